Background: an optimization exercise with open tools, aiming at small area, a short achievable clock period and few clock cycles per item. Do not read the settings as production practice. At most, simulation tests tie the RTL to the original design; equivalence was not proved. The runs stand in the order in which they began. Some may have run side by side, so a run need not build on the results above it, and the first need not be the original design. Some runs may be left out. An edit can pass the tests and still lose a function that they never use. For runs 1, 3 and 4, only the layout was checked, not whether the RTL still works.

==> design.v <==
module aes_g_xor (input a, input b, output y);
  assign y = a ^ b;
endmodule
module aes_g_xnor (input a, input b, output y);
  assign y = ~(a ^ b);
endmodule
module aes_g_and (input a, input b, output y);
  assign y = a & b;
endmodule
module aes_sbox (
  input  [7:0] x,
  output [7:0] y
);
  wire U0 = x[7], U1 = x[6], U2 = x[5], U3 = x[4];
  wire U4 = x[3], U5 = x[2], U6 = x[1], U7 = x[0];
  wire T1;
  aes_g_xor g0 (.a(U0), .b(U3), .y(T1));
  wire T2;
  aes_g_xor g1 (.a(U0), .b(U5), .y(T2));
  wire T3;
  aes_g_xor g2 (.a(U0), .b(U6), .y(T3));
  wire T4;
  aes_g_xor g3 (.a(U3), .b(U5), .y(T4));
  wire T5;
  aes_g_xor g4 (.a(U4), .b(U6), .y(T5));
  wire T6;
  aes_g_xor g5 (.a(T1), .b(T5), .y(T6));
  wire T7;
  aes_g_xor g6 (.a(U1), .b(U2), .y(T7));
  wire T8;
  aes_g_xor g7 (.a(U7), .b(T6), .y(T8));
  wire T9;
  aes_g_xor g8 (.a(U7), .b(T7), .y(T9));
  wire T10;
  aes_g_xor g9 (.a(T6), .b(T7), .y(T10));
  wire T11;
  aes_g_xor g10 (.a(U1), .b(U5), .y(T11));
  wire T12;
  aes_g_xor g11 (.a(U2), .b(U5), .y(T12));
  wire T13;
  aes_g_xor g12 (.a(T3), .b(T4), .y(T13));
  wire T14;
  aes_g_xor g13 (.a(T6), .b(T11), .y(T14));
  wire T15;
  aes_g_xor g14 (.a(T5), .b(T11), .y(T15));
  wire T16;
  aes_g_xor g15 (.a(T5), .b(T12), .y(T16));
  wire T17;
  aes_g_xor g16 (.a(T9), .b(T16), .y(T17));
  wire T18;
  aes_g_xor g17 (.a(U3), .b(U7), .y(T18));
  wire T19;
  aes_g_xor g18 (.a(T7), .b(T18), .y(T19));
  wire T20;
  aes_g_xor g19 (.a(T1), .b(T19), .y(T20));
  wire T21;
  aes_g_xor g20 (.a(U6), .b(U7), .y(T21));
  wire T22;
  aes_g_xor g21 (.a(T7), .b(T21), .y(T22));
  wire T23;
  aes_g_xor g22 (.a(T2), .b(T22), .y(T23));
  wire T24;
  aes_g_xor g23 (.a(T2), .b(T10), .y(T24));
  wire T25;
  aes_g_xor g24 (.a(T20), .b(T17), .y(T25));
  wire T26;
  aes_g_xor g25 (.a(T3), .b(T16), .y(T26));
  wire T27;
  aes_g_xor g26 (.a(T1), .b(T12), .y(T27));
  wire M1;
  aes_g_and g27 (.a(T13), .b(T6), .y(M1));
  wire M2;
  aes_g_and g28 (.a(T23), .b(T8), .y(M2));
  wire M3;
  aes_g_xor g29 (.a(T14), .b(M1), .y(M3));
  wire M4;
  aes_g_and g30 (.a(T19), .b(U7), .y(M4));
  wire M5;
  aes_g_xor g31 (.a(M4), .b(M1), .y(M5));
  wire M6;
  aes_g_and g32 (.a(T3), .b(T16), .y(M6));
  wire M7;
  aes_g_and g33 (.a(T22), .b(T9), .y(M7));
  wire M8;
  aes_g_xor g34 (.a(T26), .b(M6), .y(M8));
  wire M9;
  aes_g_and g35 (.a(T20), .b(T17), .y(M9));
  wire M10;
  aes_g_xor g36 (.a(M9), .b(M6), .y(M10));
  wire M11;
  aes_g_and g37 (.a(T1), .b(T15), .y(M11));
  wire M12;
  aes_g_and g38 (.a(T4), .b(T27), .y(M12));
  wire M13;
  aes_g_xor g39 (.a(M12), .b(M11), .y(M13));
  wire M14;
  aes_g_and g40 (.a(T2), .b(T10), .y(M14));
  wire M15;
  aes_g_xor g41 (.a(M14), .b(M11), .y(M15));
  wire M16;
  aes_g_xor g42 (.a(M3), .b(M2), .y(M16));
  wire M17;
  aes_g_xor g43 (.a(M5), .b(T24), .y(M17));
  wire M18;
  aes_g_xor g44 (.a(M8), .b(M7), .y(M18));
  wire M19;
  aes_g_xor g45 (.a(M10), .b(M15), .y(M19));
  wire M20;
  aes_g_xor g46 (.a(M16), .b(M13), .y(M20));
  wire M21;
  aes_g_xor g47 (.a(M17), .b(M15), .y(M21));
  wire M22;
  aes_g_xor g48 (.a(M18), .b(M13), .y(M22));
  wire M23;
  aes_g_xor g49 (.a(M19), .b(T25), .y(M23));
  wire M24;
  aes_g_xor g50 (.a(M22), .b(M23), .y(M24));
  wire M25;
  aes_g_and g51 (.a(M22), .b(M20), .y(M25));
  wire M26;
  aes_g_xor g52 (.a(M21), .b(M25), .y(M26));
  wire M27;
  aes_g_xor g53 (.a(M20), .b(M21), .y(M27));
  wire M28;
  aes_g_xor g54 (.a(M23), .b(M25), .y(M28));
  wire M29;
  aes_g_and g55 (.a(M28), .b(M27), .y(M29));
  wire M30;
  aes_g_and g56 (.a(M26), .b(M24), .y(M30));
  wire M31;
  aes_g_and g57 (.a(M20), .b(M23), .y(M31));
  wire M32;
  aes_g_and g58 (.a(M27), .b(M31), .y(M32));
  wire M33;
  aes_g_xor g59 (.a(M27), .b(M25), .y(M33));
  wire M34;
  aes_g_and g60 (.a(M21), .b(M22), .y(M34));
  wire M35;
  aes_g_and g61 (.a(M24), .b(M34), .y(M35));
  wire M36;
  aes_g_xor g62 (.a(M24), .b(M25), .y(M36));
  wire M37;
  aes_g_xor g63 (.a(M21), .b(M29), .y(M37));
  wire M38;
  aes_g_xor g64 (.a(M32), .b(M33), .y(M38));
  wire M39;
  aes_g_xor g65 (.a(M23), .b(M30), .y(M39));
  wire M40;
  aes_g_xor g66 (.a(M35), .b(M36), .y(M40));
  wire M41;
  aes_g_xor g67 (.a(M38), .b(M40), .y(M41));
  wire M42;
  aes_g_xor g68 (.a(M37), .b(M39), .y(M42));
  wire M43;
  aes_g_xor g69 (.a(M37), .b(M38), .y(M43));
  wire M44;
  aes_g_xor g70 (.a(M39), .b(M40), .y(M44));
  wire M45;
  aes_g_xor g71 (.a(M42), .b(M41), .y(M45));
  wire M46;
  aes_g_and g72 (.a(M44), .b(T6), .y(M46));
  wire M47;
  aes_g_and g73 (.a(M40), .b(T8), .y(M47));
  wire M48;
  aes_g_and g74 (.a(M39), .b(U7), .y(M48));
  wire M49;
  aes_g_and g75 (.a(M43), .b(T16), .y(M49));
  wire M50;
  aes_g_and g76 (.a(M38), .b(T9), .y(M50));
  wire M51;
  aes_g_and g77 (.a(M37), .b(T17), .y(M51));
  wire M52;
  aes_g_and g78 (.a(M42), .b(T15), .y(M52));
  wire M53;
  aes_g_and g79 (.a(M45), .b(T27), .y(M53));
  wire M54;
  aes_g_and g80 (.a(M41), .b(T10), .y(M54));
  wire M55;
  aes_g_and g81 (.a(M44), .b(T13), .y(M55));
  wire M56;
  aes_g_and g82 (.a(M40), .b(T23), .y(M56));
  wire M57;
  aes_g_and g83 (.a(M39), .b(T19), .y(M57));
  wire M58;
  aes_g_and g84 (.a(M43), .b(T3), .y(M58));
  wire M59;
  aes_g_and g85 (.a(M38), .b(T22), .y(M59));
  wire M60;
  aes_g_and g86 (.a(M37), .b(T20), .y(M60));
  wire M61;
  aes_g_and g87 (.a(M42), .b(T1), .y(M61));
  wire M62;
  aes_g_and g88 (.a(M45), .b(T4), .y(M62));
  wire M63;
  aes_g_and g89 (.a(M41), .b(T2), .y(M63));
  wire L0;
  aes_g_xor g90 (.a(M61), .b(M62), .y(L0));
  wire L1;
  aes_g_xor g91 (.a(M50), .b(M56), .y(L1));
  wire L2;
  aes_g_xor g92 (.a(M46), .b(M48), .y(L2));
  wire L3;
  aes_g_xor g93 (.a(M47), .b(M55), .y(L3));
  wire L4;
  aes_g_xor g94 (.a(M54), .b(M58), .y(L4));
  wire L5;
  aes_g_xor g95 (.a(M49), .b(M61), .y(L5));
  wire L6;
  aes_g_xor g96 (.a(M62), .b(L5), .y(L6));
  wire L7;
  aes_g_xor g97 (.a(M46), .b(L3), .y(L7));
  wire L8;
  aes_g_xor g98 (.a(M51), .b(M59), .y(L8));
  wire L9;
  aes_g_xor g99 (.a(M52), .b(M53), .y(L9));
  wire L10;
  aes_g_xor g100 (.a(M53), .b(L4), .y(L10));
  wire L11;
  aes_g_xor g101 (.a(M60), .b(L2), .y(L11));
  wire L12;
  aes_g_xor g102 (.a(M48), .b(M51), .y(L12));
  wire L13;
  aes_g_xor g103 (.a(M50), .b(L0), .y(L13));
  wire L14;
  aes_g_xor g104 (.a(M52), .b(M61), .y(L14));
  wire L15;
  aes_g_xor g105 (.a(M55), .b(L1), .y(L15));
  wire L16;
  aes_g_xor g106 (.a(M56), .b(L0), .y(L16));
  wire L17;
  aes_g_xor g107 (.a(M57), .b(L1), .y(L17));
  wire L18;
  aes_g_xor g108 (.a(M58), .b(L8), .y(L18));
  wire L19;
  aes_g_xor g109 (.a(M63), .b(L4), .y(L19));
  wire L20;
  aes_g_xor g110 (.a(L0), .b(L1), .y(L20));
  wire L21;
  aes_g_xor g111 (.a(L1), .b(L7), .y(L21));
  wire L22;
  aes_g_xor g112 (.a(L3), .b(L12), .y(L22));
  wire L23;
  aes_g_xor g113 (.a(L18), .b(L2), .y(L23));
  wire L24;
  aes_g_xor g114 (.a(L15), .b(L9), .y(L24));
  wire L25;
  aes_g_xor g115 (.a(L6), .b(L10), .y(L25));
  wire L26;
  aes_g_xor g116 (.a(L7), .b(L9), .y(L26));
  wire L27;
  aes_g_xor g117 (.a(L8), .b(L10), .y(L27));
  wire L28;
  aes_g_xor g118 (.a(L11), .b(L14), .y(L28));
  wire L29;
  aes_g_xor g119 (.a(L11), .b(L17), .y(L29));
  wire S0;
  aes_g_xor g120 (.a(L6), .b(L24), .y(S0));
  wire S1;
  aes_g_xnor g121 (.a(L16), .b(L26), .y(S1));
  wire S2;
  aes_g_xnor g122 (.a(L19), .b(L28), .y(S2));
  wire S3;
  aes_g_xor g123 (.a(L6), .b(L21), .y(S3));
  wire S4;
  aes_g_xor g124 (.a(L20), .b(L22), .y(S4));
  wire S5;
  aes_g_xor g125 (.a(L25), .b(L29), .y(S5));
  wire S6;
  aes_g_xnor g126 (.a(L13), .b(L27), .y(S6));
  wire S7;
  aes_g_xnor g127 (.a(L6), .b(L23), .y(S7));
  assign y = {S0, S1, S2, S3, S4, S5, S6, S7};
endmodule
module aes_sbox_ed (
  input  [7:0] xe,
  input  [7:0] xd,
  input        enc,
  output [7:0] y
);
  function [7:0] inv_aff(input [7:0] b);
    inv_aff = {b[6:0], b[7]} ^ {b[4:0], b[7:5]} ^ {b[1:0], b[7:2]} ^ 8'h05;
  endfunction
  wire [7:0] u = enc ? xe : inv_aff(xd);
  wire [7:0] s;
  aes_sbox u_core (.x(u), .y(s));
  assign y = enc ? s : inv_aff(s);
endmodule
module aes_x8 (input [7:0] a, input [7:0] b, output [7:0] y);
  assign y = a ^ b;
endmodule
module aes_xt (input [7:0] a, output [7:0] y);
  assign y = {a[6:0], 1'b0} ^ (a[7] ? 8'h1b : 8'h00);
endmodule
module aes_mc_col (
  input  [7:0] a0, a1, a2, a3,
  output [7:0] y0, y1, y2, y3
);
  wire [7:0] p01, p12, p23, p30, x0, x1, x2, x3, q0, q1, q2, q3;
  aes_x8 u_p01 (.a(a0), .b(a1), .y(p01));
  aes_x8 u_p12 (.a(a1), .b(a2), .y(p12));
  aes_x8 u_p23 (.a(a2), .b(a3), .y(p23));
  aes_x8 u_p30 (.a(a3), .b(a0), .y(p30));
  aes_xt u_x0 (.a(p01), .y(x0));
  aes_xt u_x1 (.a(p12), .y(x1));
  aes_xt u_x2 (.a(p23), .y(x2));
  aes_xt u_x3 (.a(p30), .y(x3));
  aes_x8 u_q0 (.a(a1), .b(p23), .y(q0));
  aes_x8 u_q1 (.a(a2), .b(p30), .y(q1));
  aes_x8 u_q2 (.a(a3), .b(p01), .y(q2));
  aes_x8 u_q3 (.a(a0), .b(p12), .y(q3));
  aes_x8 u_y0 (.a(q0), .b(x0), .y(y0));
  aes_x8 u_y1 (.a(q1), .b(x1), .y(y1));
  aes_x8 u_y2 (.a(q2), .b(x2), .y(y2));
  aes_x8 u_y3 (.a(q3), .b(x3), .y(y3));
endmodule
module aes_p_col (
  input  [7:0] a0, a1, a2, a3,
  input        dec,
  output [7:0] y0, y1, y2, y3
);
  wire [7:0] e, f, e2, f2, e4, f4;
  aes_x8 u_e (.a(a0), .b(a2), .y(e));
  aes_x8 u_f (.a(a1), .b(a3), .y(f));
  aes_xt u_e2 (.a(e), .y(e2));
  aes_xt u_e4 (.a(e2), .y(e4));
  aes_xt u_f2 (.a(f), .y(f2));
  aes_xt u_f4 (.a(f2), .y(f4));
  wire [7:0] u = e4 & {8{dec}};
  wire [7:0] v = f4 & {8{dec}};
  aes_x8 u_y0 (.a(a0), .b(u), .y(y0));
  aes_x8 u_y1 (.a(a1), .b(v), .y(y1));
  aes_x8 u_y2 (.a(a2), .b(u), .y(y2));
  aes_x8 u_y3 (.a(a3), .b(v), .y(y3));
endmodule
module aes_round (
  input  [127:0] st_in,
  input  [127:0] rkey,
  input          enc,
  input          last,
  output [127:0] st_out
);
  wire [127:0] sb;     
  wire [127:0] ark;    
  wire [127:0] y;      
  wire [127:0] m;      
  wire [127:0] mc;
  wire [127:0] mk;     
  genvar i;
  generate
    for (i = 0; i < 16; i = i + 1) begin : g_sub
      localparam integer R = i % 4;
      localparam integer C = i / 4;
      localparam integer SE = R + 4 * ((C + R) % 4);       
      localparam integer SD = R + 4 * ((C - R + 4) % 4);   
      aes_sbox_ed u_sbox (.xe(st_in[127-8*SE -: 8]), .xd(st_in[127-8*SD -: 8]),
                          .enc(enc), .y(sb[127-8*i -: 8]));
      aes_x8 u_ark (.a(sb[127-8*i -: 8]), .b(rkey[127-8*i -: 8]), .y(ark[127-8*i -: 8]));
      assign y[127-8*i -: 8] = enc ? sb[127-8*i -: 8] : ark[127-8*i -: 8];
      aes_x8 u_mk (.a(mc[127-8*i -: 8]), .b(rkey[127-8*i -: 8] & {8{enc}}), .y(mk[127-8*i -: 8]));
    end
    for (i = 0; i < 4; i = i + 1) begin : g_mix
      aes_p_col u_p (.a0(y[127-32*i -: 8]), .a1(y[119-32*i -: 8]),
                     .a2(y[111-32*i -: 8]), .a3(y[103-32*i -: 8]), .dec(~enc),
                     .y0(m[127-32*i -: 8]), .y1(m[119-32*i -: 8]),
                     .y2(m[111-32*i -: 8]), .y3(m[103-32*i -: 8]));
      aes_mc_col u_mc (.a0(m[127-32*i -: 8]), .a1(m[119-32*i -: 8]),
                       .a2(m[111-32*i -: 8]), .a3(m[103-32*i -: 8]),
                       .y0(mc[127-32*i -: 8]), .y1(mc[119-32*i -: 8]),
                       .y2(mc[111-32*i -: 8]), .y3(mc[103-32*i -: 8]));
    end
  endgenerate
  assign st_out = last ? ark : mk;
endmodule
module aes_key_step (
  input  [255:0] r,
  input          dec,
  input  [1:0]   klen,
  input  [3:0]   rnd,
  output [127:0] nw       
);
  wire [31:0] s0 = r[255:224], s1 = r[223:192], s2 = r[191:160], s3 = r[159:128];
  wire [31:0] s4 = r[127:96],  s5 = r[95:64],   s6 = r[63:32],   s7 = r[31:0];
  reg [24:0] ctl;
  always @(*) begin
    case ({dec, klen, rnd})
      7'b0000000: ctl = {3'd5, 3'd0, 3'd0, 3'd0, 2'd0, 2'd0, 1'b1, 8'h01};
      7'b0000001: ctl = {3'd0, 3'd0, 3'd0, 3'd0, 2'd0, 2'd2, 1'b1, 8'h02};
      7'b0000010: ctl = {3'd0, 3'd0, 3'd0, 3'd0, 2'd0, 2'd2, 1'b1, 8'h04};
      7'b0000011: ctl = {3'd0, 3'd0, 3'd0, 3'd0, 2'd0, 2'd2, 1'b1, 8'h08};
      7'b0000100: ctl = {3'd0, 3'd0, 3'd0, 3'd0, 2'd0, 2'd2, 1'b1, 8'h10};
      7'b0000101: ctl = {3'd0, 3'd0, 3'd0, 3'd0, 2'd0, 2'd2, 1'b1, 8'h20};
      7'b0000110: ctl = {3'd0, 3'd0, 3'd0, 3'd0, 2'd0, 2'd2, 1'b1, 8'h40};
      7'b0000111: ctl = {3'd0, 3'd0, 3'd0, 3'd0, 2'd0, 2'd2, 1'b1, 8'h80};
      7'b0001000: ctl = {3'd0, 3'd0, 3'd0, 3'd0, 2'd0, 2'd2, 1'b1, 8'h1b};
      7'b0001001: ctl = {3'd0, 3'd0, 3'd0, 3'd0, 2'd0, 2'd2, 1'b1, 8'h36};
      7'b0001010: ctl = {3'd0, 3'd0, 3'd0, 3'd0, 2'd0, 2'd2, 1'b1, 8'h6c};
      7'b0001011: ctl = {3'd0, 3'd0, 3'd0, 3'd0, 2'd0, 2'd2, 1'b1, 8'hd8};
      7'b0001100: ctl = {3'd0, 3'd0, 3'd0, 3'd0, 2'd0, 2'd2, 1'b1, 8'hab};
      7'b0001101: ctl = {3'd0, 3'd0, 3'd0, 3'd0, 2'd0, 2'd2, 1'b1, 8'h4d};
      7'b0001110: ctl = {3'd0, 3'd0, 3'd0, 3'd0, 2'd0, 2'd2, 1'b1, 8'h9a};
      7'b0001111: ctl = {3'd0, 3'd0, 3'd0, 3'd0, 2'd0, 2'd2, 1'b1, 8'h8d};
      7'b0010000: ctl = {3'd6, 3'd0, 3'd0, 3'd0, 2'd0, 2'd0, 1'b1, 8'h01};
      7'b0010001: ctl = {3'd0, 3'd1, 3'd0, 3'd0, 2'd0, 2'd1, 1'b0, 8'h00};
      7'b0010010: ctl = {3'd0, 3'd0, 3'd0, 3'd0, 2'd0, 2'd1, 1'b1, 8'h02};
      7'b0010011: ctl = {3'd1, 3'd1, 3'd0, 3'd1, 2'd0, 2'd1, 1'b1, 8'h04};
      7'b0010100: ctl = {3'd0, 3'd1, 3'd0, 3'd0, 2'd0, 2'd1, 1'b0, 8'h00};
      7'b0010101: ctl = {3'd0, 3'd0, 3'd0, 3'd0, 2'd0, 2'd1, 1'b1, 8'h08};
      7'b0010110: ctl = {3'd1, 3'd1, 3'd0, 3'd1, 2'd0, 2'd1, 1'b1, 8'h10};
      7'b0010111: ctl = {3'd0, 3'd1, 3'd0, 3'd0, 2'd0, 2'd1, 1'b0, 8'h00};
      7'b0011000: ctl = {3'd0, 3'd0, 3'd0, 3'd0, 2'd0, 2'd1, 1'b1, 8'h20};
      7'b0011001: ctl = {3'd1, 3'd1, 3'd0, 3'd1, 2'd0, 2'd1, 1'b1, 8'h40};
      7'b0011010: ctl = {3'd0, 3'd1, 3'd0, 3'd0, 2'd0, 2'd1, 1'b0, 8'h00};
      7'b0011011: ctl = {3'd0, 3'd0, 3'd0, 3'd0, 2'd0, 2'd1, 1'b1, 8'h80};
      7'b0011100: ctl = {3'd1, 3'd1, 3'd0, 3'd1, 2'd0, 2'd1, 1'b1, 8'h1b};
      7'b0011101: ctl = {3'd0, 3'd1, 3'd0, 3'd0, 2'd0, 2'd1, 1'b0, 8'h00};
      7'b0011110: ctl = {3'd0, 3'd0, 3'd0, 3'd0, 2'd0, 2'd1, 1'b1, 8'h36};
      7'b0011111: ctl = {3'd1, 3'd1, 3'd0, 3'd1, 2'd0, 2'd1, 1'b1, 8'h6c};
      7'b0100000: ctl = {3'd6, 3'd0, 3'd0, 3'd0, 2'd0, 2'd0, 1'b1, 8'h01};
      7'b0100001: ctl = {3'd0, 3'd0, 3'd0, 3'd0, 2'd0, 2'd0, 1'b1, 8'h01};
      7'b0100010: ctl = {3'd0, 3'd0, 3'd0, 3'd0, 2'd0, 2'd0, 1'b0, 8'h00};
      7'b0100011: ctl = {3'd0, 3'd0, 3'd0, 3'd0, 2'd0, 2'd0, 1'b1, 8'h02};
      7'b0100100: ctl = {3'd0, 3'd0, 3'd0, 3'd0, 2'd0, 2'd0, 1'b0, 8'h00};
      7'b0100101: ctl = {3'd0, 3'd0, 3'd0, 3'd0, 2'd0, 2'd0, 1'b1, 8'h04};
      7'b0100110: ctl = {3'd0, 3'd0, 3'd0, 3'd0, 2'd0, 2'd0, 1'b0, 8'h00};
      7'b0100111: ctl = {3'd0, 3'd0, 3'd0, 3'd0, 2'd0, 2'd0, 1'b1, 8'h08};
      7'b0101000: ctl = {3'd0, 3'd0, 3'd0, 3'd0, 2'd0, 2'd0, 1'b0, 8'h00};
      7'b0101001: ctl = {3'd0, 3'd0, 3'd0, 3'd0, 2'd0, 2'd0, 1'b1, 8'h10};
      7'b0101010: ctl = {3'd0, 3'd0, 3'd0, 3'd0, 2'd0, 2'd0, 1'b0, 8'h00};
      7'b0101011: ctl = {3'd0, 3'd0, 3'd0, 3'd0, 2'd0, 2'd0, 1'b1, 8'h20};
      7'b0101100: ctl = {3'd0, 3'd0, 3'd0, 3'd0, 2'd0, 2'd0, 1'b0, 8'h00};
      7'b0101101: ctl = {3'd0, 3'd0, 3'd0, 3'd0, 2'd0, 2'd0, 1'b1, 8'h40};
      7'b0101110: ctl = {3'd0, 3'd0, 3'd0, 3'd0, 2'd0, 2'd0, 1'b0, 8'h00};
      7'b0101111: ctl = {3'd0, 3'd0, 3'd0, 3'd0, 2'd0, 2'd0, 1'b1, 8'h80};
      7'b1000000: ctl = {3'd2, 3'd4, 3'd3, 3'd4, 2'd1, 2'd2, 1'b1, 8'h8d};
      7'b1000001: ctl = {3'd2, 3'd4, 3'd3, 3'd4, 2'd1, 2'd2, 1'b1, 8'h01};
      7'b1000010: ctl = {3'd2, 3'd4, 3'd3, 3'd4, 2'd1, 2'd2, 1'b1, 8'h02};
      7'b1000011: ctl = {3'd2, 3'd4, 3'd3, 3'd4, 2'd1, 2'd2, 1'b1, 8'h04};
      7'b1000100: ctl = {3'd2, 3'd4, 3'd3, 3'd4, 2'd1, 2'd2, 1'b1, 8'h08};
      7'b1000101: ctl = {3'd2, 3'd4, 3'd3, 3'd4, 2'd1, 2'd2, 1'b1, 8'h10};
      7'b1000110: ctl = {3'd2, 3'd4, 3'd3, 3'd4, 2'd1, 2'd2, 1'b1, 8'h20};
      7'b1000111: ctl = {3'd2, 3'd4, 3'd3, 3'd4, 2'd1, 2'd2, 1'b1, 8'h40};
      7'b1001000: ctl = {3'd2, 3'd4, 3'd3, 3'd4, 2'd1, 2'd2, 1'b1, 8'h80};
      7'b1001001: ctl = {3'd2, 3'd4, 3'd3, 3'd4, 2'd1, 2'd2, 1'b1, 8'h1b};
      7'b1001010: ctl = {3'd2, 3'd4, 3'd3, 3'd4, 2'd1, 2'd2, 1'b1, 8'h36};
      7'b1001011: ctl = {3'd2, 3'd4, 3'd3, 3'd4, 2'd1, 2'd2, 1'b1, 8'h6c};
      7'b1001100: ctl = {3'd2, 3'd4, 3'd3, 3'd4, 2'd1, 2'd2, 1'b1, 8'hd8};
      7'b1001101: ctl = {3'd2, 3'd4, 3'd3, 3'd4, 2'd1, 2'd2, 1'b1, 8'hab};
      7'b1001110: ctl = {3'd2, 3'd4, 3'd3, 3'd4, 2'd1, 2'd2, 1'b1, 8'h4d};
      7'b1001111: ctl = {3'd2, 3'd4, 3'd3, 3'd4, 2'd1, 2'd2, 1'b1, 8'h9a};
      7'b1010000: ctl = {3'd0, 3'd3, 3'd2, 3'd3, 2'd2, 2'd1, 1'b0, 8'h00};
      7'b1010001: ctl = {3'd4, 3'd3, 3'd2, 3'd3, 2'd1, 2'd1, 1'b1, 8'h01};
      7'b1010010: ctl = {3'd3, 3'd3, 3'd4, 3'd3, 2'd2, 2'd1, 1'b1, 8'h02};
      7'b1010011: ctl = {3'd0, 3'd3, 3'd2, 3'd3, 2'd2, 2'd1, 1'b0, 8'h00};
      7'b1010100: ctl = {3'd4, 3'd3, 3'd2, 3'd3, 2'd1, 2'd1, 1'b1, 8'h04};
      7'b1010101: ctl = {3'd3, 3'd3, 3'd4, 3'd3, 2'd2, 2'd1, 1'b1, 8'h08};
      7'b1010110: ctl = {3'd0, 3'd3, 3'd2, 3'd3, 2'd2, 2'd1, 1'b0, 8'h00};
      7'b1010111: ctl = {3'd4, 3'd3, 3'd2, 3'd3, 2'd1, 2'd1, 1'b1, 8'h10};
      7'b1011000: ctl = {3'd3, 3'd3, 3'd4, 3'd3, 2'd2, 2'd1, 1'b1, 8'h20};
      7'b1011001: ctl = {3'd0, 3'd3, 3'd2, 3'd3, 2'd2, 2'd1, 1'b0, 8'h00};
      7'b1011010: ctl = {3'd4, 3'd3, 3'd2, 3'd3, 2'd1, 2'd1, 1'b1, 8'h40};
      7'b1011011: ctl = {3'd3, 3'd3, 3'd4, 3'd3, 2'd2, 2'd1, 1'b1, 8'h80};
      7'b1011100: ctl = {3'd0, 3'd3, 3'd2, 3'd3, 2'd2, 2'd1, 1'b0, 8'h00};
      7'b1011101: ctl = {3'd4, 3'd3, 3'd2, 3'd3, 2'd1, 2'd1, 1'b1, 8'h1b};
      7'b1011110: ctl = {3'd3, 3'd3, 3'd4, 3'd3, 2'd2, 2'd1, 1'b1, 8'h36};
      7'b1011111: ctl = {3'd0, 3'd3, 3'd2, 3'd3, 2'd2, 2'd1, 1'b0, 8'h00};
      7'b1100000: ctl = {3'd3, 3'd2, 3'd1, 3'd2, 2'd1, 2'd0, 1'b0, 8'h00};
      7'b1100001: ctl = {3'd3, 3'd2, 3'd1, 3'd2, 2'd1, 2'd0, 1'b1, 8'h01};
      7'b1100010: ctl = {3'd3, 3'd2, 3'd1, 3'd2, 2'd1, 2'd0, 1'b0, 8'h00};
      7'b1100011: ctl = {3'd3, 3'd2, 3'd1, 3'd2, 2'd1, 2'd0, 1'b1, 8'h02};
      7'b1100100: ctl = {3'd3, 3'd2, 3'd1, 3'd2, 2'd1, 2'd0, 1'b0, 8'h00};
      7'b1100101: ctl = {3'd3, 3'd2, 3'd1, 3'd2, 2'd1, 2'd0, 1'b1, 8'h04};
      7'b1100110: ctl = {3'd3, 3'd2, 3'd1, 3'd2, 2'd1, 2'd0, 1'b0, 8'h00};
      7'b1100111: ctl = {3'd3, 3'd2, 3'd1, 3'd2, 2'd1, 2'd0, 1'b1, 8'h08};
      7'b1101000: ctl = {3'd3, 3'd2, 3'd1, 3'd2, 2'd1, 2'd0, 1'b0, 8'h00};
      7'b1101001: ctl = {3'd3, 3'd2, 3'd1, 3'd2, 2'd1, 2'd0, 1'b1, 8'h10};
      7'b1101010: ctl = {3'd3, 3'd2, 3'd1, 3'd2, 2'd1, 2'd0, 1'b0, 8'h00};
      7'b1101011: ctl = {3'd3, 3'd2, 3'd1, 3'd2, 2'd1, 2'd0, 1'b1, 8'h20};
      7'b1101100: ctl = {3'd3, 3'd2, 3'd1, 3'd2, 2'd1, 2'd0, 1'b0, 8'h00};
      7'b1101101: ctl = {3'd3, 3'd2, 3'd1, 3'd2, 2'd1, 2'd0, 1'b1, 8'h40};
      7'b1101110: ctl = {3'd3, 3'd2, 3'd1, 3'd2, 2'd1, 2'd0, 1'b0, 8'h00};
      7'b1101111: ctl = {3'd3, 3'd2, 3'd1, 3'd2, 2'd1, 2'd0, 1'b1, 8'h80};
      default: ctl = 25'd0;
    endcase
  end
  wire [2:0] sin_sel = ctl[24:22];
  wire [2:0] x0_sel  = ctl[21:19];
  wire [2:0] x1_sel  = ctl[18:16];
  wire [2:0] x2_sel  = ctl[15:13];
  wire [1:0] x3_sel  = ctl[12:11];
  wire [1:0] b_sel   = ctl[10:9];
  wire       rot     = ctl[8];
  wire [7:0] rcon    = ctl[7:0];
  reg [31:0] sin;
  always @(*) begin
    case (sin_sel)
      3'd0:    sin = s7;
      3'd1:    sin = s3 ^ s2 ^ s7;
      3'd2:    sin = s4 ^ s5;
      3'd3:    sin = s4;
      3'd4:    sin = s6;
      3'd5:    sin = s3;
      default: sin = s5;
    endcase
  end
  wire [31:0] sw;
  genvar i;
  generate
    for (i = 0; i < 4; i = i + 1) begin : g_sub
      aes_sbox u_sbox (.x(sin[31-8*i -: 8]), .y(sw[31-8*i -: 8]));
    end
  endgenerate
  wire [31:0] t = rot ? ({sw[23:0], sw[31:24]} ^ {rcon, 24'h0}) : sw;
  wire [31:0] b0 = (b_sel == 2'd0) ? s0 : (b_sel == 2'd1) ? s2 : s4;
  wire [31:0] b1 = (b_sel == 2'd0) ? s1 : (b_sel == 2'd1) ? s3 : s5;
  wire [31:0] b2 = (b_sel == 2'd0) ? s2 : (b_sel == 2'd1) ? s4 : s6;
  wire [31:0] b3 = (b_sel == 2'd0) ? s3 : (b_sel == 2'd1) ? s5 : s7;
  reg [31:0] x0, x1, x2, x3;
  wire [31:0] n0, n1, n2, n3;
  always @(*) begin
    case (x0_sel)
      3'd0:    x0 = t;
      3'd1:    x0 = s7;
      3'd2:    x0 = s1;
      3'd3:    x0 = s3;
      default: x0 = s5;
    endcase
  end
  always @(*) begin
    case (x1_sel)
      3'd0:    x1 = n0;
      3'd1:    x1 = s2;
      3'd2:    x1 = s4;
      3'd3:    x1 = s6;
      default: x1 = t;
    endcase
  end
  always @(*) begin
    case (x2_sel)
      3'd0:    x2 = n1;
      3'd1:    x2 = t;
      3'd2:    x2 = s3;
      3'd3:    x2 = s5;
      default: x2 = s7;
    endcase
  end
  always @(*) begin
    case (x3_sel)
      2'd0:    x3 = n2;
      2'd1:    x3 = t;
      default: x3 = s6;
    endcase
  end
  assign n0 = b0 ^ x0;
  assign n1 = b1 ^ x1;
  assign n2 = b2 ^ x2;
  assign n3 = b3 ^ x3;
  assign nw = {n0, n1, n2, n3};
endmodule
module aes_ecb_core (
  input              clk,
  input              rst,         
  input              key_load,    
  input      [1:0]   key_len,
  input      [255:0] key_in,
  input              blk_start,   
  input              decrypt,     
  input      [127:0] blk_in,
  output             ready,
  output reg         done,        
  output     [127:0] blk_out
);
  reg  [1:0]   klen;      
  reg  [255:0] k0;        
  reg          k0x;       
  reg  [255:0] ke;        
  reg          kev;       
  reg  [127:0] ib;
  reg          ibv;       
  reg          ibdec;
  reg  [127:0] st;
  reg  [255:0] kr;        
  reg          busy;      
  reg          prep;      
  reg          ext;       
  reg          pend;      
  reg          pdec;
  reg          edec;
  reg  [1:0]   eklen;
  reg  [3:0]   rnd;
  reg          ecap;      
  wire [3:0] enr = (eklen == 2'd0) ? 4'd10 : (eklen == 2'd1) ? 4'd12 : 4'd14;
  wire [3:0] knr = (klen == 2'd0) ? 4'd10 : (klen == 2'd1) ? 4'd12 : 4'd14;
  wire [127:0] nw;
  aes_key_step u_key (.r(kr), .dec(edec), .klen(eklen), .rnd(rnd), .nw(nw));
  wire [255:0] kr_next = {kr[127:0], nw};
  wire [127:0] rk = edec ? {kr[31:0], kr[63:32], kr[95:64], kr[127:96]} : kr[127:0];
  wire         last = ext | (prep ? (rnd == enr - 4'd1) : edec ? (rnd == 4'd0) : (rnd == enr));
  wire [127:0] rout;
  aes_round u_round (.st_in(st), .rkey(rk), .enc(~edec), .last(last), .st_out(rout));
  wire cap  = busy & ~edec & ~ext & (prep | ecap) & (rnd == enr - 4'd1);
  wire fin  = busy & last & ~prep & ~ext;        
  wire free = ~busy | fin;                       
  wire wv    = pend | ibv;
  wire wdec  = pend ? pdec : ibdec;
  wire n_ext = ~k0x;
  wire n_prep = k0x & wdec & ~kev;
  wire go_ext   = free & wv & n_ext;
  wire go_prep  = free & wv & n_prep;
  wire go_start = free & wv & ~n_ext & ~n_prep;
  wire mv       = (go_ext | go_prep) & ~pend;    
  assign ready   = ~ibv & ~pend & ~fin;           
  assign blk_out = ib;
  wire acc_key = key_load & ready;
  wire acc_blk = blk_start & ready & ~key_load;
  wire [255:0] ke_new = {kr_next[31:0], kr_next[63:32], kr_next[95:64], kr_next[127:96],
                         kr_next[159:128], kr_next[191:160], kr_next[223:192], kr_next[255:224]};
  wire [127:0] rk_dec0 = {ke[159:128], ke[191:160], ke[223:192], ke[255:224]};
  always @(posedge clk) begin
    if (rst) begin
      busy <= 1'b0;
      prep <= 1'b0;
      ext  <= 1'b0;
      pend <= 1'b0;
      ibv  <= 1'b0;
      kev  <= 1'b0;
      k0x  <= 1'b0;
      done <= 1'b0;
    end else begin
      done <= fin;
      if (acc_key) begin
        k0   <= key_in;
        klen <= key_len;
        k0x  <= (key_len[1] == 1'b1);
        kev  <= 1'b0;
        ecap <= 1'b0;
      end else begin
        if (cap) begin
          ke  <= ke_new;
          kev <= 1'b1;
        end
        if (busy & ext) begin
          if (eklen == 2'd0) k0[127:0] <= nw;
          else               k0[63:0]  <= nw[127:64];
          k0x <= 1'b1;
        end
      end
      if (fin)
        ib <= rout;
      else if (acc_blk)
        ib <= blk_in;
      if (acc_blk) begin
        ibv   <= 1'b1;
        ibdec <= decrypt;
      end else if (mv | (go_start & ~pend))
        ibv <= 1'b0;
      if (busy) begin
        kr  <= kr_next;
        rnd <= edec ? rnd - 4'd1 : rnd + 4'd1;
        if (!prep && !ext) st <= rout;
        if (last) begin
          busy <= 1'b0;
          prep <= 1'b0;
          ext  <= 1'b0;
        end
      end
      if (mv) begin
        st   <= ib;
        pend <= 1'b1;
        pdec <= ibdec;
      end
      if (go_ext) begin
        kr    <= k0;
        busy  <= 1'b1;
        ext   <= 1'b1;
        edec  <= 1'b0;
        eklen <= klen;
        rnd   <= 4'd0;
      end else if (go_prep) begin
        kr    <= k0;
        busy  <= 1'b1;
        prep  <= 1'b1;
        edec  <= 1'b0;
        eklen <= klen;
        rnd   <= 4'd1;
      end else if (go_start) begin
        st    <= (pend ? st : ib) ^ (wdec ? rk_dec0 : k0[255:128]);
        kr    <= wdec ? ke : k0;
        busy  <= 1'b1;
        pend  <= 1'b0;
        edec  <= wdec;
        eklen <= klen;
        rnd   <= wdec ? knr - 4'd1 : 4'd1;
        ecap  <= 1'b1;
      end
    end
  end
endmodule
==> run.sh <==
#!/bin/bash
# synth_recipe.tcl (not shown) runs the flow's synth.tcl, then flattens the netlist and writes it again
# the make line also repeats each setting of config.mk as NAME=value (left out here)
make -C /OpenROAD-flow-scripts/flow DESIGN_CONFIG=/design/flow/config.mk WORK_HOME=/design/flow/orfs CLKGATE_MAP_FILE= SYNTH_SCRIPT=/design/flow/synth_recipe.tcl finish
==> config.mk <==
export PLATFORM = sky130hd
export DESIGN_NAME = aes_ecb_core
export DESIGN_NICKNAME = aes_ecb_core
export VERILOG_FILES = /design/flow/design.v
export SDC_FILE = /design/flow/constraint.sdc
export NUM_CORES = 4
export LEC_CHECK = 0
export CAP_MARGIN = 20
export CORE_MARGIN = 2
export CORE_UTILIZATION = 25
export PLACE_DENSITY = 0.35
export SLEW_MARGIN = 20
export SYNTH_HIERARCHICAL = 1
==> constraint.sdc <==
create_clock -name core_clock -period 11.0 [get_ports {clk}]
set_input_delay 2.2000 -clock core_clock [delete_from_list [all_inputs] [get_ports {clk}]]
set_output_delay 2.2000 -clock core_clock [all_outputs]
set_load 0.01 [all_outputs]
==> summary.md, run 1 <==
| Metric | Value |
|---|---|
| Outcome | `failed layout checks` |
| Failed Checks | `slew limit` |
| Initial antenna violation count | `93` |
| Cts-stage hold buffer count | `0` |
| Hold Slack | `approximately 450 ps` |
| GRT Resource Usage Total | `between 20% and 30%` |
| Buf/Inv on CP | `9` |
| RSZ-0062 raised after global routing | `true` |
| Remaining DRCs | `0` |
| Hold Path End | `ke[32]$_DFFE_PP_` |
| Pre-Repair DR Iteration Count | `10` |
| Die ar. | `451,900 sq um` |
| Worst-case register-to-register setup slack | `350 ps` |
| Port bufs | `520` |
| Worst skew pair latency | `between 900 and 1000 ps` |
| Final Skew | `around 80 ps` |
| FP Rows | `245` |
| MaxCap Viol Count | `0` |
| Die X-Extent | `about 670 microns` |
| Synth area leaders | `edfxtp_1 28%, xor2_1 23%, mux2_2 9.0%` |
| Post-DR wirelength/cell | `35.77 microns` |
| Fraction of layout cells with a size suffix above 1 | `19.96%` |
| Placer congestion estimate | `0.9569` |
| Reg-to-Reg Start | `rnd[0]$_SDFFCE_PP0P_` |
| Seq. cell area | `31,280 sq um` |
| Gr ovfl total | `0` |
| CP most frequent cell | `xor2_1` |
| Final min period | `10,650 ps` |
| Inserted Clock Buffers | `about 160` |
| Clock-pin slew on the worst setup and hold paths | `~60 ps` |
| Multi-input logic area | `roughly 76,000 sq um` |
| Cell family with most CP delay | `XOR/XNOR gates` |
| Syn. warnings | `9` |
| Max-slew headroom | `-2.710%` |
| Fin crit share | `96.82%` |
| Critical path launch point type | `flop` |
| Crit-path slowest cell | `xnor2_1` |
| Hold Path Stages | `0` |
| Vias/cell | `5.238` |
| Tightest Hold Check Type | `flop to flop` |
| Post-synthesis compound-gate area fraction | `a little under an eighth` |
| Hold Crit Start | `kr[64]$_DFFE_PP_` |
| Starting Density | `between 20% and 30%` |
| CTS root buffer | `clkbuf_16` |
| FF-to-FF path depth | `45` |
| Adder-cell share of the synthesized area | `less than 1%` |
| CTS H-tree lvls | `4` |
| Worst R2R End | `kr[9]$_DFFE_PP_` |
| Post-synthesis xor/xnor area fraction | `between 20% and 30%` |
| # setup viols final | `0` |
| Global-route wire length before repair | `about 840 mm` |
| Mapped Area | `about 110,000 sq um` |
| Top cell type by total area after synthesis | `edfxtp_1` |
| FF+latch count, synth | `~1,000` |
| Crit Path Class | `flop to flop` |
| CP Data Required Time | `roughly 12,000 ps` |
| Most used DFF post-synth | `edfxtp_1` |
| HPWL Detailed | `491.8 mm` |
| Fin. max-slew vios | `19` |
| Clock buffer depth | `4` |
| Synth Instances | `between 10,000 and 15,000` |
| Initial DRC Count | `11,465` |
| Pin count of the biggest net entering global routing | `128` |
| Routed wire length | `~640 mm` |
| Core area | `approximately 440,000 sq um` |
| Largest family of logic cells by synthesized area | `XOR/XNOR gates` |
| Hold Fails Final Rpt | `0` |
| Layout area overhead | `17.73%` |
| Post-synth EDFFs | `around 1,000` |
| Critical Path AT | `11,390 ps` |
| CP endpoint kind | `flop` |
| Worst slew pin tran | `1541 ps` |
| Simple-gate share of the synthesized area | `between 10% and 20%` |
| Yosys top cell area share | `27.87%` |
| Boundary Pins | `between 500 and 600` |
| Syn avg cell area | `between 9 and 10 sq um` |
| CTS tree | `done` |
| Sequential area share after synthesis | `between 20% and 30%` |
| Antenna viol nets, final | `0` |
| Fmax | `between 90 and 100 MHz` |
| Worst Path Max Fanout | `31` |
| Mux cell area share after synthesis | `roughly 14%` |
| Die H | `roughly 670 microns` |
| Post-synthesis cell type count | `100` |
| Final net count | `between 10,000 and 15,000` |
| Vias in the first global route | `a little over 90,000` |
| Ys async rst share | `0%` |
| Fillcell total | `roughly 46,000` |
| Syn Nets | `roughly 12,000` |
| Via count | `around 94,000` |
| Clk sinks | `1,044` |
| Crit path largest cell delay | `between 500 and 600 ps` |
-- cell usage in the layout, fill, tap and decap left out, types with 49 or more instances in the layout --
cell | Yosys | layout
mux2_4 | 188 | 189
o21ai_1 | 151 | 167
nand2_1 | 1265 | 1261
nand3_1 | 214 | 213
mux2i_1 | 230 | 228
mux2_2 | 892 | 890
a22oi_1 | 82 | 82
buf_4 | 348 | 698
clkbuf_16 | 0 | 159
edfxtp_1 | 1036 | 1036
a32oi_1 | 297 | 293
a222oi_1 | 102 | 102
and2_2 | 48 | 52
a21oi_1 | 373 | 364
xnor2_1 | 151 | 126
o31ai_1 | 129 | 129
xor2_1 | 2916 | 2821
and2_1 | 863 | 859
o21ai_0 | 324 | 296
a221o_1 | 50 | 50
xnor3_1 | 192 | 192
clkdlybuf4s50_1 | 0 | 520
a21o_1 | 49 | 49
xor2_2 | 0 | 93
nor2_1 | 231 | 220
nor3_1 | 57 | 57
-- per-layer routing --
metal | vias to the layer above | part of all wire, % | track usage, % | routed length (microns)
li1 | 40788 | - | - | -
met1 | 47616 | 43 | 36.09 | 273300
met2 | 4494 | 43 | 41.33 | 276000
met3 | 817 | 7.2 | 4.493 | 45800
met4 | 12 | 7.0 | 16.14 | 44860
met5 | - | 0.014 | 0.3082 | 88
-- Yosys stat by module, one instance, submodules excluded, excerpt --
module        cell area, sq um  cells inside  copies in the design
aes_g_xnor               8.758             1                    80
aes_xt                   63.81             8                    32
aes_sbox                 60.06             8                    20
aes_round                 3981           427                     1
aes_g_xor                8.758             1                  1800
aes_sbox_ed              520.5            51                    16
aes_x8                   70.07             8                   104
aes_key_step             13010          2080                     1
aes_ecb_core             54550          4156                     1
aes_p_col                126.4            17                     4
aes_g_and                6.256             1                   680
-- through the flow --
step / instances / area [sq um] / setup slack (ps) / utilization [%] / setup TNS [ps]
6_report: 17895 / 131400 / 349.4 / 29.55 / 0
3_3_place_gp: 17559 / 124800 / -373.8 / 28.06 / -4858
2_1_floorplan: 11355 / 111600 / 825.1 / - / 0
5_1_grt: 17870 / 131400 / -130.4 / 29.53 / -1545
3_5_place_dp: 17559 / 124900 / -140.8 / 28.07 / -474.1
4_1_cts: 17841 / 130200 / 16.15 / 29.27 / 0
-- kinds of logic after synthesis --
logic type,after synthesis
xor+xnor,3323
simple gates,2814
compound gates,1848
mux,1327
flops,1044
buf+inv,988
fa+ha+maj,11
-- worst reg2reg max path: cells and delay by family (launching register included) --
| kind | cells | cell delay (ps) |
|---|---|---|
| xor+xnor | 16 | 4000 |
| compound gates | 10 | 2270 |
| buf+inv | 9 | 1900 |
| simple gates | 8 | 1410 |
| flops | 1 | 420 |
| fa+ha+maj | 1 | 270 |
| mux | 1 | 170 |
-- repair_timing --
action                     4_1_cts  5_1_grt
setup endpoints to repair       28      343
setup buffers                    0       11
resized for setup                7      165
pin swaps                        0       14
-- state kept, by name (all words and copies together), names as in the netlist, 2 cells and up --
signal and flops:
klen 2, ib 128, eklen 2, rnd 4, st 128, k0 256
kr 256, ke 256
-- layout make-up --
cell class	count	share of cell area, %
clock buffers	179	3.085
clock inverters	103	0.9588
inverters	25	0.08474
repair buffers	1250	8.415
well taps	5928	5.644
diodes	43	0.08188
flip-flops and latches	1044	23.80
multi-input cells	9323	57.93
-- synthesized netlist by cell type (230+ instances only) --
cell	n
a21oi_1	373
a32oi_1	297
and2_1	863
buf_4	348
clkbuf_1	375
edfxtp_1	1036
mux2_2	892
mux2i_1	230
nand2_1	1265
nor2_1	231
o21ai_0	324
xor2_1	2916
-- worst max-delay path by stage --
stage / startpoint / end / slack (ps) / cells after the start
floorplan: rnd[1]$_SDFFCE_PP0P_ / kr[26]$_DFFE_PP_ / 830 / 47
global placement: st[51]$_DFFE_PN_ / ib[12]$_DFFE_PP_ / -370 / 33
detailed placement: edec$_SDFFCE_PP0P_ / st[66]$_DFFE_PN_ / -140 / 38
CTS: st[11]$_DFFE_PN_ / st[66]$_DFFE_PN_ / 20 / 33
global route: st[11]$_DFFE_PN_ / ib[92]$_DFFE_PP_ / -130 / 35
finish: rnd[0]$_SDFFCE_PP0P_ / kr[9]$_DFFE_PP_ / 350 / 45
Power of run 1 is not shown: default switching activity piles up to over one toggle a cycle in this logic, so the estimate is an artifact.
==> inputs of run 2 (changes only) <==
--- a/design.v
+++ b/design.v
@@ -6,4 +6,10 @@
 endmodule
-module aes_g_and (input a, input b, output y);
-  assign y = a & b;
+module aes_g_nand (input a, input b, output y);
+  assign y = ~(a & b);
+endmodule
+module aes_g_nor (input a, input b, output y);
+  assign y = ~(a | b);
+endmodule
+module aes_g_andn (input a, input b, output y);
+  assign y = ~a & b;
 endmodule
@@ -38,3 +44,3 @@
   wire T12;
-  aes_g_xor g11 (.a(U2), .b(U5), .y(T12));
+  aes_g_xnor g11 (.a(U2), .b(U5), .y(T12));
   wire T13;
@@ -46,3 +52,3 @@
   wire T16;
-  aes_g_xor g15 (.a(T5), .b(T12), .y(T16));
+  aes_g_xnor g15 (.a(T5), .b(T12), .y(T16));
   wire T17;
@@ -68,7 +74,7 @@
   wire T27;
-  aes_g_xor g26 (.a(T1), .b(T12), .y(T27));
+  aes_g_xnor g26 (.a(T1), .b(T12), .y(T27));
   wire M1;
-  aes_g_and g27 (.a(T13), .b(T6), .y(M1));
+  aes_g_nand g27 (.a(T13), .b(T6), .y(M1));
   wire M2;
-  aes_g_and g28 (.a(T23), .b(T8), .y(M2));
+  aes_g_nand g28 (.a(T23), .b(T8), .y(M2));
   wire M3;
@@ -76,9 +82,9 @@
   wire M4;
-  aes_g_and g30 (.a(T19), .b(U7), .y(M4));
+  aes_g_nand g30 (.a(T19), .b(U7), .y(M4));
   wire M5;
-  aes_g_xor g31 (.a(M4), .b(M1), .y(M5));
+  aes_g_xnor g31 (.a(M4), .b(M1), .y(M5));
   wire M6;
-  aes_g_and g32 (.a(T3), .b(T16), .y(M6));
+  aes_g_nand g32 (.a(T3), .b(T16), .y(M6));
   wire M7;
-  aes_g_and g33 (.a(T22), .b(T9), .y(M7));
+  aes_g_nand g33 (.a(T22), .b(T9), .y(M7));
   wire M8;
@@ -86,3 +92,3 @@
   wire M9;
-  aes_g_and g35 (.a(T20), .b(T17), .y(M9));
+  aes_g_nand g35 (.a(T20), .b(T17), .y(M9));
   wire M10;
@@ -90,5 +96,5 @@
   wire M11;
-  aes_g_and g37 (.a(T1), .b(T15), .y(M11));
+  aes_g_nand g37 (.a(T1), .b(T15), .y(M11));
   wire M12;
-  aes_g_and g38 (.a(T4), .b(T27), .y(M12));
+  aes_g_nand g38 (.a(T4), .b(T27), .y(M12));
   wire M13;
@@ -96,3 +102,3 @@
   wire M14;
-  aes_g_and g40 (.a(T2), .b(T10), .y(M14));
+  aes_g_nand g40 (.a(T2), .b(T10), .y(M14));
   wire M15;
@@ -100,11 +106,11 @@
   wire M16;
-  aes_g_xor g42 (.a(M3), .b(M2), .y(M16));
+  aes_g_xnor g42 (.a(M3), .b(M2), .y(M16));
   wire M17;
-  aes_g_xor g43 (.a(M5), .b(T24), .y(M17));
+  aes_g_xnor g43 (.a(M5), .b(T24), .y(M17));
   wire M18;
-  aes_g_xor g44 (.a(M8), .b(M7), .y(M18));
+  aes_g_xnor g44 (.a(M8), .b(M7), .y(M18));
   wire M19;
-  aes_g_xor g45 (.a(M10), .b(M15), .y(M19));
+  aes_g_xnor g45 (.a(M10), .b(M15), .y(M19));
   wire M20;
-  aes_g_xor g46 (.a(M16), .b(M13), .y(M20));
+  aes_g_xnor g46 (.a(M16), .b(M13), .y(M20));
   wire M21;
@@ -112,9 +118,9 @@
   wire M22;
-  aes_g_xor g48 (.a(M18), .b(M13), .y(M22));
+  aes_g_xnor g48 (.a(M18), .b(M13), .y(M22));
   wire M23;
-  aes_g_xor g49 (.a(M19), .b(T25), .y(M23));
+  aes_g_xnor g49 (.a(M19), .b(T25), .y(M23));
   wire M24;
-  aes_g_xor g50 (.a(M22), .b(M23), .y(M24));
+  aes_g_xnor g50 (.a(M22), .b(M23), .y(M24));
   wire M25;
-  aes_g_and g51 (.a(M22), .b(M20), .y(M25));
+  aes_g_nand g51 (.a(M22), .b(M20), .y(M25));
   wire M26;
@@ -122,3 +128,3 @@
   wire M27;
-  aes_g_xor g53 (.a(M20), .b(M21), .y(M27));
+  aes_g_xnor g53 (.a(M20), .b(M21), .y(M27));
   wire M28;
@@ -126,9 +132,9 @@
   wire M29;
-  aes_g_and g55 (.a(M28), .b(M27), .y(M29));
+  aes_g_nor g55 (.a(M28), .b(M27), .y(M29));
   wire M30;
-  aes_g_and g56 (.a(M26), .b(M24), .y(M30));
+  aes_g_nor g56 (.a(M26), .b(M24), .y(M30));
   wire M31;
-  aes_g_and g57 (.a(M20), .b(M23), .y(M31));
+  aes_g_nand g57 (.a(M20), .b(M23), .y(M31));
   wire M32;
-  aes_g_and g58 (.a(M27), .b(M31), .y(M32));
+  aes_g_nor g58 (.a(M27), .b(M31), .y(M32));
   wire M33;
@@ -136,5 +142,5 @@
   wire M34;
-  aes_g_and g60 (.a(M21), .b(M22), .y(M34));
+  aes_g_nand g60 (.a(M21), .b(M22), .y(M34));
   wire M35;
-  aes_g_and g61 (.a(M24), .b(M34), .y(M35));
+  aes_g_nor g61 (.a(M24), .b(M34), .y(M35));
   wire M36;
@@ -160,37 +166,37 @@
   wire M46;
-  aes_g_and g72 (.a(M44), .b(T6), .y(M46));
+  aes_g_nand g72 (.a(M44), .b(T6), .y(M46));
   wire M47;
-  aes_g_and g73 (.a(M40), .b(T8), .y(M47));
+  aes_g_nand g73 (.a(M40), .b(T8), .y(M47));
   wire M48;
-  aes_g_and g74 (.a(M39), .b(U7), .y(M48));
+  aes_g_nand g74 (.a(M39), .b(U7), .y(M48));
   wire M49;
-  aes_g_and g75 (.a(M43), .b(T16), .y(M49));
+  aes_g_nand g75 (.a(M43), .b(T16), .y(M49));
   wire M50;
-  aes_g_and g76 (.a(M38), .b(T9), .y(M50));
+  aes_g_nand g76 (.a(M38), .b(T9), .y(M50));
   wire M51;
-  aes_g_and g77 (.a(M37), .b(T17), .y(M51));
+  aes_g_nand g77 (.a(M37), .b(T17), .y(M51));
   wire M52;
-  aes_g_and g78 (.a(M42), .b(T15), .y(M52));
+  aes_g_nand g78 (.a(M42), .b(T15), .y(M52));
   wire M53;
-  aes_g_and g79 (.a(M45), .b(T27), .y(M53));
+  aes_g_nand g79 (.a(M45), .b(T27), .y(M53));
   wire M54;
-  aes_g_and g80 (.a(M41), .b(T10), .y(M54));
+  aes_g_nand g80 (.a(M41), .b(T10), .y(M54));
   wire M55;
-  aes_g_and g81 (.a(M44), .b(T13), .y(M55));
+  aes_g_nand g81 (.a(M44), .b(T13), .y(M55));
   wire M56;
-  aes_g_and g82 (.a(M40), .b(T23), .y(M56));
+  aes_g_nand g82 (.a(M40), .b(T23), .y(M56));
   wire M57;
-  aes_g_and g83 (.a(M39), .b(T19), .y(M57));
+  aes_g_nand g83 (.a(M39), .b(T19), .y(M57));
   wire M58;
-  aes_g_and g84 (.a(M43), .b(T3), .y(M58));
+  aes_g_nand g84 (.a(M43), .b(T3), .y(M58));
   wire M59;
-  aes_g_and g85 (.a(M38), .b(T22), .y(M59));
+  aes_g_nand g85 (.a(M38), .b(T22), .y(M59));
   wire M60;
-  aes_g_and g86 (.a(M37), .b(T20), .y(M60));
+  aes_g_nand g86 (.a(M37), .b(T20), .y(M60));
   wire M61;
-  aes_g_and g87 (.a(M42), .b(T1), .y(M61));
+  aes_g_nand g87 (.a(M42), .b(T1), .y(M61));
   wire M62;
-  aes_g_and g88 (.a(M45), .b(T4), .y(M62));
+  aes_g_nand g88 (.a(M45), .b(T4), .y(M62));
   wire M63;
-  aes_g_and g89 (.a(M41), .b(T2), .y(M63));
+  aes_g_nand g89 (.a(M41), .b(T2), .y(M63));
   wire L0;
@@ -198,3 +204,3 @@
   wire L1;
-  aes_g_xor g91 (.a(M50), .b(M56), .y(L1));
+  aes_g_xnor g91 (.a(M50), .b(M56), .y(L1));
   wire L2;
@@ -202,3 +208,3 @@
   wire L3;
-  aes_g_xor g93 (.a(M47), .b(M55), .y(L3));
+  aes_g_xnor g93 (.a(M47), .b(M55), .y(L3));
   wire L4;
@@ -206,5 +212,5 @@
   wire L5;
-  aes_g_xor g95 (.a(M49), .b(M61), .y(L5));
+  aes_g_xnor g95 (.a(M49), .b(M61), .y(L5));
   wire L6;
-  aes_g_xor g96 (.a(M62), .b(L5), .y(L6));
+  aes_g_xnor g96 (.a(M62), .b(L5), .y(L6));
   wire L7;
@@ -212,7 +218,7 @@
   wire L8;
-  aes_g_xor g98 (.a(M51), .b(M59), .y(L8));
+  aes_g_xnor g98 (.a(M51), .b(M59), .y(L8));
   wire L9;
-  aes_g_xor g99 (.a(M52), .b(M53), .y(L9));
+  aes_g_xnor g99 (.a(M52), .b(M53), .y(L9));
   wire L10;
-  aes_g_xor g100 (.a(M53), .b(L4), .y(L10));
+  aes_g_xnor g100 (.a(M53), .b(L4), .y(L10));
   wire L11;
@@ -220,3 +226,3 @@
   wire L12;
-  aes_g_xor g102 (.a(M48), .b(M51), .y(L12));
+  aes_g_xnor g102 (.a(M48), .b(M51), .y(L12));
   wire L13;
@@ -224,3 +230,3 @@
   wire L14;
-  aes_g_xor g104 (.a(M52), .b(M61), .y(L14));
+  aes_g_xnor g104 (.a(M52), .b(M61), .y(L14));
   wire L15;
@@ -228,3 +234,3 @@
   wire L16;
-  aes_g_xor g106 (.a(M56), .b(L0), .y(L16));
+  aes_g_xnor g106 (.a(M56), .b(L0), .y(L16));
   wire L17;
@@ -234,7 +240,7 @@
   wire L19;
-  aes_g_xor g109 (.a(M63), .b(L4), .y(L19));
+  aes_g_xnor g109 (.a(M63), .b(L4), .y(L19));
   wire L20;
-  aes_g_xor g110 (.a(L0), .b(L1), .y(L20));
+  aes_g_xnor g110 (.a(L0), .b(L1), .y(L20));
   wire L21;
-  aes_g_xor g111 (.a(L1), .b(L7), .y(L21));
+  aes_g_xnor g111 (.a(L1), .b(L7), .y(L21));
   wire L22;
@@ -246,11 +252,11 @@
   wire L25;
-  aes_g_xor g115 (.a(L6), .b(L10), .y(L25));
+  aes_g_xnor g115 (.a(L6), .b(L10), .y(L25));
   wire L26;
-  aes_g_xor g116 (.a(L7), .b(L9), .y(L26));
+  aes_g_xnor g116 (.a(L7), .b(L9), .y(L26));
   wire L27;
-  aes_g_xor g117 (.a(L8), .b(L10), .y(L27));
+  aes_g_xnor g117 (.a(L8), .b(L10), .y(L27));
   wire L28;
-  aes_g_xor g118 (.a(L11), .b(L14), .y(L28));
+  aes_g_xnor g118 (.a(L11), .b(L14), .y(L28));
   wire L29;
-  aes_g_xor g119 (.a(L11), .b(L17), .y(L29));
+  aes_g_xnor g119 (.a(L11), .b(L17), .y(L29));
   wire S0;
@@ -260,5 +266,5 @@
   wire S2;
-  aes_g_xnor g122 (.a(L19), .b(L28), .y(S2));
+  aes_g_xor g122 (.a(L19), .b(L28), .y(S2));
   wire S3;
-  aes_g_xor g123 (.a(L6), .b(L21), .y(S3));
+  aes_g_xnor g123 (.a(L6), .b(L21), .y(S3));
   wire S4;
@@ -268,8 +274,8 @@
   wire S6;
-  aes_g_xnor g126 (.a(L13), .b(L27), .y(S6));
+  aes_g_xor g126 (.a(L13), .b(L27), .y(S6));
   wire S7;
-  aes_g_xnor g127 (.a(L6), .b(L23), .y(S7));
+  aes_g_xor g127 (.a(L6), .b(L23), .y(S7));
   assign y = {S0, S1, S2, S3, S4, S5, S6, S7};
 endmodule
-module aes_sbox_ed (
+module aes_sbox_pre (
   input  [7:0] xe,
@@ -282,6 +288,3 @@
   endfunction
-  wire [7:0] u = enc ? xe : inv_aff(xd);
-  wire [7:0] s;
-  aes_sbox u_core (.x(u), .y(s));
-  assign y = enc ? s : inv_aff(s);
+  assign y = enc ? xe : inv_aff(xd);
 endmodule
@@ -334,4 +337,32 @@
 endmodule
-module aes_round (
+module aes_round_pre (
   input  [127:0] st_in,
+  input          enc,
+  output [127:0] u
+);
+  genvar i;
+  generate
+    for (i = 0; i < 16; i = i + 1) begin : g_pre
+      localparam integer R = i % 4;
+      localparam integer C = i / 4;
+      localparam integer SE = R + 4 * ((C + R) % 4);       
+      localparam integer SD = R + 4 * ((C - R + 4) % 4);   
+      aes_sbox_pre u_pre (.xe(st_in[127-8*SE -: 8]), .xd(st_in[127-8*SD -: 8]),
+                          .enc(enc), .y(u[127-8*i -: 8]));
+    end
+  endgenerate
+endmodule
+module aes_round1 (
+  input  [127:0] u,
+  output [127:0] sy
+);
+  genvar i;
+  generate
+    for (i = 0; i < 16; i = i + 1) begin : g_sub
+      aes_sbox u_sbox (.x(u[127-8*i -: 8]), .y(sy[127-8*i -: 8]));
+    end
+  endgenerate
+endmodule
+module aes_round2 (
+  input  [127:0] sy,
   input  [127:0] rkey,
@@ -341,2 +372,5 @@
 );
+  function [7:0] inv_aff(input [7:0] b);
+    inv_aff = {b[6:0], b[7]} ^ {b[4:0], b[7:5]} ^ {b[1:0], b[7:2]} ^ 8'h05;
+  endfunction
   wire [127:0] sb;     
@@ -349,9 +383,4 @@
   generate
-    for (i = 0; i < 16; i = i + 1) begin : g_sub
-      localparam integer R = i % 4;
-      localparam integer C = i / 4;
-      localparam integer SE = R + 4 * ((C + R) % 4);       
-      localparam integer SD = R + 4 * ((C - R + 4) % 4);   
-      aes_sbox_ed u_sbox (.xe(st_in[127-8*SE -: 8]), .xd(st_in[127-8*SD -: 8]),
-                          .enc(enc), .y(sb[127-8*i -: 8]));
+    for (i = 0; i < 16; i = i + 1) begin : g_byte
+      assign sb[127-8*i -: 8] = enc ? sy[127-8*i -: 8] : inv_aff(sy[127-8*i -: 8]);
       aes_x8 u_ark (.a(sb[127-8*i -: 8]), .b(rkey[127-8*i -: 8]), .y(ark[127-8*i -: 8]));
@@ -373,12 +402,8 @@
 endmodule
-module aes_key_step (
-  input  [255:0] r,
-  input          dec,
-  input  [1:0]   klen,
-  input  [3:0]   rnd,
-  output [127:0] nw       
+module aes_key_ctl (
+  input             dec,
+  input      [1:0]  klen,
+  input      [3:0]  rnd,
+  output reg [24:0] ctl
 );
-  wire [31:0] s0 = r[255:224], s1 = r[223:192], s2 = r[191:160], s3 = r[159:128];
-  wire [31:0] s4 = r[127:96],  s5 = r[95:64],   s6 = r[63:32],   s7 = r[31:0];
-  reg [24:0] ctl;
   always @(*) begin
@@ -484,11 +509,10 @@
   end
-  wire [2:0] sin_sel = ctl[24:22];
-  wire [2:0] x0_sel  = ctl[21:19];
-  wire [2:0] x1_sel  = ctl[18:16];
-  wire [2:0] x2_sel  = ctl[15:13];
-  wire [1:0] x3_sel  = ctl[12:11];
-  wire [1:0] b_sel   = ctl[10:9];
-  wire       rot     = ctl[8];
-  wire [7:0] rcon    = ctl[7:0];
-  reg [31:0] sin;
+endmodule
+module aes_key_sin (
+  input  [255:0] r,
+  input  [2:0]   sin_sel,
+  output reg [31:0] sin
+);
+  wire [31:0] s2 = r[191:160], s3 = r[159:128];
+  wire [31:0] s4 = r[127:96],  s5 = r[95:64],   s6 = r[63:32],   s7 = r[31:0];
   always @(*) begin
@@ -504,2 +528,9 @@
   end
+endmodule
+module aes_key_sub (
+  input  [31:0] sin,
+  input         rot,
+  input  [7:0]  rcon,
+  output [31:0] t
+);
   wire [31:0] sw;
@@ -511,3 +542,17 @@
   endgenerate
-  wire [31:0] t = rot ? ({sw[23:0], sw[31:24]} ^ {rcon, 24'h0}) : sw;
+  assign t = rot ? ({sw[23:0], sw[31:24]} ^ {rcon, 24'h0}) : sw;
+endmodule
+module aes_key_step (
+  input  [255:0] r,
+  input  [31:0]  t,
+  input  [24:0]  ctl,
+  output [127:0] nw       
+);
+  wire [31:0] s0 = r[255:224], s1 = r[223:192], s2 = r[191:160], s3 = r[159:128];
+  wire [31:0] s4 = r[127:96],  s5 = r[95:64],   s6 = r[63:32],   s7 = r[31:0];
+  wire [2:0] x0_sel  = ctl[21:19];
+  wire [2:0] x1_sel  = ctl[18:16];
+  wire [2:0] x2_sel  = ctl[15:13];
+  wire [1:0] x3_sel  = ctl[12:11];
+  wire [1:0] b_sel   = ctl[10:9];
   wire [31:0] b0 = (b_sel == 2'd0) ? s0 : (b_sel == 2'd1) ? s2 : s4;
@@ -571,2 +616,3 @@
 );
+  reg          ph;        
   reg  [1:0]   klen;      
@@ -577,37 +623,55 @@
   reg  [127:0] ib;
-  reg          ibv;       
+  reg          ibv;
   reg          ibdec;
-  reg  [127:0] st;
+  reg  [127:0] x, y, ob;
+  reg          xv, yv;
+  reg  [127:0] rk;        
+  reg          sdec;      
+  reg          slast;     
   reg  [255:0] kr;        
-  reg          busy;      
-  reg          prep;      
-  reg          ext;       
-  reg          pend;      
-  reg          pdec;
-  reg          edec;
-  reg  [1:0]   eklen;
-  reg  [3:0]   rnd;
+  reg  [31:0]  ks;        
+  reg  [31:0]  kt;        
+  reg  [24:0]  kctl;      
+  reg  [3:0]   kn;        
+  reg          pact;      
+  reg          kext;      
+  reg          kprep;     
+  reg          pdec;      
+  reg  [1:0]   pklen;
   reg          ecap;      
-  wire [3:0] enr = (eklen == 2'd0) ? 4'd10 : (eklen == 2'd1) ? 4'd12 : 4'd14;
+  reg          jstart;    
   wire [3:0] knr = (klen == 2'd0) ? 4'd10 : (klen == 2'd1) ? 4'd12 : 4'd14;
+  wire [3:0] pnr = (pklen == 2'd0) ? 4'd10 : (pklen == 2'd1) ? 4'd12 : 4'd14;
+  wire [31:0]  t;
   wire [127:0] nw;
-  aes_key_step u_key (.r(kr), .dec(edec), .klen(eklen), .rnd(rnd), .nw(nw));
+  aes_key_sub  u_ksub (.sin(ks), .rot(kctl[8]), .rcon(kctl[7:0]), .t(t));
+  aes_key_step u_kstp (.r(kr), .t(kt), .ctl(kctl), .nw(nw));
   wire [255:0] kr_next = {kr[127:0], nw};
-  wire [127:0] rk = edec ? {kr[31:0], kr[63:32], kr[95:64], kr[127:96]} : kr[127:0];
-  wire         last = ext | (prep ? (rnd == enr - 4'd1) : edec ? (rnd == 4'd0) : (rnd == enr));
-  wire [127:0] rout;
-  aes_round u_round (.st_in(st), .rkey(rk), .enc(~edec), .last(last), .st_out(rout));
-  wire cap  = busy & ~edec & ~ext & (prep | ecap) & (rnd == enr - 4'd1);
-  wire fin  = busy & last & ~prep & ~ext;        
-  wire free = ~busy | fin;                       
-  wire wv    = pend | ibv;
-  wire wdec  = pend ? pdec : ibdec;
-  wire n_ext = ~k0x;
-  wire n_prep = k0x & wdec & ~kev;
-  wire go_ext   = free & wv & n_ext;
-  wire go_prep  = free & wv & n_prep;
-  wire go_start = free & wv & ~n_ext & ~n_prep;
-  wire mv       = (go_ext | go_prep) & ~pend;    
-  assign ready   = ~ibv & ~pend & ~fin;           
-  assign blk_out = ib;
+  wire [127:0] s1, s2, u;
+  aes_round1 u_r1 (.u(x), .sy(s1));
+  aes_round2 u_r2 (.sy(y), .rkey(rk), .enc(~sdec), .last(slast), .st_out(s2));
+  aes_round_pre u_pre (.st_in((go_a | go_b) ? (ib ^ rk0) : s2),
+                       .enc((go_a | go_b) ? ~ibdec : ~sdec), .u(u));
+  wire [127:0] rk0 = ibdec ? {ke[159:128], ke[191:160], ke[223:192], ke[255:224]} : k0[255:128];
+  wire kfree   = ~kext & ~kprep & (~pact | slast);
+  wire can_go  = ~ph & kfree & ibv;
+  wire go_ext  = can_go & ~k0x;
+  wire go_prep = can_go & k0x & ibdec & ~kev;
+  wire go_a    = can_go & k0x & ~(ibdec & ~kev);           
+  wire go_b    = ph & jstart & ibv & (ibdec == pdec);      
+  wire step    = ~ph & (kext | kprep | (pact & ~slast));
+  wire cap     = step & ~pdec & (kprep | ecap) & (kn == pnr - 4'd1);
+  wire fin     = yv & slast;
+  wire [255:0] kr_n    = (go_ext | go_prep) ? k0 : go_a ? (ibdec ? ke : k0) :
+                         step ? kr_next : kr;
+  wire [3:0]   kn_n    = go_ext ? 4'd0 : go_prep ? 4'd1 : go_a ? (ibdec ? knr - 4'd1 : 4'd1) :
+                         step ? (pdec ? kn - 4'd1 : kn + 4'd1) : kn;
+  wire         pdec_n  = (go_ext | go_prep) ? 1'b0 : go_a ? ibdec : pdec;
+  wire [1:0]   pklen_n = (go_ext | go_prep | go_a) ? klen : pklen;
+  wire [24:0]  kctl_n;
+  wire [31:0]  ks_n;
+  aes_key_ctl u_kctl (.dec(pdec_n), .klen(pklen_n), .rnd(kn_n), .ctl(kctl_n));
+  aes_key_sin u_ksin (.r(kr_n), .sin_sel(kctl_n[24:22]), .sin(ks_n));
+  assign ready   = ~ibv | go_a | go_b;
+  assign blk_out = ob;
   wire acc_key = key_load & ready;
@@ -616,15 +680,55 @@
                          kr_next[159:128], kr_next[191:160], kr_next[223:192], kr_next[255:224]};
-  wire [127:0] rk_dec0 = {ke[159:128], ke[191:160], ke[223:192], ke[255:224]};
+  always @(posedge clk) begin
+    y  <= s1;
+    x  <= u;
+    kt <= t;
+    ks <= ks_n;
+    kctl <= kctl_n;
+    if (fin) ob <= s2;
+    if (ph) begin
+      rk    <= pdec ? {kr[31:0], kr[63:32], kr[95:64], kr[127:96]} : kr[127:0];
+      sdec  <= pdec;
+      slast <= (kn == (pdec ? 4'd0 : pnr));
+    end
+  end
   always @(posedge clk) begin
     if (rst) begin
-      busy <= 1'b0;
-      prep <= 1'b0;
-      ext  <= 1'b0;
-      pend <= 1'b0;
-      ibv  <= 1'b0;
-      kev  <= 1'b0;
-      k0x  <= 1'b0;
-      done <= 1'b0;
+      ph     <= 1'b0;
+      xv     <= 1'b0;
+      yv     <= 1'b0;
+      done   <= 1'b0;
+      ibv    <= 1'b0;
+      kev    <= 1'b0;
+      k0x    <= 1'b0;
+      pact   <= 1'b0;
+      kext   <= 1'b0;
+      kprep  <= 1'b0;
+      jstart <= 1'b0;
     end else begin
+      ph   <= ~ph;
       done <= fin;
+      yv   <= xv;
+      xv   <= go_a | go_b | (yv & ~slast);
+      if (acc_blk) begin
+        ib    <= blk_in;
+        ibv   <= 1'b1;
+        ibdec <= decrypt;
+      end else if (go_a | go_b)
+        ibv <= 1'b0;
+      kr    <= kr_n;
+      kn    <= kn_n;
+      pdec  <= pdec_n;
+      pklen <= pklen_n;
+      if (~ph) begin
+        if (kext) kext <= 1'b0;
+        if (kprep & (kn == pnr - 4'd1)) kprep <= 1'b0;
+        if (pact & slast) pact <= 1'b0;
+      end
+      jstart <= go_a;
+      if (go_ext)  kext  <= 1'b1;
+      if (go_prep) kprep <= 1'b1;
+      if (go_a) begin
+        pact <= 1'b1;
+        ecap <= 1'b1;
+      end
       if (acc_key) begin
@@ -632,3 +736,3 @@
         klen <= key_len;
-        k0x  <= (key_len[1] == 1'b1);
+        k0x  <= key_len[1];
         kev  <= 1'b0;
@@ -640,4 +744,4 @@
         end
-        if (busy & ext) begin
-          if (eklen == 2'd0) k0[127:0] <= nw;
+        if (~ph & kext) begin
+          if (pklen == 2'd0) k0[127:0] <= nw;
           else               k0[63:0]  <= nw[127:64];
@@ -646,50 +750,2 @@
       end
-      if (fin)
-        ib <= rout;
-      else if (acc_blk)
-        ib <= blk_in;
-      if (acc_blk) begin
-        ibv   <= 1'b1;
-        ibdec <= decrypt;
-      end else if (mv | (go_start & ~pend))
-        ibv <= 1'b0;
-      if (busy) begin
-        kr  <= kr_next;
-        rnd <= edec ? rnd - 4'd1 : rnd + 4'd1;
-        if (!prep && !ext) st <= rout;
-        if (last) begin
-          busy <= 1'b0;
-          prep <= 1'b0;
-          ext  <= 1'b0;
-        end
-      end
-      if (mv) begin
-        st   <= ib;
-        pend <= 1'b1;
-        pdec <= ibdec;
-      end
-      if (go_ext) begin
-        kr    <= k0;
-        busy  <= 1'b1;
-        ext   <= 1'b1;
-        edec  <= 1'b0;
-        eklen <= klen;
-        rnd   <= 4'd0;
-      end else if (go_prep) begin
-        kr    <= k0;
-        busy  <= 1'b1;
-        prep  <= 1'b1;
-        edec  <= 1'b0;
-        eklen <= klen;
-        rnd   <= 4'd1;
-      end else if (go_start) begin
-        st    <= (pend ? st : ib) ^ (wdec ? rk_dec0 : k0[255:128]);
-        kr    <= wdec ? ke : k0;
-        busy  <= 1'b1;
-        pend  <= 1'b0;
-        edec  <= wdec;
-        eklen <= klen;
-        rnd   <= wdec ? knr - 4'd1 : 4'd1;
-        ecap  <= 1'b1;
-      end
     end
--- a/config.mk
+++ b/config.mk
@@ -9,4 +9,4 @@
 export CORE_MARGIN = 2
-export CORE_UTILIZATION = 25
-export PLACE_DENSITY = 0.35
+export CORE_UTILIZATION = 40
+export PLACE_DENSITY = 0.55
 export SLEW_MARGIN = 20
==> run 2 against run 1 <==
The run now finishes clean. Flip-flop and latch count rose by 474. Register-to-register slack better by 4000 ps. Clock skew grew 33 ps. Die area down 35%. Hold slack got worse by 3.8 ps. Final cell count down 14%. Core utilization up 15 points. Synthesized cell count shrank 0.38%. Cell area down 1.4%. Critical path type is now flop to primary output. Setup slack improved by 3700 ps. Maximum frequency increased by 54%.
==> summary.md, run 2 <==
| Metric | Value |
|---|---|
| MaxCap Viol Count | `0 (unchanged)` |
| Vias in the first global route | `83,524 (was 91,119)` |
| Non-filler cells, final | `15,381 (was 17,895)` |
| Placer congestion estimate | `0.9644 (was 0.9569)` |
| Critical Path AT | `4720 ps (was 11,390 ps)` |
| Crit Path Class | `flop to primary output (was flop to flop)` |
| Fin crit share | `62.88% (was 96.82%)` |
| HPWL Detailed | `340.3 mm (was 491.8 mm)` |
| Syn. warnings | `12 (was 9)` |
| Most frequent cells in the layout | `2,247 x xor2_1, 1,586 x nand2_1, 1,165 x edfxtp_1 (was 2,821 x xor2_1, 1,261 x nand2_1, 1,036 x edfxtp_1)` |
| Top Registers | `k0: 256 flops, ke: 256 flops, kr: 256 flops (unchanged)` |
| Die H | `543.8 microns (was 672.2 microns)` |
| GRT Resource Usage Total | `29.51% (was 27.17%)` |
| Worst R2R End | `x[17]$_DFF_P_ (was kr[9]$_DFFE_PP_)` |
| CP Data Required Time | `8800 ps (was 11,730 ps)` |
| Hold Crit Start | `xv$_SDFF_PP0_ (was kr[64]$_DFFE_PP_)` |
| Pre-Repair DR Iteration Count | `6 (was 10)` |
| Global-route wire length before repair | `627.1 mm (was 843.2 mm)` |
| Tightest Hold Check Type | `flop to flop (unchanged)` |
| Fin. max-slew vios | `0 (was 19)` |
| Syn avg cell area | `10.30 sq um (was 9.830 sq um)` |
| FP Rows | `198 (was 245)` |
| Reg-to-Reg Start | `sdec$_DFFE_PP_ (was rnd[0]$_SDFFCE_PP0P_)` |
| Hold Fails Final Rpt | `0 (unchanged)` |
| CTS tree | `done (unchanged)` |
| Fmax | `144.6 MHz (was 93.89 MHz)` |
| Clock buffer depth | `4 (unchanged)` |
| Vias/cell | `5.535 (was 5.238)` |
| # setup viols final | `0 (unchanged)` |
| RSZ-0062 raised after global routing | `false (was true)` |
| Cts-stage hold buffer count | `0 (unchanged)` |
| Via count | `85,138 (was 93,727)` |
| Port bufs | `520 (unchanged)` |
| Pin count of the biggest net entering global routing | `211 (was 128)` |
| Initial DRC Count | `8,653 (was 11,465)` |
| FF-to-FF path depth | `19 (was 45)` |
| Hold Path Stages | `1 (was 0)` |
| Antenna viol nets, final | `0 (unchanged)` |
| Worst-case register-to-register setup slack | `4360 ps (was 350 ps)` |
| Hold Path End | `yv$_SDFF_PP0_ (was ke[32]$_DFFE_PP_)` |
| Seq. cell area | `42,080 sq um (was 31,280 sq um)` |
| Setup TNS | `0 ps (unchanged)` |
| Worst skew pair latency | `920 ps (was 950 ps)` |
| Final Skew | `113.4 ps (was 80.40 ps)` |
| Initial antenna violation count | `32 (was 93)` |
| Outcome | `timing/DRC/antenna clean (was failed layout checks)` |
| Final net count | `11,729 (was 12,203)` |
| Routed wire length | `449.6 mm (was 640.0 mm)` |
| Critical path launch point type | `flop (unchanged)` |
| Syn Nets | `11,722 (was 11,757)` |
| Synth Instances | `11,312 (was 11,355)` |
| Remaining DRCs | `0 (unchanged)` |
| Core area | `290,300 sq um (was 444,800 sq um)` |
| Clk sinks | `1,518 (was 1,044)` |
| Post-CTS Setup Inserts | `0 (unchanged)` |
| Multi-input logic area | `69,400 sq um (was 76,130 sq um)` |
| Leading cell type in the layout, fill and taps excluded | `xor2_1 (unchanged)` |
| Worst Path Max Fanout | `39 (was 31)` |
| Boundary Pins | `521 (unchanged)` |
| Max-slew headroom | `16.58% (was -2.710%)` |
| Final min period | `6917 ps (was 10,650 ps)` |
| Post-Place Cells | `15,031 (was 17,559)` |
| Fillcell total | `27,307 (was 46,119)` |
| Inserted Clock Buffers | `186 (was 157)` |
| Fraction of layout cells with a size suffix above 1 | `12.58% (was 19.96%)` |
| Final Util | `44.62% (was 29.55%)` |
| CP endpoint kind | `primary output (was flop)` |
| Die X-Extent | `543.8 microns (was 672.2 microns)` |
| Starting Density | `40.14% (was 25.10%)` |
| Gr ovfl total | `0 (unchanged)` |
| Mapped Area | `116,600 sq um (was 111,600 sq um)` |
| CTS root buffer | `clkbuf_16 (unchanged)` |
| CTS H-tree lvls | `4 (unchanged)` |
| Clock-pin slew on the worst setup and hold paths | `60 ps (about the same)` |
| Die ar. | `295,700 sq um (was 451,900 sq um)` |
| Layout area overhead | `11.14% (was 17.73%)` |
| Worst slew pin tran | `1251 ps (was 1541 ps)` |
| Post-DR wirelength/cell | `29.23 microns (was 35.77 microns)` |
| Post_cts resized | `0 (was 7)` |
run 2: stage by stage:
step | worst slack [ps] | hold slack, ps | cell area, sq um
after floorplan | 1431 | 413.8 | 116600
after global placement | 4518 | 420.2 | 123200
after detailed placement | 4477 | 433.4 | 123200
after CTS | 3976 | 445.6 | 129500
after global routing | 3832 | 473.6 | 129500
final | 4083 | 445.5 | 129500
run 2: layer usage:
metal  vias up  share of wire (%)  GRT usage (%)
li1      38558                  -              -
met1     42371                 43          39.97
met2      3467                 45          46.14
met3       722                7.8          5.264
met4        20                4.8          12.54
met5         -              0.031              0
run 2: critical path: stages, from the launching register on:
cell             delay, ps
edfxtp_1               930
buf_4                  650
xor2_1                 170
o21ai_1                260
o21bai_4               170
buf_4                  390
buf_4                  550
clkdlybuf4s50_1        670
run 2: area by class of cell:
class	count	area share (%)
Clock inverter	103	0.8780
Tap cell	3900	3.767
Sequential cell	1518	32.48
Timing Repair Buffer	647	4.887
Multi-Input combinational cell	8821	53.58
Antenna cell	9	0.01739
Inverter	145	0.4337
Clock buffer	238	3.956
run 2: worst max-delay path by stage:
stage                          from           endpoint  slack [ps]  cells after the start
global route        ibdec$_DFFE_PP_              ready        3830                      7
finish              ibdec$_DFFE_PP_              ready        4080                      7
floorplan             ph$_SDFF_PP0_    ke[0]$_DFFE_PP_        1430                      7
CTS                 ibdec$_DFFE_PP_              ready        3980                      7
global placement     sdec$_DFFE_PP_       x[2]$_DFF_P_        4520                     19
detailed placement  ibdec$_DFFE_PP_  k0[109]$_DFFE_PP_        4480                     11
Testbench counts for the RTL of run 2, summed over its fixed seeds: cycles 16,253, items 1,080.
Power of run 2 is left out for the same reason.
==> inputs of run 3 (changes only) <==
--- a/design.v
+++ b/design.v
@@ -318,20 +318,17 @@
 endmodule
-module aes_p_col (
+module aes_corr (
   input  [7:0] a0, a1, a2, a3,
-  input        dec,
-  output [7:0] y0, y1, y2, y3
+  output [7:0] w, z
 );
-  wire [7:0] e, f, e2, f2, e4, f4;
-  aes_x8 u_e (.a(a0), .b(a2), .y(e));
-  aes_x8 u_f (.a(a1), .b(a3), .y(f));
-  aes_xt u_e2 (.a(e), .y(e2));
-  aes_xt u_e4 (.a(e2), .y(e4));
-  aes_xt u_f2 (.a(f), .y(f2));
-  aes_xt u_f4 (.a(f2), .y(f4));
-  wire [7:0] u = e4 & {8{dec}};
-  wire [7:0] v = f4 & {8{dec}};
-  aes_x8 u_y0 (.a(a0), .b(u), .y(y0));
-  aes_x8 u_y1 (.a(a1), .b(v), .y(y1));
-  aes_x8 u_y2 (.a(a2), .b(u), .y(y2));
-  aes_x8 u_y3 (.a(a3), .b(v), .y(y3));
+  function [7:0] m4(input [7:0] a);    
+    m4 = {a[5:0], 2'b00} ^ (a[7] ? 8'h36 : 8'h00) ^ (a[6] ? 8'h1b : 8'h00);
+  endfunction
+  function [7:0] m8(input [7:0] a);    
+    m8 = {a[4:0], 3'b000} ^ (a[7] ? 8'h6c : 8'h00) ^ (a[6] ? 8'h36 : 8'h00) ^ (a[5] ? 8'h1b : 8'h00);
+  endfunction
+  wire [7:0] e = a0 ^ a2;
+  wire [7:0] f = a1 ^ a3;
+  wire [7:0] s8 = m8(e ^ f);
+  assign w = s8 ^ m4(e);
+  assign z = s8 ^ m4(f);
 endmodule
@@ -368,4 +365,4 @@
   input  [127:0] rkey,
-  input          enc,
-  input          last,
+  input  [3:0]   dec,
+  input  [1:0]   last,
   output [127:0] st_out
@@ -378,5 +375,5 @@
   wire [127:0] y;      
-  wire [127:0] m;      
   wire [127:0] mc;
-  wire [127:0] mk;     
+  wire [127:0] kk;     
+  wire [127:0] mk;
   genvar i;
@@ -384,14 +381,16 @@
     for (i = 0; i < 16; i = i + 1) begin : g_byte
-      assign sb[127-8*i -: 8] = enc ? sy[127-8*i -: 8] : inv_aff(sy[127-8*i -: 8]);
+      localparam integer C = i / 4;
+      assign sb[127-8*i -: 8] = dec[C] ? inv_aff(sy[127-8*i -: 8]) : sy[127-8*i -: 8];
       aes_x8 u_ark (.a(sb[127-8*i -: 8]), .b(rkey[127-8*i -: 8]), .y(ark[127-8*i -: 8]));
-      assign y[127-8*i -: 8] = enc ? sb[127-8*i -: 8] : ark[127-8*i -: 8];
-      aes_x8 u_mk (.a(mc[127-8*i -: 8]), .b(rkey[127-8*i -: 8] & {8{enc}}), .y(mk[127-8*i -: 8]));
+      assign y[127-8*i -: 8] = dec[C] ? ark[127-8*i -: 8] : sb[127-8*i -: 8];
+      aes_x8 u_mk (.a(mc[127-8*i -: 8]), .b(kk[127-8*i -: 8]), .y(mk[127-8*i -: 8]));
+      assign st_out[127-8*i -: 8] = last[C / 2] ? ark[127-8*i -: 8] : mk[127-8*i -: 8];
     end
     for (i = 0; i < 4; i = i + 1) begin : g_mix
-      aes_p_col u_p (.a0(y[127-32*i -: 8]), .a1(y[119-32*i -: 8]),
-                     .a2(y[111-32*i -: 8]), .a3(y[103-32*i -: 8]), .dec(~enc),
-                     .y0(m[127-32*i -: 8]), .y1(m[119-32*i -: 8]),
-                     .y2(m[111-32*i -: 8]), .y3(m[103-32*i -: 8]));
-      aes_mc_col u_mc (.a0(m[127-32*i -: 8]), .a1(m[119-32*i -: 8]),
-                       .a2(m[111-32*i -: 8]), .a3(m[103-32*i -: 8]),
+      wire [7:0] w, z;
+      aes_corr u_corr (.a0(y[127-32*i -: 8]), .a1(y[119-32*i -: 8]),
+                       .a2(y[111-32*i -: 8]), .a3(y[103-32*i -: 8]), .w(w), .z(z));
+      assign kk[127-32*i -: 32] = dec[i] ? {w, z, w, z} : rkey[127-32*i -: 32];
+      aes_mc_col u_mc (.a0(y[127-32*i -: 8]), .a1(y[119-32*i -: 8]),
+                       .a2(y[111-32*i -: 8]), .a3(y[103-32*i -: 8]),
                        .y0(mc[127-32*i -: 8]), .y1(mc[119-32*i -: 8]),
@@ -400,3 +399,2 @@
   endgenerate
-  assign st_out = last ? ark : mk;
 endmodule
@@ -630,2 +628,6 @@
   reg          slast;     
+  reg  [1:0]   sdec_p;    
+  reg  [1:0]   sdec_n;    
+  reg          slast_p;   
+  reg          slast_n;   
   reg  [255:0] kr;        
@@ -644,2 +646,3 @@
   wire [3:0] pnr = (pklen == 2'd0) ? 4'd10 : (pklen == 2'd1) ? 4'd12 : 4'd14;
+  wire       last_n = (kn == (pdec ? 4'd0 : pnr));    
   wire [31:0]  t;
@@ -651,3 +654,4 @@
   aes_round1 u_r1 (.u(x), .sy(s1));
-  aes_round2 u_r2 (.sy(y), .rkey(rk), .enc(~sdec), .last(slast), .st_out(s2));
+  aes_round2 u_r2 (.sy(y), .rkey(rk), .dec({sdec_p[0], ~sdec_n[0], sdec_p[1], ~sdec_n[1]}),
+                   .last({slast_p, ~slast_n}), .st_out(s2));
   aes_round_pre u_pre (.st_in((go_a | go_b) ? (ib ^ rk0) : s2),
@@ -690,3 +694,7 @@
       sdec  <= pdec;
-      slast <= (kn == (pdec ? 4'd0 : pnr));
+      slast <= last_n;
+      sdec_p  <= {pdec, pdec_n};
+      sdec_n  <= {~pdec, ~pdec_n};
+      slast_p <= last_n;
+      slast_n <= ~last_n;
     end
==> run 3 against run 2 <==
Critical path depth grew 9. Core utilization rose by 0.12 points. First-iteration DRC count increased by 6.8%. Global-route usage up 1.2 points. Largest cell class unchanged.
==> summary.md, run 3 <==
| Metric | Value |
|---|---|
| Outcome | `timing/DRC/antenna clean (unchanged)` |
| Vias/cell | `5.623 (was 5.535)` |
| HPWL Detailed | `359.0 mm (was 340.3 mm)` |
| Initial antenna violation count | `42 (was 32)` |
| Most frequent cells in the layout | `2,024 x xor2_1, 1,522 x nand2_1, 1,169 x edfxtp_1 (was 2,247 x xor2_1, 1,586 x nand2_1, 1,165 x edfxtp_1)` |
| Final min period | `6786 ps (was 6917 ps)` |
| MaxCap Viol Count | `0 (unchanged)` |
| Clock buffer depth | `4 (unchanged)` |
| Placer congestion estimate | `0.9653 (was 0.9644)` |
| Top Registers | `k0: 256 flops, ke: 256 flops, kr: 256 flops (unchanged)` |
| CP Data Required Time | `11,790 ps (was 8800 ps)` |
| Crit-path slowest cell | `o21ai_4 (was edfxtp_1)` |
| Clock-pin slew on the worst setup and hold paths | `60 ps (about the same)` |
| Post_cts resized | `0 (unchanged)` |
| Critical path launch point type | `flop (unchanged)` |
| Worst-case register-to-register setup slack | `4210 ps (was 4360 ps)` |
| Hold Fails Final Rpt | `0 (unchanged)` |
| CP most frequent cell | `buf_4 (unchanged)` |
| Initial DRC Count | `9,239 (was 8,653)` |
| Via count | `85,980 (was 85,138)` |
| Tightest Hold Check Type | `flop to flop (unchanged)` |
| FP Rows | `199 (was 198)` |
| Synth Instances | `11,105 (was 11,312)` |
| Critical Path AT | `7570 ps (was 4720 ps)` |
| Global-route wire length before repair | `651.9 mm (was 627.1 mm)` |
| Routed wire length | `474.5 mm (was 449.6 mm)` |
| Port bufs | `520 (unchanged)` |
| Leading cell type in the layout, fill and taps excluded | `xor2_1 (unchanged)` |
| Clk sinks | `1,522 (was 1,518)` |
| Max-slew headroom | `10.40% (was 16.58%)` |
| Fin. max-slew vios | `0 (unchanged)` |
| Worst R2R End | `ks[7]$_DFF_P_ (was x[17]$_DFF_P_)` |
| Final Skew | `106.5 ps (was 113.4 ps)` |
| Boundary Pins | `521 (unchanged)` |
| Post-Place Cell Area | `124,600 sq um (was 123,200 sq um)` |
| Antenna viol nets, final | `0 (unchanged)` |
| CTS root buffer | `clkbuf_16 (unchanged)` |
| Worst Path Max Fanout | `183 (was 39)` |
| Mapped Area | `117,500 sq um (was 116,600 sq um)` |
| Syn avg cell area | `10.58 sq um (was 10.30 sq um)` |
| Hold Crit Start | `xv$_SDFF_PP0_ (unchanged)` |
| Final Cell Area | `131,100 sq um (was 129,500 sq um)` |
| Buf/Inv on CP | `5 (was 4)` |
| Hold Path Stages | `1 (unchanged)` |
| Cts-stage hold buffer count | `0 (unchanged)` |
| Cell family with most CP delay | `buffers and inverters (unchanged)` |
| Vias in the first global route | `83,229 (was 83,524)` |
| Cells along the critical path | `buf_4 > nand2b_1 > nand4b_4 > buf_12 > or2_2 > a21oi_2 > buf_4 > nor3b_1 > a211o_1 > mux2i_1 > o21ai_4 > buf_4 > buf_4 > mux2_4 > a22o_1 > o32a_1 (was buf_4 > xor2_1 > o21ai_1 > o21bai_4 > buf_4 > buf_4 > clkdlybuf4s50_1)` |
| Core area | `293,100 sq um (was 290,300 sq um)` |
| Die X-Extent | `546.1 microns (was 543.8 microns)` |
| Pre-Repair DR Iteration Count | `6 (unchanged)` |
| Layout area overhead | `11.54% (was 11.14%)` |
| Fin crit share | `61.69% (was 62.88%)` |
| Worst slew pin tran | `1307 ps (was 1251 ps)` |
| Syn. warnings | `13 (was 12)` |
| Remaining DRCs | `0 (unchanged)` |
| # setup viols final | `0 (unchanged)` |
| Crit path largest cell delay | `630 ps (was 930 ps)` |
| Pin count of the biggest net entering global routing | `184 (was 211)` |
| Hold Slack | `448.4 ps (was 445.5 ps)` |
| Post-DR wirelength/cell | `31.03 microns (was 29.23 microns)` |
| Crit Path Class | `flop to flop (was flop to primary output)` |
| Syn Nets | `11,514 (was 11,722)` |
| RSZ-0062 raised after global routing | `false (unchanged)` |
| Fmax | `147.4 MHz (was 144.6 MHz)` |
| Die ar. | `298,200 sq um (was 295,700 sq um)` |
| Gr ovfl total | `0 (unchanged)` |
| Post-CTS Setup Inserts | `0 (unchanged)` |
| CTS H-tree lvls | `4 (unchanged)` |
| Inserted Clock Buffers | `186 (unchanged)` |
| Die H | `546.1 microns (was 543.8 microns)` |
| Hold Path End | `yv$_SDFF_PP0_ (unchanged)` |
| Final net count | `11,612 (was 11,729)` |
| Reg-to-Reg Start | `slast_p$_DFFE_PP_ (was sdec$_DFFE_PP_)` |
| GRT Resource Usage Total | `30.66% (was 29.51%)` |
| CTS tree | `done (unchanged)` |
| Starting Density | `40.11% (was 40.14%)` |
| Setup TNS | `0 ps (unchanged)` |
| Fraction of layout cells with a size suffix above 1 | `14.34% (was 12.58%)` |
| Worst skew pair latency | `920 ps (about the same)` |
| CP endpoint kind | `flop (was primary output)` |
| FF-to-FF path depth | `16 (was 19)` |
[run 3: layout make-up]
class                           instances  area [sq um]
Clock buffer                          231          5039
Fill cell                           27526        162000
Antenna cell                           13         32.53
Sequential cell                      1522         42200
Multi-Input combinational cell       8676         70530
Tap cell                             3919          4903
Clock inverter                        113          1354
Timing Repair Buffer                  665          6476
Inverter                              152         580.6
[run 3: per-layer routing]
metal	GRT usage, %	part of all wire [%]	vias up
li1	-	-	38371
met1	41.14	42	42642
met2	46.32	43	4059
met3	6.087	8.3	898
met4	16.66	6.3	10
met5	0	0.015	-
[run 3: worst max-delay path by stage]
stage	end	depth (start not counted)	startpoint
2_1_floorplan	ke[0]$_DFFE_PP_	7	ph$_SDFF_PP0_
3_3_place_gp	ks[8]$_DFF_P_	16	slast_p$_DFFE_PP_
3_5_place_dp	ks[7]$_DFF_P_	16	slast_p$_DFFE_PP_
4_1_cts	ready	7	slast_p$_DFFE_PP_
5_1_grt	ks[7]$_DFF_P_	16	slast_p$_DFFE_PP_
6_report	ks[7]$_DFF_P_	16	slast_p$_DFFE_PP_
[run 3: stage by stage]
step	cells	setup WS [ps]	util, %
3_5_place_dp	14931	4340	42.51
2_1_floorplan	11105	1377	-
5_1_grt	15282	3979	44.73
3_3_place_gp	14930	4483	42.50
6_report	15291	4214	44.74
4_1_cts	15275	4228	44.69
[run 3: worst reg2reg max path, stage by stage (launching register included)]
cell and delay (ps):
edfxtp_1 330, buf_4 510, nand2b_1 350, nand4b_4 450, buf_12 490, or2_2 520
a21oi_2 160, buf_4 410, nor3b_1 320, a211o_1 240, mux2i_1 140, o21ai_4 630
buf_4 510, buf_4 570, mux2_4 430, a22o_1 230, o32a_1 360
Power of run 3 is left out for the same reason.
==> inputs of run 4 (changes only) <==
--- a/design.v
+++ b/design.v
@@ -404,3 +404,3 @@
   input      [3:0]  rnd,
-  output reg [24:0] ctl
+  output reg [36:0] ctl
 );
@@ -408,99 +408,99 @@
     case ({dec, klen, rnd})
-      7'b0000000: ctl = {3'd5, 3'd0, 3'd0, 3'd0, 2'd0, 2'd0, 1'b1, 8'h01};
-      7'b0000001: ctl = {3'd0, 3'd0, 3'd0, 3'd0, 2'd0, 2'd2, 1'b1, 8'h02};
-      7'b0000010: ctl = {3'd0, 3'd0, 3'd0, 3'd0, 2'd0, 2'd2, 1'b1, 8'h04};
-      7'b0000011: ctl = {3'd0, 3'd0, 3'd0, 3'd0, 2'd0, 2'd2, 1'b1, 8'h08};
-      7'b0000100: ctl = {3'd0, 3'd0, 3'd0, 3'd0, 2'd0, 2'd2, 1'b1, 8'h10};
-      7'b0000101: ctl = {3'd0, 3'd0, 3'd0, 3'd0, 2'd0, 2'd2, 1'b1, 8'h20};
-      7'b0000110: ctl = {3'd0, 3'd0, 3'd0, 3'd0, 2'd0, 2'd2, 1'b1, 8'h40};
-      7'b0000111: ctl = {3'd0, 3'd0, 3'd0, 3'd0, 2'd0, 2'd2, 1'b1, 8'h80};
-      7'b0001000: ctl = {3'd0, 3'd0, 3'd0, 3'd0, 2'd0, 2'd2, 1'b1, 8'h1b};
-      7'b0001001: ctl = {3'd0, 3'd0, 3'd0, 3'd0, 2'd0, 2'd2, 1'b1, 8'h36};
-      7'b0001010: ctl = {3'd0, 3'd0, 3'd0, 3'd0, 2'd0, 2'd2, 1'b1, 8'h6c};
-      7'b0001011: ctl = {3'd0, 3'd0, 3'd0, 3'd0, 2'd0, 2'd2, 1'b1, 8'hd8};
-      7'b0001100: ctl = {3'd0, 3'd0, 3'd0, 3'd0, 2'd0, 2'd2, 1'b1, 8'hab};
-      7'b0001101: ctl = {3'd0, 3'd0, 3'd0, 3'd0, 2'd0, 2'd2, 1'b1, 8'h4d};
-      7'b0001110: ctl = {3'd0, 3'd0, 3'd0, 3'd0, 2'd0, 2'd2, 1'b1, 8'h9a};
-      7'b0001111: ctl = {3'd0, 3'd0, 3'd0, 3'd0, 2'd0, 2'd2, 1'b1, 8'h8d};
-      7'b0010000: ctl = {3'd6, 3'd0, 3'd0, 3'd0, 2'd0, 2'd0, 1'b1, 8'h01};
-      7'b0010001: ctl = {3'd0, 3'd1, 3'd0, 3'd0, 2'd0, 2'd1, 1'b0, 8'h00};
-      7'b0010010: ctl = {3'd0, 3'd0, 3'd0, 3'd0, 2'd0, 2'd1, 1'b1, 8'h02};
-      7'b0010011: ctl = {3'd1, 3'd1, 3'd0, 3'd1, 2'd0, 2'd1, 1'b1, 8'h04};
-      7'b0010100: ctl = {3'd0, 3'd1, 3'd0, 3'd0, 2'd0, 2'd1, 1'b0, 8'h00};
-      7'b0010101: ctl = {3'd0, 3'd0, 3'd0, 3'd0, 2'd0, 2'd1, 1'b1, 8'h08};
-      7'b0010110: ctl = {3'd1, 3'd1, 3'd0, 3'd1, 2'd0, 2'd1, 1'b1, 8'h10};
-      7'b0010111: ctl = {3'd0, 3'd1, 3'd0, 3'd0, 2'd0, 2'd1, 1'b0, 8'h00};
-      7'b0011000: ctl = {3'd0, 3'd0, 3'd0, 3'd0, 2'd0, 2'd1, 1'b1, 8'h20};
-      7'b0011001: ctl = {3'd1, 3'd1, 3'd0, 3'd1, 2'd0, 2'd1, 1'b1, 8'h40};
-      7'b0011010: ctl = {3'd0, 3'd1, 3'd0, 3'd0, 2'd0, 2'd1, 1'b0, 8'h00};
-      7'b0011011: ctl = {3'd0, 3'd0, 3'd0, 3'd0, 2'd0, 2'd1, 1'b1, 8'h80};
-      7'b0011100: ctl = {3'd1, 3'd1, 3'd0, 3'd1, 2'd0, 2'd1, 1'b1, 8'h1b};
-      7'b0011101: ctl = {3'd0, 3'd1, 3'd0, 3'd0, 2'd0, 2'd1, 1'b0, 8'h00};
-      7'b0011110: ctl = {3'd0, 3'd0, 3'd0, 3'd0, 2'd0, 2'd1, 1'b1, 8'h36};
-      7'b0011111: ctl = {3'd1, 3'd1, 3'd0, 3'd1, 2'd0, 2'd1, 1'b1, 8'h6c};
-      7'b0100000: ctl = {3'd6, 3'd0, 3'd0, 3'd0, 2'd0, 2'd0, 1'b1, 8'h01};
-      7'b0100001: ctl = {3'd0, 3'd0, 3'd0, 3'd0, 2'd0, 2'd0, 1'b1, 8'h01};
-      7'b0100010: ctl = {3'd0, 3'd0, 3'd0, 3'd0, 2'd0, 2'd0, 1'b0, 8'h00};
-      7'b0100011: ctl = {3'd0, 3'd0, 3'd0, 3'd0, 2'd0, 2'd0, 1'b1, 8'h02};
-      7'b0100100: ctl = {3'd0, 3'd0, 3'd0, 3'd0, 2'd0, 2'd0, 1'b0, 8'h00};
-      7'b0100101: ctl = {3'd0, 3'd0, 3'd0, 3'd0, 2'd0, 2'd0, 1'b1, 8'h04};
-      7'b0100110: ctl = {3'd0, 3'd0, 3'd0, 3'd0, 2'd0, 2'd0, 1'b0, 8'h00};
-      7'b0100111: ctl = {3'd0, 3'd0, 3'd0, 3'd0, 2'd0, 2'd0, 1'b1, 8'h08};
-      7'b0101000: ctl = {3'd0, 3'd0, 3'd0, 3'd0, 2'd0, 2'd0, 1'b0, 8'h00};
-      7'b0101001: ctl = {3'd0, 3'd0, 3'd0, 3'd0, 2'd0, 2'd0, 1'b1, 8'h10};
-      7'b0101010: ctl = {3'd0, 3'd0, 3'd0, 3'd0, 2'd0, 2'd0, 1'b0, 8'h00};
-      7'b0101011: ctl = {3'd0, 3'd0, 3'd0, 3'd0, 2'd0, 2'd0, 1'b1, 8'h20};
-      7'b0101100: ctl = {3'd0, 3'd0, 3'd0, 3'd0, 2'd0, 2'd0, 1'b0, 8'h00};
-      7'b0101101: ctl = {3'd0, 3'd0, 3'd0, 3'd0, 2'd0, 2'd0, 1'b1, 8'h40};
-      7'b0101110: ctl = {3'd0, 3'd0, 3'd0, 3'd0, 2'd0, 2'd0, 1'b0, 8'h00};
-      7'b0101111: ctl = {3'd0, 3'd0, 3'd0, 3'd0, 2'd0, 2'd0, 1'b1, 8'h80};
-      7'b1000000: ctl = {3'd2, 3'd4, 3'd3, 3'd4, 2'd1, 2'd2, 1'b1, 8'h8d};
-      7'b1000001: ctl = {3'd2, 3'd4, 3'd3, 3'd4, 2'd1, 2'd2, 1'b1, 8'h01};
-      7'b1000010: ctl = {3'd2, 3'd4, 3'd3, 3'd4, 2'd1, 2'd2, 1'b1, 8'h02};
-      7'b1000011: ctl = {3'd2, 3'd4, 3'd3, 3'd4, 2'd1, 2'd2, 1'b1, 8'h04};
-      7'b1000100: ctl = {3'd2, 3'd4, 3'd3, 3'd4, 2'd1, 2'd2, 1'b1, 8'h08};
-      7'b1000101: ctl = {3'd2, 3'd4, 3'd3, 3'd4, 2'd1, 2'd2, 1'b1, 8'h10};
-      7'b1000110: ctl = {3'd2, 3'd4, 3'd3, 3'd4, 2'd1, 2'd2, 1'b1, 8'h20};
-      7'b1000111: ctl = {3'd2, 3'd4, 3'd3, 3'd4, 2'd1, 2'd2, 1'b1, 8'h40};
-      7'b1001000: ctl = {3'd2, 3'd4, 3'd3, 3'd4, 2'd1, 2'd2, 1'b1, 8'h80};
-      7'b1001001: ctl = {3'd2, 3'd4, 3'd3, 3'd4, 2'd1, 2'd2, 1'b1, 8'h1b};
-      7'b1001010: ctl = {3'd2, 3'd4, 3'd3, 3'd4, 2'd1, 2'd2, 1'b1, 8'h36};
-      7'b1001011: ctl = {3'd2, 3'd4, 3'd3, 3'd4, 2'd1, 2'd2, 1'b1, 8'h6c};
-      7'b1001100: ctl = {3'd2, 3'd4, 3'd3, 3'd4, 2'd1, 2'd2, 1'b1, 8'hd8};
-      7'b1001101: ctl = {3'd2, 3'd4, 3'd3, 3'd4, 2'd1, 2'd2, 1'b1, 8'hab};
-      7'b1001110: ctl = {3'd2, 3'd4, 3'd3, 3'd4, 2'd1, 2'd2, 1'b1, 8'h4d};
-      7'b1001111: ctl = {3'd2, 3'd4, 3'd3, 3'd4, 2'd1, 2'd2, 1'b1, 8'h9a};
-      7'b1010000: ctl = {3'd0, 3'd3, 3'd2, 3'd3, 2'd2, 2'd1, 1'b0, 8'h00};
-      7'b1010001: ctl = {3'd4, 3'd3, 3'd2, 3'd3, 2'd1, 2'd1, 1'b1, 8'h01};
-      7'b1010010: ctl = {3'd3, 3'd3, 3'd4, 3'd3, 2'd2, 2'd1, 1'b1, 8'h02};
-      7'b1010011: ctl = {3'd0, 3'd3, 3'd2, 3'd3, 2'd2, 2'd1, 1'b0, 8'h00};
-      7'b1010100: ctl = {3'd4, 3'd3, 3'd2, 3'd3, 2'd1, 2'd1, 1'b1, 8'h04};
-      7'b1010101: ctl = {3'd3, 3'd3, 3'd4, 3'd3, 2'd2, 2'd1, 1'b1, 8'h08};
-      7'b1010110: ctl = {3'd0, 3'd3, 3'd2, 3'd3, 2'd2, 2'd1, 1'b0, 8'h00};
-      7'b1010111: ctl = {3'd4, 3'd3, 3'd2, 3'd3, 2'd1, 2'd1, 1'b1, 8'h10};
-      7'b1011000: ctl = {3'd3, 3'd3, 3'd4, 3'd3, 2'd2, 2'd1, 1'b1, 8'h20};
-      7'b1011001: ctl = {3'd0, 3'd3, 3'd2, 3'd3, 2'd2, 2'd1, 1'b0, 8'h00};
-      7'b1011010: ctl = {3'd4, 3'd3, 3'd2, 3'd3, 2'd1, 2'd1, 1'b1, 8'h40};
-      7'b1011011: ctl = {3'd3, 3'd3, 3'd4, 3'd3, 2'd2, 2'd1, 1'b1, 8'h80};
-      7'b1011100: ctl = {3'd0, 3'd3, 3'd2, 3'd3, 2'd2, 2'd1, 1'b0, 8'h00};
-      7'b1011101: ctl = {3'd4, 3'd3, 3'd2, 3'd3, 2'd1, 2'd1, 1'b1, 8'h1b};
-      7'b1011110: ctl = {3'd3, 3'd3, 3'd4, 3'd3, 2'd2, 2'd1, 1'b1, 8'h36};
-      7'b1011111: ctl = {3'd0, 3'd3, 3'd2, 3'd3, 2'd2, 2'd1, 1'b0, 8'h00};
-      7'b1100000: ctl = {3'd3, 3'd2, 3'd1, 3'd2, 2'd1, 2'd0, 1'b0, 8'h00};
-      7'b1100001: ctl = {3'd3, 3'd2, 3'd1, 3'd2, 2'd1, 2'd0, 1'b1, 8'h01};
-      7'b1100010: ctl = {3'd3, 3'd2, 3'd1, 3'd2, 2'd1, 2'd0, 1'b0, 8'h00};
-      7'b1100011: ctl = {3'd3, 3'd2, 3'd1, 3'd2, 2'd1, 2'd0, 1'b1, 8'h02};
-      7'b1100100: ctl = {3'd3, 3'd2, 3'd1, 3'd2, 2'd1, 2'd0, 1'b0, 8'h00};
-      7'b1100101: ctl = {3'd3, 3'd2, 3'd1, 3'd2, 2'd1, 2'd0, 1'b1, 8'h04};
-      7'b1100110: ctl = {3'd3, 3'd2, 3'd1, 3'd2, 2'd1, 2'd0, 1'b0, 8'h00};
-      7'b1100111: ctl = {3'd3, 3'd2, 3'd1, 3'd2, 2'd1, 2'd0, 1'b1, 8'h08};
-      7'b1101000: ctl = {3'd3, 3'd2, 3'd1, 3'd2, 2'd1, 2'd0, 1'b0, 8'h00};
-      7'b1101001: ctl = {3'd3, 3'd2, 3'd1, 3'd2, 2'd1, 2'd0, 1'b1, 8'h10};
-      7'b1101010: ctl = {3'd3, 3'd2, 3'd1, 3'd2, 2'd1, 2'd0, 1'b0, 8'h00};
-      7'b1101011: ctl = {3'd3, 3'd2, 3'd1, 3'd2, 2'd1, 2'd0, 1'b1, 8'h20};
-      7'b1101100: ctl = {3'd3, 3'd2, 3'd1, 3'd2, 2'd1, 2'd0, 1'b0, 8'h00};
-      7'b1101101: ctl = {3'd3, 3'd2, 3'd1, 3'd2, 2'd1, 2'd0, 1'b1, 8'h40};
-      7'b1101110: ctl = {3'd3, 3'd2, 3'd1, 3'd2, 2'd1, 2'd0, 1'b0, 8'h00};
-      7'b1101111: ctl = {3'd3, 3'd2, 3'd1, 3'd2, 2'd1, 2'd0, 1'b1, 8'h80};
-      default: ctl = 25'd0;
+      7'b0000000: ctl = {7'b0100000, 5'b00001, 5'b00001, 5'b00001, 3'b001, 3'b001, 1'b1, 8'h01};
+      7'b0000001: ctl = {7'b0000001, 5'b00001, 5'b00001, 5'b00001, 3'b001, 3'b100, 1'b1, 8'h02};
+      7'b0000010: ctl = {7'b0000001, 5'b00001, 5'b00001, 5'b00001, 3'b001, 3'b100, 1'b1, 8'h04};
+      7'b0000011: ctl = {7'b0000001, 5'b00001, 5'b00001, 5'b00001, 3'b001, 3'b100, 1'b1, 8'h08};
+      7'b0000100: ctl = {7'b0000001, 5'b00001, 5'b00001, 5'b00001, 3'b001, 3'b100, 1'b1, 8'h10};
+      7'b0000101: ctl = {7'b0000001, 5'b00001, 5'b00001, 5'b00001, 3'b001, 3'b100, 1'b1, 8'h20};
+      7'b0000110: ctl = {7'b0000001, 5'b00001, 5'b00001, 5'b00001, 3'b001, 3'b100, 1'b1, 8'h40};
+      7'b0000111: ctl = {7'b0000001, 5'b00001, 5'b00001, 5'b00001, 3'b001, 3'b100, 1'b1, 8'h80};
+      7'b0001000: ctl = {7'b0000001, 5'b00001, 5'b00001, 5'b00001, 3'b001, 3'b100, 1'b1, 8'h1b};
+      7'b0001001: ctl = {7'b0000001, 5'b00001, 5'b00001, 5'b00001, 3'b001, 3'b100, 1'b1, 8'h36};
+      7'b0001010: ctl = {7'b0000001, 5'b00001, 5'b00001, 5'b00001, 3'b001, 3'b100, 1'b1, 8'h6c};
+      7'b0001011: ctl = {7'b0000001, 5'b00001, 5'b00001, 5'b00001, 3'b001, 3'b100, 1'b1, 8'hd8};
+      7'b0001100: ctl = {7'b0000001, 5'b00001, 5'b00001, 5'b00001, 3'b001, 3'b100, 1'b1, 8'hab};
+      7'b0001101: ctl = {7'b0000001, 5'b00001, 5'b00001, 5'b00001, 3'b001, 3'b100, 1'b1, 8'h4d};
+      7'b0001110: ctl = {7'b0000001, 5'b00001, 5'b00001, 5'b00001, 3'b001, 3'b100, 1'b1, 8'h9a};
+      7'b0001111: ctl = {7'b0000001, 5'b00001, 5'b00001, 5'b00001, 3'b001, 3'b100, 1'b1, 8'h8d};
+      7'b0010000: ctl = {7'b1000000, 5'b00001, 5'b00001, 5'b00001, 3'b001, 3'b001, 1'b1, 8'h01};
+      7'b0010001: ctl = {7'b0000001, 5'b00010, 5'b00001, 5'b00001, 3'b001, 3'b010, 1'b0, 8'h00};
+      7'b0010010: ctl = {7'b0000001, 5'b00001, 5'b00001, 5'b00001, 3'b001, 3'b010, 1'b1, 8'h02};
+      7'b0010011: ctl = {7'b0000010, 5'b00010, 5'b00001, 5'b00010, 3'b001, 3'b010, 1'b1, 8'h04};
+      7'b0010100: ctl = {7'b0000001, 5'b00010, 5'b00001, 5'b00001, 3'b001, 3'b010, 1'b0, 8'h00};
+      7'b0010101: ctl = {7'b0000001, 5'b00001, 5'b00001, 5'b00001, 3'b001, 3'b010, 1'b1, 8'h08};
+      7'b0010110: ctl = {7'b0000010, 5'b00010, 5'b00001, 5'b00010, 3'b001, 3'b010, 1'b1, 8'h10};
+      7'b0010111: ctl = {7'b0000001, 5'b00010, 5'b00001, 5'b00001, 3'b001, 3'b010, 1'b0, 8'h00};
+      7'b0011000: ctl = {7'b0000001, 5'b00001, 5'b00001, 5'b00001, 3'b001, 3'b010, 1'b1, 8'h20};
+      7'b0011001: ctl = {7'b0000010, 5'b00010, 5'b00001, 5'b00010, 3'b001, 3'b010, 1'b1, 8'h40};
+      7'b0011010: ctl = {7'b0000001, 5'b00010, 5'b00001, 5'b00001, 3'b001, 3'b010, 1'b0, 8'h00};
+      7'b0011011: ctl = {7'b0000001, 5'b00001, 5'b00001, 5'b00001, 3'b001, 3'b010, 1'b1, 8'h80};
+      7'b0011100: ctl = {7'b0000010, 5'b00010, 5'b00001, 5'b00010, 3'b001, 3'b010, 1'b1, 8'h1b};
+      7'b0011101: ctl = {7'b0000001, 5'b00010, 5'b00001, 5'b00001, 3'b001, 3'b010, 1'b0, 8'h00};
+      7'b0011110: ctl = {7'b0000001, 5'b00001, 5'b00001, 5'b00001, 3'b001, 3'b010, 1'b1, 8'h36};
+      7'b0011111: ctl = {7'b0000010, 5'b00010, 5'b00001, 5'b00010, 3'b001, 3'b010, 1'b1, 8'h6c};
+      7'b0100000: ctl = {7'b1000000, 5'b00001, 5'b00001, 5'b00001, 3'b001, 3'b001, 1'b1, 8'h01};
+      7'b0100001: ctl = {7'b0000001, 5'b00001, 5'b00001, 5'b00001, 3'b001, 3'b001, 1'b1, 8'h01};
+      7'b0100010: ctl = {7'b0000001, 5'b00001, 5'b00001, 5'b00001, 3'b001, 3'b001, 1'b0, 8'h00};
+      7'b0100011: ctl = {7'b0000001, 5'b00001, 5'b00001, 5'b00001, 3'b001, 3'b001, 1'b1, 8'h02};
+      7'b0100100: ctl = {7'b0000001, 5'b00001, 5'b00001, 5'b00001, 3'b001, 3'b001, 1'b0, 8'h00};
+      7'b0100101: ctl = {7'b0000001, 5'b00001, 5'b00001, 5'b00001, 3'b001, 3'b001, 1'b1, 8'h04};
+      7'b0100110: ctl = {7'b0000001, 5'b00001, 5'b00001, 5'b00001, 3'b001, 3'b001, 1'b0, 8'h00};
+      7'b0100111: ctl = {7'b0000001, 5'b00001, 5'b00001, 5'b00001, 3'b001, 3'b001, 1'b1, 8'h08};
+      7'b0101000: ctl = {7'b0000001, 5'b00001, 5'b00001, 5'b00001, 3'b001, 3'b001, 1'b0, 8'h00};
+      7'b0101001: ctl = {7'b0000001, 5'b00001, 5'b00001, 5'b00001, 3'b001, 3'b001, 1'b1, 8'h10};
+      7'b0101010: ctl = {7'b0000001, 5'b00001, 5'b00001, 5'b00001, 3'b001, 3'b001, 1'b0, 8'h00};
+      7'b0101011: ctl = {7'b0000001, 5'b00001, 5'b00001, 5'b00001, 3'b001, 3'b001, 1'b1, 8'h20};
+      7'b0101100: ctl = {7'b0000001, 5'b00001, 5'b00001, 5'b00001, 3'b001, 3'b001, 1'b0, 8'h00};
+      7'b0101101: ctl = {7'b0000001, 5'b00001, 5'b00001, 5'b00001, 3'b001, 3'b001, 1'b1, 8'h40};
+      7'b0101110: ctl = {7'b0000001, 5'b00001, 5'b00001, 5'b00001, 3'b001, 3'b001, 1'b0, 8'h00};
+      7'b0101111: ctl = {7'b0000001, 5'b00001, 5'b00001, 5'b00001, 3'b001, 3'b001, 1'b1, 8'h80};
+      7'b1000000: ctl = {7'b0000100, 5'b10000, 5'b01000, 5'b10000, 3'b010, 3'b100, 1'b1, 8'h8d};
+      7'b1000001: ctl = {7'b0000100, 5'b10000, 5'b01000, 5'b10000, 3'b010, 3'b100, 1'b1, 8'h01};
+      7'b1000010: ctl = {7'b0000100, 5'b10000, 5'b01000, 5'b10000, 3'b010, 3'b100, 1'b1, 8'h02};
+      7'b1000011: ctl = {7'b0000100, 5'b10000, 5'b01000, 5'b10000, 3'b010, 3'b100, 1'b1, 8'h04};
+      7'b1000100: ctl = {7'b0000100, 5'b10000, 5'b01000, 5'b10000, 3'b010, 3'b100, 1'b1, 8'h08};
+      7'b1000101: ctl = {7'b0000100, 5'b10000, 5'b01000, 5'b10000, 3'b010, 3'b100, 1'b1, 8'h10};
+      7'b1000110: ctl = {7'b0000100, 5'b10000, 5'b01000, 5'b10000, 3'b010, 3'b100, 1'b1, 8'h20};
+      7'b1000111: ctl = {7'b0000100, 5'b10000, 5'b01000, 5'b10000, 3'b010, 3'b100, 1'b1, 8'h40};
+      7'b1001000: ctl = {7'b0000100, 5'b10000, 5'b01000, 5'b10000, 3'b010, 3'b100, 1'b1, 8'h80};
+      7'b1001001: ctl = {7'b0000100, 5'b10000, 5'b01000, 5'b10000, 3'b010, 3'b100, 1'b1, 8'h1b};
+      7'b1001010: ctl = {7'b0000100, 5'b10000, 5'b01000, 5'b10000, 3'b010, 3'b100, 1'b1, 8'h36};
+      7'b1001011: ctl = {7'b0000100, 5'b10000, 5'b01000, 5'b10000, 3'b010, 3'b100, 1'b1, 8'h6c};
+      7'b1001100: ctl = {7'b0000100, 5'b10000, 5'b01000, 5'b10000, 3'b010, 3'b100, 1'b1, 8'hd8};
+      7'b1001101: ctl = {7'b0000100, 5'b10000, 5'b01000, 5'b10000, 3'b010, 3'b100, 1'b1, 8'hab};
+      7'b1001110: ctl = {7'b0000100, 5'b10000, 5'b01000, 5'b10000, 3'b010, 3'b100, 1'b1, 8'h4d};
+      7'b1001111: ctl = {7'b0000100, 5'b10000, 5'b01000, 5'b10000, 3'b010, 3'b100, 1'b1, 8'h9a};
+      7'b1010000: ctl = {7'b0000001, 5'b01000, 5'b00100, 5'b01000, 3'b100, 3'b010, 1'b0, 8'h00};
+      7'b1010001: ctl = {7'b0010000, 5'b01000, 5'b00100, 5'b01000, 3'b010, 3'b010, 1'b1, 8'h01};
+      7'b1010010: ctl = {7'b0001000, 5'b01000, 5'b10000, 5'b01000, 3'b100, 3'b010, 1'b1, 8'h02};
+      7'b1010011: ctl = {7'b0000001, 5'b01000, 5'b00100, 5'b01000, 3'b100, 3'b010, 1'b0, 8'h00};
+      7'b1010100: ctl = {7'b0010000, 5'b01000, 5'b00100, 5'b01000, 3'b010, 3'b010, 1'b1, 8'h04};
+      7'b1010101: ctl = {7'b0001000, 5'b01000, 5'b10000, 5'b01000, 3'b100, 3'b010, 1'b1, 8'h08};
+      7'b1010110: ctl = {7'b0000001, 5'b01000, 5'b00100, 5'b01000, 3'b100, 3'b010, 1'b0, 8'h00};
+      7'b1010111: ctl = {7'b0010000, 5'b01000, 5'b00100, 5'b01000, 3'b010, 3'b010, 1'b1, 8'h10};
+      7'b1011000: ctl = {7'b0001000, 5'b01000, 5'b10000, 5'b01000, 3'b100, 3'b010, 1'b1, 8'h20};
+      7'b1011001: ctl = {7'b0000001, 5'b01000, 5'b00100, 5'b01000, 3'b100, 3'b010, 1'b0, 8'h00};
+      7'b1011010: ctl = {7'b0010000, 5'b01000, 5'b00100, 5'b01000, 3'b010, 3'b010, 1'b1, 8'h40};
+      7'b1011011: ctl = {7'b0001000, 5'b01000, 5'b10000, 5'b01000, 3'b100, 3'b010, 1'b1, 8'h80};
+      7'b1011100: ctl = {7'b0000001, 5'b01000, 5'b00100, 5'b01000, 3'b100, 3'b010, 1'b0, 8'h00};
+      7'b1011101: ctl = {7'b0010000, 5'b01000, 5'b00100, 5'b01000, 3'b010, 3'b010, 1'b1, 8'h1b};
+      7'b1011110: ctl = {7'b0001000, 5'b01000, 5'b10000, 5'b01000, 3'b100, 3'b010, 1'b1, 8'h36};
+      7'b1011111: ctl = {7'b0000001, 5'b01000, 5'b00100, 5'b01000, 3'b100, 3'b010, 1'b0, 8'h00};
+      7'b1100000: ctl = {7'b0001000, 5'b00100, 5'b00010, 5'b00100, 3'b010, 3'b001, 1'b0, 8'h00};
+      7'b1100001: ctl = {7'b0001000, 5'b00100, 5'b00010, 5'b00100, 3'b010, 3'b001, 1'b1, 8'h01};
+      7'b1100010: ctl = {7'b0001000, 5'b00100, 5'b00010, 5'b00100, 3'b010, 3'b001, 1'b0, 8'h00};
+      7'b1100011: ctl = {7'b0001000, 5'b00100, 5'b00010, 5'b00100, 3'b010, 3'b001, 1'b1, 8'h02};
+      7'b1100100: ctl = {7'b0001000, 5'b00100, 5'b00010, 5'b00100, 3'b010, 3'b001, 1'b0, 8'h00};
+      7'b1100101: ctl = {7'b0001000, 5'b00100, 5'b00010, 5'b00100, 3'b010, 3'b001, 1'b1, 8'h04};
+      7'b1100110: ctl = {7'b0001000, 5'b00100, 5'b00010, 5'b00100, 3'b010, 3'b001, 1'b0, 8'h00};
+      7'b1100111: ctl = {7'b0001000, 5'b00100, 5'b00010, 5'b00100, 3'b010, 3'b001, 1'b1, 8'h08};
+      7'b1101000: ctl = {7'b0001000, 5'b00100, 5'b00010, 5'b00100, 3'b010, 3'b001, 1'b0, 8'h00};
+      7'b1101001: ctl = {7'b0001000, 5'b00100, 5'b00010, 5'b00100, 3'b010, 3'b001, 1'b1, 8'h10};
+      7'b1101010: ctl = {7'b0001000, 5'b00100, 5'b00010, 5'b00100, 3'b010, 3'b001, 1'b0, 8'h00};
+      7'b1101011: ctl = {7'b0001000, 5'b00100, 5'b00010, 5'b00100, 3'b010, 3'b001, 1'b1, 8'h20};
+      7'b1101100: ctl = {7'b0001000, 5'b00100, 5'b00010, 5'b00100, 3'b010, 3'b001, 1'b0, 8'h00};
+      7'b1101101: ctl = {7'b0001000, 5'b00100, 5'b00010, 5'b00100, 3'b010, 3'b001, 1'b1, 8'h40};
+      7'b1101110: ctl = {7'b0001000, 5'b00100, 5'b00010, 5'b00100, 3'b010, 3'b001, 1'b0, 8'h00};
+      7'b1101111: ctl = {7'b0001000, 5'b00100, 5'b00010, 5'b00100, 3'b010, 3'b001, 1'b1, 8'h80};
+      default: ctl = 37'd0;
     endcase
@@ -510,4 +510,4 @@
   input  [255:0] r,
-  input  [2:0]   sin_sel,
-  output reg [31:0] sin
+  input  [6:0]   sin_sel,    
+  output [31:0]  sin
 );
@@ -515,13 +515,5 @@
   wire [31:0] s4 = r[127:96],  s5 = r[95:64],   s6 = r[63:32],   s7 = r[31:0];
-  always @(*) begin
-    case (sin_sel)
-      3'd0:    sin = s7;
-      3'd1:    sin = s3 ^ s2 ^ s7;
-      3'd2:    sin = s4 ^ s5;
-      3'd3:    sin = s4;
-      3'd4:    sin = s6;
-      3'd5:    sin = s3;
-      default: sin = s5;
-    endcase
-  end
+  assign sin = ({32{sin_sel[0]}} & s7) | ({32{sin_sel[1]}} & (s3 ^ s2 ^ s7)) |
+               ({32{sin_sel[2]}} & (s4 ^ s5)) | ({32{sin_sel[3]}} & s4) |
+               ({32{sin_sel[4]}} & s6) | ({32{sin_sel[5]}} & s3) | ({32{sin_sel[6]}} & s5);
 endmodule
@@ -545,3 +537,3 @@
   input  [31:0]  t,
-  input  [24:0]  ctl,
+  input  [36:0]  ctl,
   output [127:0] nw       
@@ -550,47 +542,19 @@
   wire [31:0] s4 = r[127:96],  s5 = r[95:64],   s6 = r[63:32],   s7 = r[31:0];
-  wire [2:0] x0_sel  = ctl[21:19];
-  wire [2:0] x1_sel  = ctl[18:16];
-  wire [2:0] x2_sel  = ctl[15:13];
-  wire [1:0] x3_sel  = ctl[12:11];
-  wire [1:0] b_sel   = ctl[10:9];
-  wire [31:0] b0 = (b_sel == 2'd0) ? s0 : (b_sel == 2'd1) ? s2 : s4;
-  wire [31:0] b1 = (b_sel == 2'd0) ? s1 : (b_sel == 2'd1) ? s3 : s5;
-  wire [31:0] b2 = (b_sel == 2'd0) ? s2 : (b_sel == 2'd1) ? s4 : s6;
-  wire [31:0] b3 = (b_sel == 2'd0) ? s3 : (b_sel == 2'd1) ? s5 : s7;
-  reg [31:0] x0, x1, x2, x3;
+  wire [4:0] x0s = ctl[29:25];
+  wire [4:0] x1s = ctl[24:20];
+  wire [4:0] x2s = ctl[19:15];
+  wire [2:0] x3s = ctl[14:12];
+  wire [2:0] bs  = ctl[11:9];
+  wire [31:0] b0 = ({32{bs[0]}} & s0) | ({32{bs[1]}} & s2) | ({32{bs[2]}} & s4);
+  wire [31:0] b1 = ({32{bs[0]}} & s1) | ({32{bs[1]}} & s3) | ({32{bs[2]}} & s5);
+  wire [31:0] b2 = ({32{bs[0]}} & s2) | ({32{bs[1]}} & s4) | ({32{bs[2]}} & s6);
+  wire [31:0] b3 = ({32{bs[0]}} & s3) | ({32{bs[1]}} & s5) | ({32{bs[2]}} & s7);
   wire [31:0] n0, n1, n2, n3;
-  always @(*) begin
-    case (x0_sel)
-      3'd0:    x0 = t;
-      3'd1:    x0 = s7;
-      3'd2:    x0 = s1;
-      3'd3:    x0 = s3;
-      default: x0 = s5;
-    endcase
-  end
-  always @(*) begin
-    case (x1_sel)
-      3'd0:    x1 = n0;
-      3'd1:    x1 = s2;
-      3'd2:    x1 = s4;
-      3'd3:    x1 = s6;
-      default: x1 = t;
-    endcase
-  end
-  always @(*) begin
-    case (x2_sel)
-      3'd0:    x2 = n1;
-      3'd1:    x2 = t;
-      3'd2:    x2 = s3;
-      3'd3:    x2 = s5;
-      default: x2 = s7;
-    endcase
-  end
-  always @(*) begin
-    case (x3_sel)
-      2'd0:    x3 = n2;
-      2'd1:    x3 = t;
-      default: x3 = s6;
-    endcase
-  end
+  wire [31:0] x0 = ({32{x0s[0]}} & t)  | ({32{x0s[1]}} & s7) | ({32{x0s[2]}} & s1) |
+                   ({32{x0s[3]}} & s3) | ({32{x0s[4]}} & s5);
+  wire [31:0] x1 = ({32{x1s[0]}} & n0) | ({32{x1s[1]}} & s2) | ({32{x1s[2]}} & s4) |
+                   ({32{x1s[3]}} & s6) | ({32{x1s[4]}} & t);
+  wire [31:0] x2 = ({32{x2s[0]}} & n1) | ({32{x2s[1]}} & t)  | ({32{x2s[2]}} & s3) |
+                   ({32{x2s[3]}} & s5) | ({32{x2s[4]}} & s7);
+  wire [31:0] x3 = ({32{x3s[0]}} & n2) | ({32{x3s[1]}} & t)  | ({32{x3s[2]}} & s6);
   assign n0 = b0 ^ x0;
@@ -635,3 +599,3 @@
   reg  [31:0]  kt;        
-  reg  [24:0]  kctl;      
+  reg  [36:0]  kctl;      
   reg  [3:0]   kn;        
@@ -674,10 +638,25 @@
   wire [1:0]   pklen_n = (go_ext | go_prep | go_a) ? klen : pklen;
-  wire [24:0]  kctl_n;
+  wire [36:0]  kctl_n;
   wire [31:0]  ks_n;
   aes_key_ctl u_kctl (.dec(pdec_n), .klen(pklen_n), .rnd(kn_n), .ctl(kctl_n));
-  aes_key_sin u_ksin (.r(kr_n), .sin_sel(kctl_n[24:22]), .sin(ks_n));
-  assign ready   = ~ibv | go_a | go_b;
+  aes_key_sin u_ksin (.r(kr_n), .sin_sel(kctl_n[36:30]), .sin(ks_n));
+  assign ready   = ready_r;
   assign blk_out = ob;
-  wire acc_key = key_load & ready;
-  wire acc_blk = blk_start & ready & ~key_load;
+  wire acc_key = key_load & ready_r;
+  wire acc_blk = blk_start & ready_r & ~key_load;
+  reg          ready_r;
+  wire ph_nx     = ~ph;
+  wire ibv_nx    = acc_blk | (ibv & ~(go_a | go_b));
+  wire ibdec_nx  = acc_blk ? decrypt : ibdec;
+  wire kext_nx   = go_ext | (kext & ph);
+  wire kprep_nx  = go_prep | (kprep & ~(~ph & (kn == pnr - 4'd1)));
+  wire pact_nx   = go_a | (pact & ~(~ph & slast));
+  wire slast_nx = ph ? last_n : slast;
+  wire k0x_nx    = acc_key ? key_len[1] : (k0x | (~ph & kext));
+  wire kev_nx    = ~acc_key & (kev | cap);
+  wire jstart_nx = go_a;
+  wire kfree_nx  = ~kext_nx & ~kprep_nx & (~pact_nx | slast_nx);
+  wire go_a_nx   = ~ph_nx & kfree_nx & ibv_nx & k0x_nx & ~(ibdec_nx & ~kev_nx);
+  wire go_b_nx   = ph_nx & jstart_nx & ibv_nx & (ibdec_nx == pdec_n);
+  wire ready_nx  = ~ibv_nx | go_a_nx | go_b_nx;
   wire [255:0] ke_new = {kr_next[31:0], kr_next[63:32], kr_next[95:64], kr_next[127:96],
@@ -714,3 +693,5 @@
       jstart <= 1'b0;
+      ready_r <= 1'b1;
     end else begin
+      ready_r <= ready_nx;
       ph   <= ~ph;
--- a/config.mk
+++ b/config.mk
@@ -11,3 +11,3 @@
 export PLACE_DENSITY = 0.55
-export SLEW_MARGIN = 20
+export SLEW_MARGIN = 40
 export SYNTH_HIERARCHICAL = 1
==> run 4 against run 3 <==
The flow now stops in 1_2_yosys.
==> summary.md, run 4 <==
| Metric | Value |
|---|---|
| Last stage reached | `1_2_yosys` |
| Syn. warnings | `5 (was 13)` |
| Error | `ERROR: TCL interpreter returned an error: Source files actually used in the design:` |
| Outcome | `did not finish (was timing/DRC/antenna clean)` |
==> inputs of run 5 (changes only) <==
==> design.v: back to that of run 2 <==
--- a/config.mk
+++ b/config.mk
@@ -11,3 +11,4 @@
 export PLACE_DENSITY = 0.55
-export SLEW_MARGIN = 40
+export SETUP_SLACK_MARGIN = 5
+export SLEW_MARGIN = 20
 export SYNTH_HIERARCHICAL = 1
==> run 5 against run 4 <==
Now clean on timing, DRC and antenna.
==> summary.md, run 5 <==
| Metric | Value |
|---|---|
| Outcome | `timing/DRC/antenna clean (was did not finish)` |
| Fmax | `around 170 MHz` |
| Worst skew pair latency | `between 900 and 1000 ps` |
| Seq. cell area | `42,080 sq um` |
| Via count | `around 86,000` |
| RSZ-0062 raised after global routing | `true` |
| Hold Fails Final Rpt | `0` |
| Tightest Hold Check Type | `flop to flop` |
| Clock buffer depth | `4` |
| Reg-to-Reg Start | `ks[9]$_DFF_P_` |
| Gr ovfl total | `0` |
| FP Rows | `slightly below 200` |
| FF-to-FF path depth | `16` |
| Cts-stage hold buffer count | `0` |
| Fin. max-slew vios | `0` |
| Leading cell type in the layout, fill and taps excluded | `xor2_1` |
| Die H | `about 540 microns` |
| Placer congestion estimate | `0.9682` |
| Worst Path Max Fanout | `5` |
| # setup viols final | `0` |
| Syn avg cell area | `about 10 sq um` |
| HPWL Detailed | `roughly 340 mm` |
| Final Util | `~45%` |
| Clk sinks | `1,518` |
| MaxCap Viol Count | `0` |
| Antenna viol nets, final | `0` |
| GRT Resource Usage Total | `around 30%` |
| Hold Path End | `yv$_SDFF_PP0_` |
| Hold Path Stages | `1` |
| Port bufs | `520` |
| CTS tree | `done` |
| Vias/cell | `5.600` |
| Pin count of the biggest net entering global routing | `between 100 and 150` |
| Inserted Clock Buffers | `185` |
| Boundary Pins | `about 520` |
| Layout area overhead | `11.57%` |
| CTS H-tree lvls | `4` |
| Max-slew headroom | `around 12%` |
| Top Registers | `k0: 256 flops, ke: 256 flops, kr: 256 flops` |
| Setup TNS | `0 ps` |
| Multi-input logic area | `69,660 sq um` |
| Hold Crit Start | `xv$_SDFF_PP0_` |
| Syn Nets | `11,722` |
| Synth Instances | `11,312` |
| Starting Density | `between 40 and 50%` |
| Fillcell total | `about 27,000` |
| Crit Path Class | `flop to flop` |
| Core area | `290,300 sq um` |
| CP endpoint kind | `flop` |
| Vias in the first global route | `between 80,000 and 90,000` |
| Worst R2R End | `kt[8]$_DFF_P_` |
| Die ar. | `~300,000 sq um` |
| Critical path launch point type | `flop` |
| Most frequent cells in the layout | `2,221 x xor2_1, 1,586 x nand2_1, 1,165 x edfxtp_1` |
| Fraction of layout cells with a size suffix above 1 | `12.99%` |
| Worst-case register-to-register setup slack | `5090 ps` |
| Mapped Area | `116,600 sq um` |
| Initial DRC Count | `between 9,000 and 10,000` |
| CP Data Required Time | `11,810 ps` |
| Post-DR wirelength/cell | `29.90 microns` |
| Die X-Extent | `about 540 microns` |
| Final min period | `5911 ps` |
| Critical Path AT | `6720 ps` |
| Pre-Repair DR Iteration Count | `6` |
| Routed wire length | `approximately 460 mm` |
| CTS root buffer | `clkbuf_16` |
| Remaining DRCs | `0` |
| Syn. warnings | `12 (was 5)` |
| Final Skew | `94.25 ps` |
| Global-route wire length before repair | `637.1 mm` |
| Fin crit share | `a little over half` |
| Clock-pin slew on the worst setup and hold paths | `~60 ps` |
| Initial antenna violation count | `45` |
| Worst slew pin tran | `roughly 1300 ps` |
| Final net count | `11,761` |
run 5: worst max-delay path, stage by stage, from the launching register on:
cell and delay [ps]:
dfxtp_1 540, xor2_1 500, xor2_2 390, xor2_1 360, nand2_1 110, xor2_1 280
xnor2_1 140, xnor2_1 410, xnor2_1 260, xor2_1 220, xor2_1 480, xor2_1 310
xor2_1 220, nand2_1 130, xnor2_1 510, xor2_1 680, mux2_2 280
run 5: cell type report:
type	count	share of cell area, %
Antenna cell	9	0.01732
Multi-Input combinational cell	8825	53.57
Inverter	145	0.4455
Timing Repair inverter	2	0.01347
Clock buffer	251	3.998
Tap cell	3900	3.752
Sequential cell	1518	32.36
Clock inverter	90	0.7755
Timing Repair Buffer	674	5.074
run 5: timing repair:
action                                  in CTS  in global routing
gates cloned                                 6                  2
endpoints found under the setup margin     195                 73
pin swaps                                    2                  4
resized for setup                           47                 24
hold endpoints to repair                     0                  0
setup buffers                                4                  7
run 5: worst max-delay path by stage:
stage	from	end	slack, ps	cells past startpoint
after floorplan	key_load	ke[0]$_DFFE_PP_	1890	4
after global routing	sdec$_DFFE_PP_	x[96]$_DFF_P_	4970	21
final	ks[9]$_DFF_P_	kt[8]$_DFF_P_	5090	16
after global placement	sdec$_DFFE_PP_	x[2]$_DFF_P_	4120	20
after CTS	pdec$_DFFE_PN_	ready	5000	6
after detailed placement	sdec$_DFFE_PP_	x[98]$_DFF_P_	4190	21
run 5: layer usage:
| metal | GRT usage, % | part of all wire (%) | up-vias |
|---|---|---|---|
| li1 | - | - | 38585 |
| met1 | 40.78 | 43 | 43117 |
| met2 | 46.89 | 44 | 3847 |
| met3 | 5.273 | 7.7 | 765 |
| met4 | 13.46 | 5.2 | 10 |
| met5 | 0 | 0.016 | - |
run 5: per-stage QoR:
step                hold slack [ps]  std cells  setup WS, ps  cell area, sq um
global route                  460.2      15408          4969            130000
global placement              421.3      15042          4121            123200
detailed placement            435.0      15043          4190            123200
CTS                           448.2      15394          4999            129700
floorplan                     413.8      11312          1893            116600
finish                        446.4      15414          5089            130000
Testbench counts for the RTL of run 5, summed over its fixed seeds: cycles 16,253, items 1,080.
Power of run 5 is left out for the same reason.
==> inputs of run 6 (changes only) <==
--- a/design.v
+++ b/design.v
@@ -318,20 +318,17 @@
 endmodule
-module aes_p_col (
+module aes_corr (
   input  [7:0] a0, a1, a2, a3,
-  input        dec,
-  output [7:0] y0, y1, y2, y3
+  output [7:0] w, z
 );
-  wire [7:0] e, f, e2, f2, e4, f4;
-  aes_x8 u_e (.a(a0), .b(a2), .y(e));
-  aes_x8 u_f (.a(a1), .b(a3), .y(f));
-  aes_xt u_e2 (.a(e), .y(e2));
-  aes_xt u_e4 (.a(e2), .y(e4));
-  aes_xt u_f2 (.a(f), .y(f2));
-  aes_xt u_f4 (.a(f2), .y(f4));
-  wire [7:0] u = e4 & {8{dec}};
-  wire [7:0] v = f4 & {8{dec}};
-  aes_x8 u_y0 (.a(a0), .b(u), .y(y0));
-  aes_x8 u_y1 (.a(a1), .b(v), .y(y1));
-  aes_x8 u_y2 (.a(a2), .b(u), .y(y2));
-  aes_x8 u_y3 (.a(a3), .b(v), .y(y3));
+  function [7:0] m4(input [7:0] a);    
+    m4 = {a[5:0], 2'b00} ^ (a[7] ? 8'h36 : 8'h00) ^ (a[6] ? 8'h1b : 8'h00);
+  endfunction
+  function [7:0] m8(input [7:0] a);    
+    m8 = {a[4:0], 3'b000} ^ (a[7] ? 8'h6c : 8'h00) ^ (a[6] ? 8'h36 : 8'h00) ^ (a[5] ? 8'h1b : 8'h00);
+  endfunction
+  wire [7:0] e = a0 ^ a2;
+  wire [7:0] f = a1 ^ a3;
+  wire [7:0] s8 = m8(e ^ f);
+  assign w = s8 ^ m4(e);
+  assign z = s8 ^ m4(f);
 endmodule
@@ -368,4 +365,4 @@
   input  [127:0] rkey,
-  input          enc,
-  input          last,
+  input  [3:0]   dec,
+  input  [1:0]   last,
   output [127:0] st_out
@@ -378,5 +375,5 @@
   wire [127:0] y;      
-  wire [127:0] m;      
   wire [127:0] mc;
-  wire [127:0] mk;     
+  wire [127:0] kk;     
+  wire [127:0] mk;
   genvar i;
@@ -384,14 +381,16 @@
     for (i = 0; i < 16; i = i + 1) begin : g_byte
-      assign sb[127-8*i -: 8] = enc ? sy[127-8*i -: 8] : inv_aff(sy[127-8*i -: 8]);
+      localparam integer C = i / 4;
+      assign sb[127-8*i -: 8] = dec[C] ? inv_aff(sy[127-8*i -: 8]) : sy[127-8*i -: 8];
       aes_x8 u_ark (.a(sb[127-8*i -: 8]), .b(rkey[127-8*i -: 8]), .y(ark[127-8*i -: 8]));
-      assign y[127-8*i -: 8] = enc ? sb[127-8*i -: 8] : ark[127-8*i -: 8];
-      aes_x8 u_mk (.a(mc[127-8*i -: 8]), .b(rkey[127-8*i -: 8] & {8{enc}}), .y(mk[127-8*i -: 8]));
+      assign y[127-8*i -: 8] = dec[C] ? ark[127-8*i -: 8] : sb[127-8*i -: 8];
+      aes_x8 u_mk (.a(mc[127-8*i -: 8]), .b(kk[127-8*i -: 8]), .y(mk[127-8*i -: 8]));
+      assign st_out[127-8*i -: 8] = last[C / 2] ? ark[127-8*i -: 8] : mk[127-8*i -: 8];
     end
     for (i = 0; i < 4; i = i + 1) begin : g_mix
-      aes_p_col u_p (.a0(y[127-32*i -: 8]), .a1(y[119-32*i -: 8]),
-                     .a2(y[111-32*i -: 8]), .a3(y[103-32*i -: 8]), .dec(~enc),
-                     .y0(m[127-32*i -: 8]), .y1(m[119-32*i -: 8]),
-                     .y2(m[111-32*i -: 8]), .y3(m[103-32*i -: 8]));
-      aes_mc_col u_mc (.a0(m[127-32*i -: 8]), .a1(m[119-32*i -: 8]),
-                       .a2(m[111-32*i -: 8]), .a3(m[103-32*i -: 8]),
+      wire [7:0] w, z;
+      aes_corr u_corr (.a0(y[127-32*i -: 8]), .a1(y[119-32*i -: 8]),
+                       .a2(y[111-32*i -: 8]), .a3(y[103-32*i -: 8]), .w(w), .z(z));
+      assign kk[127-32*i -: 32] = dec[i] ? {w, z, w, z} : rkey[127-32*i -: 32];
+      aes_mc_col u_mc (.a0(y[127-32*i -: 8]), .a1(y[119-32*i -: 8]),
+                       .a2(y[111-32*i -: 8]), .a3(y[103-32*i -: 8]),
                        .y0(mc[127-32*i -: 8]), .y1(mc[119-32*i -: 8]),
@@ -400,5 +399,112 @@
   endgenerate
-  assign st_out = last ? ark : mk;
 endmodule
-module aes_key_ctl (
+module aes_key_ctl_s (
+  input            dec,
+  input      [1:0] klen,
+  input      [3:0] rnd,
+  output reg [6:0] sin_sel
+);
+  always @(*) begin
+    case ({dec, klen, rnd})
+      7'b0000000: sin_sel = 7'b0100000;
+      7'b0000001: sin_sel = 7'b0000001;
+      7'b0000010: sin_sel = 7'b0000001;
+      7'b0000011: sin_sel = 7'b0000001;
+      7'b0000100: sin_sel = 7'b0000001;
+      7'b0000101: sin_sel = 7'b0000001;
+      7'b0000110: sin_sel = 7'b0000001;
+      7'b0000111: sin_sel = 7'b0000001;
+      7'b0001000: sin_sel = 7'b0000001;
+      7'b0001001: sin_sel = 7'b0000001;
+      7'b0001010: sin_sel = 7'b0000001;
+      7'b0001011: sin_sel = 7'b0000001;
+      7'b0001100: sin_sel = 7'b0000001;
+      7'b0001101: sin_sel = 7'b0000001;
+      7'b0001110: sin_sel = 7'b0000001;
+      7'b0001111: sin_sel = 7'b0000001;
+      7'b0010000: sin_sel = 7'b1000000;
+      7'b0010001: sin_sel = 7'b0000001;
+      7'b0010010: sin_sel = 7'b0000001;
+      7'b0010011: sin_sel = 7'b0000010;
+      7'b0010100: sin_sel = 7'b0000001;
+      7'b0010101: sin_sel = 7'b0000001;
+      7'b0010110: sin_sel = 7'b0000010;
+      7'b0010111: sin_sel = 7'b0000001;
+      7'b0011000: sin_sel = 7'b0000001;
+      7'b0011001: sin_sel = 7'b0000010;
+      7'b0011010: sin_sel = 7'b0000001;
+      7'b0011011: sin_sel = 7'b0000001;
+      7'b0011100: sin_sel = 7'b0000010;
+      7'b0011101: sin_sel = 7'b0000001;
+      7'b0011110: sin_sel = 7'b0000001;
+      7'b0011111: sin_sel = 7'b0000010;
+      7'b0100000: sin_sel = 7'b1000000;
+      7'b0100001: sin_sel = 7'b0000001;
+      7'b0100010: sin_sel = 7'b0000001;
+      7'b0100011: sin_sel = 7'b0000001;
+      7'b0100100: sin_sel = 7'b0000001;
+      7'b0100101: sin_sel = 7'b0000001;
+      7'b0100110: sin_sel = 7'b0000001;
+      7'b0100111: sin_sel = 7'b0000001;
+      7'b0101000: sin_sel = 7'b0000001;
+      7'b0101001: sin_sel = 7'b0000001;
+      7'b0101010: sin_sel = 7'b0000001;
+      7'b0101011: sin_sel = 7'b0000001;
+      7'b0101100: sin_sel = 7'b0000001;
+      7'b0101101: sin_sel = 7'b0000001;
+      7'b0101110: sin_sel = 7'b0000001;
+      7'b0101111: sin_sel = 7'b0000001;
+      7'b1000000: sin_sel = 7'b0000100;
+      7'b1000001: sin_sel = 7'b0000100;
+      7'b1000010: sin_sel = 7'b0000100;
+      7'b1000011: sin_sel = 7'b0000100;
+      7'b1000100: sin_sel = 7'b0000100;
+      7'b1000101: sin_sel = 7'b0000100;
+      7'b1000110: sin_sel = 7'b0000100;
+      7'b1000111: sin_sel = 7'b0000100;
+      7'b1001000: sin_sel = 7'b0000100;
+      7'b1001001: sin_sel = 7'b0000100;
+      7'b1001010: sin_sel = 7'b0000100;
+      7'b1001011: sin_sel = 7'b0000100;
+      7'b1001100: sin_sel = 7'b0000100;
+      7'b1001101: sin_sel = 7'b0000100;
+      7'b1001110: sin_sel = 7'b0000100;
+      7'b1001111: sin_sel = 7'b0000100;
+      7'b1010000: sin_sel = 7'b0000001;
+      7'b1010001: sin_sel = 7'b0010000;
+      7'b1010010: sin_sel = 7'b0001000;
+      7'b1010011: sin_sel = 7'b0000001;
+      7'b1010100: sin_sel = 7'b0010000;
+      7'b1010101: sin_sel = 7'b0001000;
+      7'b1010110: sin_sel = 7'b0000001;
+      7'b1010111: sin_sel = 7'b0010000;
+      7'b1011000: sin_sel = 7'b0001000;
+      7'b1011001: sin_sel = 7'b0000001;
+      7'b1011010: sin_sel = 7'b0010000;
+      7'b1011011: sin_sel = 7'b0001000;
+      7'b1011100: sin_sel = 7'b0000001;
+      7'b1011101: sin_sel = 7'b0010000;
+      7'b1011110: sin_sel = 7'b0001000;
+      7'b1011111: sin_sel = 7'b0000001;
+      7'b1100000: sin_sel = 7'b0001000;
+      7'b1100001: sin_sel = 7'b0001000;
+      7'b1100010: sin_sel = 7'b0001000;
+      7'b1100011: sin_sel = 7'b0001000;
+      7'b1100100: sin_sel = 7'b0001000;
+      7'b1100101: sin_sel = 7'b0001000;
+      7'b1100110: sin_sel = 7'b0001000;
+      7'b1100111: sin_sel = 7'b0001000;
+      7'b1101000: sin_sel = 7'b0001000;
+      7'b1101001: sin_sel = 7'b0001000;
+      7'b1101010: sin_sel = 7'b0001000;
+      7'b1101011: sin_sel = 7'b0001000;
+      7'b1101100: sin_sel = 7'b0001000;
+      7'b1101101: sin_sel = 7'b0001000;
+      7'b1101110: sin_sel = 7'b0001000;
+      7'b1101111: sin_sel = 7'b0001000;
+      default: sin_sel = 7'd0;
+    endcase
+  end
+endmodule
+module aes_key_ctl_x (
   input             dec,
@@ -406,105 +512,209 @@
   input      [3:0]  rnd,
-  output reg [24:0] ctl
+  output     [29:0] ctl
 );
+  reg [14:0] ctl_a;
+  reg [14:0] ctl_b;
   always @(*) begin
     case ({dec, klen, rnd})
-      7'b0000000: ctl = {3'd5, 3'd0, 3'd0, 3'd0, 2'd0, 2'd0, 1'b1, 8'h01};
-      7'b0000001: ctl = {3'd0, 3'd0, 3'd0, 3'd0, 2'd0, 2'd2, 1'b1, 8'h02};
-      7'b0000010: ctl = {3'd0, 3'd0, 3'd0, 3'd0, 2'd0, 2'd2, 1'b1, 8'h04};
-      7'b0000011: ctl = {3'd0, 3'd0, 3'd0, 3'd0, 2'd0, 2'd2, 1'b1, 8'h08};
-      7'b0000100: ctl = {3'd0, 3'd0, 3'd0, 3'd0, 2'd0, 2'd2, 1'b1, 8'h10};
-      7'b0000101: ctl = {3'd0, 3'd0, 3'd0, 3'd0, 2'd0, 2'd2, 1'b1, 8'h20};
-      7'b0000110: ctl = {3'd0, 3'd0, 3'd0, 3'd0, 2'd0, 2'd2, 1'b1, 8'h40};
-      7'b0000111: ctl = {3'd0, 3'd0, 3'd0, 3'd0, 2'd0, 2'd2, 1'b1, 8'h80};
-      7'b0001000: ctl = {3'd0, 3'd0, 3'd0, 3'd0, 2'd0, 2'd2, 1'b1, 8'h1b};
-      7'b0001001: ctl = {3'd0, 3'd0, 3'd0, 3'd0, 2'd0, 2'd2, 1'b1, 8'h36};
-      7'b0001010: ctl = {3'd0, 3'd0, 3'd0, 3'd0, 2'd0, 2'd2, 1'b1, 8'h6c};
-      7'b0001011: ctl = {3'd0, 3'd0, 3'd0, 3'd0, 2'd0, 2'd2, 1'b1, 8'hd8};
-      7'b0001100: ctl = {3'd0, 3'd0, 3'd0, 3'd0, 2'd0, 2'd2, 1'b1, 8'hab};
-      7'b0001101: ctl = {3'd0, 3'd0, 3'd0, 3'd0, 2'd0, 2'd2, 1'b1, 8'h4d};
-      7'b0001110: ctl = {3'd0, 3'd0, 3'd0, 3'd0, 2'd0, 2'd2, 1'b1, 8'h9a};
-      7'b0001111: ctl = {3'd0, 3'd0, 3'd0, 3'd0, 2'd0, 2'd2, 1'b1, 8'h8d};
-      7'b0010000: ctl = {3'd6, 3'd0, 3'd0, 3'd0, 2'd0, 2'd0, 1'b1, 8'h01};
-      7'b0010001: ctl = {3'd0, 3'd1, 3'd0, 3'd0, 2'd0, 2'd1, 1'b0, 8'h00};
-      7'b0010010: ctl = {3'd0, 3'd0, 3'd0, 3'd0, 2'd0, 2'd1, 1'b1, 8'h02};
-      7'b0010011: ctl = {3'd1, 3'd1, 3'd0, 3'd1, 2'd0, 2'd1, 1'b1, 8'h04};
-      7'b0010100: ctl = {3'd0, 3'd1, 3'd0, 3'd0, 2'd0, 2'd1, 1'b0, 8'h00};
-      7'b0010101: ctl = {3'd0, 3'd0, 3'd0, 3'd0, 2'd0, 2'd1, 1'b1, 8'h08};
-      7'b0010110: ctl = {3'd1, 3'd1, 3'd0, 3'd1, 2'd0, 2'd1, 1'b1, 8'h10};
-      7'b0010111: ctl = {3'd0, 3'd1, 3'd0, 3'd0, 2'd0, 2'd1, 1'b0, 8'h00};
-      7'b0011000: ctl = {3'd0, 3'd0, 3'd0, 3'd0, 2'd0, 2'd1, 1'b1, 8'h20};
-      7'b0011001: ctl = {3'd1, 3'd1, 3'd0, 3'd1, 2'd0, 2'd1, 1'b1, 8'h40};
-      7'b0011010: ctl = {3'd0, 3'd1, 3'd0, 3'd0, 2'd0, 2'd1, 1'b0, 8'h00};
-      7'b0011011: ctl = {3'd0, 3'd0, 3'd0, 3'd0, 2'd0, 2'd1, 1'b1, 8'h80};
-      7'b0011100: ctl = {3'd1, 3'd1, 3'd0, 3'd1, 2'd0, 2'd1, 1'b1, 8'h1b};
-      7'b0011101: ctl = {3'd0, 3'd1, 3'd0, 3'd0, 2'd0, 2'd1, 1'b0, 8'h00};
-      7'b0011110: ctl = {3'd0, 3'd0, 3'd0, 3'd0, 2'd0, 2'd1, 1'b1, 8'h36};
-      7'b0011111: ctl = {3'd1, 3'd1, 3'd0, 3'd1, 2'd0, 2'd1, 1'b1, 8'h6c};
-      7'b0100000: ctl = {3'd6, 3'd0, 3'd0, 3'd0, 2'd0, 2'd0, 1'b1, 8'h01};
-      7'b0100001: ctl = {3'd0, 3'd0, 3'd0, 3'd0, 2'd0, 2'd0, 1'b1, 8'h01};
-      7'b0100010: ctl = {3'd0, 3'd0, 3'd0, 3'd0, 2'd0, 2'd0, 1'b0, 8'h00};
-      7'b0100011: ctl = {3'd0, 3'd0, 3'd0, 3'd0, 2'd0, 2'd0, 1'b1, 8'h02};
-      7'b0100100: ctl = {3'd0, 3'd0, 3'd0, 3'd0, 2'd0, 2'd0, 1'b0, 8'h00};
-      7'b0100101: ctl = {3'd0, 3'd0, 3'd0, 3'd0, 2'd0, 2'd0, 1'b1, 8'h04};
-      7'b0100110: ctl = {3'd0, 3'd0, 3'd0, 3'd0, 2'd0, 2'd0, 1'b0, 8'h00};
-      7'b0100111: ctl = {3'd0, 3'd0, 3'd0, 3'd0, 2'd0, 2'd0, 1'b1, 8'h08};
-      7'b0101000: ctl = {3'd0, 3'd0, 3'd0, 3'd0, 2'd0, 2'd0, 1'b0, 8'h00};
-      7'b0101001: ctl = {3'd0, 3'd0, 3'd0, 3'd0, 2'd0, 2'd0, 1'b1, 8'h10};
-      7'b0101010: ctl = {3'd0, 3'd0, 3'd0, 3'd0, 2'd0, 2'd0, 1'b0, 8'h00};
-      7'b0101011: ctl = {3'd0, 3'd0, 3'd0, 3'd0, 2'd0, 2'd0, 1'b1, 8'h20};
-      7'b0101100: ctl = {3'd0, 3'd0, 3'd0, 3'd0, 2'd0, 2'd0, 1'b0, 8'h00};
-      7'b0101101: ctl = {3'd0, 3'd0, 3'd0, 3'd0, 2'd0, 2'd0, 1'b1, 8'h40};
-      7'b0101110: ctl = {3'd0, 3'd0, 3'd0, 3'd0, 2'd0, 2'd0, 1'b0, 8'h00};
-      7'b0101111: ctl = {3'd0, 3'd0, 3'd0, 3'd0, 2'd0, 2'd0, 1'b1, 8'h80};
-      7'b1000000: ctl = {3'd2, 3'd4, 3'd3, 3'd4, 2'd1, 2'd2, 1'b1, 8'h8d};
-      7'b1000001: ctl = {3'd2, 3'd4, 3'd3, 3'd4, 2'd1, 2'd2, 1'b1, 8'h01};
-      7'b1000010: ctl = {3'd2, 3'd4, 3'd3, 3'd4, 2'd1, 2'd2, 1'b1, 8'h02};
-      7'b1000011: ctl = {3'd2, 3'd4, 3'd3, 3'd4, 2'd1, 2'd2, 1'b1, 8'h04};
-      7'b1000100: ctl = {3'd2, 3'd4, 3'd3, 3'd4, 2'd1, 2'd2, 1'b1, 8'h08};
-      7'b1000101: ctl = {3'd2, 3'd4, 3'd3, 3'd4, 2'd1, 2'd2, 1'b1, 8'h10};
-      7'b1000110: ctl = {3'd2, 3'd4, 3'd3, 3'd4, 2'd1, 2'd2, 1'b1, 8'h20};
-      7'b1000111: ctl = {3'd2, 3'd4, 3'd3, 3'd4, 2'd1, 2'd2, 1'b1, 8'h40};
-      7'b1001000: ctl = {3'd2, 3'd4, 3'd3, 3'd4, 2'd1, 2'd2, 1'b1, 8'h80};
-      7'b1001001: ctl = {3'd2, 3'd4, 3'd3, 3'd4, 2'd1, 2'd2, 1'b1, 8'h1b};
-      7'b1001010: ctl = {3'd2, 3'd4, 3'd3, 3'd4, 2'd1, 2'd2, 1'b1, 8'h36};
-      7'b1001011: ctl = {3'd2, 3'd4, 3'd3, 3'd4, 2'd1, 2'd2, 1'b1, 8'h6c};
-      7'b1001100: ctl = {3'd2, 3'd4, 3'd3, 3'd4, 2'd1, 2'd2, 1'b1, 8'hd8};
-      7'b1001101: ctl = {3'd2, 3'd4, 3'd3, 3'd4, 2'd1, 2'd2, 1'b1, 8'hab};
-      7'b1001110: ctl = {3'd2, 3'd4, 3'd3, 3'd4, 2'd1, 2'd2, 1'b1, 8'h4d};
-      7'b1001111: ctl = {3'd2, 3'd4, 3'd3, 3'd4, 2'd1, 2'd2, 1'b1, 8'h9a};
-      7'b1010000: ctl = {3'd0, 3'd3, 3'd2, 3'd3, 2'd2, 2'd1, 1'b0, 8'h00};
-      7'b1010001: ctl = {3'd4, 3'd3, 3'd2, 3'd3, 2'd1, 2'd1, 1'b1, 8'h01};
-      7'b1010010: ctl = {3'd3, 3'd3, 3'd4, 3'd3, 2'd2, 2'd1, 1'b1, 8'h02};
-      7'b1010011: ctl = {3'd0, 3'd3, 3'd2, 3'd3, 2'd2, 2'd1, 1'b0, 8'h00};
-      7'b1010100: ctl = {3'd4, 3'd3, 3'd2, 3'd3, 2'd1, 2'd1, 1'b1, 8'h04};
-      7'b1010101: ctl = {3'd3, 3'd3, 3'd4, 3'd3, 2'd2, 2'd1, 1'b1, 8'h08};
-      7'b1010110: ctl = {3'd0, 3'd3, 3'd2, 3'd3, 2'd2, 2'd1, 1'b0, 8'h00};
-      7'b1010111: ctl = {3'd4, 3'd3, 3'd2, 3'd3, 2'd1, 2'd1, 1'b1, 8'h10};
-      7'b1011000: ctl = {3'd3, 3'd3, 3'd4, 3'd3, 2'd2, 2'd1, 1'b1, 8'h20};
-      7'b1011001: ctl = {3'd0, 3'd3, 3'd2, 3'd3, 2'd2, 2'd1, 1'b0, 8'h00};
-      7'b1011010: ctl = {3'd4, 3'd3, 3'd2, 3'd3, 2'd1, 2'd1, 1'b1, 8'h40};
-      7'b1011011: ctl = {3'd3, 3'd3, 3'd4, 3'd3, 2'd2, 2'd1, 1'b1, 8'h80};
-      7'b1011100: ctl = {3'd0, 3'd3, 3'd2, 3'd3, 2'd2, 2'd1, 1'b0, 8'h00};
-      7'b1011101: ctl = {3'd4, 3'd3, 3'd2, 3'd3, 2'd1, 2'd1, 1'b1, 8'h1b};
-      7'b1011110: ctl = {3'd3, 3'd3, 3'd4, 3'd3, 2'd2, 2'd1, 1'b1, 8'h36};
-      7'b1011111: ctl = {3'd0, 3'd3, 3'd2, 3'd3, 2'd2, 2'd1, 1'b0, 8'h00};
-      7'b1100000: ctl = {3'd3, 3'd2, 3'd1, 3'd2, 2'd1, 2'd0, 1'b0, 8'h00};
-      7'b1100001: ctl = {3'd3, 3'd2, 3'd1, 3'd2, 2'd1, 2'd0, 1'b1, 8'h01};
-      7'b1100010: ctl = {3'd3, 3'd2, 3'd1, 3'd2, 2'd1, 2'd0, 1'b0, 8'h00};
-      7'b1100011: ctl = {3'd3, 3'd2, 3'd1, 3'd2, 2'd1, 2'd0, 1'b1, 8'h02};
-      7'b1100100: ctl = {3'd3, 3'd2, 3'd1, 3'd2, 2'd1, 2'd0, 1'b0, 8'h00};
-      7'b1100101: ctl = {3'd3, 3'd2, 3'd1, 3'd2, 2'd1, 2'd0, 1'b1, 8'h04};
-      7'b1100110: ctl = {3'd3, 3'd2, 3'd1, 3'd2, 2'd1, 2'd0, 1'b0, 8'h00};
-      7'b1100111: ctl = {3'd3, 3'd2, 3'd1, 3'd2, 2'd1, 2'd0, 1'b1, 8'h08};
-      7'b1101000: ctl = {3'd3, 3'd2, 3'd1, 3'd2, 2'd1, 2'd0, 1'b0, 8'h00};
-      7'b1101001: ctl = {3'd3, 3'd2, 3'd1, 3'd2, 2'd1, 2'd0, 1'b1, 8'h10};
-      7'b1101010: ctl = {3'd3, 3'd2, 3'd1, 3'd2, 2'd1, 2'd0, 1'b0, 8'h00};
-      7'b1101011: ctl = {3'd3, 3'd2, 3'd1, 3'd2, 2'd1, 2'd0, 1'b1, 8'h20};
-      7'b1101100: ctl = {3'd3, 3'd2, 3'd1, 3'd2, 2'd1, 2'd0, 1'b0, 8'h00};
-      7'b1101101: ctl = {3'd3, 3'd2, 3'd1, 3'd2, 2'd1, 2'd0, 1'b1, 8'h40};
-      7'b1101110: ctl = {3'd3, 3'd2, 3'd1, 3'd2, 2'd1, 2'd0, 1'b0, 8'h00};
-      7'b1101111: ctl = {3'd3, 3'd2, 3'd1, 3'd2, 2'd1, 2'd0, 1'b1, 8'h80};
-      default: ctl = 25'd0;
+      7'b0000000: ctl_a = {5'b00001, 5'b00001, 5'b00001};
+      7'b0000001: ctl_a = {5'b00001, 5'b00001, 5'b00001};
+      7'b0000010: ctl_a = {5'b00001, 5'b00001, 5'b00001};
+      7'b0000011: ctl_a = {5'b00001, 5'b00001, 5'b00001};
+      7'b0000100: ctl_a = {5'b00001, 5'b00001, 5'b00001};
+      7'b0000101: ctl_a = {5'b00001, 5'b00001, 5'b00001};
+      7'b0000110: ctl_a = {5'b00001, 5'b00001, 5'b00001};
+      7'b0000111: ctl_a = {5'b00001, 5'b00001, 5'b00001};
+      7'b0001000: ctl_a = {5'b00001, 5'b00001, 5'b00001};
+      7'b0001001: ctl_a = {5'b00001, 5'b00001, 5'b00001};
+      7'b0001010: ctl_a = {5'b00001, 5'b00001, 5'b00001};
+      7'b0001011: ctl_a = {5'b00001, 5'b00001, 5'b00001};
+      7'b0001100: ctl_a = {5'b00001, 5'b00001, 5'b00001};
+      7'b0001101: ctl_a = {5'b00001, 5'b00001, 5'b00001};
+      7'b0001110: ctl_a = {5'b00001, 5'b00001, 5'b00001};
+      7'b0001111: ctl_a = {5'b00001, 5'b00001, 5'b00001};
+      7'b0010000: ctl_a = {5'b00001, 5'b00001, 5'b00001};
+      7'b0010001: ctl_a = {5'b00010, 5'b00001, 5'b00001};
+      7'b0010010: ctl_a = {5'b00001, 5'b00001, 5'b00001};
+      7'b0010011: ctl_a = {5'b00010, 5'b00001, 5'b00010};
+      7'b0010100: ctl_a = {5'b00010, 5'b00001, 5'b00001};
+      7'b0010101: ctl_a = {5'b00001, 5'b00001, 5'b00001};
+      7'b0010110: ctl_a = {5'b00010, 5'b00001, 5'b00010};
+      7'b0010111: ctl_a = {5'b00010, 5'b00001, 5'b00001};
+      7'b0011000: ctl_a = {5'b00001, 5'b00001, 5'b00001};
+      7'b0011001: ctl_a = {5'b00010, 5'b00001, 5'b00010};
+      7'b0011010: ctl_a = {5'b00010, 5'b00001, 5'b00001};
+      7'b0011011: ctl_a = {5'b00001, 5'b00001, 5'b00001};
+      7'b0011100: ctl_a = {5'b00010, 5'b00001, 5'b00010};
+      7'b0011101: ctl_a = {5'b00010, 5'b00001, 5'b00001};
+      7'b0011110: ctl_a = {5'b00001, 5'b00001, 5'b00001};
+      7'b0011111: ctl_a = {5'b00010, 5'b00001, 5'b00010};
+      7'b0100000: ctl_a = {5'b00001, 5'b00001, 5'b00001};
+      7'b0100001: ctl_a = {5'b00001, 5'b00001, 5'b00001};
+      7'b0100010: ctl_a = {5'b00001, 5'b00001, 5'b00001};
+      7'b0100011: ctl_a = {5'b00001, 5'b00001, 5'b00001};
+      7'b0100100: ctl_a = {5'b00001, 5'b00001, 5'b00001};
+      7'b0100101: ctl_a = {5'b00001, 5'b00001, 5'b00001};
+      7'b0100110: ctl_a = {5'b00001, 5'b00001, 5'b00001};
+      7'b0100111: ctl_a = {5'b00001, 5'b00001, 5'b00001};
+      7'b0101000: ctl_a = {5'b00001, 5'b00001, 5'b00001};
+      7'b0101001: ctl_a = {5'b00001, 5'b00001, 5'b00001};
+      7'b0101010: ctl_a = {5'b00001, 5'b00001, 5'b00001};
+      7'b0101011: ctl_a = {5'b00001, 5'b00001, 5'b00001};
+      7'b0101100: ctl_a = {5'b00001, 5'b00001, 5'b00001};
+      7'b0101101: ctl_a = {5'b00001, 5'b00001, 5'b00001};
+      7'b0101110: ctl_a = {5'b00001, 5'b00001, 5'b00001};
+      7'b0101111: ctl_a = {5'b00001, 5'b00001, 5'b00001};
+      7'b1000000: ctl_a = {5'b10000, 5'b01000, 5'b10000};
+      7'b1000001: ctl_a = {5'b10000, 5'b01000, 5'b10000};
+      7'b1000010: ctl_a = {5'b10000, 5'b01000, 5'b10000};
+      7'b1000011: ctl_a = {5'b10000, 5'b01000, 5'b10000};
+      7'b1000100: ctl_a = {5'b10000, 5'b01000, 5'b10000};
+      7'b1000101: ctl_a = {5'b10000, 5'b01000, 5'b10000};
+      7'b1000110: ctl_a = {5'b10000, 5'b01000, 5'b10000};
+      7'b1000111: ctl_a = {5'b10000, 5'b01000, 5'b10000};
+      7'b1001000: ctl_a = {5'b10000, 5'b01000, 5'b10000};
+      7'b1001001: ctl_a = {5'b10000, 5'b01000, 5'b10000};
+      7'b1001010: ctl_a = {5'b10000, 5'b01000, 5'b10000};
+      7'b1001011: ctl_a = {5'b10000, 5'b01000, 5'b10000};
+      7'b1001100: ctl_a = {5'b10000, 5'b01000, 5'b10000};
+      7'b1001101: ctl_a = {5'b10000, 5'b01000, 5'b10000};
+      7'b1001110: ctl_a = {5'b10000, 5'b01000, 5'b10000};
+      7'b1001111: ctl_a = {5'b10000, 5'b01000, 5'b10000};
+      7'b1010000: ctl_a = {5'b01000, 5'b00100, 5'b01000};
+      7'b1010001: ctl_a = {5'b01000, 5'b00100, 5'b01000};
+      7'b1010010: ctl_a = {5'b01000, 5'b10000, 5'b01000};
+      7'b1010011: ctl_a = {5'b01000, 5'b00100, 5'b01000};
+      7'b1010100: ctl_a = {5'b01000, 5'b00100, 5'b01000};
+      7'b1010101: ctl_a = {5'b01000, 5'b10000, 5'b01000};
+      7'b1010110: ctl_a = {5'b01000, 5'b00100, 5'b01000};
+      7'b1010111: ctl_a = {5'b01000, 5'b00100, 5'b01000};
+      7'b1011000: ctl_a = {5'b01000, 5'b10000, 5'b01000};
+      7'b1011001: ctl_a = {5'b01000, 5'b00100, 5'b01000};
+      7'b1011010: ctl_a = {5'b01000, 5'b00100, 5'b01000};
+      7'b1011011: ctl_a = {5'b01000, 5'b10000, 5'b01000};
+      7'b1011100: ctl_a = {5'b01000, 5'b00100, 5'b01000};
+      7'b1011101: ctl_a = {5'b01000, 5'b00100, 5'b01000};
+      7'b1011110: ctl_a = {5'b01000, 5'b10000, 5'b01000};
+      7'b1011111: ctl_a = {5'b01000, 5'b00100, 5'b01000};
+      7'b1100000: ctl_a = {5'b00100, 5'b00010, 5'b00100};
+      7'b1100001: ctl_a = {5'b00100, 5'b00010, 5'b00100};
+      7'b1100010: ctl_a = {5'b00100, 5'b00010, 5'b00100};
+      7'b1100011: ctl_a = {5'b00100, 5'b00010, 5'b00100};
+      7'b1100100: ctl_a = {5'b00100, 5'b00010, 5'b00100};
+      7'b1100101: ctl_a = {5'b00100, 5'b00010, 5'b00100};
+      7'b1100110: ctl_a = {5'b00100, 5'b00010, 5'b00100};
+      7'b1100111: ctl_a = {5'b00100, 5'b00010, 5'b00100};
+      7'b1101000: ctl_a = {5'b00100, 5'b00010, 5'b00100};
+      7'b1101001: ctl_a = {5'b00100, 5'b00010, 5'b00100};
+      7'b1101010: ctl_a = {5'b00100, 5'b00010, 5'b00100};
+      7'b1101011: ctl_a = {5'b00100, 5'b00010, 5'b00100};
+      7'b1101100: ctl_a = {5'b00100, 5'b00010, 5'b00100};
+      7'b1101101: ctl_a = {5'b00100, 5'b00010, 5'b00100};
+      7'b1101110: ctl_a = {5'b00100, 5'b00010, 5'b00100};
+      7'b1101111: ctl_a = {5'b00100, 5'b00010, 5'b00100};
+      default: ctl_a = 15'd0;
     endcase
   end
+  always @(*) begin
+    case ({dec, klen, rnd})
+      7'b0000000: ctl_b = {3'b001, 3'b001, 1'b1, 8'h01};
+      7'b0000001: ctl_b = {3'b001, 3'b100, 1'b1, 8'h02};
+      7'b0000010: ctl_b = {3'b001, 3'b100, 1'b1, 8'h04};
+      7'b0000011: ctl_b = {3'b001, 3'b100, 1'b1, 8'h08};
+      7'b0000100: ctl_b = {3'b001, 3'b100, 1'b1, 8'h10};
+      7'b0000101: ctl_b = {3'b001, 3'b100, 1'b1, 8'h20};
+      7'b0000110: ctl_b = {3'b001, 3'b100, 1'b1, 8'h40};
+      7'b0000111: ctl_b = {3'b001, 3'b100, 1'b1, 8'h80};
+      7'b0001000: ctl_b = {3'b001, 3'b100, 1'b1, 8'h1b};
+      7'b0001001: ctl_b = {3'b001, 3'b100, 1'b1, 8'h36};
+      7'b0001010: ctl_b = {3'b001, 3'b100, 1'b1, 8'h6c};
+      7'b0001011: ctl_b = {3'b001, 3'b100, 1'b1, 8'hd8};
+      7'b0001100: ctl_b = {3'b001, 3'b100, 1'b1, 8'hab};
+      7'b0001101: ctl_b = {3'b001, 3'b100, 1'b1, 8'h4d};
+      7'b0001110: ctl_b = {3'b001, 3'b100, 1'b1, 8'h9a};
+      7'b0001111: ctl_b = {3'b001, 3'b100, 1'b1, 8'h8d};
+      7'b0010000: ctl_b = {3'b001, 3'b001, 1'b1, 8'h01};
+      7'b0010001: ctl_b = {3'b001, 3'b010, 1'b0, 8'h00};
+      7'b0010010: ctl_b = {3'b001, 3'b010, 1'b1, 8'h02};
+      7'b0010011: ctl_b = {3'b001, 3'b010, 1'b1, 8'h04};
+      7'b0010100: ctl_b = {3'b001, 3'b010, 1'b0, 8'h00};
+      7'b0010101: ctl_b = {3'b001, 3'b010, 1'b1, 8'h08};
+      7'b0010110: ctl_b = {3'b001, 3'b010, 1'b1, 8'h10};
+      7'b0010111: ctl_b = {3'b001, 3'b010, 1'b0, 8'h00};
+      7'b0011000: ctl_b = {3'b001, 3'b010, 1'b1, 8'h20};
+      7'b0011001: ctl_b = {3'b001, 3'b010, 1'b1, 8'h40};
+      7'b0011010: ctl_b = {3'b001, 3'b010, 1'b0, 8'h00};
+      7'b0011011: ctl_b = {3'b001, 3'b010, 1'b1, 8'h80};
+      7'b0011100: ctl_b = {3'b001, 3'b010, 1'b1, 8'h1b};
+      7'b0011101: ctl_b = {3'b001, 3'b010, 1'b0, 8'h00};
+      7'b0011110: ctl_b = {3'b001, 3'b010, 1'b1, 8'h36};
+      7'b0011111: ctl_b = {3'b001, 3'b010, 1'b1, 8'h6c};
+      7'b0100000: ctl_b = {3'b001, 3'b001, 1'b1, 8'h01};
+      7'b0100001: ctl_b = {3'b001, 3'b001, 1'b1, 8'h01};
+      7'b0100010: ctl_b = {3'b001, 3'b001, 1'b0, 8'h00};
+      7'b0100011: ctl_b = {3'b001, 3'b001, 1'b1, 8'h02};
+      7'b0100100: ctl_b = {3'b001, 3'b001, 1'b0, 8'h00};
+      7'b0100101: ctl_b = {3'b001, 3'b001, 1'b1, 8'h04};
+      7'b0100110: ctl_b = {3'b001, 3'b001, 1'b0, 8'h00};
+      7'b0100111: ctl_b = {3'b001, 3'b001, 1'b1, 8'h08};
+      7'b0101000: ctl_b = {3'b001, 3'b001, 1'b0, 8'h00};
+      7'b0101001: ctl_b = {3'b001, 3'b001, 1'b1, 8'h10};
+      7'b0101010: ctl_b = {3'b001, 3'b001, 1'b0, 8'h00};
+      7'b0101011: ctl_b = {3'b001, 3'b001, 1'b1, 8'h20};
+      7'b0101100: ctl_b = {3'b001, 3'b001, 1'b0, 8'h00};
+      7'b0101101: ctl_b = {3'b001, 3'b001, 1'b1, 8'h40};
+      7'b0101110: ctl_b = {3'b001, 3'b001, 1'b0, 8'h00};
+      7'b0101111: ctl_b = {3'b001, 3'b001, 1'b1, 8'h80};
+      7'b1000000: ctl_b = {3'b010, 3'b100, 1'b1, 8'h8d};
+      7'b1000001: ctl_b = {3'b010, 3'b100, 1'b1, 8'h01};
+      7'b1000010: ctl_b = {3'b010, 3'b100, 1'b1, 8'h02};
+      7'b1000011: ctl_b = {3'b010, 3'b100, 1'b1, 8'h04};
+      7'b1000100: ctl_b = {3'b010, 3'b100, 1'b1, 8'h08};
+      7'b1000101: ctl_b = {3'b010, 3'b100, 1'b1, 8'h10};
+      7'b1000110: ctl_b = {3'b010, 3'b100, 1'b1, 8'h20};
+      7'b1000111: ctl_b = {3'b010, 3'b100, 1'b1, 8'h40};
+      7'b1001000: ctl_b = {3'b010, 3'b100, 1'b1, 8'h80};
+      7'b1001001: ctl_b = {3'b010, 3'b100, 1'b1, 8'h1b};
+      7'b1001010: ctl_b = {3'b010, 3'b100, 1'b1, 8'h36};
+      7'b1001011: ctl_b = {3'b010, 3'b100, 1'b1, 8'h6c};
+      7'b1001100: ctl_b = {3'b010, 3'b100, 1'b1, 8'hd8};
+      7'b1001101: ctl_b = {3'b010, 3'b100, 1'b1, 8'hab};
+      7'b1001110: ctl_b = {3'b010, 3'b100, 1'b1, 8'h4d};
+      7'b1001111: ctl_b = {3'b010, 3'b100, 1'b1, 8'h9a};
+      7'b1010000: ctl_b = {3'b100, 3'b010, 1'b0, 8'h00};
+      7'b1010001: ctl_b = {3'b010, 3'b010, 1'b1, 8'h01};
+      7'b1010010: ctl_b = {3'b100, 3'b010, 1'b1, 8'h02};
+      7'b1010011: ctl_b = {3'b100, 3'b010, 1'b0, 8'h00};
+      7'b1010100: ctl_b = {3'b010, 3'b010, 1'b1, 8'h04};
+      7'b1010101: ctl_b = {3'b100, 3'b010, 1'b1, 8'h08};
+      7'b1010110: ctl_b = {3'b100, 3'b010, 1'b0, 8'h00};
+      7'b1010111: ctl_b = {3'b010, 3'b010, 1'b1, 8'h10};
+      7'b1011000: ctl_b = {3'b100, 3'b010, 1'b1, 8'h20};
+      7'b1011001: ctl_b = {3'b100, 3'b010, 1'b0, 8'h00};
+      7'b1011010: ctl_b = {3'b010, 3'b010, 1'b1, 8'h40};
+      7'b1011011: ctl_b = {3'b100, 3'b010, 1'b1, 8'h80};
+      7'b1011100: ctl_b = {3'b100, 3'b010, 1'b0, 8'h00};
+      7'b1011101: ctl_b = {3'b010, 3'b010, 1'b1, 8'h1b};
+      7'b1011110: ctl_b = {3'b100, 3'b010, 1'b1, 8'h36};
+      7'b1011111: ctl_b = {3'b100, 3'b010, 1'b0, 8'h00};
+      7'b1100000: ctl_b = {3'b010, 3'b001, 1'b0, 8'h00};
+      7'b1100001: ctl_b = {3'b010, 3'b001, 1'b1, 8'h01};
+      7'b1100010: ctl_b = {3'b010, 3'b001, 1'b0, 8'h00};
+      7'b1100011: ctl_b = {3'b010, 3'b001, 1'b1, 8'h02};
+      7'b1100100: ctl_b = {3'b010, 3'b001, 1'b0, 8'h00};
+      7'b1100101: ctl_b = {3'b010, 3'b001, 1'b1, 8'h04};
+      7'b1100110: ctl_b = {3'b010, 3'b001, 1'b0, 8'h00};
+      7'b1100111: ctl_b = {3'b010, 3'b001, 1'b1, 8'h08};
+      7'b1101000: ctl_b = {3'b010, 3'b001, 1'b0, 8'h00};
+      7'b1101001: ctl_b = {3'b010, 3'b001, 1'b1, 8'h10};
+      7'b1101010: ctl_b = {3'b010, 3'b001, 1'b0, 8'h00};
+      7'b1101011: ctl_b = {3'b010, 3'b001, 1'b1, 8'h20};
+      7'b1101100: ctl_b = {3'b010, 3'b001, 1'b0, 8'h00};
+      7'b1101101: ctl_b = {3'b010, 3'b001, 1'b1, 8'h40};
+      7'b1101110: ctl_b = {3'b010, 3'b001, 1'b0, 8'h00};
+      7'b1101111: ctl_b = {3'b010, 3'b001, 1'b1, 8'h80};
+      default: ctl_b = 15'd0;
+    endcase
+  end
+  assign ctl = {ctl_a, ctl_b};
 endmodule
@@ -512,4 +722,4 @@
   input  [255:0] r,
-  input  [2:0]   sin_sel,
-  output reg [31:0] sin
+  input  [6:0]   sin_sel,    
+  output [31:0]  sin
 );
@@ -517,13 +727,5 @@
   wire [31:0] s4 = r[127:96],  s5 = r[95:64],   s6 = r[63:32],   s7 = r[31:0];
-  always @(*) begin
-    case (sin_sel)
-      3'd0:    sin = s7;
-      3'd1:    sin = s3 ^ s2 ^ s7;
-      3'd2:    sin = s4 ^ s5;
-      3'd3:    sin = s4;
-      3'd4:    sin = s6;
-      3'd5:    sin = s3;
-      default: sin = s5;
-    endcase
-  end
+  assign sin = ({32{sin_sel[0]}} & s7) | ({32{sin_sel[1]}} & (s3 ^ s2 ^ s7)) |
+               ({32{sin_sel[2]}} & (s4 ^ s5)) | ({32{sin_sel[3]}} & s4) |
+               ({32{sin_sel[4]}} & s6) | ({32{sin_sel[5]}} & s3) | ({32{sin_sel[6]}} & s5);
 endmodule
@@ -547,3 +749,3 @@
   input  [31:0]  t,
-  input  [24:0]  ctl,
+  input  [36:0]  ctl,
   output [127:0] nw       
@@ -552,47 +754,19 @@
   wire [31:0] s4 = r[127:96],  s5 = r[95:64],   s6 = r[63:32],   s7 = r[31:0];
-  wire [2:0] x0_sel  = ctl[21:19];
-  wire [2:0] x1_sel  = ctl[18:16];
-  wire [2:0] x2_sel  = ctl[15:13];
-  wire [1:0] x3_sel  = ctl[12:11];
-  wire [1:0] b_sel   = ctl[10:9];
-  wire [31:0] b0 = (b_sel == 2'd0) ? s0 : (b_sel == 2'd1) ? s2 : s4;
-  wire [31:0] b1 = (b_sel == 2'd0) ? s1 : (b_sel == 2'd1) ? s3 : s5;
-  wire [31:0] b2 = (b_sel == 2'd0) ? s2 : (b_sel == 2'd1) ? s4 : s6;
-  wire [31:0] b3 = (b_sel == 2'd0) ? s3 : (b_sel == 2'd1) ? s5 : s7;
-  reg [31:0] x0, x1, x2, x3;
+  wire [4:0] x0s = ctl[29:25];
+  wire [4:0] x1s = ctl[24:20];
+  wire [4:0] x2s = ctl[19:15];
+  wire [2:0] x3s = ctl[14:12];
+  wire [2:0] bs  = ctl[11:9];
+  wire [31:0] b0 = ({32{bs[0]}} & s0) | ({32{bs[1]}} & s2) | ({32{bs[2]}} & s4);
+  wire [31:0] b1 = ({32{bs[0]}} & s1) | ({32{bs[1]}} & s3) | ({32{bs[2]}} & s5);
+  wire [31:0] b2 = ({32{bs[0]}} & s2) | ({32{bs[1]}} & s4) | ({32{bs[2]}} & s6);
+  wire [31:0] b3 = ({32{bs[0]}} & s3) | ({32{bs[1]}} & s5) | ({32{bs[2]}} & s7);
   wire [31:0] n0, n1, n2, n3;
-  always @(*) begin
-    case (x0_sel)
-      3'd0:    x0 = t;
-      3'd1:    x0 = s7;
-      3'd2:    x0 = s1;
-      3'd3:    x0 = s3;
-      default: x0 = s5;
-    endcase
-  end
-  always @(*) begin
-    case (x1_sel)
-      3'd0:    x1 = n0;
-      3'd1:    x1 = s2;
-      3'd2:    x1 = s4;
-      3'd3:    x1 = s6;
-      default: x1 = t;
-    endcase
-  end
-  always @(*) begin
-    case (x2_sel)
-      3'd0:    x2 = n1;
-      3'd1:    x2 = t;
-      3'd2:    x2 = s3;
-      3'd3:    x2 = s5;
-      default: x2 = s7;
-    endcase
-  end
-  always @(*) begin
-    case (x3_sel)
-      2'd0:    x3 = n2;
-      2'd1:    x3 = t;
-      default: x3 = s6;
-    endcase
-  end
+  wire [31:0] x0 = ({32{x0s[0]}} & t)  | ({32{x0s[1]}} & s7) | ({32{x0s[2]}} & s1) |
+                   ({32{x0s[3]}} & s3) | ({32{x0s[4]}} & s5);
+  wire [31:0] x1 = ({32{x1s[0]}} & n0) | ({32{x1s[1]}} & s2) | ({32{x1s[2]}} & s4) |
+                   ({32{x1s[3]}} & s6) | ({32{x1s[4]}} & t);
+  wire [31:0] x2 = ({32{x2s[0]}} & n1) | ({32{x2s[1]}} & t)  | ({32{x2s[2]}} & s3) |
+                   ({32{x2s[3]}} & s5) | ({32{x2s[4]}} & s7);
+  wire [31:0] x3 = ({32{x3s[0]}} & n2) | ({32{x3s[1]}} & t)  | ({32{x3s[2]}} & s6);
   assign n0 = b0 ^ x0;
@@ -630,2 +804,6 @@
   reg          slast;     
+  reg          sdec_p;    
+  reg          sdec_n;    
+  reg          slast_p;   
+  reg          slast_n;   
   reg  [255:0] kr;        
@@ -633,3 +811,3 @@
   reg  [31:0]  kt;        
-  reg  [24:0]  kctl;      
+  reg  [36:0]  kctl;      
   reg  [3:0]   kn;        
@@ -638,2 +816,3 @@
   reg          kprep;     
+  reg          kph;       
   reg          pdec;      
@@ -644,2 +823,3 @@
   wire [3:0] pnr = (pklen == 2'd0) ? 4'd10 : (pklen == 2'd1) ? 4'd12 : 4'd14;
+  wire       last_n = (kn == (pdec ? 4'd0 : pnr));    
   wire [31:0]  t;
@@ -651,3 +831,4 @@
   aes_round1 u_r1 (.u(x), .sy(s1));
-  aes_round2 u_r2 (.sy(y), .rkey(rk), .enc(~sdec), .last(slast), .st_out(s2));
+  aes_round2 u_r2 (.sy(y), .rkey(rk), .dec({sdec_p, sdec_p, ~sdec_n, ~sdec_n}),
+                   .last({slast_p, ~slast_n}), .st_out(s2));
   aes_round_pre u_pre (.st_in((go_a | go_b) ? (ib ^ rk0) : s2),
@@ -657,7 +838,9 @@
   wire can_go  = ~ph & kfree & ibv;
-  wire go_ext  = can_go & ~k0x;
-  wire go_prep = can_go & k0x & ibdec & ~kev;
+  wire can_go1 = ph & ~kext & ~kprep & (~pact | last_n) & ibv & ~jstart;
+  wire go_ext  = (can_go | can_go1) & ~k0x;
+  wire go_prep = (can_go | can_go1) & k0x & ibdec & ~kev;
   wire go_a    = can_go & k0x & ~(ibdec & ~kev);           
   wire go_b    = ph & jstart & ibv & (ibdec == pdec);      
-  wire step    = ~ph & (kext | kprep | (pact & ~slast));
+  wire kedge   = (ph == kph);
+  wire step    = kedge & (kext | kprep | (pact & ~slast));
   wire cap     = step & ~pdec & (kprep | ecap) & (kn == pnr - 4'd1);
@@ -670,10 +853,35 @@
   wire [1:0]   pklen_n = (go_ext | go_prep | go_a) ? klen : pklen;
-  wire [24:0]  kctl_n;
-  wire [31:0]  ks_n;
-  aes_key_ctl u_kctl (.dec(pdec_n), .klen(pklen_n), .rnd(kn_n), .ctl(kctl_n));
-  aes_key_sin u_ksin (.r(kr_n), .sin_sel(kctl_n[24:22]), .sin(ks_n));
-  assign ready   = ~ibv | go_a | go_b;
+  wire [6:0]   sin_n;
+  wire [29:0]  ctlx_n;
+  aes_key_ctl_s u_kcs (.dec(pdec_n), .klen(pklen_n), .rnd(kn_n), .sin_sel(sin_n));
+  aes_key_ctl_x u_kcx (.dec(pdec_n), .klen(pklen_n), .rnd(kn_n), .ctl(ctlx_n));
+  wire [36:0]  kctl_n = {sin_n, ctlx_n};
+  wire [3:0]   kn_step = pdec ? kn - 4'd1 : kn + 4'd1;
+  wire [6:0]   sin_step;
+  wire [31:0]  ks_step;
+  aes_key_ctl_s u_kcs2 (.dec(pdec), .klen(pklen), .rnd(kn_step), .sin_sel(sin_step));
+  aes_key_sin u_ksin (.r(kr_next), .sin_sel(sin_step), .sin(ks_step));
+  wire [31:0]  ks_n = go_ext ? ((klen == 2'd0) ? k0[159:128] : k0[95:64]) :
+                      (go_prep | (go_a & ~ibdec)) ? k0[31:0] :
+                      go_a ? ((klen == 2'd0) ? (ke[127:96] ^ ke[95:64]) : ke[127:96]) :
+                      step ? ks_step : ks;
+  assign ready   = ready_r;
   assign blk_out = ob;
-  wire acc_key = key_load & ready;
-  wire acc_blk = blk_start & ready & ~key_load;
+  wire acc_key = key_load & ready_r;
+  wire acc_blk = blk_start & ready_r & ~key_load;
+  reg          ready_r;
+  wire ph_nx     = ~ph;
+  wire ibv_nx    = acc_blk | (ibv & ~(go_a | go_b));
+  wire ibdec_nx  = acc_blk ? decrypt : ibdec;
+  wire kext_nx   = go_ext | (kext & ~kedge);
+  wire kprep_nx  = go_prep | (kprep & ~(kedge & (kn == pnr - 4'd1)));
+  wire pact_nx   = go_a | (pact & ~(~ph & slast));
+  wire slast_nx = ph ? last_n : slast;
+  wire k0x_nx    = acc_key ? key_len[1] : (k0x | (kedge & kext));
+  wire kev_nx    = ~acc_key & (kev | cap);
+  wire jstart_nx = go_a;
+  wire kfree_nx  = ~kext_nx & ~kprep_nx & (~pact_nx | slast_nx);
+  wire go_a_nx   = ~ph_nx & kfree_nx & ibv_nx & k0x_nx & ~(ibdec_nx & ~kev_nx);
+  wire go_b_nx   = ph_nx & jstart_nx & ibv_nx & (ibdec_nx == pdec_n);
+  wire ready_nx  = ~ibv_nx | go_a_nx | go_b_nx;
   wire [255:0] ke_new = {kr_next[31:0], kr_next[63:32], kr_next[95:64], kr_next[127:96],
@@ -686,3 +894,3 @@
     kctl <= kctl_n;
-    if (fin) ob <= s2;
+    ob <= s2;            
     if (ph) begin
@@ -690,3 +898,7 @@
       sdec  <= pdec;
-      slast <= (kn == (pdec ? 4'd0 : pnr));
+      slast <= last_n;
+      sdec_p  <= pdec;
+      sdec_n  <= ~pdec;
+      slast_p <= last_n;
+      slast_n <= ~last_n;
     end
@@ -706,3 +918,5 @@
       jstart <= 1'b0;
+      ready_r <= 1'b1;
     end else begin
+      ready_r <= ready_nx;
       ph   <= ~ph;
@@ -721,8 +935,9 @@
       pklen <= pklen_n;
-      if (~ph) begin
+      if (kedge) begin
         if (kext) kext <= 1'b0;
         if (kprep & (kn == pnr - 4'd1)) kprep <= 1'b0;
-        if (pact & slast) pact <= 1'b0;
       end
+      if (~ph & pact & slast) pact <= 1'b0;
       jstart <= go_a;
+      if (go_ext | go_prep) kph <= ph;
       if (go_ext)  kext  <= 1'b1;
@@ -732,2 +947,3 @@
         ecap <= 1'b1;
+        kph  <= 1'b0;
       end
@@ -744,3 +960,3 @@
         end
-        if (~ph & kext) begin
+        if (kedge & kext) begin
           if (pklen == 2'd0) k0[127:0] <= nw;
==> run 6 against run 5 <==
Count of clock-buffer cells in the layout shrank 5. Via count is essentially flat. Still clean. Hold slack lost 1.0 ps. Non-clock buffer count shrank 5. Final cell count shrank 5.0%. Global-route usage grew 1.7 points. Register-to-register slack gained 170 ps. Highest routed layer unchanged. Cell area shrank 2.1%.
==> summary.md, run 6 <==
| Metric | Value |
|---|---|
| Final Skew | `113.7 ps (was 94.25 ps)` |
| Remaining DRCs | `0 (unchanged)` |
| Syn. warnings | `12 (unchanged)` |
| Top Registers | `k0: 256 flops, ke: 256 flops, kr: 256 flops (unchanged)` |
| Clock buffer depth | `4 (unchanged)` |
| Pre-Repair DR Iteration Count | `11 (was 6)` |
| Syn avg cell area | `10.74 sq um (was 10.30 sq um)` |
| Most frequent cells in the layout | `2,123 x xor2_1, 1,507 x nand2_1, 1,072 x edfxtp_1 (was 2,221 x xor2_1, 1,586 x nand2_1, 1,165 x edfxtp_1)` |
| CTS H-tree lvls | `4 (unchanged)` |
| Final min period | `5746 ps (was 5911 ps)` |
| Worst-case register-to-register setup slack | `5250 ps (was 5090 ps)` |
| Clock-pin slew on the worst setup and hold paths | `60 ps (about the same)` |
| Critical Path AT | `6570 ps (was 6720 ps)` |
| Die ar. | `289,800 sq um (was 295,700 sq um)` |
| Global-route wire length before repair | `658.5 mm (was 637.1 mm)` |
| MaxCap Viol Count | `0 (unchanged)` |
| Mapped Area | `114,200 sq um (was 116,600 sq um)` |
| Tightest Hold Check Type | `flop to flop (unchanged)` |
| Boundary Pins | `521 (unchanged)` |
| Reg-to-Reg Start | `ks[1]$_DFFE_PP_ (was ks[9]$_DFF_P_)` |
| Port bufs | `520 (unchanged)` |
| Worst R2R End | `kt[1]$_DFF_P_ (was kt[8]$_DFF_P_)` |
| Vias in the first global route | `84,158 (was 84,170)` |
| Outcome | `timing/DRC/antenna clean (unchanged)` |
| CP Data Required Time | `11,830 ps (was 11,810 ps)` |
| Core area | `284,700 sq um (was 290,300 sq um)` |
| RSZ-0062 raised after global routing | `false (was true)` |
| Starting Density | `40.12% (was 40.14%)` |
| Critical path launch point type | `flop (unchanged)` |
| Worst skew pair latency | `930 ps (was 920 ps)` |
| Post-DR wirelength/cell | `32.76 microns (was 29.90 microns)` |
| GRT Resource Usage Total | `31.83% (was 30.12%)` |
| Critical Path Source | `ks[1]$_DFFE_PP_ (was ks[9]$_DFF_P_)` |
| Crit Path Class | `flop to flop (unchanged)` |
| Fin. max-slew vios | `0 (unchanged)` |
| Syn Nets | `11,040 (was 11,722)` |
| Pin count of the biggest net entering global routing | `206 (was 129)` |
| Final net count | `11,124 (was 11,761)` |
| Clk sinks | `1,531 (was 1,518)` |
| Critical path endpoint | `kt[1]$_DFF_P_ (was kt[8]$_DFF_P_)` |
| Fraction of layout cells with a size suffix above 1 | `12.84% (was 12.99%)` |
| Max-slew headroom | `7.652% (was 11.56%)` |
| Fmax | `174.0 MHz (was 169.2 MHz)` |
| Initial DRC Count | `10,932 (was 9,231)` |
| Inserted Clock Buffers | `188 (was 185)` |
| CTS root buffer | `clkbuf_16 (unchanged)` |
| Via count | `86,342 (was 86,324)` |
| FF-to-FF path depth | `17 (was 16)` |
| Initial antenna violation count | `31 (was 45)` |
| Antenna viol nets, final | `0 (unchanged)` |
| Setup TNS | `0 ps (unchanged)` |
| Die X-Extent | `538.4 microns (was 543.8 microns)` |
| Routed wire length | `479.9 mm (was 460.9 mm)` |
| Worst Path Max Fanout | `5 (unchanged)` |
| Gr ovfl total | `0 (unchanged)` |
| Leading cell type in the layout, fill and taps excluded | `xor2_1 (unchanged)` |
| Vias/cell | `5.894 (was 5.600)` |
| HPWL Detailed | `355.5 mm (was 341.3 mm)` |
| Fin crit share | `52.23% (was 53.74%)` |
| Die H | `538.4 microns (was 543.8 microns)` |
| Synth Instances | `10,632 (was 11,312)` |
| FP Rows | `196 (was 198)` |
| Hold Crit Start | `xv$_SDFF_PP0_ (unchanged)` |
| CP endpoint kind | `flop (unchanged)` |
| Worst slew pin tran | `1347 ps (was 1301 ps)` |
| Layout area overhead | `11.44% (was 11.57%)` |
| Pre-CTS setup slack | `4956 ps (was 4190 ps)` |
| # setup viols final | `0 (unchanged)` |
| Placer congestion estimate | `0.9661 (was 0.9682)` |
| Hold Fails Final Rpt | `0 (unchanged)` |
| Setup WS post-layout | `5254 ps (was 5089 ps)` |
| CTS tree | `done (unchanged)` |
==> run 6: timing repair <==
| item | CTS | global route |
|---|---|---|
| resized for setup | 2 | 8 |
| hold endpoints to repair | 0 | 0 |
| endpoints found under the setup margin | 7 | 54 |
| setup buffers | 0 | 2 |
| cloned | 0 | 0 |
| hold buffers | 0 | 0 |
==> run 6: area by class of cell <==
cell class	count	area, sq um
diodes	12	30.03
clock buffers	246	5213
clock inverters	102	1207
fillers	26416	157400
inverters	152	586.8
multi-input cells	8174	67600
flip-flops and latches	1531	41400
well taps	3762	4707
repair buffers	669	6543
==> run 6: worst min-delay path by stage <==
stage / endpoint / slack [ps] / cells after the start
after global routing: yv$_SDFF_PP0_ / 480 / 1
after global placement: yv$_SDFF_PP0_ / 430 / 1
after floorplan: yv$_SDFF_PP0_ / 410 / 1
final: yv$_SDFF_PP0_ / 450 / 1
after detailed placement: yv$_SDFF_PP0_ / 430 / 1
after CTS: yv$_SDFF_PP0_ / 440 / 1
==> run 6: through the flow <==
stage	hold slack [ps]	instances	util (%)	cell area, sq um
detailed placement	428.4	14284	42.40	120700
floorplan	413.8	10632	-	114300
CTS	444.6	14632	44.66	127200
global route	480.6	14638	44.70	127300
global placement	429.7	14284	42.40	120700
finish	445.4	14648	44.71	127300
==> run 6: routing by layer <==
layer,GRT usage [%],share of wire [%],up-vias
met4,17.61,6.6,10
met3,6.292,8.9,1030
met1,41.98,41,43027
li1,-,-,37480
met5,0.5918,0.065,-
met2,48.82,44,4795
==> run 6: critical path: stages (launching register included) <==
cell      delay (ps)
edfxtp_1         480
xor2_1           440
xor2_2           370
xor2_1           330
nand2_1          110
xor2_1           290
xnor2_1          140
xnor2_1          410
xnor2_1          240
xor2_1           200
xor2_1           370
xor2_1           330
xor2_1           220
nand2_1          140
xor2_1           400
xor2_1           210
xor2_1           580
mux2_2           370
Testbench counts for the RTL of run 6, summed over its fixed seeds: cycles 16,073, items 1,080.
Power of run 6 is left out for the same reason.
==> inputs of run 7 (changes only) <==
--- a/design.v
+++ b/design.v
@@ -366,3 +366,3 @@
   input  [3:0]   dec,
-  input  [1:0]   last,
+  input  [3:0]   last,
   output [127:0] st_out
@@ -386,3 +386,3 @@
       aes_x8 u_mk (.a(mc[127-8*i -: 8]), .b(kk[127-8*i -: 8]), .y(mk[127-8*i -: 8]));
-      assign st_out[127-8*i -: 8] = last[C / 2] ? ark[127-8*i -: 8] : mk[127-8*i -: 8];
+      assign st_out[127-8*i -: 8] = last[C] ? ark[127-8*i -: 8] : mk[127-8*i -: 8];
     end
@@ -390,4 +390,4 @@
       wire [7:0] w, z;
-      aes_corr u_corr (.a0(y[127-32*i -: 8]), .a1(y[119-32*i -: 8]),
-                       .a2(y[111-32*i -: 8]), .a3(y[103-32*i -: 8]), .w(w), .z(z));
+      aes_corr u_corr (.a0(ark[127-32*i -: 8]), .a1(ark[119-32*i -: 8]),
+                       .a2(ark[111-32*i -: 8]), .a3(ark[103-32*i -: 8]), .w(w), .z(z));
       assign kk[127-32*i -: 32] = dec[i] ? {w, z, w, z} : rkey[127-32*i -: 32];
@@ -404,3 +404,3 @@
   input      [3:0] rnd,
-  output reg [6:0] sin_sel
+  output reg [7:0] sin_sel    
 );
@@ -408,99 +408,99 @@
     case ({dec, klen, rnd})
-      7'b0000000: sin_sel = 7'b0100000;
-      7'b0000001: sin_sel = 7'b0000001;
-      7'b0000010: sin_sel = 7'b0000001;
-      7'b0000011: sin_sel = 7'b0000001;
-      7'b0000100: sin_sel = 7'b0000001;
-      7'b0000101: sin_sel = 7'b0000001;
-      7'b0000110: sin_sel = 7'b0000001;
-      7'b0000111: sin_sel = 7'b0000001;
-      7'b0001000: sin_sel = 7'b0000001;
-      7'b0001001: sin_sel = 7'b0000001;
-      7'b0001010: sin_sel = 7'b0000001;
-      7'b0001011: sin_sel = 7'b0000001;
-      7'b0001100: sin_sel = 7'b0000001;
-      7'b0001101: sin_sel = 7'b0000001;
-      7'b0001110: sin_sel = 7'b0000001;
-      7'b0001111: sin_sel = 7'b0000001;
-      7'b0010000: sin_sel = 7'b1000000;
-      7'b0010001: sin_sel = 7'b0000001;
-      7'b0010010: sin_sel = 7'b0000001;
-      7'b0010011: sin_sel = 7'b0000010;
-      7'b0010100: sin_sel = 7'b0000001;
-      7'b0010101: sin_sel = 7'b0000001;
-      7'b0010110: sin_sel = 7'b0000010;
-      7'b0010111: sin_sel = 7'b0000001;
-      7'b0011000: sin_sel = 7'b0000001;
-      7'b0011001: sin_sel = 7'b0000010;
-      7'b0011010: sin_sel = 7'b0000001;
-      7'b0011011: sin_sel = 7'b0000001;
-      7'b0011100: sin_sel = 7'b0000010;
-      7'b0011101: sin_sel = 7'b0000001;
-      7'b0011110: sin_sel = 7'b0000001;
-      7'b0011111: sin_sel = 7'b0000010;
-      7'b0100000: sin_sel = 7'b1000000;
-      7'b0100001: sin_sel = 7'b0000001;
-      7'b0100010: sin_sel = 7'b0000001;
-      7'b0100011: sin_sel = 7'b0000001;
-      7'b0100100: sin_sel = 7'b0000001;
-      7'b0100101: sin_sel = 7'b0000001;
-      7'b0100110: sin_sel = 7'b0000001;
-      7'b0100111: sin_sel = 7'b0000001;
-      7'b0101000: sin_sel = 7'b0000001;
-      7'b0101001: sin_sel = 7'b0000001;
-      7'b0101010: sin_sel = 7'b0000001;
-      7'b0101011: sin_sel = 7'b0000001;
-      7'b0101100: sin_sel = 7'b0000001;
-      7'b0101101: sin_sel = 7'b0000001;
-      7'b0101110: sin_sel = 7'b0000001;
-      7'b0101111: sin_sel = 7'b0000001;
-      7'b1000000: sin_sel = 7'b0000100;
-      7'b1000001: sin_sel = 7'b0000100;
-      7'b1000010: sin_sel = 7'b0000100;
-      7'b1000011: sin_sel = 7'b0000100;
-      7'b1000100: sin_sel = 7'b0000100;
-      7'b1000101: sin_sel = 7'b0000100;
-      7'b1000110: sin_sel = 7'b0000100;
-      7'b1000111: sin_sel = 7'b0000100;
-      7'b1001000: sin_sel = 7'b0000100;
-      7'b1001001: sin_sel = 7'b0000100;
-      7'b1001010: sin_sel = 7'b0000100;
-      7'b1001011: sin_sel = 7'b0000100;
-      7'b1001100: sin_sel = 7'b0000100;
-      7'b1001101: sin_sel = 7'b0000100;
-      7'b1001110: sin_sel = 7'b0000100;
-      7'b1001111: sin_sel = 7'b0000100;
-      7'b1010000: sin_sel = 7'b0000001;
-      7'b1010001: sin_sel = 7'b0010000;
-      7'b1010010: sin_sel = 7'b0001000;
-      7'b1010011: sin_sel = 7'b0000001;
-      7'b1010100: sin_sel = 7'b0010000;
-      7'b1010101: sin_sel = 7'b0001000;
-      7'b1010110: sin_sel = 7'b0000001;
-      7'b1010111: sin_sel = 7'b0010000;
-      7'b1011000: sin_sel = 7'b0001000;
-      7'b1011001: sin_sel = 7'b0000001;
-      7'b1011010: sin_sel = 7'b0010000;
-      7'b1011011: sin_sel = 7'b0001000;
-      7'b1011100: sin_sel = 7'b0000001;
-      7'b1011101: sin_sel = 7'b0010000;
-      7'b1011110: sin_sel = 7'b0001000;
-      7'b1011111: sin_sel = 7'b0000001;
-      7'b1100000: sin_sel = 7'b0001000;
-      7'b1100001: sin_sel = 7'b0001000;
-      7'b1100010: sin_sel = 7'b0001000;
-      7'b1100011: sin_sel = 7'b0001000;
-      7'b1100100: sin_sel = 7'b0001000;
-      7'b1100101: sin_sel = 7'b0001000;
-      7'b1100110: sin_sel = 7'b0001000;
-      7'b1100111: sin_sel = 7'b0001000;
-      7'b1101000: sin_sel = 7'b0001000;
-      7'b1101001: sin_sel = 7'b0001000;
-      7'b1101010: sin_sel = 7'b0001000;
-      7'b1101011: sin_sel = 7'b0001000;
-      7'b1101100: sin_sel = 7'b0001000;
-      7'b1101101: sin_sel = 7'b0001000;
-      7'b1101110: sin_sel = 7'b0001000;
-      7'b1101111: sin_sel = 7'b0001000;
-      default: sin_sel = 7'd0;
+      7'b0000000: sin_sel = {1'b1, 7'b0100000};
+      7'b0000001: sin_sel = {1'b1, 7'b0000001};
+      7'b0000010: sin_sel = {1'b1, 7'b0000001};
+      7'b0000011: sin_sel = {1'b1, 7'b0000001};
+      7'b0000100: sin_sel = {1'b1, 7'b0000001};
+      7'b0000101: sin_sel = {1'b1, 7'b0000001};
+      7'b0000110: sin_sel = {1'b1, 7'b0000001};
+      7'b0000111: sin_sel = {1'b1, 7'b0000001};
+      7'b0001000: sin_sel = {1'b1, 7'b0000001};
+      7'b0001001: sin_sel = {1'b1, 7'b0000001};
+      7'b0001010: sin_sel = {1'b1, 7'b0000001};
+      7'b0001011: sin_sel = {1'b1, 7'b0000001};
+      7'b0001100: sin_sel = {1'b1, 7'b0000001};
+      7'b0001101: sin_sel = {1'b1, 7'b0000001};
+      7'b0001110: sin_sel = {1'b1, 7'b0000001};
+      7'b0001111: sin_sel = {1'b1, 7'b0000001};
+      7'b0010000: sin_sel = {1'b1, 7'b1000000};
+      7'b0010001: sin_sel = {1'b0, 7'b0000001};
+      7'b0010010: sin_sel = {1'b1, 7'b0000001};
+      7'b0010011: sin_sel = {1'b1, 7'b0000010};
+      7'b0010100: sin_sel = {1'b0, 7'b0000001};
+      7'b0010101: sin_sel = {1'b1, 7'b0000001};
+      7'b0010110: sin_sel = {1'b1, 7'b0000010};
+      7'b0010111: sin_sel = {1'b0, 7'b0000001};
+      7'b0011000: sin_sel = {1'b1, 7'b0000001};
+      7'b0011001: sin_sel = {1'b1, 7'b0000010};
+      7'b0011010: sin_sel = {1'b0, 7'b0000001};
+      7'b0011011: sin_sel = {1'b1, 7'b0000001};
+      7'b0011100: sin_sel = {1'b1, 7'b0000010};
+      7'b0011101: sin_sel = {1'b0, 7'b0000001};
+      7'b0011110: sin_sel = {1'b1, 7'b0000001};
+      7'b0011111: sin_sel = {1'b1, 7'b0000010};
+      7'b0100000: sin_sel = {1'b1, 7'b1000000};
+      7'b0100001: sin_sel = {1'b1, 7'b0000001};
+      7'b0100010: sin_sel = {1'b0, 7'b0000001};
+      7'b0100011: sin_sel = {1'b1, 7'b0000001};
+      7'b0100100: sin_sel = {1'b0, 7'b0000001};
+      7'b0100101: sin_sel = {1'b1, 7'b0000001};
+      7'b0100110: sin_sel = {1'b0, 7'b0000001};
+      7'b0100111: sin_sel = {1'b1, 7'b0000001};
+      7'b0101000: sin_sel = {1'b0, 7'b0000001};
+      7'b0101001: sin_sel = {1'b1, 7'b0000001};
+      7'b0101010: sin_sel = {1'b0, 7'b0000001};
+      7'b0101011: sin_sel = {1'b1, 7'b0000001};
+      7'b0101100: sin_sel = {1'b0, 7'b0000001};
+      7'b0101101: sin_sel = {1'b1, 7'b0000001};
+      7'b0101110: sin_sel = {1'b0, 7'b0000001};
+      7'b0101111: sin_sel = {1'b1, 7'b0000001};
+      7'b1000000: sin_sel = {1'b1, 7'b0000100};
+      7'b1000001: sin_sel = {1'b1, 7'b0000100};
+      7'b1000010: sin_sel = {1'b1, 7'b0000100};
+      7'b1000011: sin_sel = {1'b1, 7'b0000100};
+      7'b1000100: sin_sel = {1'b1, 7'b0000100};
+      7'b1000101: sin_sel = {1'b1, 7'b0000100};
+      7'b1000110: sin_sel = {1'b1, 7'b0000100};
+      7'b1000111: sin_sel = {1'b1, 7'b0000100};
+      7'b1001000: sin_sel = {1'b1, 7'b0000100};
+      7'b1001001: sin_sel = {1'b1, 7'b0000100};
+      7'b1001010: sin_sel = {1'b1, 7'b0000100};
+      7'b1001011: sin_sel = {1'b1, 7'b0000100};
+      7'b1001100: sin_sel = {1'b1, 7'b0000100};
+      7'b1001101: sin_sel = {1'b1, 7'b0000100};
+      7'b1001110: sin_sel = {1'b1, 7'b0000100};
+      7'b1001111: sin_sel = {1'b1, 7'b0000100};
+      7'b1010000: sin_sel = {1'b0, 7'b0000001};
+      7'b1010001: sin_sel = {1'b1, 7'b0010000};
+      7'b1010010: sin_sel = {1'b1, 7'b0001000};
+      7'b1010011: sin_sel = {1'b0, 7'b0000001};
+      7'b1010100: sin_sel = {1'b1, 7'b0010000};
+      7'b1010101: sin_sel = {1'b1, 7'b0001000};
+      7'b1010110: sin_sel = {1'b0, 7'b0000001};
+      7'b1010111: sin_sel = {1'b1, 7'b0010000};
+      7'b1011000: sin_sel = {1'b1, 7'b0001000};
+      7'b1011001: sin_sel = {1'b0, 7'b0000001};
+      7'b1011010: sin_sel = {1'b1, 7'b0010000};
+      7'b1011011: sin_sel = {1'b1, 7'b0001000};
+      7'b1011100: sin_sel = {1'b0, 7'b0000001};
+      7'b1011101: sin_sel = {1'b1, 7'b0010000};
+      7'b1011110: sin_sel = {1'b1, 7'b0001000};
+      7'b1011111: sin_sel = {1'b0, 7'b0000001};
+      7'b1100000: sin_sel = {1'b0, 7'b0001000};
+      7'b1100001: sin_sel = {1'b1, 7'b0001000};
+      7'b1100010: sin_sel = {1'b0, 7'b0001000};
+      7'b1100011: sin_sel = {1'b1, 7'b0001000};
+      7'b1100100: sin_sel = {1'b0, 7'b0001000};
+      7'b1100101: sin_sel = {1'b1, 7'b0001000};
+      7'b1100110: sin_sel = {1'b0, 7'b0001000};
+      7'b1100111: sin_sel = {1'b1, 7'b0001000};
+      7'b1101000: sin_sel = {1'b0, 7'b0001000};
+      7'b1101001: sin_sel = {1'b1, 7'b0001000};
+      7'b1101010: sin_sel = {1'b0, 7'b0001000};
+      7'b1101011: sin_sel = {1'b1, 7'b0001000};
+      7'b1101100: sin_sel = {1'b0, 7'b0001000};
+      7'b1101101: sin_sel = {1'b1, 7'b0001000};
+      7'b1101110: sin_sel = {1'b0, 7'b0001000};
+      7'b1101111: sin_sel = {1'b1, 7'b0001000};
+      default: sin_sel = 8'd0;
     endcase
@@ -733,7 +733,4 @@
   input  [31:0] sin,
-  input         rot,
-  input  [7:0]  rcon,
   output [31:0] t
 );
-  wire [31:0] sw;
   genvar i;
@@ -741,6 +738,5 @@
     for (i = 0; i < 4; i = i + 1) begin : g_sub
-      aes_sbox u_sbox (.x(sin[31-8*i -: 8]), .y(sw[31-8*i -: 8]));
+      aes_sbox u_sbox (.x(sin[31-8*i -: 8]), .y(t[31-8*i -: 8]));
     end
   endgenerate
-  assign t = rot ? ({sw[23:0], sw[31:24]} ^ {rcon, 24'h0}) : sw;
 endmodule
@@ -748,3 +744,3 @@
   input  [255:0] r,
-  input  [31:0]  t,
+  input  [31:0]  sw,      
   input  [36:0]  ctl,
@@ -752,2 +748,3 @@
 );
+  wire [31:0] t = {sw[31:24] ^ ctl[7:0], sw[23:0]};    
   wire [31:0] s0 = r[255:224], s1 = r[223:192], s2 = r[191:160], s3 = r[159:128];
@@ -804,6 +801,4 @@
   reg          slast;     
-  reg          sdec_p;    
-  reg          sdec_n;    
-  reg          slast_p;   
-  reg          slast_n;   
+  reg  [3:0]   sdec_c;    
+  reg  [3:0]   slast_c;   
   reg  [255:0] kr;        
@@ -826,4 +821,4 @@
   wire [127:0] nw;
-  aes_key_sub  u_ksub (.sin(ks), .rot(kctl[8]), .rcon(kctl[7:0]), .t(t));
-  aes_key_step u_kstp (.r(kr), .t(kt), .ctl(kctl), .nw(nw));
+  aes_key_sub  u_ksub (.sin(ks), .t(t));
+  aes_key_step u_kstp (.r(kr), .sw(kt), .ctl(kctl), .nw(nw));
   wire [255:0] kr_next = {kr[127:0], nw};
@@ -831,4 +826,5 @@
   aes_round1 u_r1 (.u(x), .sy(s1));
-  aes_round2 u_r2 (.sy(y), .rkey(rk), .dec({sdec_p, sdec_p, ~sdec_n, ~sdec_n}),
-                   .last({slast_p, ~slast_n}), .st_out(s2));
+  aes_round2 u_r2 (.sy(y), .rkey(rk),
+                   .dec({sdec_c[0], ~sdec_c[1], sdec_c[2], ~sdec_c[3]}),
+                   .last({slast_c[0], ~slast_c[1], slast_c[2], ~slast_c[3]}), .st_out(s2));
   aes_round_pre u_pre (.st_in((go_a | go_b) ? (ib ^ rk0) : s2),
@@ -853,3 +849,3 @@
   wire [1:0]   pklen_n = (go_ext | go_prep | go_a) ? klen : pklen;
-  wire [6:0]   sin_n;
+  wire [7:0]   sin_n;
   wire [29:0]  ctlx_n;
@@ -857,12 +853,15 @@
   aes_key_ctl_x u_kcx (.dec(pdec_n), .klen(pklen_n), .rnd(kn_n), .ctl(ctlx_n));
-  wire [36:0]  kctl_n = {sin_n, ctlx_n};
+  wire [36:0]  kctl_n = {sin_n[6:0], ctlx_n};
   wire [3:0]   kn_step = pdec ? kn - 4'd1 : kn + 4'd1;
-  wire [6:0]   sin_step;
+  wire [7:0]   sin_step;
   wire [31:0]  ks_step;
   aes_key_ctl_s u_kcs2 (.dec(pdec), .klen(pklen), .rnd(kn_step), .sin_sel(sin_step));
-  aes_key_sin u_ksin (.r(kr_next), .sin_sel(sin_step), .sin(ks_step));
-  wire [31:0]  ks_n = go_ext ? ((klen == 2'd0) ? k0[159:128] : k0[95:64]) :
-                      (go_prep | (go_a & ~ibdec)) ? k0[31:0] :
-                      go_a ? ((klen == 2'd0) ? (ke[127:96] ^ ke[95:64]) : ke[127:96]) :
-                      step ? ks_step : ks;
+  aes_key_sin u_ksin (.r(kr_next), .sin_sel(sin_step[6:0]), .sin(ks_step));
+  function [31:0] rotw(input [31:0] w);
+    rotw = {w[23:0], w[31:24]};
+  endfunction
+  wire [31:0]  ks_n = go_ext ? rotw((klen == 2'd0) ? k0[159:128] : k0[95:64]) :
+                      (go_prep | (go_a & ~ibdec)) ? rotw(k0[31:0]) :
+                      go_a ? rotw((klen == 2'd0) ? (ke[127:96] ^ ke[95:64]) : ke[127:96]) :
+                      step ? (sin_step[7] ? rotw(ks_step) : ks_step) : ks;
   assign ready   = ready_r;
@@ -895,2 +894,4 @@
     ob <= s2;            
+    sdec_c[3:2]  <= ph ? {~pdec, pdec} : sdec_c[1:0];
+    slast_c[3:2] <= ph ? {~last_n, last_n} : slast_c[1:0];
     if (ph) begin
@@ -899,6 +900,4 @@
       slast <= last_n;
-      sdec_p  <= pdec;
-      sdec_n  <= ~pdec;
-      slast_p <= last_n;
-      slast_n <= ~last_n;
+      sdec_c[1:0]  <= {~pdec, pdec};
+      slast_c[1:0] <= {~last_n, last_n};
     end
==> run 7 against run 6 <==
Still clean on timing, DRC and antenna. First-iteration DRC count grew 16%. Via count increased by 1.3%. Area after synthesis increased by 0.16%. Die area increased by 0.16%. Maximum frequency fell by 0.22%. Synthesized cell count grew 2.3%. Wire length increased by 0.57%. Register-to-register slack is essentially flat. Core utilization about the same. Hold slack better by 8.3 ps. Sequential share of layout area hardly changed. Final cell count increased by 1.4%. Critical path type unchanged.
==> summary.md, run 7 <==
| Metric | Value |
|---|---|
| Fillcell total | `26,626 (was 26,416)` |
| Critical path launch point type | `flop (unchanged)` |
| Placer congestion estimate | `0.9981 (was 0.9661)` |
| Via count | `87,443 (was 86,342)` |
| Die ar. | `290,300 sq um (was 289,800 sq um)` |
| Pin count of the biggest net entering global routing | `199 (was 206)` |
| Fin. max-slew vios | `0 (unchanged)` |
| Port bufs | `520 (unchanged)` |
| Boundary Pins | `521 (unchanged)` |
| Global-route wire length before repair | `663.2 mm (was 658.5 mm)` |
| Routed wire length | `482.7 mm (was 479.9 mm)` |
| Die H | `538.8 microns (was 538.4 microns)` |
| Syn. warnings | `12 (unchanged)` |
| Critical Path AT | `6330 ps (was 6570 ps)` |
| Initial antenna violation count | `28 (was 31)` |
| Syn avg cell area | `10.52 sq um (was 10.74 sq um)` |
| CTS root buffer | `clkbuf_16 (unchanged)` |
| Initial DRC Count | `12,696 (was 10,932)` |
| # setup viols final | `0 (unchanged)` |
| Worst slew pin tran | `1285 ps (was 1347 ps)` |
| CTS H-tree lvls | `4 (unchanged)` |
| Setup TNS | `0 ps (unchanged)` |
| Top Registers | `k0: 256 flops, ke: 256 flops, kr: 256 flops (unchanged)` |
| Post-CTS Setup Inserts | `0 (unchanged)` |
| Seq. cell area | `41,420 sq um (was 41,400 sq um)` |
| MaxCap Viol Count | `0 (unchanged)` |
| RSZ-0062 raised after global routing | `false (unchanged)` |
| Most frequent cells in the layout | `2,133 x xor2_1, 1,525 x nand2_1, 1,073 x edfxtp_1 (was 2,123 x xor2_1, 1,507 x nand2_1, 1,072 x edfxtp_1)` |
| Gr ovfl total | `0 (unchanged)` |
| Core area | `284,700 sq um (unchanged)` |
| FP Rows | `196 (unchanged)` |
| Remaining DRCs | `0 (unchanged)` |
| Antenna viol nets, final | `0 (unchanged)` |
| Starting Density | `40.18% (was 40.12%)` |
| Post-DR wirelength/cell | `32.48 microns (was 32.76 microns)` |
| Final min period | `5758 ps (was 5746 ps)` |
| CP Data Required Time | `11,570 ps (was 11,830 ps)` |
| Final Skew | `79.10 ps (was 113.7 ps)` |
| Fmax | `173.7 MHz (was 174.0 MHz)` |
| Synth Instances | `10,874 (was 10,632)` |
| Setup WS post-layout | `5242 ps (was 5254 ps)` |
| Multi-input logic area | `67,830 sq um (was 67,600 sq um)` |
| Tightest Hold Check Type | `flop to flop (unchanged)` |
| HPWL Detailed | `370.9 mm (was 355.5 mm)` |
| Vias/cell | `5.884 (was 5.894)` |
| GRT Resource Usage Total | `31.99% (was 31.83%)` |
| Post-Place Cells | `14,510 (was 14,284)` |
| CTS tree | `done (unchanged)` |
| CP endpoint kind | `flop (unchanged)` |
| Non-filler cells, final | `14,860 (was 14,648)` |
| Fraction of layout cells with a size suffix above 1 | `10.95% (was 12.84%)` |
| Inserted Clock Buffers | `188 (unchanged)` |
| Die X-Extent | `538.8 microns (was 538.4 microns)` |
| Pre-Repair DR Iteration Count | `11 (unchanged)` |
| Outcome | `timing/DRC/antenna clean (unchanged)` |
| Max-slew headroom | `11.87% (was 7.652%)` |
| Fin crit share | `52.35% (was 52.23%)` |
| Worst skew pair latency | `910 ps (was 930 ps)` |
| Hold Fails Final Rpt | `0 (unchanged)` |
| Clock buffer depth | `4 (unchanged)` |
| Leading cell type in the layout, fill and taps excluded | `xor2_1 (unchanged)` |
| Vias in the first global route | `83,795 (was 84,158)` |
| Final net count | `11,346 (was 11,124)` |
| Mapped Area | `114,400 sq um (was 114,200 sq um)` |
| Syn Nets | `11,282 (was 11,040)` |
| Crit Path Class | `flop to flop (unchanged)` |
| Clk sinks | `1,531 (unchanged)` |
| Worst Path Max Fanout | `92 (was 5)` |
| Pre-CTS setup slack | `5026 ps (was 4956 ps)` |
| Layout area overhead | `11.28% (was 11.44%)` |
| Clock-pin slew on the worst setup and hold paths | `60 ps (about the same)` |
## run 7: worst max-delay path: stages (launching register included)
cell and delay [ps]:
dfxtp_4 500, buf_12 270, a222oi_1 760, nand2b_1 190, mux2i_1 90, o211ai_2 580, mux2i_1 340, xor2_1 590
xor3_1 540, nand2_1 70, nand4_1 500, mux2i_1 510, a211o_1 220, a32oi_1 80
## run 7: area by class of cell
cell class / count / share of cell area [%]
timing repair buffer: 668 / 5.124
multi-input combinational: 8392 / 53.28
clock inverter: 108 / 0.8884
sequential: 1531 / 32.54
antenna: 7 / 0.01376
clock buffer: 235 / 3.988
inverter: 157 / 0.4737
tap: 3762 / 3.697
## run 7: layer usage
metal,GRT usage [%],part of all wire [%],up-vias,wire [microns]
li1,-,-,38107,-
met1,44.64,42,43544,205100
met2,47.54,42,5104,205100
met3,5.926,9.4,686,45430
met4,15.33,5.6,2,27050
met5,0,0.0027,-,13
## run 7: worst paths after layout
kind	end	depth (start not counted)	start	slack (ps)
worst max-delay path	ks[14]$_DFFE_PP_	13	kctl[10]$_DFF_P_	5240
worst min-delay path	yv$_SDFF_PP0_	1	xv$_SDFF_PP0_	450
worst max register to register	ks[14]$_DFFE_PP_	13	kctl[10]$_DFF_P_	5240
worst min register to register	yv$_SDFF_PP0_	1	xv$_SDFF_PP0_	450
## run 7: timing repair
| item | 4_1_cts | 5_1_grt |
|---|---|---|
| hold endpoints to repair | 0 | 0 |
| setup endpoints to repair | 0 | 2 |
| resized for setup | 0 | 4 |
| hold buffers | 0 | 0 |
## run 7: metrics by stage
step / hold slack [ps] / cell area, sq um / util (%)
CTS: 457.8 / 127300 / 44.69
global route: 459.7 / 127300 / 44.71
detailed placement: 447.1 / 121000 / 42.51
global placement: 428.1 / 121000 / 42.51
floorplan: 413.8 / 114500 / -
finish: 453.7 / 127300 / 44.72
Testbench counts for the RTL of run 7, summed over its fixed seeds: cycles 16,073, items 1,080.
Power of run 7 is left out for the same reason.
==> inputs of run 8 (changes only) <==
--- a/design.v
+++ b/design.v
@@ -279,2 +279,21 @@
 endmodule
+module aes_invaff (
+  input  [7:0] b,
+  output [7:0] y
+);
+  wire p25, p36, p47, p03, p14;
+  aes_g_xor  g0 (.a(b[2]), .b(b[5]), .y(p25));
+  aes_g_xor  g1 (.a(b[3]), .b(b[6]), .y(p36));
+  aes_g_xor  g2 (.a(b[4]), .b(b[7]), .y(p47));
+  aes_g_xor  g3 (.a(b[0]), .b(b[3]), .y(p03));
+  aes_g_xor  g4 (.a(b[1]), .b(b[4]), .y(p14));
+  aes_g_xnor g5 (.a(p25), .b(b[7]), .y(y[0]));
+  aes_g_xor  g6 (.a(p36), .b(b[0]), .y(y[1]));
+  aes_g_xnor g7 (.a(p47), .b(b[1]), .y(y[2]));
+  aes_g_xor  g8 (.a(p25), .b(b[0]), .y(y[3]));
+  aes_g_xor  g9 (.a(p36), .b(b[1]), .y(y[4]));
+  aes_g_xor  g10 (.a(p47), .b(b[2]), .y(y[5]));
+  aes_g_xor  g11 (.a(p03), .b(b[5]), .y(y[6]));
+  aes_g_xor  g12 (.a(p14), .b(b[6]), .y(y[7]));
+endmodule
 module aes_sbox_pre (
@@ -285,6 +304,5 @@
 );
-  function [7:0] inv_aff(input [7:0] b);
-    inv_aff = {b[6:0], b[7]} ^ {b[4:0], b[7:5]} ^ {b[1:0], b[7:2]} ^ 8'h05;
-  endfunction
-  assign y = enc ? xe : inv_aff(xd);
+  wire [7:0] d;
+  aes_invaff u_ia (.b(xd), .y(d));
+  assign y = enc ? xe : d;
 endmodule
@@ -369,5 +387,2 @@
 );
-  function [7:0] inv_aff(input [7:0] b);
-    inv_aff = {b[6:0], b[7]} ^ {b[4:0], b[7:5]} ^ {b[1:0], b[7:2]} ^ 8'h05;
-  endfunction
   wire [127:0] sb;     
@@ -382,3 +397,5 @@
       localparam integer C = i / 4;
-      assign sb[127-8*i -: 8] = dec[C] ? inv_aff(sy[127-8*i -: 8]) : sy[127-8*i -: 8];
+      wire [7:0] ia;
+      aes_invaff u_ia (.b(sy[127-8*i -: 8]), .y(ia));
+      assign sb[127-8*i -: 8] = dec[C] ? ia : sy[127-8*i -: 8];
       aes_x8 u_ark (.a(sb[127-8*i -: 8]), .b(rkey[127-8*i -: 8]), .y(ark[127-8*i -: 8]));
==> flow/run.sh (new file) <==
#!/bin/bash
set -euo pipefail
export SETUP_SLACK_MARGIN=6.0
bash standard.sh > standard_flow.log 2>&1
==> standard.sh (new file) <==
#!/bin/bash
# synth_recipe.tcl (not shown) runs the flow's synth.tcl, then flattens the netlist and writes it again
# the make line also repeats each setting of config.mk as NAME=value (left out here)
make -C /OpenROAD-flow-scripts/flow DESIGN_CONFIG=/design/flow/config.mk WORK_HOME=/design/flow/orfs CLKGATE_MAP_FILE= SYNTH_SCRIPT=/design/flow/synth_recipe.tcl "${@:-finish}"
--- a/config.mk
+++ b/config.mk
@@ -11,3 +11,2 @@
 export PLACE_DENSITY = 0.55
-export SETUP_SLACK_MARGIN = 5
 export SLEW_MARGIN = 20
removed: run.sh
==> run 8 against run 7 <==
Still clean. Hold slack got worse by 0.58 ps. Sequential share of layout area shrank 0.79 points. Final cell count decreased by 0.73%. First-iteration DRC count decreased by 2.8%. Clock skew is 4.5 ps lower.
==> summary.md, run 8 <==
| Metric | Value |
|---|---|
| Outcome | `timing/DRC/antenna clean (unchanged)` |
| Placer congestion estimate | `0.9899 (was 0.9981)` |
| Final min period | `5100 ps (was 5758 ps)` |
| CTS root buffer | `clkbuf_16 (unchanged)` |
| Post-DR wirelength/cell | `32.94 microns (was 32.48 microns)` |
| Final net count | `11,236 (was 11,346)` |
| Top Registers | `k0: 256 flops, ke: 256 flops, kr: 256 flops (unchanged)` |
| Crit Path Class | `flop to flop (unchanged)` |
| Worst skew pair latency | `910 ps (about the same)` |
| Setup TNS | `0 ps (unchanged)` |
| CTS H-tree lvls | `4 (unchanged)` |
| Starting Density | `40.25% (was 40.18%)` |
| Cts-stage hold buffer count | `0 (unchanged)` |
| Clk sinks | `1,531 (unchanged)` |
| Leading cell type in the layout, fill and taps excluded | `xor2_1 (unchanged)` |
| HPWL Detailed | `367.9 mm (was 370.9 mm)` |
| Die H | `537.0 microns (was 538.8 microns)` |
| Global-route wire length before repair | `661.6 mm (was 663.2 mm)` |
| CP Data Required Time | `11,780 ps (was 11,570 ps)` |
| Fillcell total | `26,034 (was 26,626)` |
| Die X-Extent | `537.0 microns (was 538.8 microns)` |
| Fin crit share | `46.36% (was 52.35%)` |
| Mapped Area | `113,600 sq um (was 114,400 sq um)` |
| Worst Path Max Fanout | `156 (was 92)` |
| Syn. warnings | `10 (was 12)` |
| Syn Nets | `11,066 (was 11,282)` |
| Remaining DRCs | `0 (unchanged)` |
| FF-to-FF path depth | `8 (was 13)` |
| Vias/cell | `5.915 (was 5.884)` |
| Initial DRC Count | `12,336 (was 12,696)` |
| Crit-path slowest cell | `mux2i_1 (was a222oi_1)` |
| Die ar. | `288,300 sq um (was 290,300 sq um)` |
| Critical path launch point type | `flop (unchanged)` |
| Tightest Hold Check Type | `flop to flop (unchanged)` |
| Fin. max-slew vios | `0 (unchanged)` |
| Routed wire length | `485.8 mm (was 482.7 mm)` |
| Boundary Pins | `521 (unchanged)` |
| Cells along the critical path | `buf_4 > buf_12 > mux2i_1 > xor2_1 > o21ai_0 > xor2_1 > xor2_1 > mux2_4 (was buf_12 > a222oi_1 > nand2b_1 > mux2i_1 > o211ai_2 > mux2i_1 > xor2_1 > xor3_1 > nand2_1 > nand4_1 > mux2i_1 > a211o_1 > a32oi_1)` |
| Worst-case register-to-register setup slack | `5900 ps (was 5240 ps)` |
| Crit path largest cell delay | `1100 ps (was 760 ps)` |
| Hold Fails Final Rpt | `0 (unchanged)` |
| Max-slew headroom | `14.15% (was 11.87%)` |
| MaxCap Viol Count | `0 (unchanged)` |
| Most frequent cells in the layout | `2,253 x xor2_1, 1,333 x nand2_1, 1,073 x edfxtp_1 (was 2,133 x xor2_1, 1,525 x nand2_1, 1,073 x edfxtp_1)` |
| FP Rows | `195 (was 196)` |
| Critical Path Source | `ibdec$_DFFE_PN_ (was kctl[10]$_DFF_P_)` |
| Critical Path AT | `5880 ps (was 6330 ps)` |
| CP most frequent cell | `xor2_1 (was mux2i_1)` |
| GRT Resource Usage Total | `32.27% (was 31.99%)` |
| CTS tree | `done (unchanged)` |
| Syn avg cell area | `10.66 sq um (was 10.52 sq um)` |
| Pre-Repair DR Iteration Count | `11 (unchanged)` |
| Pin count of the biggest net entering global routing | `167 (was 199)` |
| Hold Path Stages | `1 (unchanged)` |
| Reg-to-Reg Start | `ibdec$_DFFE_PN_ (was kctl[10]$_DFF_P_)` |
| Via count | `87,257 (was 87,443)` |
| Inserted Clock Buffers | `189 (was 188)` |
| Hold Crit Start | `xv$_SDFF_PP0_ (unchanged)` |
| Initial antenna violation count | `36 (was 28)` |
| Gr ovfl total | `0 (unchanged)` |
| RSZ-0062 raised after global routing | `true (was false)` |
| Antenna viol nets, final | `0 (unchanged)` |
| Vias in the first global route | `83,230 (was 83,795)` |
| Core area | `282,300 sq um (was 284,700 sq um)` |
| Final Skew | `74.61 ps (was 79.10 ps)` |
| Fmax | `196.1 MHz (was 173.7 MHz)` |
| Port bufs | `520 (unchanged)` |
| Fraction of layout cells with a size suffix above 1 | `17.57% (was 10.95%)` |
| Layout area overhead | `14.90% (was 11.28%)` |
| Clock buffer depth | `4 (unchanged)` |
| Worst slew pin tran | `1252 ps (was 1285 ps)` |
| Clock-pin slew on the worst setup and hold paths | `60 ps (about the same)` |
| # setup viols final | `0 (unchanged)` |
| Synth Instances | `10,658 (was 10,874)` |
| CP endpoint kind | `flop (unchanged)` |
## run 8: timing repair
action,in CTS,in global routing
cloned,6,1
setup buffers,17,44
setup endpoints to repair,323,268
pin swaps,15,60
gates resized for setup,137,283
endpoints found under the hold margin,0,0
## run 8: area by class of cell
class / instances / area (sq um) / area share, %
antenna: 22 / 55.05 / 0.04217
inverter: 31 / 143.9 / 0.1102
timing repair inverter: 2 / 17.52 / 0.01342
multi-input combinational: 8326 / 70350 / 53.89
sequential: 1531 / 41440 / 31.75
timing repair buffer: 747 / 7269 / 5.569
clock inverter: 108 / 1435 / 1.099
clock buffer: 241 / 5147 / 3.943
tap: 3743 / 4683 / 3.587
## run 8: final timing paths
path	endpoint
max	x[69]$_DFF_P_
min	yv$_SDFF_PP0_
max reg2reg	x[69]$_DFF_P_
min reg2reg	yv$_SDFF_PP0_
## run 8: metrics by stage
stage          worst slack (ps)  util, %  instances  cell area (sq um)  hold slack, ps
2_1_floorplan              3810        -      10658             113700           413.8
3_3_place_gp               4823    42.57      14311             120200           428.6
3_5_place_dp               4782    42.58      14312             120200           446.0
4_1_cts                    5993    45.34      14684             128000           460.6
5_1_grt                    5929    46.24      14742             130500           476.8
6_report                   5900    46.25      14751             130500           453.1
## run 8: worst max-delay path, delay by kind of cell (launching register included)
family / cells / cell delay [ps]
buf+inv: 2 / 1270
xor+xnor: 3 / 570
compound gates: 1 / 620
flops: 1 / 710
mux: 2 / 1390
## run 8: metal layers
layer  global-route usage [%]  vias up  wire length, microns
li1                         -    37437                     -
met1                    45.21    43786                205100
met2                    48.02     5220                207400
met3                    6.242      794                 47640
met4                    14.28       20                 25470
met5                   0.1480        -                   266
Testbench counts for the RTL of run 8, summed over its fixed seeds: cycles 16,073, items 1,080.
Power of run 8 is left out for the same reason.
==> inputs of run 9 (changes only) <==
==> run.sh (new file) <==
#!/bin/bash
# synth_recipe.tcl (not shown) runs the flow's synth.tcl, then flattens the netlist and writes it again
# the make line also repeats each setting of config.mk as NAME=value (left out here)
make -C /OpenROAD-flow-scripts/flow DESIGN_CONFIG=/design/flow/config.mk WORK_HOME=/design/flow/orfs CLKGATE_MAP_FILE= SYNTH_SCRIPT=/design/flow/synth_recipe.tcl finish
--- a/config.mk
+++ b/config.mk
@@ -9,4 +9,7 @@
 export CORE_MARGIN = 2
-export CORE_UTILIZATION = 40
-export PLACE_DENSITY = 0.55
+export CORE_UTILIZATION = 55
+export CTS_BUF_LIST = sky130_fd_sc_hd__clkbuf_8
+export CTS_CLUSTER_SIZE = 20
+export PLACE_DENSITY = 0.7
+export SETUP_SLACK_MARGIN = 5
 export SLEW_MARGIN = 20
removed: flow/run.sh
removed: standard.sh
==> run 9 against run 8 <==
Flip-flop and latch count is the same. Core utilization increased by 14 points. Global-route usage increased by 8.6 points. Clock skew grew 35 ps. First-iteration DRC count increased by 18%. Non-clock buffer count shrank 85. Sequential share of layout area increased by 1.5 points. Via count rose by 0.36%. Cell area down 4.6%. Synthesized cell count unchanged. Critical path depth rose by 5. Largest cell class unchanged. Highest routed layer unchanged.
==> summary.md, run 9 <==
| Metric | Value |
|---|---|
| Outcome | `timing/DRC/antenna clean (unchanged)` |
| Top Registers | `k0: 256 flops, ke: 256 flops, kr: 256 flops (unchanged)` |
| Most frequent cells in the layout | `2,486 x xor2_1, 1,333 x nand2_1, 1,073 x edfxtp_1 (was 2,253 x xor2_1, 1,333 x nand2_1, 1,073 x edfxtp_1)` |
| Final Skew | `109.1 ps (was 74.61 ps)` |
| Fmax | `174.0 MHz (was 196.1 MHz)` |
| Core area | `205,000 sq um (was 282,300 sq um)` |
| CTS root buffer | `clkbuf_8 (was clkbuf_16)` |
| Crit-path slowest cell | `o211ai_1 (was mux2i_1)` |
| CP Data Required Time | `11,820 ps (was 11,780 ps)` |
| Initial DRC Count | `14,526 (was 12,336)` |
| CP endpoint kind | `flop (unchanged)` |
| Setup TNS | `0 ps (unchanged)` |
| Post-Place Cells | `13,231 (was 14,312)` |
| Crit path largest cell delay | `940 ps (was 1100 ps)` |
| GRT Resource Usage Total | `40.88% (was 32.27%)` |
| Critical path launch point type | `flop (unchanged)` |
| CTS tree | `done (unchanged)` |
| Starting Density | `55.42% (was 40.25%)` |
| Cells along the critical path | `buf_12 > a222oi_1 > nand2b_1 > mux2i_1 > o211ai_1 > mux2i_1 > xor2_1 > xor3_1 > nand2_1 > nand4_1 > mux2i_1 > a211o_1 > a32oi_1 (was buf_4 > buf_12 > mux2i_1 > xor2_1 > o21ai_0 > xor2_1 > xor2_1 > mux2_4)` |
| MaxCap Viol Count | `0 (unchanged)` |
| HPWL Detailed | `336.0 mm (was 367.9 mm)` |
| Final min period | `5747 ps (was 5100 ps)` |
| Syn. warnings | `10 (unchanged)` |
| Worst Path Max Fanout | `126 (was 156)` |
| Die H | `458.5 microns (was 537.0 microns)` |
| Crit Path Class | `flop to flop (unchanged)` |
| FP Rows | `166 (was 195)` |
| Remaining DRCs | `0 (unchanged)` |
| Non-filler cells, final | `13,753 (was 14,751)` |
| Clk sinks | `1,531 (unchanged)` |
| Boundary Pins | `521 (unchanged)` |
| Die X-Extent | `458.5 microns (was 537.0 microns)` |
| Worst skew pair latency | `1120 ps (was 910 ps)` |
| Clock-pin slew on the worst setup and hold paths | `60 ps (about the same)` |
| Max-slew headroom | `8.606% (was 14.15%)` |
| CTS H-tree lvls | `5 (was 4)` |
| Clock buffer depth | `4 (unchanged)` |
| Fraction of layout cells with a size suffix above 1 | `14.46% (was 17.57%)` |
| Hold Crit Start | `xv$_SDFF_PP0_ (unchanged)` |
| Fin crit share | `52.24% (was 46.36%)` |
| Post-DR wirelength/cell | `32.32 microns (was 32.94 microns)` |
| Reg-to-Reg Start | `kctl[11]$_DFF_P_ (was ibdec$_DFFE_PN_)` |
| Mapped Area | `113,600 sq um (unchanged)` |
| Inserted Clock Buffers | `291 (was 189)` |
| Syn avg cell area | `10.66 sq um (unchanged)` |
| Pin count of the biggest net entering global routing | `201 (was 167)` |
| Critical Path AT | `6560 ps (was 5880 ps)` |
| Fin. max-slew vios | `0 (unchanged)` |
| Die ar. | `210,200 sq um (was 288,300 sq um)` |
| Leading cell type in the layout, fill and taps excluded | `xor2_1 (unchanged)` |
| Critical Path Source | `kctl[11]$_DFF_P_ (was ibdec$_DFFE_PN_)` |
| Via count | `87,575 (was 87,257)` |
| Gr ovfl total | `0 (unchanged)` |
| CP most frequent cell | `mux2i_1 (was xor2_1)` |
| RSZ-0062 raised after global routing | `false (was true)` |
| Final net count | `11,251 (was 11,236)` |
| Routed wire length | `444.5 mm (was 485.8 mm)` |
| Placer congestion estimate | `1.005 (was 0.9899)` |
| Antenna viol nets, final | `0 (unchanged)` |
| Pre-Repair DR Iteration Count | `14 (was 11)` |
| Global-route wire length before repair | `618.7 mm (was 661.6 mm)` |
| Post_cts resized | `0 (was 137)` |
| Initial antenna violation count | `20 (was 36)` |
| Worst slew pin tran | `1333 ps (was 1252 ps)` |
| Vias in the first global route | `84,195 (was 83,230)` |
| Layout area overhead | `9.592% (was 14.90%)` |
| Syn Nets | `11,066 (unchanged)` |
| Vias/cell | `6.368 (was 5.915)` |
| Port bufs | `520 (unchanged)` |
| Tightest Hold Check Type | `flop to flop (unchanged)` |
| Cts-stage hold buffer count | `0 (unchanged)` |
| Synth Instances | `10,658 (unchanged)` |
| Hold Fails Final Rpt | `0 (unchanged)` |
| # setup viols final | `0 (unchanged)` |
run 9: layout make-up:
type                    count  area [sq um]
well taps                2688          3363
inverters                  31         125.1
clock inverters           176          1089
flip-flops and latches   1531         41410
diodes                      8         20.02
fillers                 16880         80480
clock buffers             331          4556
repair buffers            662          6484
multi-input cells        8326         67470
run 9: critical path, delay by kind of cell, from the launching register on:
kind / cells / cell delay (ps)
flip-flops: 1 / 370
AND/OR/NAND/NOR: 3 / 520
buffers and inverters: 1 / 200
XOR/XNOR: 2 / 960
AO/OA/AOI/OAI: 4 / 2650
multiplexers: 3 / 510
run 9: repair_timing:
item | 4_1_cts | 5_1_grt
endpoints found under the setup margin | 0 | 13
endpoints found under the hold margin | 0 | 0
setup buffers | 0 | 6
run 9: per-layer routing:
metal  up-vias  global-route usage (%)  wire length (microns)
met5         -                 0.02296                    134
met4        18                   25.03                  32650
met3      1218                   12.13                  55470
met2      6219                   59.70                 186200
met1     42471                   53.14                 170000
li1      37649                       -                      -
run 9: worst paths after layout:
| path | cells after the start | to | slack (ps) |
|---|---|---|---|
| hold reg to reg | 1 | yv$_SDFF_PP0_ | 450 |
| hold / removal | 1 | yv$_SDFF_PP0_ | 450 |
| setup reg to reg | 13 | ks[0]$_DFFE_PP_ | 5250 |
| setup / recovery | 13 | ks[0]$_DFFE_PP_ | 5250 |
run 9: metrics by stage:
stage               hold slack (ps)  setup slack, ps  area [sq um]  util (%)
CTS                           452.8             5004        124400     60.69
finish                        450.3             5253        124500     60.74
global route                  474.6             5074        124500     60.73
floorplan                     413.8             3810        113700         -
global placement              419.0             5169        118800     57.93
detailed placement            444.3             5054        118800     57.94
Power of run 9 is left out for the same reason.
==> inputs of run 10 (changes only) <==
==> flow/run.sh (new file) <==
#!/bin/bash
set -euo pipefail
export SETUP_SLACK_MARGIN=6.5
bash standard.sh > standard_flow.log 2>&1
==> standard.sh (new file) <==
#!/bin/bash
# synth_recipe.tcl (not shown) runs the flow's synth.tcl, then flattens the netlist and writes it again
# the make line also repeats each setting of config.mk as NAME=value (left out here)
make -C /OpenROAD-flow-scripts/flow DESIGN_CONFIG=/design/flow/config.mk WORK_HOME=/design/flow/orfs CLKGATE_MAP_FILE= SYNTH_SCRIPT=/design/flow/synth_recipe.tcl "${@:-finish}"
--- a/config.mk
+++ b/config.mk
@@ -13,3 +13,2 @@
 export PLACE_DENSITY = 0.7
-export SETUP_SLACK_MARGIN = 5
 export SLEW_MARGIN = 20
removed: run.sh
==> run 10 against run 9 <==
Synthesized cell count stayed put. Final cell count is 3.6% higher. Setup slack better by 1100 ps. Non-clock buffer count is 496 higher. Sequential share of layout area is 3.3 points lower. Wire length is 5.7% higher. Die area stayed put. Highest routed layer unchanged. First-iteration DRC count is 3.7% higher. Via count is 5.1% higher. Register-to-register slack better by 1100 ps. Global-route usage is 1.3 points higher. Still clean on timing, DRC and antenna.
==> summary.md, run 10 <==
| Metric | Value |
|---|---|
| RSZ-0062 raised after global routing | `true (was false)` |
| Outcome | `timing/DRC/antenna clean (unchanged)` |
| Vias/cell | `6.458 (was 6.368)` |
| Worst Path Max Fanout | `3 (was 126)` |
| Worst-case register-to-register setup slack | `6310 ps (was 5250 ps)` |
| Clock buffer depth | `4 (unchanged)` |
| Critical path launch point type | `flop (unchanged)` |
| Final min period | `4688 ps (was 5747 ps)` |
| Mapped Area | `113,600 sq um (unchanged)` |
| Clk sinks | `1,531 (unchanged)` |
| Setup WS post-layout | `6312 ps (was 5253 ps)` |
| Cts-stage hold buffer count | `0 (unchanged)` |
| Multi-input logic area | `77,140 sq um (was 67,470 sq um)` |
| Fin. max-slew vios | `0 (unchanged)` |
| # setup viols final | `0 (unchanged)` |
| Pin count of the biggest net entering global routing | `179 (was 201)` |
| Crit Path Class | `flop to flop (unchanged)` |
| Reg-to-Reg Start | `ks[16]$_DFFE_PP_ (was kctl[11]$_DFF_P_)` |
| Starting Density | `55.42% (unchanged)` |
| Worst R2R End | `kt[23]$_DFF_P_ (was ks[0]$_DFFE_PP_)` |
| Vias in the first global route | `86,451 (was 84,195)` |
| Fin crit share | `42.62% (was 52.24%)` |
| Clock-pin slew on the worst setup and hold paths | `70 ps (was 60 ps)` |
| Placer congestion estimate | `1.064 (was 1.005)` |
| Global-route wire length before repair | `637.8 mm (was 618.7 mm)` |
| Fmax | `213.3 MHz (was 174.0 MHz)` |
| HPWL Detailed | `340.1 mm (was 336.0 mm)` |
| Setup TNS | `0 ps (unchanged)` |
| Syn. warnings | `10 (unchanged)` |
| Seq. cell area | `41,580 sq um (was 41,410 sq um)` |
| CTS tree | `done (unchanged)` |
| Via count | `92,007 (was 87,575)` |
| Remaining DRCs | `0 (unchanged)` |
| Pre-CTS setup slack | `5173 ps (was 5054 ps)` |
| Hold Path Stages | `1 (unchanged)` |
| GRT Resource Usage Total | `42.19% (was 40.88%)` |
| MaxCap Viol Count | `0 (unchanged)` |
| Hold Path End | `yv$_SDFF_PP0_ (unchanged)` |
| Initial DRC Count | `15,066 (was 14,526)` |
| Boundary Pins | `521 (unchanged)` |
| CP Data Required Time | `11,960 ps (was 11,820 ps)` |
| Hold Slack | `440.4 ps (was 450.3 ps)` |
| Final net count | `11,751 (was 11,251)` |
| Syn Nets | `11,066 (unchanged)` |
| Top Registers | `k0: 256 flops, ke: 256 flops, kr: 256 flops (unchanged)` |
| Most frequent cells in the layout | `1,853 x xor2_1, 1,285 x nand2_1, 1,073 x edfxtp_1 (was 2,486 x xor2_1, 1,333 x nand2_1, 1,073 x edfxtp_1)` |
| Tightest Hold Check Type | `flop to flop (unchanged)` |
| Fillcell total | `15,006 (was 16,880)` |
| Core area | `205,000 sq um (unchanged)` |
| Worst skew pair latency | `1110 ps (was 1120 ps)` |
| Fraction of layout cells with a size suffix above 1 | `27.84% (was 14.46%)` |
| Die X-Extent | `458.5 microns (unchanged)` |
| Final Skew | `119.0 ps (was 109.1 ps)` |
| FF-to-FF path depth | `18 (was 13)` |
| Antenna viol nets, final | `0 (unchanged)` |
| Inserted Clock Buffers | `289 (was 291)` |
| Die ar. | `210,200 sq um (unchanged)` |
| Leading cell type in the layout, fill and taps excluded | `xor2_1 (unchanged)` |
| Syn avg cell area | `10.66 sq um (unchanged)` |
| Worst slew pin tran | `1276 ps (was 1333 ps)` |
| Layout area overhead | `22.27% (was 9.592%)` |
| Gr ovfl total | `0 (unchanged)` |
| Die H | `458.5 microns (unchanged)` |
| Hold Fails Final Rpt | `0 (unchanged)` |
| CTS root buffer | `clkbuf_8 (unchanged)` |
| CTS H-tree lvls | `5 (unchanged)` |
| Synth Instances | `10,658 (unchanged)` |
| Hold Crit Start | `xv$_SDFF_PP0_ (unchanged)` |
| Post-DR wirelength/cell | `32.99 microns (was 32.32 microns)` |
| Pre-Repair DR Iteration Count | `14 (unchanged)` |
| Critical Path AT | `5650 ps (was 6560 ps)` |
| Max-slew headroom | `12.53% (was 8.606%)` |
| FP Rows | `166 (unchanged)` |
| CP endpoint kind | `flop (unchanged)` |
| Port bufs | `520 (unchanged)` |
| Routed wire length | `470.0 mm (was 444.5 mm)` |
| Initial antenna violation count | `26 (was 20)` |
## run 10: timing repair
action | 4_1_cts | 5_1_grt
setup buffers | 150 | 320
resized for setup | 732 | 855
setup endpoints to repair | 880 | 721
pin swaps | 130 | 353
cloned | 16 | 5
## run 10: area by class of cell
cell class | instances | area share, %
multi-input cells | 8329 | 55.53
flip-flops and latches | 1531 | 29.93
repair buffers | 1158 | 7.937
clock buffers | 324 | 3.210
well taps | 2688 | 2.421
clock inverters | 173 | 0.8232
inverters | 31 | 0.1054
repair inverters | 3 | 0.02432
diodes | 10 | 0.01801
## run 10: through the flow
stage	util [%]	instances	instance area, sq um
after floorplan	-	10658	113700
after global placement	57.94	13247	118800
after detailed placement	57.94	13248	118800
after CTS	63.78	13911	130800
after global routing	67.76	14242	138900
final	67.77	14247	138900
## run 10: worst max-delay path, cell delays in order (launching register included)
cell	delay, ps
edfxtp_1	550
xor2_2	300
xor2_2	360
xor2_2	320
nand2_1	150
xor2_2	180
xnor2_2	160
xnor2_2	190
buf_4	160
xor2_1	150
nor2_1	200
xor2_2	300
xor2_2	200
buf_4	150
xor2_2	170
nand2_2	170
xnor2_4	300
xor2_4	270
xor2_4	290
## run 10: worst max-delay path by stage
stage | from | end | slack (ps) | cells past startpoint
6_report | ks[16]$_DFFE_PP_ | kt[23]$_DFF_P_ | 6310 | 18
5_1_grt | ks[22]$_DFFE_PP_ | kt[23]$_DFF_P_ | 6200 | 18
4_1_cts | y[1]$_DFF_P_ | x[75]$_DFF_P_ | 6320 | 15
3_5_place_dp | key_load | ke[168]$_DFFE_PP_ | 5170 | 7
3_3_place_gp | key_load | ke[168]$_DFFE_PP_ | 5230 | 7
2_1_floorplan | key_load | ke[0]$_DFFE_PP_ | 3810 | 6
## run 10: layer usage
| layer | track usage [%] | part of all wire (%) | vias to the layer above |
|---|---|---|---|
| met2 | 61.01 | 42 | 7222 |
| met5 | 0.8037 | 0.044 | - |
| met4 | 27.56 | 8.5 | 12 |
| met3 | 12.71 | 13 | 1557 |
| li1 | - | - | 38163 |
| met1 | 54.61 | 36 | 45053 |
Power of run 10 is left out for the same reason.
==> inputs of run 11 (changes only) <==
==> flow/run.sh (replaced) <==
#!/bin/bash
set -euo pipefail
export SETUP_SLACK_MARGIN=7.0
bash standard.sh > standard_flow.log 2>&1
==> run 11 against run 10 <==
Now fails the layout checks on capacitance limit, slew limit. Wire length up 16%. Clock skew up 8.7 ps. Critical path depth is the same. Cell area increased by 16%. Final cell count grew 6.7%. Die area unchanged. Maximum frequency down 3.9%. Setup slack got worse by 190 ps. Core utilization up 11 points. Flip-flop and latch count unchanged. Synthesized cell count stayed put. Critical path type unchanged. Highest routed layer unchanged.
==> summary.md, run 11 <==
| Metric | Value |
|---|---|
| MaxCap Viol Count | `1 (was 0)` |
| Clk sinks | `1,531 (unchanged)` |
| Cells along the critical path | `xor2_4 > buf_6 > xnor2_4 > xor2_1 > xor2_1 > xnor2_1 > xnor2_2 > nand2_2 > xor2_1 > nor2_1 > xor2_1 > buf_4 > xor2_4 > xor2_2 > nand2_2 > xnor2_4 > xnor2_4 > xor2_4 (was xor2_2 > xor2_2 > xor2_2 > nand2_1 > xor2_2 > xnor2_2 > xnor2_2 > buf_4 > xor2_1 > nor2_1 > xor2_2 > xor2_2 > buf_4 > xor2_2 > nand2_2 > xnor2_4 > xor2_4 > xor2_4)` |
| Placer congestion estimate | `1.064 (unchanged)` |
| Syn. warnings | `10 (unchanged)` |
| Via count | `102,082 (was 92,007)` |
| Die H | `458.5 microns (unchanged)` |
| Worst Path Max Fanout | `4 (was 3)` |
| Vias in the first global route | `92,719 (was 86,451)` |
| CTS H-tree lvls | `5 (unchanged)` |
| Port bufs | `520 (unchanged)` |
| GRT Resource Usage Total | `45.09% (was 42.19%)` |
| Tightest Hold Check Type | `flop to flop (unchanged)` |
| Top Registers | `k0: 256 flops, ke: 256 flops, kr: 256 flops (unchanged)` |
| Pre-Repair DR Iteration Count | `14 (unchanged)` |
| Initial DRC Count | `18,612 (was 15,066)` |
| Hold Fails Final Rpt | `0 (unchanged)` |
| Critical path launch point type | `flop (unchanged)` |
| Reg-to-Reg Start | `x[9]$_DFF_P_ (was ks[16]$_DFFE_PP_)` |
| Hold Path Stages | `1 (unchanged)` |
| CP Data Required Time | `11,880 ps (was 11,960 ps)` |
| Final min period | `4876 ps (was 4688 ps)` |
| Crit path largest cell delay | `400 ps (was 550 ps)` |
| Boundary Pins | `521 (unchanged)` |
| Leading cell type in the layout, fill and taps excluded | `xor2_1 (unchanged)` |
| Setup TNS | `0 ps (unchanged)` |
| CP most frequent cell | `xor2_1 (was xor2_2)` |
| Worst-case register-to-register setup slack | `6120 ps (was 6310 ps)` |
| Initial antenna violation count | `50 (was 26)` |
| Final Skew | `127.7 ps (was 119.0 ps)` |
| Clock-pin slew on the worst setup and hold paths | `60 ps (was 70 ps)` |
| CTS root buffer | `clkbuf_8 (unchanged)` |
| Core area | `205,000 sq um (unchanged)` |
| RSZ-0062 raised after global routing | `true (unchanged)` |
| Layout area overhead | `41.43% (was 22.27%)` |
| HPWL Detailed | `340.1 mm (unchanged)` |
| Antenna viol nets, final | `0 (unchanged)` |
| Clock buffer depth | `4 (unchanged)` |
| FF-to-FF path depth | `18 (unchanged)` |
| Fin. max-slew vios | `2 (was 0)` |
| Fin crit share | `44.33% (was 42.62%)` |
| Fmax | `205.1 MHz (was 213.3 MHz)` |
| Outcome | `failed layout checks (was timing/DRC/antenna clean)` |
| Synth Instances | `10,658 (unchanged)` |
| Pin count of the biggest net entering global routing | `179 (unchanged)` |
| Inserted Clock Buffers | `289 (unchanged)` |
| Vias/cell | `6.713 (was 6.458)` |
| Syn Nets | `11,066 (unchanged)` |
| Worst R2R End | `y[9]$_DFF_P_ (was kt[23]$_DFF_P_)` |
| Failed Checks | `capacitance limit, slew limit` |
| Most frequent cells in the layout | `1,378 x xor2_1, 1,220 x buf_4, 1,073 x edfxtp_1 (was 1,853 x xor2_1, 1,285 x nand2_1, 1,073 x edfxtp_1)` |
| Final net count | `12,710 (was 11,751)` |
| Post-DR wirelength/cell | `35.86 microns (was 32.99 microns)` |
| Critical Path AT | `5760 ps (was 5650 ps)` |
| Starting Density | `55.42% (unchanged)` |
| CTS tree | `done (unchanged)` |
| Crit-path slowest cell | `dfxtp_4 (was edfxtp_1)` |
| # setup viols final | `0 (unchanged)` |
| Routed wire length | `545.3 mm (was 470.0 mm)` |
| Gr ovfl total | `0 (unchanged)` |
| Global-route wire length before repair | `680.9 mm (was 637.8 mm)` |
| Worst skew pair latency | `1110 ps (about the same)` |
| Mapped Area | `113,600 sq um (unchanged)` |
| Crit Path Class | `flop to flop (unchanged)` |
| CP endpoint kind | `flop (unchanged)` |
| Cts-stage hold buffer count | `0 (unchanged)` |
| FP Rows | `166 (unchanged)` |
| Hold Path End | `yv$_SDFF_PP0_ (unchanged)` |
| Die ar. | `210,200 sq um (unchanged)` |
| Max-slew headroom | `-6.420% (was 12.53%)` |
| Die X-Extent | `458.5 microns (unchanged)` |
| Remaining DRCs | `0 (unchanged)` |
| Hold Crit Start | `xv$_SDFF_PP0_ (unchanged)` |
| Syn avg cell area | `10.66 sq um (unchanged)` |
| Worst slew pin tran | `1552 ps (was 1276 ps)` |
| Fraction of layout cells with a size suffix above 1 | `43.11% (was 27.84%)` |
run 11: timing repair:
item	in CTS	in global routing
pin swaps	668	1063
cloned	32	12
gates resized for setup	2158	1781
endpoints found under the setup margin	1429	832
setup buffers	716	689
run 11: stage by stage:
step	std cells	cell area (sq um)	hold WS (ps)	utilization, %	setup slack, ps
final	15207	160700	440.0	78.39	6124
after global routing	15197	160700	465.6	78.37	6137
after CTS	14493	143300	444.2	69.93	6491
after detailed placement	13248	118800	431.3	57.94	5173
after global placement	13247	118800	421.9	57.94	5227
after floorplan	10658	113700	413.8	-	3810
run 11: worst max-delay path by stage:
stage,from,to,slack [ps]
after floorplan,key_load,ke[0]$_DFFE_PP_,3810
after global placement,key_load,ke[168]$_DFFE_PP_,5230
after detailed placement,key_load,ke[168]$_DFFE_PP_,5170
after CTS,sdec_c[1]$_DFFE_PP_,x[3]$_DFF_P_,6490
after global routing,x[9]$_DFF_P_,y[9]$_DFF_P_,6140
final,x[9]$_DFF_P_,y[9]$_DFF_P_,6120
run 11: layer usage:
layer / part of all wire [%] / wire [microns] / global-route usage [%]
met1: 33 / 180900 / 56.35
met2: 42 / 229300 / 65.49
met3: 14 / 77610 / 15.44
met4: 10 / 57020 / 31.10
met5: 0.072 / 390 / 0.9414
run 11: final cells by class:
type / count / area (sq um)
Tap cell: 2688 / 3363
Fill cell: 11564 / 44310
Antenna cell: 11 / 27.53
Clock buffer: 324 / 4459
Timing Repair Buffer: 2116 / 20150
Clock inverter: 173 / 1144
Inverter: 31 / 151.4
Sequential cell: 1531 / 41910
Multi-Input combinational cell: 8331 / 89480
Timing Repair inverter: 2 / 17.52
run 11: worst max-delay path, delay by kind of cell (launching register included):
kind / cells / cell delay, ps
buffers and inverters: 2 / 360
AND/OR/NAND/NOR: 3 / 580
flip-flops: 1 / 400
XOR/XNOR: 13 / 3350
Power of run 11 is left out for the same reason.
==> inputs of run 12 (changes only) <==
==> flow/run.sh (replaced) <==
#!/bin/bash
set -euo pipefail
export SETUP_SLACK_MARGIN=6.0
bash standard.sh > standard_flow.log 2>&1
==> run 12 against run 11 <==
The run now finishes clean. Via count decreased by 13%. Global-route usage decreased by 3.9 points. Sequential share of layout area increased by 6.4 points. Wire length decreased by 17%. Cell area decreased by 21%. Register-to-register slack got worse by 280 ps. Critical endpoint is now ks[17]$_DFFE_PP_. Die area unchanged. Setup slack got worse by 280 ps. Core utilization decreased by 16 points. Non-clock buffer count decreased by 1388.
==> summary.md, run 12 <==
| Metric | Value |
|---|---|
| Outcome | `timing/DRC/antenna clean (was failed layout checks)` |
| Via count | `88,857 (was 102,082)` |
| Mapped Area | `113,600 sq um (unchanged)` |
| Syn Nets | `11,066 (unchanged)` |
| Gr ovfl total | `0 (unchanged)` |
| Critical Path AT | `5890 ps (was 5760 ps)` |
| Final net count | `11,318 (was 12,710)` |
| Boundary Pins | `521 (unchanged)` |
| Post-Place Cell Area | `118,800 sq um (unchanged)` |
| Clock buffer depth | `4 (unchanged)` |
| Global-route wire length before repair | `623.9 mm (was 680.9 mm)` |
| GRT Resource Usage Total | `41.14% (was 45.09%)` |
| Placer congestion estimate | `1.064 (unchanged)` |
| Top Registers | `k0: 256 flops, ke: 256 flops, kr: 256 flops (unchanged)` |
| Core area | `205,000 sq um (unchanged)` |
| Most frequent cells in the layout | `2,294 x xor2_1, 1,330 x nand2_1, 1,073 x edfxtp_1 (was 1,378 x xor2_1, 1,220 x buf_4, 1,073 x edfxtp_1)` |
| MaxCap Viol Count | `0 (was 1)` |
| CP Data Required Time | `11,740 ps (was 11,880 ps)` |
| Cts-stage hold buffer count | `0 (unchanged)` |
| Final Cell Area | `127,600 sq um (was 160,700 sq um)` |
| Fin crit share | `46.84% (was 44.33%)` |
| Worst slew pin tran | `1362 ps (was 1552 ps)` |
| Initial antenna violation count | `20 (was 50)` |
| Critical path launch point type | `flop (unchanged)` |
| Syn avg cell area | `10.66 sq um (unchanged)` |
| Die X-Extent | `458.5 microns (unchanged)` |
| Fin. max-slew vios | `0 (was 2)` |
| Layout area overhead | `12.26% (was 41.43%)` |
| Routed wire length | `451.4 mm (was 545.3 mm)` |
| Vias/cell | `6.433 (was 6.713)` |
| Leading cell type in the layout, fill and taps excluded | `xor2_1 (unchanged)` |
| Antenna viol nets, final | `0 (unchanged)` |
| Syn. warnings | `10 (unchanged)` |
| CTS root buffer | `clkbuf_8 (unchanged)` |
| Vias in the first global route | `84,723 (was 92,719)` |
| FP Rows | `166 (unchanged)` |
| Starting Density | `55.42% (unchanged)` |
| Remaining DRCs | `0 (unchanged)` |
| Pin count of the biggest net entering global routing | `179 (unchanged)` |
| Setup TNS | `0 ps (unchanged)` |
| Initial DRC Count | `14,959 (was 18,612)` |
| Hold Fails Final Rpt | `0 (unchanged)` |
| Worst skew pair latency | `1100 ps (was 1110 ps)` |
| Fmax | `194.1 MHz (was 205.1 MHz)` |
| Synth Instances | `10,658 (unchanged)` |
| CTS tree | `done (unchanged)` |
| Die H | `458.5 microns (unchanged)` |
| CP endpoint kind | `flop (unchanged)` |
| Crit Path Class | `flop to flop (unchanged)` |
| Non-filler cells, final | `13,813 (was 15,207)` |
| Pre-Repair DR Iteration Count | `14 (unchanged)` |
| Clock-pin slew on the worst setup and hold paths | `60 ps (about the same)` |
| HPWL Detailed | `340.1 mm (unchanged)` |
| Post-Place Cells | `13,248 (unchanged)` |
| Post-DR wirelength/cell | `32.68 microns (was 35.86 microns)` |
| Clk sinks | `1,531 (unchanged)` |
| Worst Path Max Fanout | `43 (was 4)` |
| Die ar. | `210,200 sq um (unchanged)` |
| Tightest Hold Check Type | `flop to flop (unchanged)` |
| Max-slew headroom | `6.605% (was -6.420%)` |
| Port bufs | `520 (unchanged)` |
| Final Util | `62.22% (was 78.39%)` |
| RSZ-0062 raised after global routing | `true (unchanged)` |
| CTS H-tree lvls | `5 (unchanged)` |
| Fraction of layout cells with a size suffix above 1 | `17.45% (was 43.11%)` |
| # setup viols final | `0 (unchanged)` |
| Final min period | `5153 ps (was 4876 ps)` |
| Final Skew | `124.7 ps (was 127.7 ps)` |
| Inserted Clock Buffers | `289 (unchanged)` |
## run 12: worst max-delay path, cell delays in order (launching register included)
cell      delay, ps
dfxtp_4         770
buf_4           600
a222oi_1        280
nor4b_1         330
mux2i_1         170
o211ai_4        230
mux2i_1         350
xor2_2          430
xor3_1          510
nand2_1          80
nand4_1         340
mux2i_1         420
a211o_1         180
a32oi_1         100
## run 12: routing by layer
layer  share of wire [%]  GRT usage, %
met1                  37         53.75
met3                  13         11.97
met5               0.013        0.3444
met2                  42         59.79
met4                 7.9         25.53
## run 12: timing repair
action	CTS	global route
endpoints found under the setup margin	409	303
pin swaps	9	35
gates resized for setup	116	244
cloned	7	4
setup buffers	15	33
## run 12: cell type report
cell class	count	area, sq um
diodes	9	22.52
clock buffers	324	4459
clock inverters	173	1144
fillers	16590	77450
inverters	31	146.4
multi-input cells	8328	69730
flip-flops and latches	1531	41430
well taps	2688	3363
repair buffers	728	7246
repair inverters	1	8.758
## run 12: metrics by stage
step / hold WS [ps] / setup WS (ps)
CTS: 444.2 / 5987
global route: 465.6 / 5937
detailed placement: 431.3 / 5173
floorplan: 413.8 / 3810
finish: 438.6 / 5847
global placement: 421.9 / 5227
## run 12: final timing paths
check / endpoint / from / slack [ps] / cells after the start
setup / recovery: ks[17]$_DFFE_PP_ / kctl[9]$_DFF_P_ / 5850 / 13
hold / removal: yv$_SDFF_PP0_ / xv$_SDFF_PP0_ / 440 / 1
setup reg to reg: ks[17]$_DFFE_PP_ / kctl[9]$_DFF_P_ / 5850 / 13
hold reg to reg: yv$_SDFF_PP0_ / xv$_SDFF_PP0_ / 440 / 1
Power of run 12 is left out for the same reason.
==> inputs of run 13 (changes only) <==
==> flow/run.sh (replaced) <==
#!/bin/bash
set -euo pipefail
export SETUP_SLACK_MARGIN=6.25
bash standard.sh > standard_flow.log 2>&1
==> run 13 against run 12 <==
Still clean on timing, DRC and antenna. Critical path depth rose by 1. Via count rose by 0.63%. Synthesized cell count did not move. Maximum frequency rose by 7.2%. Highest routed layer unchanged.
==> summary.md, run 13 <==
| Metric | Value |
|---|---|
| Syn. warnings | `10 (unchanged)` |
| Grt met3 use | `11.99% (was 11.97%)` |
| Worst skew pair latency | `1100 ps (about the same)` |
| GR Layer Usage met2 | `60.29% (was 59.79%)` |
| Boundary Pins | `521 (unchanged)` |
| Synth Instances | `10,658 (unchanged)` |
| Worst Path Max Fanout | `34 (was 43)` |
| Hold Crit Start | `xv$_SDFF_PP0_ (unchanged)` |
| Setup TNS | `0 ps (unchanged)` |
| Critical Path Source | `kctl[20]$_DFF_P_ (was kctl[9]$_DFF_P_)` |
| Tightest Hold Check Type | `flop to flop (unchanged)` |
| Setup WS post-layout | `6191 ps (was 5847 ps)` |
| Vias/cell | `6.412 (was 6.433)` |
| Cts-stage hold buffer count | `0 (unchanged)` |
| # setup viols final | `0 (unchanged)` |
| Die ar. | `210,200 sq um (unchanged)` |
| Final net count | `11,448 (was 11,318)` |
| Mapped Area | `113,600 sq um (unchanged)` |
| Met1 Usage GRT | `54.10% (was 53.75%)` |
| Fraction of layout cells with a size suffix above 1 | `21.26% (was 17.45%)` |
| Most frequent cells in the layout | `2,099 x xor2_1, 1,326 x nand2_1, 1,073 x edfxtp_1 (was 2,294 x xor2_1, 1,330 x nand2_1, 1,073 x edfxtp_1)` |
| Remaining DRCs | `0 (unchanged)` |
| Buf/Inv on CP | `3 (was 1)` |
| Via count | `89,419 (was 88,857)` |
| CP endpoint kind | `flop (unchanged)` |
| HPWL Detailed | `340.1 mm (unchanged)` |
| Crit Path Class | `flop to flop (unchanged)` |
| Gr ovfl total | `0 (unchanged)` |
| Port bufs | `520 (unchanged)` |
| Cell family with most CP delay | `XOR/XNOR gates (was multiplexers)` |
| Post-DR wirelength/cell | `32.73 microns (was 32.68 microns)` |
| Hold Fails Final Rpt | `0 (unchanged)` |
| Syn Nets | `11,066 (unchanged)` |
| Outcome | `timing/DRC/antenna clean (unchanged)` |
| Global-route wire length before repair | `627.4 mm (was 623.9 mm)` |
| Layout area overhead | `15.80% (was 12.26%)` |
| Initial antenna violation count | `21 (was 20)` |
| CTS root buffer | `clkbuf_8 (unchanged)` |
| Pre-Repair DR Iteration Count | `13 (was 14)` |
| Critical path launch point type | `flop (unchanged)` |
| Syn avg cell area | `10.66 sq um (unchanged)` |
| Clk sinks | `1,531 (unchanged)` |
| Fin crit share | `43.71% (was 46.84%)` |
| FP Rows | `166 (unchanged)` |
| Pin count of the biggest net entering global routing | `179 (unchanged)` |
| Core area | `205,000 sq um (unchanged)` |
| Final Skew | `130.0 ps (was 124.7 ps)` |
| Leading cell type in the layout, fill and taps excluded | `xor2_1 (unchanged)` |
| Antenna viol nets, final | `0 (unchanged)` |
| Initial DRC Count | `15,076 (was 14,959)` |
| Reg-to-Reg Start | `kctl[20]$_DFF_P_ (was kctl[9]$_DFF_P_)` |
| Top Registers | `k0: 256 flops, ke: 256 flops, kr: 256 flops (unchanged)` |
| RSZ-0062 raised after global routing | `true (unchanged)` |
| Starting Density | `55.42% (unchanged)` |
| Crit-path slowest cell | `xor3_1 (was dfxtp_4)` |
| Clock buffer depth | `4 (unchanged)` |
| CP Data Required Time | `11,710 ps (was 11,740 ps)` |
| MaxCap Viol Count | `0 (unchanged)` |
| Crit path largest cell delay | `540 ps (was 770 ps)` |
| Worst-case register-to-register setup slack | `6190 ps (was 5850 ps)` |
| Pre-CTS setup slack | `5173 ps (unchanged)` |
| Cells along the critical path | `buf_6 > inv_4 > buf_4 > nor4b_1 > mux2i_1 > o211ai_2 > mux2i_1 > xor2_2 > xor3_1 > nand2_1 > nand4_1 > mux2i_1 > a211o_1 > a32oi_1 (was buf_4 > a222oi_1 > nor4b_1 > mux2i_1 > o211ai_4 > mux2i_1 > xor2_2 > xor3_1 > nand2_1 > nand4_1 > mux2i_1 > a211o_1 > a32oi_1)` |
| GRT busiest layer | `met2 (unchanged)` |
| Vias in the first global route | `85,157 (was 84,723)` |
| Worst slew pin tran | `1299 ps (was 1362 ps)` |
| Die H | `458.5 microns (unchanged)` |
| GRT Resource Usage Total | `41.42% (was 41.14%)` |
| CP most frequent cell | `mux2i_1 (unchanged)` |
| Final min period | `4809 ps (was 5153 ps)` |
| Critical Path AT | `5520 ps (was 5890 ps)` |
| Fin. max-slew vios | `0 (unchanged)` |
| Placer congestion estimate | `1.064 (unchanged)` |
| Max-slew headroom | `10.91% (was 6.605%)` |
| Inserted Clock Buffers | `289 (unchanged)` |
| Clock-pin slew on the worst setup and hold paths | `60 ps (about the same)` |
| Die X-Extent | `458.5 microns (unchanged)` |
| CTS H-tree lvls | `5 (unchanged)` |
| Routed wire length | `456.4 mm (was 451.4 mm)` |
| Fmax | `208.0 MHz (was 194.1 MHz)` |
| CTS tree | `done (unchanged)` |
-- run 13: cell types whose count changed in the layout (fill, tap and decap cells not counted), sizes merged --
cell	delta
buf	+130
diode	+3
bufbuf	-1
inv	+1
-- run 13: worst paths after layout --
| check | endpoint | cells after the start |
|---|---|---|
| max | ks[30]$_DFFE_PP_ | 14 |
| max reg2reg | ks[30]$_DFFE_PP_ | 14 |
| min reg2reg | yv$_SDFF_PP0_ | 1 |
| min | yv$_SDFF_PP0_ | 1 |
-- run 13: worst register-to-register path, cell delays in order (launching register included) --
cell,delay [ps]
dfxtp_2,330
buf_6,310
inv_4,280
buf_4,310
nor4b_1,400
mux2i_1,140
o211ai_2,270
mux2i_1,350
xor2_2,440
xor3_1,540
nand2_1,90
nand4_1,390
mux2i_1,340
a211o_1,160
a32oi_1,100
-- run 13: final cells by class --
type / count / area, sq um
timing repair inverter: 2 / 17.52
clock inverter: 173 / 1144
timing repair buffer: 857 / 8357
tap: 2688 / 3363
multi-input combinational: 8328 / 72570
antenna: 12 / 30.03
clock buffer: 324 / 4459
fill: 16064 / 73430
inverter: 31 / 146.4
sequential: 1531 / 41480
-- run 13: repair_timing --
item	CTS	global route
endpoints found under the setup margin	599	590
pin swaps	33	130
setup buffers	43	133
resized for setup	289	511
cloned	9	4
-- run 13: through the flow --
step                      std cells  area [sq um]  hold WS, ps  utilization (%)
after detailed placement      13248        118800        431.3            57.94
final                         13946        131600        438.9            64.18
after CTS                     13797        126800        444.2            61.87
after global placement        13247        118800        421.9            57.94
after floorplan               10658        113700        413.8                -
after global routing          13939        131600        465.6            64.17
-- run 13: layer usage --
metal | wire [microns] | vias to the layer above
li1 | - | 37696
met1 | 169700 | 43582
met2 | 191300 | 6770
met3 | 58810 | 1361
met4 | 36530 | 10
met5 | 77 | -
Power of run 13 is left out for the same reason.

[afterwards: timing with drivers on the ports]
The results above use ideal ports. As a check the final layouts listed here were re-extracted and re-timed, cells and wires unchanged.
Step 1 sets driving cells, clkbuf_16 on the clock port and buf_2 on the other inputs (assumed; they add their load-dependent delay and slew).
Step 2 times the ports against the registers' clock, not the clock port: input delays grow and output delays shrink by t, the midpoint of the rising clock arrivals with the driver on.
a / b / c = ideal ports / drivers / drivers and shift; a / b = the first two.
| run | t (ns) | setup WS [ns] | worst setup path at the end | worst register clock-pin slew, ns |
|---|---|---|---|---|
| run 1 | 1.031 | 0.349 / 0.349 / 0.349 | register to register | 0.07 / 0.07 |
| run 2 | 0.969 | 4.083 / 3.978 / 4.362 | register to register | 0.07 / 0.07 |
| run 3 | 0.976 | 4.214 / 4.139 / 4.214 | register to register | 0.07 / 0.07 |
| run 5 | 0.978 | 5.089 / 5.089 / 5.089 | register to register | 0.07 / 0.07 |
| run 6 | 0.981 | 5.254 / 5.254 / 5.201 | input to register | 0.07 / 0.07 |
| run 7 | 0.977 | 5.242 / 5.242 / 5.136 | input to register | 0.07 / 0.07 |
| run 8 | 0.979 | 5.900 / 5.900 / 5.233 | input to register | 0.08 / 0.08 |
| run 9 | 1.162 | 5.253 / 5.253 / 5.219 | input to register | 0.07 / 0.07 |
| run 10 | 1.162 | 6.312 / 6.312 / 5.537 | input to register | 0.08 / 0.08 |
| run 11 | 1.153 | 6.124 / 6.124 / 5.845 | input to register | 0.08 / 0.08 |
| run 12 | 1.136 | 5.847 / 5.847 / 5.087 | input to register | 0.08 / 0.08 |
| run 13 | 1.131 | 6.191 / 6.191 / 5.329 | input to register | 0.08 / 0.08 |
For run 13, which loses most, drivers alone change the setup slack by 0.000 ns; drivers and shift together by -0.862 ns.
